What follows belongs to an exercise in optimizing a design on an open flow for small area, a short achievable clock period and few clock cycles; a production flow would make more cautious choices.
RTL that was checked went through simulation tests only; none was proved equivalent to the original.
Order is by start time. A run may have started before the one above it ended, and the first run may already hold edits.
Some runs may be left out. An edit can pass the tests and still lose a function that they never use.
Function not checked in runs 1 to 4, 9 to 14, 19 and 23 to 25: the RTL went through the layout flow alone.
No activity file was given, so power comes from the tool's default toggle rates.

`design/flow/run.sh`:
```
#!/bin/bash
# synth_recipe.tcl (not shown) runs the flow's synth.tcl, then flattens the netlist and writes it again
# the make line also repeats each setting of config.mk as NAME=value (left out here)
make -C /OpenROAD-flow-scripts/flow DESIGN_CONFIG=/design/flow/config.mk WORK_HOME=/design/flow/orfs CLKGATE_MAP_FILE= SYNTH_SCRIPT=/design/flow/synth_recipe.tcl finish
```
`design/flow/config.mk`:
```
export PLATFORM = sky130hd
export DESIGN_NAME = dust_frame_engine
export DESIGN_NICKNAME = dust_frame_engine
export VERILOG_FILES = /design/flow/design.v
export SDC_FILE = /design/flow/constraint.sdc
export NUM_CORES = 4
export LEC_CHECK = 0
export CAP_MARGIN = 20
export CELL_PAD_IN_SITES_DETAIL_PLACEMENT = 1
export CELL_PAD_IN_SITES_GLOBAL_PLACEMENT = 2
export CORE_MARGIN = 2
export CORE_UTILIZATION = 30
export PLACE_DENSITY = 0.45
export SLEW_MARGIN = 20
export SYNTH_MEMORY_MAX_BITS = 8192
```
`design/flow/constraint.sdc`:
```
create_clock -name core_clock -period 10.0 [get_ports {clk}]
set_input_delay 2.0000 -clock core_clock [delete_from_list [all_inputs] [get_ports {clk}]]
set_output_delay 2.0000 -clock core_clock [all_outputs]
set_load 0.01 [all_outputs]
```
`design/flow/design.v`:
```
module dust_crc_table (
    input  wire        clk,
    input  wire        rst,
    input  wire        bld_valid,
    input  wire [15:0] bld_poly,
    output wire        bld_ready,
    output wire        tbl_valid,
    output reg  [15:0] poly
);
    reg built;
    always @(posedge clk) begin
        if (rst)
            built <= 1'b0;
        else if (bld_valid)
            built <= 1'b1;
    end
    always @(posedge clk) begin
        if (!built)
            poly <= bld_poly;
    end
    assign bld_ready = !built;
    assign tbl_valid = built;
endmodule
module dust_crc_step (
    input  wire [15:0] poly,
    input  wire [15:0] crc,
    input  wire [7:0]  b,
    output reg  [15:0] crc_next
);
    integer k;
    always @* begin
        crc_next = crc ^ {b, 8'h00};
        for (k = 0; k < 8; k = k + 1) begin
            if (crc_next[15])
                crc_next = {crc_next[14:0], 1'b0} ^ poly;
            else
                crc_next = {crc_next[14:0], 1'b0};
        end
    end
endmodule
module dust_tx (
    input  wire        clk,
    input  wire        rst,
    input  wire        enable,
    input  wire [15:0] poly,
    input  wire        hdr_valid,
    input  wire [1:0]  opcode,
    input  wire [1:0]  len_code,
    input  wire        ack,
    input  wire [10:0] pkt_num,
    output reg         hdr_ready,
    input  wire        in_valid,
    input  wire [7:0]  in_data,
    output reg         in_ready,
    output reg         out_valid,
    output reg  [7:0]  out_data,
    output reg         out_last,
    input  wire        out_ready
);
    localparam O_IDLE = 2'd0;
    localparam O_HDR  = 2'd1;
    localparam O_PAY  = 2'd2;
    localparam O_CRC  = 2'd3;
    reg        in_pay;       
    reg [7:0]  icnt;         
    reg        hpend;        
    reg [15:0] hi16;         
    reg [1:0]  hlen;
    reg        sv;           
    reg [7:0]  sd;
    reg [1:0]  ost;
    reg [1:0]  hcnt;
    reg [7:0]  ocnt;
    reg [15:0] crc;
    wire [15:0] crc_next;
    dust_crc_step u_step (.poly(poly), .crc(crc), .b(out_data), .crc_next(crc_next));
    wire hacc  = hdr_valid && hdr_ready;
    wire pacc  = in_valid && in_ready;
    wire ofree = !out_valid || out_ready;
    wire xfer  = out_valid && out_ready;
    wire [7:0] npay = (8'd32 << hlen) - 8'd1;
    reg        load;
    reg [7:0]  load_data;
    reg        from_sd;
    reg        pay_direct;
    always @* begin
        load       = 1'b0;
        load_data  = hi16[15:8];
        from_sd    = 1'b0;
        pay_direct = 1'b0;
        case (ost)
            O_IDLE: load = hpend && enable;
            O_HDR:  load = 1'b1;
            O_PAY: begin
                if (sv) begin
                    load = 1'b1; load_data = sd; from_sd = 1'b1;
                end else if (pacc) begin
                    load = 1'b1; load_data = in_data; pay_direct = 1'b1;
                end
            end
            O_CRC: begin
                load = 1'b1; load_data = crc_next[15:8];
            end
        endcase
    end
    wire do_load = ofree && load;
    reg sv_n;
    always @* begin
        sv_n = sv;
        if (do_load && from_sd) sv_n = 1'b0;
        if (pacc && !(do_load && pay_direct)) sv_n = 1'b1;
    end
    reg in_pay_n, hpend_n;
    always @* begin
        in_pay_n = in_pay;
        if (hacc) in_pay_n = 1'b1;
        else if (pacc && icnt == 8'd0) in_pay_n = 1'b0;
        hpend_n = hpend;
        if (hacc) hpend_n = 1'b1;
        else if (do_load && ost == O_IDLE) hpend_n = 1'b0;
    end
    always @(posedge clk) begin
        if (rst) begin
            in_pay    <= 1'b0;
            hpend     <= 1'b0;
            sv        <= 1'b0;
            hdr_ready <= 1'b0;
            in_ready  <= 1'b0;
            ost       <= O_IDLE;
            out_valid <= 1'b0;
            crc       <= 16'h0000;
        end else begin
            in_pay    <= in_pay_n;
            hpend     <= hpend_n;
            sv        <= sv_n;
            hdr_ready <= !in_pay_n && !hpend_n;
            in_ready  <= in_pay_n && !sv_n;
            if (xfer)
                crc <= crc_next;
            if (ofree)
                out_valid <= do_load;
            if (do_load) begin
                case (ost)
                    O_IDLE: begin ost <= O_HDR; end
                    O_HDR:  if (hcnt == 2'd3) ost <= O_PAY;
                    O_PAY:  if (ocnt == 8'd0) ost <= O_CRC;
                    O_CRC:  if (hcnt == 2'd1) ost <= O_IDLE;
                endcase
            end
        end
    end
    always @(posedge clk) begin
        if (hacc) begin
            hi16 <= {opcode, len_code, ack, pkt_num};
            hlen <= len_code;
        end else if (do_load && (ost == O_IDLE || ost == O_HDR))
            hi16 <= {hi16[7:0], ~hi16[15:8]};
        if (hacc)
            icnt <= (8'd32 << len_code) - 8'd1;
        else if (pacc)
            icnt <= icnt - 8'd1;
        if (pacc && !(do_load && pay_direct))
            sd <= in_data;
        if (do_load) begin
            out_data <= load_data;
            out_last <= (ost == O_CRC) && (hcnt == 2'd1);
            case (ost)
                O_IDLE: hcnt <= 2'd1;
                O_HDR:  begin hcnt <= 2'd0; if (hcnt == 2'd3) ocnt <= npay; else hcnt <= hcnt + 2'd1; end
                O_PAY:  ocnt <= ocnt - 8'd1;
                O_CRC:  hcnt <= hcnt + 2'd1;
            endcase
        end
    end
endmodule
module dust_rx (
    input  wire        clk,
    input  wire        rst,
    input  wire        enable,
    input  wire [15:0] poly,
    input  wire        in_valid,
    input  wire [7:0]  in_data,
    output wire        in_ready,
    output reg         res_valid,
    output reg         res_hdr_ok,
    output reg         res_crc_ok,
    output wire [31:0] res_hdr,
    output wire [15:0] res_residue
);
    reg        rv;           
    reg [7:0]  rd;
    reg        body;         
    reg        first;        
    reg [1:0]  hcnt;
    reg [8:0]  cnt;          
    reg [31:0] hdr_word;
    reg [15:0] crc;
    assign in_ready    = enable;
    assign res_hdr     = hdr_word;
    assign res_residue = crc;
    wire [15:0] crc_base = first ? 16'h0000 : crc;
    wire [15:0] crc_next;
    dust_crc_step u_step (.poly(poly), .crc(crc_base), .b(rd), .crc_next(crc_next));
    wire [31:0] hdr_full = {hdr_word[23:0], rd};
    wire        hdr_good = (hdr_full[31:16] ^ hdr_full[15:0]) == 16'hFFFF;
    wire [1:0]  hdr_len  = hdr_full[29:28];
    always @(posedge clk) begin
        if (rst) begin
            rv        <= 1'b0;
            body      <= 1'b0;
            first     <= 1'b1;
            hcnt      <= 2'd0;
            res_valid <= 1'b0;
        end else begin
            rv        <= in_valid && in_ready;
            res_valid <= 1'b0;
            if (rv) begin
                first <= 1'b0;
                if (!body) begin
                    hcnt <= hcnt + 2'd1;
                    if (hcnt == 2'd3) begin
                        if (hdr_good)
                            body <= 1'b1;
                        else begin
                            res_valid <= 1'b1;
                            first     <= 1'b1;
                        end
                    end
                end else if (cnt == 9'd0) begin
                    res_valid <= 1'b1;
                    first     <= 1'b1;
                    body      <= 1'b0;
                end
            end
        end
    end
    always @(posedge clk) begin
        rd <= in_data;
        if (rv) begin
            crc <= crc_next;
            if (!body) begin
                hdr_word <= hdr_full;
                if (hcnt == 2'd3) begin
                    cnt        <= (9'd32 << hdr_len) + 9'd1;
                    res_hdr_ok <= 1'b0;
                    res_crc_ok <= 1'b0;
                end
            end else begin
                cnt        <= cnt - 9'd1;
                res_hdr_ok <= 1'b1;
                res_crc_ok <= (crc_next == 16'h0000);
            end
        end
    end
endmodule
module dust_frame_engine (
    input  wire        clk,
    input  wire        rst,
    input  wire        bld_valid,
    input  wire [15:0] bld_poly,
    output wire        bld_ready,
    output wire        tbl_valid,
    input  wire        tx_hdr_valid,
    input  wire [1:0]  tx_opcode,
    input  wire [1:0]  tx_len_code,
    input  wire        tx_ack,
    input  wire [10:0] tx_pkt_num,
    output wire        tx_hdr_ready,
    input  wire        tx_in_valid,
    input  wire [7:0]  tx_in_data,
    output wire        tx_in_ready,
    output wire        tx_out_valid,
    output wire [7:0]  tx_out_data,
    output wire        tx_out_last,
    input  wire        tx_out_ready,
    input  wire        rx_in_valid,
    input  wire [7:0]  rx_in_data,
    output wire        rx_in_ready,
    output wire        rx_res_valid,
    output wire        rx_res_hdr_ok,
    output wire        rx_res_crc_ok,
    output wire [31:0] rx_res_hdr,
    output wire [15:0] rx_res_residue
);
    wire [15:0] poly;
    dust_crc_table u_table (
        .clk(clk), .rst(rst),
        .bld_valid(bld_valid), .bld_poly(bld_poly),
        .bld_ready(bld_ready), .tbl_valid(tbl_valid),
        .poly(poly)
    );
    dust_tx u_tx (
        .clk(clk), .rst(rst), .enable(tbl_valid), .poly(poly),
        .hdr_valid(tx_hdr_valid), .opcode(tx_opcode), .len_code(tx_len_code),
        .ack(tx_ack), .pkt_num(tx_pkt_num), .hdr_ready(tx_hdr_ready),
        .in_valid(tx_in_valid), .in_data(tx_in_data), .in_ready(tx_in_ready),
        .out_valid(tx_out_valid), .out_data(tx_out_data), .out_last(tx_out_last),
        .out_ready(tx_out_ready)
    );
    dust_rx u_rx (
        .clk(clk), .rst(rst), .enable(tbl_valid), .poly(poly),
        .in_valid(rx_in_valid), .in_data(rx_in_data), .in_ready(rx_in_ready),
        .res_valid(rx_res_valid), .res_hdr_ok(rx_res_hdr_ok), .res_crc_ok(rx_res_crc_ok),
        .res_hdr(rx_res_hdr), .res_residue(rx_res_residue)
    );
endmodule
```
==> flow_summary.toml, run 1 <==
[pwr]
power_switching_w = 0.00112
power.internal_w = 0.00182
switching_share = 0.381
ir_drop_mv = 0.116
power_density_nw_per_um2 = 217
pwr-share-seq = 0.295
clockPowerShare = 0.218
totalPowerFinal_w = 0.00294
power.leakage_nw = 4.79
p_comb_frac = 0.487

[final_layout]
seq_area_sq_um = 4620
layout_commonest_cell = "nand2_1"
stdcell_area_sq_um = 13600
fillers = 4299
diodes = 0
multi_input_area_sq_um = 6240
final_cell_mix = "263 x nand2_1, 188 x xnor2_1, 128 x edfxtp_1, 120 x clkdlybuf4s50_1, 70 x nor2_1"
area_growth_pct = 18.5
layout.nets = 1371
drive_gt1_frac = 0.0615

[die]
dieArea_sq_um = 39700
die-width_um = 199
num_rows = 71
ioPinCount = 121
initial_core_util = 0.304
die_h_um = 199
core_area_sq_um = 37600

[worst_setup_path]
cp_max_fo = 31
crit_path_start_kind = "flop"
crit_chain = "o21ai_0 -> and2_4 -> o31ai_1 -> nand2_1 -> o211a_1 -> or4_1 -> a32o_1 -> nor4_1 -> o211ai_1 -> a21oi_2 -> o2111ai_1 -> xor3_1 -> or4b_1 -> nor4_2"
r2r_cells = 14
crit_start = "u_rx.rd[7]"
path_buf_inv = 0
worstPathRequired_ps = 10280
crit-reg2reg-launch = "u_rx.rd[7]"
critPathKind = "reg2reg"
cp.depth = 14
arrival_ps = 6490
critPathMaxStageDelay_ps = 980
cpMaxStageDelayCell = "dfxtp_1"
end_kind = "flop"
cp_top_family = "compound AO/OA/AOI/OAI gates"

[clock_network]
clkLatencyLatePin_ps = 450
clock_sinks = 167
cts_tree = "built"
post_cts_buffers = 0
ctsRootBufferMaster = "clkbuf_16"
cts_resized = 0
ctsHoldBuffers = 0
cts_buffers = 17
cts.path.max_buffers = 2
cts-htree-levels = 4
cts.clk_slew.worst_paths_ps = 70

[yosys]
yosys_warnings = 4
synth_area_leaders = "edfxtp_1 34%, xnor2_1 14%, nand2_1 8.6%"
syn-num-nets = 1311
syn_inst = 1245
synth_area_leader_cell = "edfxtp_1"
ys_seq_elements = 167
syn_area_sq_um = 11400
syn-mean-instance-area_sq_um = 9.19
ys.flop_type = "edfxtp_1"
yosysUniqueCellTypes = 80
synth_top_area_frac = 0.336
synth_edf_count = 128
ys_seq_area_frac = 0.404
async_flop_share = 0

[placement]
dp_hpwl_um = 26100
portBuffers = 120
post-place-ws_ps = 3540
place_area_sq_um = 13000
globalplace.congestion = 0.759

[timing]
hold_ws_ps = 468
setup_viol = 0
worstMarginPinSlew_ps = 1010
rsz0062_at_grt = "false"
tns_ps = 0
fin_crit_sh = 0.620
clock_skew_ps = 14.4
hold_violations = 0
drv_slew = 0
fmax_mhz = 161
fin_crit_ps = 6200
setup_slack_ps = 3800
slew_headroom = 0.325

[drt]
drc_errors = 0
via_count = 9103
drt-wirelength-per-cell_um = 20.0
dr.pass1.iters = 5
via_per_inst = 4.98
drtIter0Drc = 385
routed_wl_um = 36600
drtAntennaViolNets = 0

[status]
status = "complete, no violations"

[min_path]
min_path_type = "reg2reg"
min_from = "u_tx.crc[6]"
whs_path_depth = 2

[job]
cap_violations = 0

[global_routing]
grt_pass1_vias = 8902
grt_pass1_wl_um = 56200
grt_overflow = 0
antenna_found_initial = 0
grt_util_all_layers = 0.188
grt_start_max_net_pins = 36
[metrics by stage]
stage	util	std cells
6_report	0.361	1828
5_1_grt	0.361	1828
3_5_place_dp	0.345	1796
4_1_cts	0.360	1827
2_1_floorplan	-	1245
3_3_place_gp	0.345	1795
[worst reg2reg max path, cell delays in order (launching register included)]
cell and delay, ps:
dfxtp_1 980, o21ai_0 170, and2_4 190, o31ai_1 480, nand2_1 250, o211a_1 290
or4_1 580, a32o_1 350, nor4_1 500, o211ai_1 280, a21oi_2 580, o2111ai_1 220
xor3_1 440, or4b_1 480, nor4_2 250
[path summary, 6_finish.rpt]
check	end	slack, ps
worst min register to register	u_tx.crc[6]	470
worst max-delay path	u_rx.res_crc_ok	3800
worst max register to register	u_rx.res_crc_ok	3800
worst min-delay path	u_tx.crc[6]	470
[routing by layer]
metal	vias up	part of all wire	wire (um)	track usage
li1	4419	-	-	-
met1	4544	0.52	18800	0.278
met2	124	0.45	16500	0.292
met3	16	0.024	889	0.0258
met4	0	0.010	369	0.0409
met5	-	0	0	0
[cell families after synthesis]
| kind of cell | count (synthesis) | share of synthesized area |
|---|---|---|
| AOI/OAI and AO/OA | 224 | 0.132 |
| buffers and inverters | 131 | 0.0533 |
| muxes | 13 | 0.0123 |
| xor gates and xnor gates | 248 | 0.212 |
| adders and majority gates | 12 | 0.0129 |
| DFF | 167 | 0.404 |
| and+or+nand+nor | 450 | 0.174 |
[power groups by stage]
stage | clock [W] | sequential [W] | combinational, W
after floorplan | 0 | 0.000862 | 0.00107
after global placement | 0 | 0.000885 | 0.00144
after detailed placement | 0 | 0.000884 | 0.00143
after CTS | 0.000674 | 0.000869 | 0.00145
after global routing | 0.000693 | 0.000874 | 0.00157
final | 0.000643 | 0.000868 | 0.00143
[synthesized netlist by cell type (all sizes together), types with 5 or more instances]
cell type    n
ha          11
and2         8
nand3       29
clkbuf      69
o211ai      12
a21oi       46
edfxtp     128
and3         7
or2          6
xnor2      189
buf         37
nor3        13
mux2         8
or4          9
o2111ai     17
nand2b      10
nor4         8
a211oi      11
dfxtp       39
mux2i        5
o211a        5
nand2      263
inv         24
xnor3       16
nor2        71
or3          8
a22oi       10
xor2        41
o21ai       67
[registers in the layout, summed over array words and instances, names as in the netlist, 8 cells and up]
signal and cells:
u_rx.hdr_word 32, u_tx.hi16 16, u_tx.icnt 8, u_table.poly 16
u_tx.sd 8, u_rx.cnt 9, u_tx.out_data 8, u_tx.crc 16
u_rx.rd 8, u_tx.ocnt 8, u_rx.crc 16
[area by class of cell]
cell class              instances  area share
well taps                     511      0.0472
multi-input cells             947       0.460
inverters                      25     0.00692
clock inverters                 8     0.00489
repair buffers                147       0.104
flip-flops and latches        167       0.341
clock buffers                  23      0.0361
==> run 2, diff against run 1 <==
--- a/design/flow/design.v
+++ b/design/flow/design.v
@@ -5,7 +5,8 @@
     input  wire [15:0] bld_poly,
     output wire        bld_ready,
     output wire        tbl_valid,
-    output reg  [15:0] poly
+    output reg  [15:0] poly,
+    output reg  [7:1]  d
 );
     reg built;
     always @(posedge clk) begin
@@ -18,24 +19,41 @@
         if (!built)
             poly <= bld_poly;
     end
+    reg [7:0] dd;
+    integer n, m;
+    always @* begin
+        dd = 8'd1;
+        for (n = 1; n < 8; n = n + 1) begin
+            dd[n] = 1'b0;
+            for (m = 1; m <= n; m = m + 1)
+                dd[n] = dd[n] ^ (poly[16-m] & dd[n-m]);
+        end
+    end
+    always @(posedge clk)
+        d <= dd[7:1];
     assign bld_ready = !built;
     assign tbl_valid = built;
 endmodule
 module dust_crc_step (
     input  wire [15:0] poly,
+    input  wire [7:1]  d,
     input  wire [15:0] crc,
     input  wire [7:0]  b,
     output reg  [15:0] crc_next
 );
-    integer k;
+    reg [7:0] u, f;
+    integer k, m;
     always @* begin
-        crc_next = crc ^ {b, 8'h00};
+        for (k = 0; k < 8; k = k + 1)
+            u[k] = crc[15-k] ^ b[7-k];
         for (k = 0; k < 8; k = k + 1) begin
-            if (crc_next[15])
-                crc_next = {crc_next[14:0], 1'b0} ^ poly;
-            else
-                crc_next = {crc_next[14:0], 1'b0};
+            f[k] = u[k];
+            for (m = 1; m <= k; m = m + 1)
+                f[k] = f[k] ^ (d[m] & u[k-m]);
         end
+        crc_next = {crc[7:0], 8'h00};
+        for (k = 0; k < 8; k = k + 1)
+            crc_next = crc_next ^ ({16{f[k]}} & (poly << (7 - k)));
     end
 endmodule
 module dust_tx (
@@ -43,6 +61,7 @@
     input  wire        rst,
     input  wire        enable,
     input  wire [15:0] poly,
+    input  wire [7:1]  d,
     input  wire        hdr_valid,
     input  wire [1:0]  opcode,
     input  wire [1:0]  len_code,
@@ -65,27 +84,28 @@
     reg [7:0]  icnt;         
     reg        hpend;        
     reg [15:0] hi16;         
-    reg [1:0]  hlen;
     reg        sv;           
     reg [7:0]  sd;
+    reg        sl;           
     reg [1:0]  ost;
     reg [1:0]  hcnt;
-    reg [7:0]  ocnt;
     reg [15:0] crc;
     wire [15:0] crc_next;
-    dust_crc_step u_step (.poly(poly), .crc(crc), .b(out_data), .crc_next(crc_next));
+    dust_crc_step u_step (.poly(poly), .d(d), .crc(crc), .b(out_data), .crc_next(crc_next));
     wire hacc  = hdr_valid && hdr_ready;
     wire pacc  = in_valid && in_ready;
+    wire plast = (icnt == 8'd0);
     wire ofree = !out_valid || out_ready;
     wire xfer  = out_valid && out_ready;
-    wire [7:0] npay = (8'd32 << hlen) - 8'd1;
     reg        load;
     reg [7:0]  load_data;
+    reg        load_plast;
     reg        from_sd;
     reg        pay_direct;
     always @* begin
         load       = 1'b0;
         load_data  = hi16[15:8];
+        load_plast = 1'b0;
         from_sd    = 1'b0;
         pay_direct = 1'b0;
         case (ost)
@@ -93,9 +113,9 @@
             O_HDR:  load = 1'b1;
             O_PAY: begin
                 if (sv) begin
-                    load = 1'b1; load_data = sd; from_sd = 1'b1;
+                    load = 1'b1; load_data = sd; load_plast = sl; from_sd = 1'b1;
                 end else if (pacc) begin
-                    load = 1'b1; load_data = in_data; pay_direct = 1'b1;
+                    load = 1'b1; load_data = in_data; load_plast = plast; pay_direct = 1'b1;
                 end
             end
             O_CRC: begin
@@ -104,17 +124,15 @@
         endcase
     end
     wire do_load = ofree && load;
-    reg sv_n;
+    wire to_sd   = pacc && !(do_load && pay_direct);
+    reg sv_n, in_pay_n, hpend_n;
     always @* begin
         sv_n = sv;
         if (do_load && from_sd) sv_n = 1'b0;
-        if (pacc && !(do_load && pay_direct)) sv_n = 1'b1;
-    end
-    reg in_pay_n, hpend_n;
-    always @* begin
+        if (to_sd) sv_n = 1'b1;
         in_pay_n = in_pay;
         if (hacc) in_pay_n = 1'b1;
-        else if (pacc && icnt == 8'd0) in_pay_n = 1'b0;
+        else if (pacc && plast) in_pay_n = 1'b0;
         hpend_n = hpend;
         if (hacc) hpend_n = 1'b1;
         else if (do_load && ost == O_IDLE) hpend_n = 1'b0;
@@ -141,34 +159,35 @@
                 out_valid <= do_load;
             if (do_load) begin
                 case (ost)
-                    O_IDLE: begin ost <= O_HDR; end
+                    O_IDLE: ost <= O_HDR;
                     O_HDR:  if (hcnt == 2'd3) ost <= O_PAY;
-                    O_PAY:  if (ocnt == 8'd0) ost <= O_CRC;
+                    O_PAY:  if (load_plast) ost <= O_CRC;
                     O_CRC:  if (hcnt == 2'd1) ost <= O_IDLE;
                 endcase
             end
         end
     end
     always @(posedge clk) begin
-        if (hacc) begin
+        if (hacc)
             hi16 <= {opcode, len_code, ack, pkt_num};
-            hlen <= len_code;
-        end else if (do_load && (ost == O_IDLE || ost == O_HDR))
+        else if (do_load && (ost == O_IDLE || ost == O_HDR))
             hi16 <= {hi16[7:0], ~hi16[15:8]};
         if (hacc)
             icnt <= (8'd32 << len_code) - 8'd1;
         else if (pacc)
             icnt <= icnt - 8'd1;
-        if (pacc && !(do_load && pay_direct))
+        if (to_sd) begin
             sd <= in_data;
+            sl <= plast;
+        end
         if (do_load) begin
             out_data <= load_data;
             out_last <= (ost == O_CRC) && (hcnt == 2'd1);
             case (ost)
                 O_IDLE: hcnt <= 2'd1;
-                O_HDR:  begin hcnt <= 2'd0; if (hcnt == 2'd3) ocnt <= npay; else hcnt <= hcnt + 2'd1; end
-                O_PAY:  ocnt <= ocnt - 8'd1;
+                O_HDR:  hcnt <= hcnt + 2'd1;
                 O_CRC:  hcnt <= hcnt + 2'd1;
+                default: ;
             endcase
         end
     end
@@ -178,6 +197,7 @@
     input  wire        rst,
     input  wire        enable,
     input  wire [15:0] poly,
+    input  wire [7:1]  d,
     input  wire        in_valid,
     input  wire [7:0]  in_data,
     output wire        in_ready,
@@ -200,7 +220,7 @@
     assign res_residue = crc;
     wire [15:0] crc_base = first ? 16'h0000 : crc;
     wire [15:0] crc_next;
-    dust_crc_step u_step (.poly(poly), .crc(crc_base), .b(rd), .crc_next(crc_next));
+    dust_crc_step u_step (.poly(poly), .d(d), .crc(crc_base), .b(rd), .crc_next(crc_next));
     wire [31:0] hdr_full = {hdr_word[23:0], rd};
     wire        hdr_good = (hdr_full[31:16] ^ hdr_full[15:0]) == 16'hFFFF;
     wire [1:0]  hdr_len  = hdr_full[29:28];
@@ -283,14 +303,15 @@
     output wire [15:0] rx_res_residue
 );
     wire [15:0] poly;
+    wire [7:1]  d;
     dust_crc_table u_table (
         .clk(clk), .rst(rst),
         .bld_valid(bld_valid), .bld_poly(bld_poly),
         .bld_ready(bld_ready), .tbl_valid(tbl_valid),
-        .poly(poly)
+        .poly(poly), .d(d)
     );
     dust_tx u_tx (
-        .clk(clk), .rst(rst), .enable(tbl_valid), .poly(poly),
+        .clk(clk), .rst(rst), .enable(tbl_valid), .poly(poly), .d(d),
         .hdr_valid(tx_hdr_valid), .opcode(tx_opcode), .len_code(tx_len_code),
         .ack(tx_ack), .pkt_num(tx_pkt_num), .hdr_ready(tx_hdr_ready),
         .in_valid(tx_in_valid), .in_data(tx_in_data), .in_ready(tx_in_ready),
@@ -298,7 +319,7 @@
         .out_ready(tx_out_ready)
     );
     dust_rx u_rx (
-        .clk(clk), .rst(rst), .enable(tbl_valid), .poly(poly),
+        .clk(clk), .rst(rst), .enable(tbl_valid), .poly(poly), .d(d),
         .in_valid(rx_in_valid), .in_data(rx_in_data), .in_ready(rx_in_ready),
         .res_valid(rx_res_valid), .res_hdr_ok(rx_res_hdr_ok), .res_crc_ok(rx_res_crc_ok),
         .res_hdr(rx_res_hdr), .res_residue(rx_res_residue)
==> run 2 against run 1 <==
Critical path depth fell by 5. Non-clock buffer count shrank 13. Sequential power increased by 5.4%. Register-to-register slack better by 2000 ps. Critical path type is now in2reg. Largest cell class unchanged. Largest power group unchanged.
==> flow_summary.toml, run 2 <==
[status]
status = "complete, no violations"

[clock_network]
cts.clk_slew.worst_paths_ps = 70
cts_resized = 0
cts.path.max_buffers = 2
ctsHoldBuffers = 0
clock_sinks = 165
cts-htree-levels = 4
ctsRootBufferMaster = "clkbuf_16"
cts_buffers = 17
cts_tree = "built"
post_cts_buffers = 0
clkLatencyLatePin_ps = 460

[yosys]
async_flop_share = 0
yosys_warnings = 4
ys_seq_area_frac = 0.422
synth-adder-area-share = 0.0174
synth_top_area_frac = 0.335
synth.most_common_cell = "nand2_1"
yosys.area_share.simple = 0.175
syn-num-nets = 1222
yosysUniqueCellTypes = 56
syn_inst = 1153
ys.flop_type = "edfxtp_1"
syn_area_sq_um = 10700
syn-mean-instance-area_sq_um = 9.24
synth_compound_area_frac = 0.0728
synth_edf_count = 119
synthTopCellsByCount = "321 x nand2_1, 190 x xnor2_1, 119 x edfxtp_1, 69 x xor2_1, 57 x clkbuf_1"
synth_comb_area_leader = "XOR/XNOR gates"
synth_area_leader_cell = "edfxtp_1"
synth-xor-area-share = 0.246
synth_area_leaders = "edfxtp_1 34%, xnor2_1 16%, nand2_1 11%"
ys_seq_elements = 165
synthMuxAreaShare = 0.0133

[job]
cap_violations = 0

[placement]
place_area_sq_um = 12100
post-place-ws_ps = 5120
dp_hpwl_um = 22600
globalplace.congestion = 0.720
portBuffers = 120

[timing]
setup_slack_ps = 5580
fin_crit_ps = 4420
rsz0062_at_grt = "false"
clock_skew_ps = 13.9
tns_ps = 0
hold_violations = 0
fin_crit_sh = 0.442
fmax_mhz = 226
setup_viol = 0
slew_headroom = 0.295
worstMarginPinSlew_ps = 1050
drv_slew = 0

[pwr]
power_density_nw_per_um2 = 248
power.leakage_nw = 4.63
ir_drop_mv = 0.134

[global_routing]
grt_pass1_wl_um = 49400
grt_start_max_net_pins = 44
grt_pass1_vias = 8204
antenna_found_initial = 0
grt_util_all_layers = 0.180
grt_overflow = 0

[worst_setup_path]
crit-reg2reg-launch = "u_rx.first"
cpMaxStageDelayCell = "a2111oi_0"
r2r_cells = 13
crit_chain = "clkdlybuf4s50_1 -> and2_1 -> o21ai_0 -> a21oi_1 -> a31oi_1 -> nand2b_1 -> a2111oi_0 -> mux2i_1 -> nor2_1"
critPathKind = "in2reg"
worstPathRequired_ps = 10320
arrival_ps = 4740
critPathMaxStageDelay_ps = 820
end_kind = "flop"
cp_max_fo = 13
r2r_end = "u_rx.res_crc_ok"
crit_path_start_kind = "input pin"
reg2reg_slack_ps = 5840

[final_layout]
largest_register = "u_rx.hdr_word"
finalCoreUtilization = 0.360
drive_gt1_frac = 0.0516
seq_area_sq_um = 4490
fillers = 4050
multi_input_area_sq_um = 5640
largest_reg_flops = 32
area_growth_pct = 19.2
layout_commonest_cell = "nand2_1"
stdcell_area_sq_um = 12700
layout.nets = 1278
final_cell_mix = "321 x nand2_1, 186 x xnor2_1, 120 x clkdlybuf4s50_1, 119 x edfxtp_1, 68 x xor2_1"
diodes = 0

[min_path]
min_from = "u_tx.crc[0]"
hold_end = "u_tx.crc[0]"
whs_path_depth = 2
min_path_type = "reg2reg"

[die]
die_h_um = 192
die-width_um = 192
ioPinCount = 121
num_rows = 69
initial_core_util = 0.302
dieArea_sq_um = 37000
core_area_sq_um = 35300

[drt]
drtAntennaViolNets = 0
via_count = 7907
drtIter0Drc = 427
routed_wl_um = 32200
drt-wirelength-per-cell_um = 19.1
drc_errors = 0
via_per_inst = 4.70
dr.pass1.iters = 5
[run 2: cell count changes after synthesis, sizes merged, moves of 8 or more]
cell and change:
a21oi -9, a22oi -9, clkbuf -12, edfxtp -9
nand2 +58, nand3 -22, nor2 -32, nor2b +12
o2111ai -17, o21ai -27, or4 -8, xor2 +28
[run 2: cell families (layout without fill, tap and decap cells)]
| logic type | Yosys count | after routing |
|---|---|---|
| and+or+nand+nor | 439 | 439 |
| buffers and inverters | 121 | 189 |
| xor gates and xnor gates | 275 | 275 |
| AOI/OAI and AO/OA | 125 | 125 |
| muxes | 13 | 13 |
| DFF | 165 | 165 |
| adders and majority gates | 15 | 15 |
[run 2: where the power goes]
group | switching [W] | leakage, nW | internal (W) | total, W
clock network | 0.000302 | 0.290 | 0.000393 | 0.000695
registers | 0.0000865 | 1.48 | 0.000829 | 0.000915
logic | 0.000833 | 2.86 | 0.000702 | 0.00154
[run 2: metal layers]
metal  track usage  vias up  part of all wire
met3        0.0311       17             0.031
met2         0.304       97              0.48
met5             0        -                 0
li1              -     3887                 -
met1         0.239     3906              0.48
met4        0.0432        0            0.0094
[run 2: metrics by stage]
stage	total power, W	cells	hold slack, ps
3_3_place_gp	0.00249	1651	455
2_1_floorplan	0.00206	1153	398
3_5_place_dp	0.00250	1651	458
5_1_grt	0.00335	1682	487
6_report	0.00315	1682	466
4_1_cts	0.00322	1682	469
[run 2: final cells by class]
| type | count | area share |
|---|---|---|
| clock buffers | 19 | 0.0341 |
| clock inverters | 12 | 0.0122 |
| inverters | 24 | 0.00709 |
| multi-input cells | 867 | 0.444 |
| flip-flops and latches | 165 | 0.354 |
| well taps | 461 | 0.0454 |
| repair buffers | 134 | 0.103 |
[run 2: worst max-delay path by stage]
stage | start | endpoint | slack (ps)
after floorplan | tx_in_valid | u_tx.hi16[0] | 5750
after global placement | tx_in_valid | u_tx.ost[1] | 5190
after detailed placement | tx_in_valid | u_tx.ost[1] | 5120
after CTS | tx_in_valid | u_tx.ost[1] | 5600
after global routing | tx_in_valid | u_tx.ost[0] | 5320
final | tx_in_valid | u_tx.ost[1] | 5580
[run 2: critical path: cells and delay by family]
kind | cells | cell delay [ps]
compound gates | 4 | 1330
buf+inv | 1 | 450
simple gates | 3 | 690
mux | 1 | 270
==> run 3, diff against run 2 <==
==> design/flow/flow/run.sh (new file) <==
#!/bin/bash
# Layout flow: the standard flow with ports buffered by buf_2 and the
# timing repair aiming for 6 ns of setup slack.
bash standard.sh finish BUFFER_PORTS_ARGS="-buffer_cell sky130_fd_sc_hd__buf_2" SETUP_SLACK_MARGIN=6 > standard.log 2>&1
==> design/flow/standard.sh (new file) <==
#!/bin/bash
# synth_recipe.tcl (not shown) runs the flow's synth.tcl, then flattens the netlist and writes it again
# the make line also repeats each setting of config.mk as NAME=value (left out here)
make -C /OpenROAD-flow-scripts/flow DESIGN_CONFIG=/design/flow/config.mk WORK_HOME=/design/flow/orfs CLKGATE_MAP_FILE= SYNTH_SCRIPT=/design/flow/synth_recipe.tcl "${@:-finish}"
removed: design/flow/run.sh
==> run 3 against run 2 <==
Global-route usage up 0.096 points. Via count up 0.35%. Sequential share of layout area up 1.4 points. Largest cell class unchanged.
==> flow_summary.toml, run 3 <==
[status]
status = "complete, no violations"

[global_routing]
grt_util_all_layers = 0.181
grt_pass1_wl_um = 49900
grt_pass1_vias = 8116
antenna_found_initial = 0
grt_start_max_net_pins = 44
grt_overflow = 0

[worst_setup_path]
critPathMaxStageDelay_ps = 540
r2r_cells = 13
crit_path_start_kind = "flop"
arrival_ps = 4110
cpMaxStageDelayCell = "or4_1"
crit-reg2reg-launch = "u_rx.first"
crit_chain = "buf_6 -> nor2b_2 -> xor2_2 -> buf_6 -> nand2_1 -> xnor3_1 -> xnor3_4 -> nand2_1 -> xnor3_1 -> xnor2_1 -> or4_1 -> nor3_2 -> and4b_1"
critPathKind = "reg2reg"
endpoint = "u_rx.res_crc_ok"
r2r_end = "u_rx.res_crc_ok"
reg2reg_slack_ps = 6200
end_kind = "flop"
crit_start = "u_rx.first"
cp_max_fo = 30
worstPathRequired_ps = 10310

[yosys]
ys_seq_area_frac = 0.422
synth_area_leader_cell = "edfxtp_1"
synth.most_common_cell = "nand2_1"
syn_area_sq_um = 10700
synth_top_area_frac = 0.335
ys_seq_elements = 165
async_flop_share = 0
syn-num-nets = 1222
yosysUniqueCellTypes = 56
syn_inst = 1153
ys.flop_type = "edfxtp_1"
syn-mean-instance-area_sq_um = 9.24
synth_edf_count = 119
yosys_warnings = 4
synthTopCellsByCount = "321 x nand2_1, 190 x xnor2_1, 119 x edfxtp_1, 69 x xor2_1, 57 x clkbuf_1"
synth_area_leaders = "edfxtp_1 34%, xnor2_1 16%, nand2_1 11%"

[timing]
fin_crit_ps = 3800
worstMarginPinSlew_ps = 990
drv_slew = 0
setup_slack_ps = 6200
hold_ws_ps = 469
clock_skew_ps = 9.16
fmax_mhz = 263
tns_ps = 0
setup_viol = 0
rsz0062_at_grt = "true"
slew_headroom = 0.339
fin_crit_sh = 0.380
hold_violations = 0

[drt]
via_count = 7935
drtAntennaViolNets = 0
dr.pass1.iters = 5
drtIter0Drc = 352
drt-wirelength-per-cell_um = 19.3
routed_wl_um = 32600
via_per_inst = 4.68
drc_errors = 0

[placement]
post-place-ws_ps = 5490
dp_hpwl_um = 22700
globalplace.congestion = 0.714
portBuffers = 120

[final_layout]
final_cell_mix = "321 x nand2_1, 184 x xnor2_1, 121 x buf_2, 119 x edfxtp_1, 65 x xor2_1"
diodes = 0
area_growth_pct = 14.7
finalCoreUtilization = 0.346
drive_gt1_frac = 0.169
layout.nets = 1289
layout_commonest_cell = "nand2_1"
largest_register = "u_rx.hdr_word"
largest_reg_flops = 32

[die]
num_rows = 69
die_h_um = 192
ioPinCount = 121
core_area_sq_um = 35300
initial_core_util = 0.302
dieArea_sq_um = 37000
die-width_um = 192

[clock_network]
cts_buffers = 17
clock_sinks = 165
cts_tree = "built"
ctsRootBufferMaster = "clkbuf_16"
cts.clk_slew.worst_paths_ps = 70
cts.path.max_buffers = 2
clkLatencyLatePin_ps = 440
cts-htree-levels = 4

[min_path]
min_from = "u_tx.crc[13]"
min_path_type = "reg2reg"

[pwr]
power.leakage_nw = 4.67
ir_drop_mv = 0.128
power_density_nw_per_um2 = 256

[job]
cap_violations = 0
run 3: through the flow:
step | power (W) | area [sq um] | std cells
after floorplan | 0.00206 | 10700 | 1153
after global placement | 0.00247 | 11500 | 1650
after detailed placement | 0.00247 | 11500 | 1650
after CTS | 0.00314 | 12100 | 1686
after global routing | 0.00334 | 12200 | 1694
final | 0.00313 | 12200 | 1694
run 3: worst max-delay path, delay by kind of cell, from the launching register on:
family	cells	cell delay (ps)
xor+xnor	5	1640
simple gates	6	1320
buf+inv	2	370
flops	1	310
run 3: final cells by class:
cell class	instances	area, sq um
inverter	24	90.1
fill	4072	23100
clock buffer	20	457
clock inverter	12	93.8
tap	461	577
sequential	165	4500
timing repair buffer	145	793
multi-input combinational	867	5710
run 3: how the worst min path moves through the flow:
stage	endpoint	slack (ps)	cells after the start
3_3_place_gp	u_tx.crc[2]	460	2
4_1_cts	u_tx.crc[14]	470	2
6_report	u_tx.crc[13]	470	2
2_1_floorplan	u_table.d[1]	400	0
3_5_place_dp	u_tx.crc[14]	460	2
5_1_grt	u_tx.crc[0]	490	2
run 3: cell families (layout without fill, tap and decap cells):
kind of cell / Yosys count / count (layout) / share of synthesized area
xor gates and xnor gates: 275 / 275 / 0.246
DFF: 165 / 165 / 0.422
and+or+nand+nor: 439 / 439 / 0.175
adders and majority gates: 15 / 15 / 0.0174
AOI/OAI and AO/OA: 125 / 125 / 0.0728
buffers and inverters: 121 / 201 / 0.0531
muxes: 13 / 13 / 0.0133
run 3: timing repair:
item                       4_1_cts  5_1_grt
cloned                           0        1
resized for setup                6       10
pin swaps                        1        1
hold buffers                     0        0
setup endpoints to repair        2       24
setup buffers                    4        7
run 3: routing by layer:
metal	part of all wire	up-vias	GRT usage
met1	0.48	3923	0.243
met2	0.49	93	0.309
met5	0	-	0
li1	-	3907	-
met3	0.024	12	0.0264
met4	0.0080	0	0.0370
run 3: power by group:
group          internal (W)  switching [W]
combinational      0.000725       0.000853
clock              0.000334       0.000300
sequential         0.000829      0.0000852
total               0.00189        0.00124
==> run 4, diff against run 3 <==
==> design/flow/flow/run.sh (replaced) <==
#!/bin/bash
# Layout flow: the standard flow with ports buffered by buf_2 and the
# timing repair aiming for 7 ns of setup slack.
bash standard.sh finish BUFFER_PORTS_ARGS="-buffer_cell sky130_fd_sc_hd__buf_2" SETUP_SLACK_MARGIN=7 > standard.log 2>&1
==> run 4 against run 3 <==
Flip-flop and latch count unchanged. Clock-buffer cell count decreased by 1. Global-route usage increased by 1.5 points. Critical path depth increased by 1. Hold slack got worse by 2.8 ps. Clock skew increased by 2.9 ps. Core utilization increased by 8.0 points. Register-to-register slack improved by 350 ps. Final cell count increased by 8.9%. Setup slack improved by 350 ps. Routed wire length increased by 12%. Highest routed layer unchanged.
==> flow_summary.toml, run 4 <==
[clock_network]
ctsRootBufferMaster = "clkbuf_16"
clkLatencyLatePin_ps = 460
cts_tree = "built"
cts.clk_slew.worst_paths_ps = 80
cts.path.max_buffers = 2
clock_sinks = 165
cts-htree-levels = 4
cts_buffers = 17

[drt]
routed_wl_um = 36600
drt-wirelength-per-cell_um = 19.8
drtIter0Drc = 402
dr.pass1.iters = 5
via_count = 8739
via_per_inst = 4.74
drc_errors = 0
drtAntennaViolNets = 0

[timing]
rsz0062_at_grt = "true"
drv_slew = 0
fin_crit_ps = 3450
tns_ps = 0
worstMarginPinSlew_ps = 1030
clock_skew_ps = 12.0
fmax_mhz = 290
fin_crit_sh = 0.345
setup_viol = 0
setup_slack_ps = 6550
hold_violations = 0
slew_headroom = 0.311
hold_ws_ps = 466

[global_routing]
grt_overflow = 0
grt_start_max_net_pins = 44
grt_pass1_wl_um = 53700
grt_util_all_layers = 0.196
antenna_found_initial = 0
grt_pass1_vias = 8721

[final_layout]
stdcell_area_sq_um = 15000
layout_commonest_cell = "nand2_1"
drive_gt1_frac = 0.371
final_cell_mix = "292 x nand2_1, 124 x buf_4, 119 x edfxtp_1, 112 x xnor2_1, 103 x buf_2"
layout.nets = 1440
seq_area_sq_um = 4520
largest_reg_flops = 32
final_cells = 1845
largest_register = "u_rx.hdr_word"
area_growth_pct = 41.1
diodes = 0
multi_input_area_sq_um = 6920
fillers = 3952

[die]
core_area_sq_um = 35300
die_h_um = 192
ioPinCount = 121
die-width_um = 192
dieArea_sq_um = 37000
initial_core_util = 0.302
num_rows = 69

[worst_setup_path]
cp_max_fo = 4
worstPathRequired_ps = 10320
crit_chain = "and2b_2 -> xor2_2 -> buf_4 -> nand2_2 -> xnor3_2 -> xnor2_4 -> buf_6 -> buf_4 -> nand2_1 -> xnor2_2 -> xnor2_2 -> or4_4 -> nor3_2 -> and4b_1"
end_kind = "flop"
cpMaxStageDelayCell = "or4_4"
arrival_ps = 3770
reg2reg_slack_ps = 6550
critPathKind = "reg2reg"
crit_path_start_kind = "flop"
critPathMaxStageDelay_ps = 490

[yosys]
syn_inst = 1153
yosys.area_share.simple = 0.175
yosysUniqueCellTypes = 56
synth_compound_area_frac = 0.0728
syn-mean-instance-area_sq_um = 9.24
synthMuxAreaShare = 0.0133
synth_top_area_frac = 0.335
ys.flop_type = "edfxtp_1"
synth-xor-area-share = 0.246
async_flop_share = 0
syn_area_sq_um = 10700
synthTopCellsByCount = "321 x nand2_1, 190 x xnor2_1, 119 x edfxtp_1, 69 x xor2_1, 57 x clkbuf_1"
ys_seq_elements = 165
synth.most_common_cell = "nand2_1"
synth-adder-area-share = 0.0174
synth_area_leader_cell = "edfxtp_1"
synth_comb_area_leader = "XOR/XNOR gates"
yosys_warnings = 4
synth_edf_count = 119
syn-num-nets = 1222
ys_seq_area_frac = 0.422
synth_area_leaders = "edfxtp_1 34%, xnor2_1 16%, nand2_1 11%"

[status]
status = "complete, no violations"

[placement]
placed_cells = 1651
dp_hpwl_um = 23200
place_area_sq_um = 11700
globalplace.congestion = 0.707
portBuffers = 120
post-place-ws_ps = 5750

[min_path]
min_path_type = "reg2reg"

[pwr]
power_density_nw_per_um2 = 266
power.leakage_nw = 6.17
ir_drop_mv = 0.157

[job]
cap_violations = 0
## run 4: cell counts after synthesis
No cell type changed its count.
## run 4: critical path: cells and delay by family, from the launching register on
kind,cells,cell delay (ps)
DFF,1,470
buffers and inverters,3,420
xor gates and xnor gates,5,1160
and+or+nand+nor,6,1250
## run 4: cell type report
cell class / instances / share of cell area
sequential: 165 / 0.301
timing repair buffer: 292 / 0.154
multi-input combinational: 871 / 0.460
inverter: 24 / 0.00649
clock buffer: 19 / 0.0288
clock inverter: 13 / 0.0114
tap: 461 / 0.0384
## run 4: repair_timing
item / in CTS / in global routing
setup buffers: 102 / 50
gates cloned: 4 / 6
hold buffers: 0 / 0
resized for setup: 116 / 148
setup endpoints to repair: 121 / 119
pin swaps: 36 / 86
## run 4: metal layers
metal  GRT usage  vias to the layer above  part of all wire
met2       0.336                      116              0.50
met5           0                        -                 0
met3      0.0315                       28             0.029
met1       0.255                     4393              0.46
met4      0.0552                        0             0.014
li1            -                     4202                 -
## run 4: kinds of logic (layout without fill, tap and decap cells)
family / Yosys count / after routing
AND/OR/NAND/NOR: 439 / 441
flip-flops: 165 / 165
buffers and inverters: 121 / 348
AO/OA/AOI/OAI: 125 / 126
XOR/XNOR: 275 / 276
multiplexers: 13 / 13
adder cells (fa/ha/maj): 15 / 15
## run 4: per-stage QoR
step / utilization / power, W
2_1_floorplan: - / 0.00207
4_1_cts: 0.388 / 0.00357
5_1_grt: 0.426 / 0.00421
3_5_place_dp: 0.330 / 0.00247
3_3_place_gp: 0.330 / 0.00247
6_report: 0.426 / 0.00400
## run 4: path summary, 6_finish.rpt
path           startpoint               to  depth (start not counted)
min reg2reg  u_tx.crc[15]     u_tx.crc[15]                          2
max          u_rx.crc[13]  u_rx.res_crc_ok                         14
max reg2reg  u_rx.crc[13]  u_rx.res_crc_ok                         14
min          u_tx.crc[15]     u_tx.crc[15]                          2
## run 4: where the power goes
part	internal, W	leakage [nW]	switching [W]
Clock	0.000397	0.283	0.000313
Combinational	0.00124	4.40	0.00113
Sequential	0.000829	1.49	0.0000818
==> run 5, diff against run 4 <==
--- a/design/flow/design.v
+++ b/design/flow/design.v
@@ -85,7 +85,7 @@
     reg        hpend;        
     reg [15:0] hi16;         
     reg        sv;           
-    reg [7:0]  sd;
+    reg [7:0]  sd;           
     reg        sl;           
     reg [1:0]  ost;
     reg [1:0]  hcnt;
@@ -97,46 +97,19 @@
     wire plast = (icnt == 8'd0);
     wire ofree = !out_valid || out_ready;
     wire xfer  = out_valid && out_ready;
-    reg        load;
-    reg [7:0]  load_data;
-    reg        load_plast;
-    reg        from_sd;
-    reg        pay_direct;
-    always @* begin
-        load       = 1'b0;
-        load_data  = hi16[15:8];
-        load_plast = 1'b0;
-        from_sd    = 1'b0;
-        pay_direct = 1'b0;
-        case (ost)
-            O_IDLE: load = hpend && enable;
-            O_HDR:  load = 1'b1;
-            O_PAY: begin
-                if (sv) begin
-                    load = 1'b1; load_data = sd; load_plast = sl; from_sd = 1'b1;
-                end else if (pacc) begin
-                    load = 1'b1; load_data = in_data; load_plast = plast; pay_direct = 1'b1;
-                end
-            end
-            O_CRC: begin
-                load = 1'b1; load_data = crc_next[15:8];
-            end
-        endcase
-    end
-    wire do_load = ofree && load;
-    wire to_sd   = pacc && !(do_load && pay_direct);
-    reg sv_n, in_pay_n, hpend_n;
-    always @* begin
-        sv_n = sv;
-        if (do_load && from_sd) sv_n = 1'b0;
-        if (to_sd) sv_n = 1'b1;
-        in_pay_n = in_pay;
-        if (hacc) in_pay_n = 1'b1;
-        else if (pacc && plast) in_pay_n = 1'b0;
-        hpend_n = hpend;
-        if (hacc) hpend_n = 1'b1;
-        else if (do_load && ost == O_IDLE) hpend_n = 1'b0;
-    end
+    wire st_idle = (ost == O_IDLE);
+    wire st_hdr  = (ost == O_HDR);
+    wire st_pay  = (ost == O_PAY);
+    wire st_crc  = (ost == O_CRC);
+    wire start   = st_idle && hpend && enable;
+    wire       load      = start || st_hdr || st_crc || (st_pay && (sv || pacc));
+    wire       pay_last  = sv ? sl : plast;
+    wire [7:0] pay_data  = sv ? sd : in_data;
+    wire [7:0] load_data = st_pay ? pay_data : st_crc ? crc_next[15:8] : hi16[15:8];
+    wire take = st_pay && ofree;
+    wire sv_n     = (sv || pacc) && !take;
+    wire in_pay_n = hacc || (in_pay && !(pacc && plast));
+    wire hpend_n  = hacc || (hpend && !(start && ofree));
     always @(posedge clk) begin
         if (rst) begin
             in_pay    <= 1'b0;
@@ -155,40 +128,39 @@
             in_ready  <= in_pay_n && !sv_n;
             if (xfer)
                 crc <= crc_next;
-            if (ofree)
-                out_valid <= do_load;
-            if (do_load) begin
-                case (ost)
-                    O_IDLE: ost <= O_HDR;
-                    O_HDR:  if (hcnt == 2'd3) ost <= O_PAY;
-                    O_PAY:  if (load_plast) ost <= O_CRC;
-                    O_CRC:  if (hcnt == 2'd1) ost <= O_IDLE;
-                endcase
+            if (ofree) begin
+                out_valid <= load;
+                if (start)
+                    ost <= O_HDR;
+                else if (st_hdr && hcnt == 2'd3)
+                    ost <= O_PAY;
+                else if (st_pay && load && pay_last)
+                    ost <= O_CRC;
+                else if (st_crc && hcnt == 2'd1)
+                    ost <= O_IDLE;
             end
         end
     end
     always @(posedge clk) begin
         if (hacc)
             hi16 <= {opcode, len_code, ack, pkt_num};
-        else if (do_load && (ost == O_IDLE || ost == O_HDR))
+        else if (ofree && (start || st_hdr))
             hi16 <= {hi16[7:0], ~hi16[15:8]};
         if (hacc)
             icnt <= (8'd32 << len_code) - 8'd1;
         else if (pacc)
             icnt <= icnt - 8'd1;
-        if (to_sd) begin
+        if (pacc) begin
             sd <= in_data;
             sl <= plast;
         end
-        if (do_load) begin
+        if (ofree) begin
             out_data <= load_data;
-            out_last <= (ost == O_CRC) && (hcnt == 2'd1);
-            case (ost)
-                O_IDLE: hcnt <= 2'd1;
-                O_HDR:  hcnt <= hcnt + 2'd1;
-                O_CRC:  hcnt <= hcnt + 2'd1;
-                default: ;
-            endcase
+            out_last <= st_crc && (hcnt == 2'd1);
+            if (start)
+                hcnt <= 2'd1;
+            else if (st_hdr || st_crc)
+                hcnt <= hcnt + 2'd1;
         end
     end
 endmodule
@@ -200,7 +172,7 @@
     input  wire [7:1]  d,
     input  wire        in_valid,
     input  wire [7:0]  in_data,
-    output wire        in_ready,
+    output reg         in_ready,
     output reg         res_valid,
     output reg         res_hdr_ok,
     output reg         res_crc_ok,
@@ -209,13 +181,13 @@
 );
     reg        rv;           
     reg [7:0]  rd;
+    reg        hold;         
     reg        body;         
     reg        first;        
     reg [1:0]  hcnt;
     reg [8:0]  cnt;          
     reg [31:0] hdr_word;
     reg [15:0] crc;
-    assign in_ready    = enable;
     assign res_hdr     = hdr_word;
     assign res_residue = crc;
     wire [15:0] crc_base = first ? 16'h0000 : crc;
@@ -224,53 +196,50 @@
     wire [31:0] hdr_full = {hdr_word[23:0], rd};
     wire        hdr_good = (hdr_full[31:16] ^ hdr_full[15:0]) == 16'hFFFF;
     wire [1:0]  hdr_len  = hdr_full[29:28];
+    wire proc     = rv && !hold;
+    wire hdr_end  = !body && (hcnt == 2'd3);
+    wire body_end = body && (cnt == 9'd0);
+    wire fr_end   = proc && (body_end || (hdr_end && !hdr_good));
     always @(posedge clk) begin
         if (rst) begin
             rv        <= 1'b0;
+            in_ready  <= 1'b0;
+            hold      <= 1'b0;
             body      <= 1'b0;
             first     <= 1'b1;
             hcnt      <= 2'd0;
             res_valid <= 1'b0;
         end else begin
-            rv        <= in_valid && in_ready;
-            res_valid <= 1'b0;
-            if (rv) begin
-                first <= 1'b0;
+            rv        <= (rv && hold) || (in_valid && in_ready);
+            in_ready  <= enable && !fr_end;
+            hold      <= fr_end;
+            res_valid <= hold;
+            if (proc) begin
+                first <= fr_end;
                 if (!body) begin
                     hcnt <= hcnt + 2'd1;
-                    if (hcnt == 2'd3) begin
-                        if (hdr_good)
-                            body <= 1'b1;
-                        else begin
-                            res_valid <= 1'b1;
-                            first     <= 1'b1;
-                        end
-                    end
-                end else if (cnt == 9'd0) begin
-                    res_valid <= 1'b1;
-                    first     <= 1'b1;
-                    body      <= 1'b0;
-                end
+                    if (hdr_end && hdr_good)
+                        body <= 1'b1;
+                end else if (body_end)
+                    body <= 1'b0;
             end
         end
     end
     always @(posedge clk) begin
-        rd <= in_data;
-        if (rv) begin
+        if (!hold)
+            rd <= in_data;
+        if (proc) begin
             crc <= crc_next;
             if (!body) begin
-                hdr_word <= hdr_full;
-                if (hcnt == 2'd3) begin
-                    cnt        <= (9'd32 << hdr_len) + 9'd1;
-                    res_hdr_ok <= 1'b0;
-                    res_crc_ok <= 1'b0;
-                end
-            end else begin
-                cnt        <= cnt - 9'd1;
-                res_hdr_ok <= 1'b1;
-                res_crc_ok <= (crc_next == 16'h0000);
-            end
+                hdr_word   <= hdr_full;
+                res_hdr_ok <= hdr_good;
+                if (hdr_end)
+                    cnt <= (9'd32 << hdr_len) + 9'd1;
+            end else
+                cnt <= cnt - 9'd1;
         end
+        if (hold)
+            res_crc_ok <= res_hdr_ok && (crc == 16'h0000);
     end
 endmodule
 module dust_frame_engine (
==> design/flow/flow/run.sh (replaced) <==
#!/bin/bash
# Layout flow: the standard flow with ports buffered by buf_2 and the
# timing repair aiming for 6 ns of setup slack.
bash standard.sh finish BUFFER_PORTS_ARGS="-buffer_cell sky130_fd_sc_hd__buf_2" SETUP_SLACK_MARGIN=6 > standard.log 2>&1
==> run 5 against run 4 <==
Highest routed layer unchanged. Routed wire length down 2.0%. Still clean. Clock power down 8.3%. Die area up 6.4%. Largest power group unchanged. Via count down 2.5%. Sequential power about the same.
==> flow_summary.toml, run 5 <==
[status]
status = "complete, no violations"

[placement]
portBuffers = 120
globalplace.congestion = 0.730
dp_hpwl_um = 24700

[drt]
routed_wl_um = 35900
drc_errors = 0
via_per_inst = 4.77
drtIter0Drc = 423
dr.pass1.iters = 6
via_count = 8518
drtAntennaViolNets = 0
drt-wirelength-per-cell_um = 20.1

[worst_setup_path]
cpMaxStageDelayCell = "o211a_1"
crit_path_start_kind = "flop"
worstPathRequired_ps = 10160
cp.depth = 9
r2r_cells = 9
crit_chain = "xnor2_1 -> o211ai_1 -> a211oi_1 -> o211a_1 -> nor3_2 -> xnor3_1 -> xnor3_1 -> a21oi_1 -> a21oi_1"
path_buf_inv = 0
cp_max_fo = 12
critPathKind = "reg2reg"
arrival_ps = 3860
end_kind = "flop"
critPathMaxStageDelay_ps = 630
cp_top_family = "compound AO/OA/AOI/OAI gates"

[global_routing]
antenna_found_initial = 0
grt_overflow = 0
grt_start_max_net_pins = 41
grt_pass1_wl_um = 54500
grt_pass1_vias = 8627
grt_util_all_layers = 0.187

[yosys]
yosysUniqueCellTypes = 64
synthTopCellsByCount = "287 x nand2_1, 130 x xnor2_1, 127 x edfxtp_1, 98 x nor2_1, 71 x a21oi_1"
synth_area_leaders = "edfxtp_1 34%, xnor2_1 10%, nand2_1 9.5%"
syn_inst = 1200
synth_edf_count = 127
synth.most_common_cell = "nand2_1"
yosys_warnings = 4
syn-num-nets = 1263
syn_area_sq_um = 11300
syn-mean-instance-area_sq_um = 9.46
ys.flop_type = "edfxtp_1"
synth_area_leader_cell = "edfxtp_1"
async_flop_share = 0
ys_seq_area_frac = 0.407
synth_top_area_frac = 0.336
ys_seq_elements = 167

[final_layout]
area_growth_pct = 13.2
layout_commonest_cell = "nand2_1"
largest_register = "u_rx.hdr_word"
layout.nets = 1326
seq_area_sq_um = 4620
multi_input_area_sq_um = 6200
drive_gt1_frac = 0.177
fillers = 4363
largest_reg_flops = 32
final_cell_mix = "287 x nand2_1, 128 x xnor2_1, 127 x edfxtp_1, 120 x buf_2, 97 x nor2_1"
diodes = 0

[timing]
drv_slew = 0
hold_ws_ps = 466
tns_ps = 0
worstMarginPinSlew_ps = 1030
clock_skew_ps = 9.79
rsz0062_at_grt = "false"
fin_crit_sh = 0.370
fin_crit_ps = 3700
slew_headroom = 0.310
hold_violations = 0
setup_viol = 0
fmax_mhz = 270

[die]
ioPinCount = 121
num_rows = 71
dieArea_sq_um = 39400
initial_core_util = 0.303
die_h_um = 198
core_area_sq_um = 37500
die-width_um = 198

[clock_network]
cts.clk_slew.worst_paths_ps = 70
cts_buffers = 17
ctsRootBufferMaster = "clkbuf_16"
cts-htree-levels = 4
cts_tree = "built"
clkLatencyLatePin_ps = 450
clock_sinks = 167
cts.path.max_buffers = 2
ctsHoldBuffers = 0

[job]
cap_violations = 0

[min_path]
whs_path_depth = 2
min_path_type = "reg2reg"

[pwr]
power.leakage_nw = 5.16
power_density_nw_per_um2 = 258
ir_drop_mv = 0.135
-- run 5: changes by cell type after synthesis, moves of 7 or more --
cell	previous run	this run
a21oi_1	37	71
a222oi_1	8	0
a22oi_1	1	10
clkbuf_1	57	47
edfxtp_1	119	127
nand2_1	321	287
nand2_2	0	7
nand2b_1	16	5
nor2_1	39	98
o211ai_1	5	13
xnor2_1	190	130
xnor2_2	1	8
xnor3_1	13	31
-- run 5: metrics by stage --
step | instances | utilization | worst slack [ps] | total power, W | cell area [sq um]
finish | 1787 | 0.343 | 6300 | 0.00331 | 12900
global route | 1787 | 0.343 | 6060 | 0.00352 | 12900
CTS | 1787 | 0.342 | 6080 | 0.00336 | 12800
detailed placement | 1755 | 0.327 | 6120 | 0.00269 | 12300
global placement | 1755 | 0.327 | 5920 | 0.00268 | 12200
floorplan | 1200 | - | 6240 | 0.00232 | 11300
-- run 5: final cells by class --
type | instances | area share
Sequential cell | 167 | 0.359
Inverter | 23 | 0.00672
Tap cell | 511 | 0.0498
Multi-Input combinational cell | 912 | 0.482
Clock buffer | 19 | 0.0337
Timing Repair Buffer | 142 | 0.0596
Clock inverter | 13 | 0.00896
-- run 5: what timing repair did --
item / CTS / global route
endpoints found under the setup margin: 0 / 19
gates resized for setup: 0 / 5
setup buffers: 0 / 0
-- run 5: cell families after synthesis --
logic type / Yosys count / synth area share
mux: 21 / 0.0197
compound gates: 168 / 0.0917
buf+inv: 121 / 0.0534
fa+ha+maj: 8 / 0.00882
simple gates: 472 / 0.182
xor+xnor: 243 / 0.238
flops: 167 / 0.407
-- run 5: final timing paths --
check / start / end / slack [ps]
worst max register to register: u_tx.out_data[1] / u_tx.out_data[7] / 6300
worst min-delay path: u_tx.crc[4] / u_tx.crc[4] / 470
worst min register to register: u_tx.crc[4] / u_tx.crc[4] / 470
worst max-delay path: u_tx.out_data[1] / u_tx.out_data[7] / 6300
-- run 5: power breakdown --
part / internal (W) / switching, W / total (W)
Sequential: 0.000839 / 0.0000685 / 0.000908
Combinational: 0.000882 / 0.000870 / 0.00175
Clock: 0.000327 / 0.000324 / 0.000651
-- run 5: tightest hold or removal path: stages (launching register included) --
cell     delay [ps]
dfxtp_1         320
nand2_1          60
a21oi_1          50
-- run 5: routing by layer --
layer  wire (um)  vias to the layer above  GRT usage
met3         820                       23     0.0264
met5           0                        -          0
met1       16900                     4258      0.242
met2       17800                      105      0.332
li1            -                     4132          -
met4         363                        0     0.0415
Testbench counts for the RTL of run 5, summed over its fixed seeds: cycles 13,087.
==> run 6, diff against run 5 <==
==> design/flow/flow/run.sh (replaced) <==
#!/bin/bash
# Layout flow: the standard flow with ports buffered by buf_2 and the
# timing repair aiming for 6.5 ns of setup slack.
bash standard.sh finish BUFFER_PORTS_ARGS="-buffer_cell sky130_fd_sc_hd__buf_2" SETUP_SLACK_MARGIN=6.5 > standard.log 2>&1
==> run 6 against run 5 <==
Still clean on timing, DRC and antenna. First-iteration DRC count decreased by 10%. Hold slack hardly changed. Largest power group unchanged. Critical path depth is 6 lower. Critical endpoint is now bld_ready.
==> flow_summary.toml, run 6 <==
[status]
status = "complete, no violations"

[drt]
drtAntennaViolNets = 0
drc_errors = 0
dr.pass1.iters = 4
drtIter0Drc = 379
drt-wirelength-per-cell_um = 19.9
via_per_inst = 4.70
routed_wl_um = 35800
via_count = 8435

[yosys]
syn_inst = 1200
async_flop_share = 0
yosysUniqueCellTypes = 64
synth.most_common_cell = "nand2_1"
synthTopCellsByCount = "287 x nand2_1, 130 x xnor2_1, 127 x edfxtp_1, 98 x nor2_1, 71 x a21oi_1"
synth_area_leader_cell = "edfxtp_1"
ys_seq_elements = 167
ys_seq_area_frac = 0.407
synth_area_leaders = "edfxtp_1 34%, xnor2_1 10%, nand2_1 9.5%"
ys.flop_type = "edfxtp_1"
syn-mean-instance-area_sq_um = 9.46
syn_area_sq_um = 11300
syn-num-nets = 1263
yosys_warnings = 4
synth_edf_count = 127
synth_top_area_frac = 0.336

[worst_setup_path]
reg2reg_slack_ps = 6630
r2r_end = "u_tx.out_data[1]"
end_kind = "output port"
crit_path_start_kind = "flop"
crit-reg2reg-launch = "u_tx.out_data[5]"
r2r_cells = 9
cp_max_fo = 19
worstPathRequired_ps = 8000
critPathKind = "reg2out"
arrival_ps = 1390

[job]
cap_violations = 0

[clock_network]
cts_tree = "built"
clock_sinks = 167
cts.clk_slew.worst_paths_ps = 70
clkLatencyLatePin_ps = 450
ctsHoldBuffers = 0
cts-htree-levels = 4
ctsRootBufferMaster = "clkbuf_16"
cts_buffers = 17
cts.path.max_buffers = 2

[die]
core_area_sq_um = 37500
num_rows = 71
dieArea_sq_um = 39400
die_h_um = 198
die-width_um = 198
ioPinCount = 121
initial_core_util = 0.303

[final_layout]
largest_reg_flops = 32
final_cell_mix = "286 x nand2_1, 127 x edfxtp_1, 125 x xnor2_1, 120 x buf_2, 97 x nor2_1"
multi_input_area_sq_um = 6260
layout_commonest_cell = "nand2_1"
fillers = 4372
drive_gt1_frac = 0.190
largest_register = "u_rx.hdr_word"
seq_area_sq_um = 4620
layout.nets = 1334
area_growth_pct = 15.1
final_cells = 1795
diodes = 0

[timing]
hold_violations = 0
drv_slew = 0
worstMarginPinSlew_ps = 1020
fin_crit_ps = 3390
setup_viol = 0
clock_skew_ps = 13.3
rsz0062_at_grt = "false"
fmax_mhz = 295
tns_ps = 0
fin_crit_sh = 0.339
slew_headroom = 0.318

[global_routing]
antenna_found_initial = 0
grt_util_all_layers = 0.188
grt_pass1_vias = 8568
grt_start_max_net_pins = 41
grt_pass1_wl_um = 54600
grt_overflow = 0

[min_path]
min_from = "u_tx.crc[2]"
whs_path_depth = 2
hold_end = "u_tx.crc[2]"
min_path_type = "reg2reg"

[placement]
placed_cells = 1755
dp_hpwl_um = 24400
globalplace.congestion = 0.741
portBuffers = 120

[pwr]
power.leakage_nw = 5.25
power_density_nw_per_um2 = 262
ir_drop_mv = 0.165
[run 6: cell counts after synthesis]
Identical to the previous run, type by type.
[run 6: report_power, final]
part           leakage [nW]  internal, W  total (W)  switching (W)
Combinational          3.42     0.000939    0.00181       0.000873
Sequential             1.54     0.000839   0.000910      0.0000704
Clock                 0.295     0.000359   0.000701       0.000341
Total                  5.25      0.00214    0.00342        0.00128
[run 6: layer usage]
metal,part of all wire,wire length [um],up-vias,track usage
li1,-,-,4154,-
met1,0.48,17100,4143,0.252
met2,0.48,17300,120,0.318
met3,0.029,1020,18,0.0303
met4,0.0096,345,0,0.0398
met5,0,0,-,0
[run 6: worst max-delay path, cell delays in order, from the launching register on]
cell and delay, ps:
dfxtp_1 340, inv_1 60, buf_4 330, buf_2 200
[run 6: final cells by class]
| cell class | count | share of cell area |
|---|---|---|
| clock buffers | 17 | 0.0326 |
| flip-flops and latches | 167 | 0.353 |
| well taps | 511 | 0.0490 |
| repair buffers | 150 | 0.0645 |
| multi-input cells | 912 | 0.480 |
| inverters | 23 | 0.00661 |
| clock inverters | 15 | 0.0144 |
[run 6: per-stage QoR]
| step | setup WS (ps) | hold WS (ps) | total power [W] | util | area (sq um) |
|---|---|---|---|---|---|
| after floorplan | 6500 | 421 | 0.00232 | - | 11400 |
| after global placement | 5900 | 454 | 0.00267 | 0.327 | 12200 |
| after detailed placement | 5760 | 460 | 0.00267 | 0.327 | 12200 |
| after CTS | 6430 | 470 | 0.00343 | 0.345 | 12900 |
| after global routing | 6500 | 488 | 0.00363 | 0.348 | 13100 |
| final | 6610 | 467 | 0.00342 | 0.348 | 13100 |
[run 6: worst max path at each step]
stage                startpoint          endpoint  slack (ps)  depth (start not counted)
6_report          u_table.built         bld_ready        6610                          3
5_1_grt           u_table.built         bld_ready        6500                          3
4_1_cts            u_table.d[1]  u_tx.out_data[7]        6430                         10
3_5_place_dp   u_tx.out_data[6]  u_tx.out_data[7]        5760                          9
3_3_place_gp   u_tx.out_data[6]  u_tx.out_data[7]        5900                          9
2_1_floorplan      tx_hdr_valid      u_tx.icnt[6]        6500                          9
[run 6: repair_timing]
item                                   4_1_cts  5_1_grt
setup buffers                                4        4
resized for setup                            9       12
pin swaps                                    1        1
setup endpoints to repair                   39       26
endpoints found under the hold margin        0        0
[run 6: kinds of logic (layout without fill, tap and decap cells)]
family,Yosys count,count (layout),synth area share
AOI/OAI and AO/OA,168,168,0.0917
muxes,21,21,0.0197
buffers and inverters,121,205,0.0534
and+or+nand+nor,472,472,0.182
xor gates and xnor gates,243,243,0.238
adders and majority gates,8,8,0.00882
DFF,167,167,0.407
==> run 7, diff against run 6 <==
==> design/flow/flow/run.sh (replaced) <==
#!/bin/bash
# Layout flow: the standard flow with ports buffered by buf_2 and the
# timing repair aiming for 7 ns of setup slack.
bash standard.sh finish BUFFER_PORTS_ARGS="-buffer_cell sky130_fd_sc_hd__buf_2" SETUP_SLACK_MARGIN=7 > standard.log 2>&1
==> run 7 against run 6 <==
Critical path depth is 1 lower. Routed wire length is 13% higher. Final cell count is 8.2% higher. First-iteration DRC count is 21% higher. Maximum frequency is 6.6% higher. Setup slack better by 210 ps. Flip-flop and latch count stayed put. Final area is 17% higher. Non-clock buffer count is 143 higher. Clock skew is 3.6 ps higher. Synthesized cell count stayed put. Register-to-register slack better by 250 ps. Largest power group unchanged.
==> flow_summary.toml, run 7 <==
[timing]
tns_ps = 0
setup_viol = 0
hold_violations = 0
rsz0062_at_grt = "true"
drv_slew = 0
fin_crit_sh = 0.318
fin_crit_ps = 3180
fmax_mhz = 314
slew_headroom = 0.303
worstMarginPinSlew_ps = 1040
clock_skew_ps = 16.8
setup_slack_ps = 6820

[worst_setup_path]
crit_chain = "buf_4 -> buf_6"
crit_path_start_kind = "flop"
r2r_end = "u_tx.out_data[7]"
r2r_cells = 10
worstPathRequired_ps = 8000
cpMaxStageDelayCell = "edfxtp_1"
cp_max_fo = 3
critPathMaxStageDelay_ps = 450
critPathKind = "reg2out"
crit-reg2reg-launch = "u_tx.out_data[2]"
arrival_ps = 1180
reg2reg_slack_ps = 6880
end_kind = "output port"

[global_routing]
antenna_found_initial = 0
grt_pass1_vias = 9229
grt_overflow = 0
grt_util_all_layers = 0.201
grt_pass1_wl_um = 58400
grt_start_max_net_pins = 41

[yosys]
syn_inst = 1200
synth.most_common_cell = "nand2_1"
synth_top_area_frac = 0.336
ys_seq_area_frac = 0.407
syn_area_sq_um = 11300
syn-mean-instance-area_sq_um = 9.46
yosys_warnings = 4
yosysUniqueCellTypes = 64
synth_edf_count = 127
ys.flop_type = "edfxtp_1"
synth_area_leader_cell = "edfxtp_1"
synth_area_leaders = "edfxtp_1 34%, xnor2_1 10%, nand2_1 9.5%"
ys_seq_elements = 167
synthTopCellsByCount = "287 x nand2_1, 130 x xnor2_1, 127 x edfxtp_1, 98 x nor2_1, 71 x a21oi_1"
syn-num-nets = 1263
async_flop_share = 0

[die]
dieArea_sq_um = 39400
core_area_sq_um = 37500
die-width_um = 198
ioPinCount = 121
die_h_um = 198
initial_core_util = 0.303
num_rows = 71

[placement]
dp_hpwl_um = 24700
portBuffers = 120
globalplace.congestion = 0.733
post-place-ws_ps = 5930

[drt]
routed_wl_um = 40400
dr.pass1.iters = 4
via_per_inst = 4.74
drtIter0Drc = 458
drtAntennaViolNets = 0
drt-wirelength-per-cell_um = 20.8
via_count = 9210
drc_errors = 0

[clock_network]
ctsRootBufferMaster = "clkbuf_16"
cts_tree = "built"
clock_sinks = 167
cts.path.max_buffers = 2
ctsHoldBuffers = 0
cts-htree-levels = 4
cts_buffers = 17
cts.clk_slew.worst_paths_ps = 80
clkLatencyLatePin_ps = 450

[pwr]
power_density_nw_per_um2 = 262
power.leakage_nw = 6.37
ir_drop_mv = 0.141
totalPowerFinal_w = 0.00399

[min_path]
min_from = "u_tx.crc[8]"
min_path_type = "reg2reg"
hold_end = "u_tx.crc[8]"
whs_path_depth = 2

[final_layout]
final_cell_mix = "266 x nand2_1, 135 x buf_4, 127 x edfxtp_1, 107 x buf_2, 95 x nor2_1"
area_growth_pct = 34.1
largest_reg_flops = 32
diodes = 0
layout.nets = 1482
largest_register = "u_rx.hdr_word"
drive_gt1_frac = 0.345
layout_commonest_cell = "nand2_1"
fillers = 4268

[status]
status = "complete, no violations"

[job]
cap_violations = 0
[run 7: cell counts after synthesis]
Identical to the previous run, type by type.
[run 7: critical path: cells and delay by family (launching register included)]
kind                   cells  cell delay (ps)
flip-flops                 1              450
buffers and inverters      2              290
[run 7: final cells by class]
cell class / count / area (sq um) / area share
Clock buffer: 17 / 425 / 0.0279
Clock inverter: 15 / 140 / 0.00921
Inverter: 23 / 93.8 / 0.00616
Multi-Input combinational cell: 917 / 7080 / 0.465
Sequential cell: 167 / 4630 / 0.304
Tap cell: 511 / 639 / 0.0420
Timing Repair Buffer: 293 / 2220 / 0.146
[run 7: worst max path at each step]
stage	from	endpoint	cells past startpoint
finish	u_tx.out_data[7]	tx_out_data[7]	2
global route	u_tx.out_data[7]	u_tx.out_data[1]	13
CTS	u_rx.crc[12]	rx_res_residue[12]	1
detailed placement	u_tx.out_data[6]	u_tx.out_data[7]	9
global placement	u_tx.out_data[6]	u_tx.out_data[7]	9
floorplan	tx_hdr_valid	u_tx.icnt[6]	9
[run 7: per-layer routing]
layer / vias up / GRT usage / part of all wire
met5: - / 0 / 0
met4: 0 / 0.0431 / 0.012
met3: 26 / 0.0297 / 0.027
met2: 117 / 0.350 / 0.50
met1: 4600 / 0.264 / 0.46
li1: 4467 / - / -
[run 7: cells by family (layout without fill, tap and decap cells)]
kind of cell,after synthesis,in the layout,synth area share
simple gates,472,473,0.182
xor+xnor,243,246,0.238
compound gates,168,169,0.0917
flops,167,167,0.407
buf+inv,121,348,0.0534
mux,21,21,0.0197
fa+ha+maj,8,8,0.00882
[run 7: per-stage QoR]
step                hold slack [ps]  instances   util  cell area (sq um)
finish                          473       1943  0.406              15200
global placement                456       1751  0.327              12300
floorplan                       421       1200      -              11400
CTS                             474       1880  0.380              14200
detailed placement              463       1751  0.327              12300
global route                    497       1943  0.406              15200
[run 7: timing repair]
action	in CTS	in global routing
cloned	3	5
gates resized for setup	112	85
pin swaps	45	63
setup buffers	94	58
setup endpoints to repair	100	112
[run 7: power breakdown]
group / leakage [nW] / total [W] / internal (W) / switching [W]
combinational: 4.56 / 0.00242 / 0.00134 / 0.00108
sequential: 1.54 / 0.000909 / 0.000840 / 0.0000689
clock: 0.273 / 0.000664 / 0.000330 / 0.000335
total: 6.37 / 0.00399 / 0.00251 / 0.00149
==> run 8, diff against run 7 <==
==> design/flow/flow/run.sh (replaced) <==
#!/bin/bash
# Layout flow: the standard flow with ports buffered by buf_2 and the
# timing repair aiming for 6.5 ns of setup slack.
bash standard.sh finish BUFFER_PORTS_ARGS="-buffer_cell sky130_fd_sc_hd__buf_2" SETUP_SLACK_MARGIN=6.5 > standard.log 2>&1
--- a/design/flow/config.mk
+++ b/design/flow/config.mk
@@ -5,6 +5,7 @@
 export SDC_FILE = /design/flow/constraint.sdc
 export NUM_CORES = 4
 export LEC_CHECK = 0
+export ABC_AREA = 1
 export CAP_MARGIN = 20
 export CELL_PAD_IN_SITES_DETAIL_PLACEMENT = 1
 export CELL_PAD_IN_SITES_GLOBAL_PLACEMENT = 2
==> run 8 against run 7 <==
Register-to-register slack got worse by 50 ps. Sequential share of layout area grew 1.2 points. Core utilization fell by 6.6 points. Routed wire length rose by 19%. Clock-buffer cell count rose by 1. Total power shrank 30%. Final cell count rose by 37%. Hold slack worse by 4.2 ps. Still clean on timing, DRC and antenna.
==> flow_summary.toml, run 8 <==
[status]
status = "complete, no violations"

[yosys]
yosysUniqueCellTypes = 48
ys.flop_type = "edfxtp_1"
syn-mean-instance-area_sq_um = 6.54
synth_edf_count = 127
syn_inst = 1996
ys_seq_area_frac = 0.353
synth_top_area_frac = 0.292
async_flop_share = 0
yosys_warnings = 4
syn_area_sq_um = 13100
synthTopCellsByCount = "796 x nand2_1, 260 x nand3_1, 226 x inv_1, 152 x nor2_1, 127 x edfxtp_1"
synth_area_leaders = "edfxtp_1 29%, nand2_1 23%, nand3_1 10%"
syn-num-nets = 2059
ys_seq_elements = 167
synth_area_leader_cell = "edfxtp_1"
synth.most_common_cell = "nand2_1"

[timing]
hold_ws_ps = 469
setup_slack_ps = 6640
rsz0062_at_grt = "true"
fmax_mhz = 297
clock_skew_ps = 11.5
drv_slew = 0
fin_crit_sh = 0.336
hold_violations = 0
tns_ps = 0
slew_headroom = 0.401
setup_viol = 0
worstMarginPinSlew_ps = 898
fin_crit_ps = 3360

[final_layout]
diodes = 0
layout.nets = 2129
largest_register = "u_rx.hdr_word"
fillers = 5584
final_cells = 2664
layout_commonest_cell = "nand2_1"
area_growth_pct = 11.9
largest_reg_flops = 32
finalCoreUtilization = 0.340
drive_gt1_frac = 0.120
final_cell_mix = "793 x nand2_1, 260 x nand3_1, 225 x inv_1, 150 x nor2_1, 127 x edfxtp_1"

[pwr]
power.leakage_nw = 7.29
power_density_nw_per_um2 = 191
ir_drop_mv = 0.0898

[clock_network]
cts_buffers = 17
cts_tree = "built"
ctsRootBufferMaster = "clkbuf_16"
cts.clk_slew.worst_paths_ps = 70
clkLatencyLatePin_ps = 490
post_cts_buffers = 0
cts-htree-levels = 4
cts.path.max_buffers = 2
clock_sinks = 167

[job]
cap_violations = 0

[global_routing]
antenna_found_initial = 0
grt_util_all_layers = 0.221
grt_pass1_vias = 12925
grt_start_max_net_pins = 40
grt_pass1_wl_um = 74500
grt_overflow = 0

[die]
die-width_um = 213
core_area_sq_um = 43000
die_h_um = 213
ioPinCount = 121
dieArea_sq_um = 45200
num_rows = 76
initial_core_util = 0.304

[drt]
via_per_inst = 4.85
dr.pass1.iters = 5
drc_errors = 0
drtAntennaViolNets = 0
drtIter0Drc = 568
via_count = 12923
routed_wl_um = 48100
drt-wirelength-per-cell_um = 18.0

[min_path]
min_path_type = "reg2reg"

[placement]
post-place-ws_ps = 5890
portBuffers = 120
globalplace.congestion = 0.795
placed_cells = 2630
dp_hpwl_um = 35900

[worst_setup_path]
end_kind = "output port"
cp_max_fo = 19
worstPathRequired_ps = 8000
crit_path_start_kind = "flop"
arrival_ps = 1360
critPathKind = "reg2out"
[run 8: critical path, stage by stage (launching register included)]
cell     delay (ps)
dfxtp_1         320
inv_1            70
buf_6           270
buf_2           190
[run 8: report_power, final]
part / switching, W / total (W) / internal (W) / leakage (nW)
Clock: 0.000337 / 0.000686 / 0.000349 / 0.272
Combinational: 0.000870 / 0.00124 / 0.000366 / 5.48
Sequential: 0.0000556 / 0.000863 / 0.000808 / 1.53
[run 8: path summary, 6_finish.rpt]
path	from	endpoint	slack [ps]	cells after the start
setup reg to reg	u_table.d[3]	u_tx.out_data[1]	6830	15
hold reg to reg	u_rx.rv	u_rx.rv	470	1
hold / removal	u_rx.rv	u_rx.rv	470	1
setup / recovery	u_table.built	bld_ready	6640	3
[run 8: routing by layer]
metal | track usage | up-vias | wire length [um]
met4 | 0.0649 | 0 | 842
met5 | 0 | - | 0
met3 | 0.0261 | 41 | 989
li1 | - | 6453 | -
met2 | 0.382 | 142 | 23400
met1 | 0.287 | 6287 | 22800
[run 8: final cells by class]
class | count | area [sq um] | share of cell area
Timing Repair inverter | 1 | 5.00 | 0.000342
Clock buffer | 18 | 429 | 0.0294
Sequential cell | 167 | 4620 | 0.316
Inverter | 239 | 906 | 0.0620
Tap cell | 585 | 732 | 0.0501
Clock inverter | 14 | 136 | 0.00933
Multi-Input combinational cell | 1503 | 7040 | 0.481
Timing Repair Buffer | 137 | 752 | 0.0515
[run 8: cell families after synthesis]
family                     Yosys count  synth area share
buffers and inverters              326             0.110
DFF                                167             0.353
adders and majority gates            8           0.00767
AOI/OAI and AO/OA                  112            0.0465
xor gates and xnor gates            70            0.0490
and+or+nand+nor                   1313             0.434
[run 8: metrics by stage]
stage | instance area, sq um | total power (W)
2_1_floorplan | 13100 | 0.00177
3_3_place_gp | 14000 | 0.00209
3_5_place_dp | 14000 | 0.00213
4_1_cts | 14600 | 0.00283
5_1_grt | 14600 | 0.00301
6_report | 14600 | 0.00278
[run 8: what timing repair did]
| item | CTS | global route |
|---|---|---|
| resized for setup | 4 | 4 |
| hold buffers | 0 | 0 |
| cloned | 0 | 1 |
| endpoints found under the setup margin | 6 | 11 |
==> run 9, diff against run 8 <==
--- a/design/flow/design.v
+++ b/design/flow/design.v
@@ -9,11 +9,15 @@
     output reg  [7:1]  d
 );
     reg built;
-    always @(posedge clk) begin
-        if (rst)
+    reg empty;       
+    always @(posedge clk) begin
+        if (rst) begin
             built <= 1'b0;
-        else if (bld_valid)
+            empty <= 1'b1;
+        end else if (bld_valid) begin
             built <= 1'b1;
+            empty <= 1'b0;
+        end
     end
     always @(posedge clk) begin
         if (!built)
@@ -31,7 +35,7 @@
     end
     always @(posedge clk)
         d <= dd[7:1];
-    assign bld_ready = !built;
+    assign bld_ready = empty;
     assign tbl_valid = built;
 endmodule
 module dust_crc_step (
@@ -142,15 +146,15 @@
         end
     end
     always @(posedge clk) begin
-        if (hacc)
+        if (hdr_ready)
             hi16 <= {opcode, len_code, ack, pkt_num};
         else if (ofree && (start || st_hdr))
             hi16 <= {hi16[7:0], ~hi16[15:8]};
-        if (hacc)
+        if (hdr_ready)
             icnt <= (8'd32 << len_code) - 8'd1;
         else if (pacc)
             icnt <= icnt - 8'd1;
-        if (pacc) begin
+        if (in_ready) begin
             sd <= in_data;
             sl <= plast;
         end
--- a/design/flow/config.mk
+++ b/design/flow/config.mk
@@ -5,7 +5,6 @@
 export SDC_FILE = /design/flow/constraint.sdc
 export NUM_CORES = 4
 export LEC_CHECK = 0
-export ABC_AREA = 1
 export CAP_MARGIN = 20
 export CELL_PAD_IN_SITES_DETAIL_PLACEMENT = 1
 export CELL_PAD_IN_SITES_GLOBAL_PLACEMENT = 2
==> run 9 against run 8 <==
Critical path depth down 2. Setup slack got worse by 29 ps. First-iteration DRC count fell by 36%. Final area shrank 11%. Synthesized cell count down 40%. Highest routed layer unchanged.
==> flow_summary.toml, run 9 <==
[worst_setup_path]
r2r_end = "u_tx.out_data[0]"
r2r_cells = 10
crit_chain = "buf_2"
arrival_ps = 1390
crit_start = "u_tx.in_ready"
reg2reg_slack_ps = 6720
endpoint = "tx_in_ready"
cp.depth = 1
end_kind = "output port"
critPathKind = "reg2out"
path_buf_inv = 1
cpMaxStageDelayCell = "dfxtp_1"
crit-reg2reg-launch = "u_tx.out_data[6]"
crit_path_start_kind = "flop"
critPathMaxStageDelay_ps = 700
cp_top_family = "flip-flops"
worstPathRequired_ps = 8000
cp_max_fo = 13

[die]
num_rows = 71
die_h_um = 198
die-width_um = 198
ioPinCount = 121
initial_core_util = 0.303
core_area_sq_um = 37400
dieArea_sq_um = 39300

[yosys]
synth_top_area_frac = 0.337
ys_seq_elements = 168
ys.flop_type = "edfxtp_1"
syn_area_sq_um = 11300
synth_area_leaders = "edfxtp_1 34%, xnor2_1 9.7%, nand2_1 9.7%"
synthTopCellsByCount = "292 x nand2_1, 127 x edfxtp_1, 126 x xnor2_1, 74 x nor2_1, 66 x xor2_1"
syn-num-nets = 1254
ys_seq_area_frac = 0.409
async_flop_share = 0
yosys_warnings = 4
synth_area_leader_cell = "edfxtp_1"
syn_inst = 1191
synth_edf_count = 127
synth.most_common_cell = "nand2_1"
syn-mean-instance-area_sq_um = 9.51
yosysUniqueCellTypes = 64

[drt]
drtAntennaViolNets = 0
drt-wirelength-per-cell_um = 19.7
dr.pass1.iters = 4
drc_errors = 0
drtIter0Drc = 364
via_count = 8443
via_per_inst = 4.75
routed_wl_um = 35100

[timing]
setup_viol = 0
hold_violations = 0
fmax_mhz = 295
worstMarginPinSlew_ps = 1020
slew_headroom = 0.318
drv_slew = 0
clock_skew_ps = 17.0
rsz0062_at_grt = "false"
tns_ps = 0
fin_crit_ps = 3390
fin_crit_sh = 0.339

[clock_network]
ctsHoldBuffers = 0
clock_sinks = 168
cts_buffers = 17
clkLatencyLatePin_ps = 450
cts.clk_slew.worst_paths_ps = 80
cts_tree = "built"
cts-htree-levels = 4
ctsRootBufferMaster = "clkbuf_16"
cts.path.max_buffers = 2

[final_layout]
final_cells = 1777
fillers = 4275
finalCoreUtilization = 0.346
layout_commonest_cell = "nand2_1"
stdcell_area_sq_um = 13000
diodes = 0
area_growth_pct = 14.4
layout.nets = 1316
largest_register = "u_rx.hdr_word"
drive_gt1_frac = 0.178
largest_reg_flops = 32
final_cell_mix = "292 x nand2_1, 127 x edfxtp_1, 120 x xnor2_1, 120 x buf_2, 73 x nor2_1"

[min_path]
min_path_type = "reg2reg"

[pwr]
ir_drop_mv = 0.146
pwr-share-seq = 0.253
p_comb_frac = 0.567
power.internal_w = 0.00230
switching_share = 0.381
power_density_nw_per_um2 = 286
power.leakage_nw = 5.25
power_switching_w = 0.00141
totalPowerFinal_w = 0.00371
clockPowerShare = 0.180

[global_routing]
grt_pass1_vias = 8778
grt_start_max_net_pins = 41
grt_util_all_layers = 0.184
antenna_found_initial = 0
grt_overflow = 0
grt_pass1_wl_um = 53900

[placement]
place_area_sq_um = 12200
globalplace.congestion = 0.733
dp_hpwl_um = 24400
portBuffers = 120
placed_cells = 1740

[job]
cap_violations = 0

[status]
status = "complete, no violations"
-- run 9: changes by cell type after synthesis, sizes merged, moves of 13 or more --
cell / previous run / this run
xor2: 46 / 67
clkbuf: 27 / 45
inv: 236 / 20
xnor2: 24 / 129
nand3b: 15 / 2
nand2: 826 / 292
xnor3: 0 / 34
nor2: 164 / 74
nand3: 272 / 22
a21oi: 32 / 58
-- run 9: repair_timing --
| item | 4_1_cts | 5_1_grt |
|---|---|---|
| resized for setup | 5 | 12 |
| setup endpoints to repair | 23 | 20 |
| pin swaps | 0 | 3 |
| setup buffers | 0 | 4 |
-- run 9: routing by layer --
| layer | track usage | vias up | share of wire |
|---|---|---|---|
| met4 | 0.0356 | 0 | 0.0091 |
| met3 | 0.0262 | 18 | 0.028 |
| li1 | - | 4131 | - |
| met5 | 0 | - | 0 |
| met1 | 0.248 | 4185 | 0.48 |
| met2 | 0.314 | 109 | 0.48 |
-- run 9: cell families after synthesis --
family / synth area share
AOI/OAI and AO/OA: 0.104
and+or+nand+nor: 0.169
buffers and inverters: 0.0538
xor gates and xnor gates: 0.236
DFF: 0.409
adders and majority gates: 0.00884
muxes: 0.0199
-- run 9: final cells by class --
cell class,count,area [sq um],area share
inverter,20,75.1,0.00579
clock inverter,15,156,0.0121
sequential,168,4640,0.358
multi-input combinational,901,6180,0.477
tap,511,639,0.0493
clock buffer,17,425,0.0328
timing repair buffer,145,841,0.0649
-- run 9: worst min-delay path by stage --
stage	start	slack, ps	cells after the start	end
floorplan	u_table.poly[15]	400	0	u_table.d[1]
global route	u_tx.in_pay	480	1	u_tx.hdr_ready
CTS	u_tx.in_pay	450	1	u_tx.hdr_ready
finish	u_tx.in_pay	450	1	u_tx.hdr_ready
detailed placement	u_tx.in_pay	440	1	u_tx.hdr_ready
global placement	u_tx.in_pay	430	1	u_tx.hdr_ready
-- run 9: power by group through the flow --
stage	Combinational (W)	Clock (W)	Sequential [W]
2_1_floorplan	0.00165	0	0.000914
3_3_place_gp	0.00205	0	0.000955
3_5_place_dp	0.00208	0	0.000955
4_1_cts	0.00209	0.000693	0.000939
5_1_grt	0.00230	0.000716	0.000950
6_report	0.00211	0.000667	0.000938
-- run 9: per-stage QoR --
stage               worst slack (ps)  hold slack (ps)
finish                          6610              449
global route                    6510              477
CTS                             6480              453
detailed placement              6180              436
global placement                6060              429
floorplan                       6730              398
==> run 10, diff against run 9 <==
--- a/design/flow/design.v
+++ b/design/flow/design.v
@@ -89,7 +89,6 @@
     reg        hpend;        
     reg [15:0] hi16;         
     reg        sv;           
-    reg [7:0]  sd;           
     reg        sl;           
     reg [1:0]  ost;
     reg [1:0]  hcnt;
@@ -106,9 +105,10 @@
     wire st_pay  = (ost == O_PAY);
     wire st_crc  = (ost == O_CRC);
     wire start   = st_idle && hpend && enable;
+    wire hdr_end = st_hdr && (hcnt == 2'd3);
     wire       load      = start || st_hdr || st_crc || (st_pay && (sv || pacc));
     wire       pay_last  = sv ? sl : plast;
-    wire [7:0] pay_data  = sv ? sd : in_data;
+    wire [7:0] pay_data  = sv ? hi16[7:0] : in_data;
     wire [7:0] load_data = st_pay ? pay_data : st_crc ? crc_next[15:8] : hi16[15:8];
     wire take = st_pay && ofree;
     wire sv_n     = (sv || pacc) && !take;
@@ -128,15 +128,15 @@
             in_pay    <= in_pay_n;
             hpend     <= hpend_n;
             sv        <= sv_n;
-            hdr_ready <= !in_pay_n && !hpend_n;
-            in_ready  <= in_pay_n && !sv_n;
+            hdr_ready <= !in_pay_n && !hpend_n && !sv_n;
+            in_ready  <= in_pay_n && !sv_n && (st_pay || (hdr_end && ofree));
             if (xfer)
                 crc <= crc_next;
             if (ofree) begin
                 out_valid <= load;
                 if (start)
                     ost <= O_HDR;
-                else if (st_hdr && hcnt == 2'd3)
+                else if (hdr_end)
                     ost <= O_PAY;
                 else if (st_pay && load && pay_last)
                     ost <= O_CRC;
@@ -150,14 +150,14 @@
             hi16 <= {opcode, len_code, ack, pkt_num};
         else if (ofree && (start || st_hdr))
             hi16 <= {hi16[7:0], ~hi16[15:8]};
+        else if (in_ready)
+            hi16[7:0] <= in_data;
         if (hdr_ready)
             icnt <= (8'd32 << len_code) - 8'd1;
         else if (pacc)
             icnt <= icnt - 8'd1;
-        if (in_ready) begin
-            sd <= in_data;
+        if (in_ready)
             sl <= plast;
-        end
         if (ofree) begin
             out_data <= load_data;
             out_last <= st_crc && (hcnt == 2'd1);
--- a/design/flow/config.mk
+++ b/design/flow/config.mk
@@ -9,7 +9,7 @@
 export CELL_PAD_IN_SITES_DETAIL_PLACEMENT = 1
 export CELL_PAD_IN_SITES_GLOBAL_PLACEMENT = 2
 export CORE_MARGIN = 2
-export CORE_UTILIZATION = 30
-export PLACE_DENSITY = 0.45
+export CORE_UTILIZATION = 50
+export PLACE_DENSITY = 0.65
 export SLEW_MARGIN = 20
 export SYNTH_MEMORY_MAX_BITS = 8192
==> run 10 against run 9 <==
Global-route usage grew 8.6 points. Clock power fell by 3.4%. Highest routed layer unchanged. Non-clock buffer count down 8. Routed wire length shrank 10%. Flip-flop and latch count is 8 lower. Still clean on timing, DRC and antenna. Sequential power decreased by 4.4%. Final area fell by 4.6%.
==> flow_summary.toml, run 10 <==
[yosys]
synthMuxAreaShare = 0.0181
yosysUniqueCellTypes = 58
yosys.area_share.simple = 0.179
synth.most_common_cell = "nand2_1"
synth_comb_area_leader = "XOR/XNOR gates"
synth_compound_area_frac = 0.103
syn-mean-instance-area_sq_um = 9.26
synth_edf_count = 119
ys_seq_area_frac = 0.396
yosys_warnings = 4
async_flop_share = 0
syn_area_sq_um = 11100
ys_seq_elements = 160
ys.flop_type = "edfxtp_1"
synth_area_leaders = "edfxtp_1 32%, xnor2_1 10%, nand2_1 9.0%"
synth-xor-area-share = 0.240
synth_area_leader_cell = "edfxtp_1"
synth-adder-area-share = 0.00903
syn_inst = 1197
synth_top_area_frac = 0.322
syn-num-nets = 1260
synthTopCellsByCount = "266 x nand2_1, 126 x xnor2_1, 119 x edfxtp_1, 75 x xor2_1, 67 x nor2_1"

[die]
dieArea_sq_um = 23400
die_h_um = 153
initial_core_util = 0.508
die-width_um = 153
ioPinCount = 121
core_area_sq_um = 21800
num_rows = 54

[final_layout]
layout_commonest_cell = "nand2_1"
final_cell_mix = "266 x nand2_1, 124 x xnor2_1, 120 x buf_2, 119 x edfxtp_1, 74 x xor2_1"
diodes = 0
drive_gt1_frac = 0.160
largest_register = "u_rx.hdr_word"
final_cells = 1539
area_growth_pct = 11.5
largest_reg_flops = 32
layout.nets = 1309

[placement]
globalplace.congestion = 0.829
portBuffers = 120
placed_cells = 1502
dp_hpwl_um = 21400

[worst_setup_path]
crit-reg2reg-launch = "u_rx.rd[6]"
cp_common_cell = "o21ai_0"
worstPathRequired_ps = 10170
crit_path_start_kind = "flop"
critPathMaxStageDelay_ps = 560
arrival_ps = 3560
reg2reg_slack_ps = 6610
r2r_cells = 10
cp_max_fo = 29
end_kind = "flop"
r2r_end = "u_rx.crc[8]"
cpMaxStageDelayCell = "edfxtp_1"
crit_chain = "nor2b_1 -> nor2_2 -> o21ai_0 -> a22oi_1 -> xnor2_2 -> buf_6 -> or2_2 -> o21ai_0 -> a31oi_1 -> xnor3_1"
critPathKind = "reg2reg"

[global_routing]
grt_overflow = 0
grt_pass1_vias = 8826
antenna_found_initial = 0
grt_util_all_layers = 0.270
grt_start_max_net_pins = 41
grt_pass1_wl_um = 49800

[drt]
via_count = 8686
via_per_inst = 5.64
drt-wirelength-per-cell_um = 20.5
drtAntennaViolNets = 0
drc_errors = 0
routed_wl_um = 31600
dr.pass1.iters = 5
drtIter0Drc = 556

[timing]
fin_crit_ps = 3390
fin_crit_sh = 0.339
slew_headroom = 0.316
setup_viol = 0
fmax_mhz = 295
drv_slew = 0
hold_violations = 0
tns_ps = 0
worstMarginPinSlew_ps = 1020
clock_skew_ps = 14.9
rsz0062_at_grt = "false"
hold_ws_ps = 466

[clock_network]
clock_sinks = 160
ctsRootBufferMaster = "clkbuf_16"
cts_buffers = 17
cts_tree = "built"
cts-htree-levels = 4
clkLatencyLatePin_ps = 430
cts.path.max_buffers = 2
cts.clk_slew.worst_paths_ps = 80

[min_path]
min_from = "u_tx.crc[0]"
hold_end = "u_tx.crc[0]"
min_path_type = "reg2reg"
whs_path_depth = 2

[pwr]
power.internal_w = 0.00212
pwr-share-seq = 0.256
power_switching_w = 0.00139
p_comb_frac = 0.560
ir_drop_mv = 0.196
clockPowerShare = 0.184
power_density_nw_per_um2 = 283
power.leakage_nw = 5.00
switching_share = 0.397

[job]
cap_violations = 0

[status]
status = "complete, no violations"
run 10: cell count changes after synthesis, moves of 9 or more:
cell,delta
nand2b_1,+9
a22oi_1,-10
a311o_1,+9
a21oi_1,-10
clkbuf_1,+22
nor2b_1,+15
a31oi_1,+13
xor2_1,+9
nand2_1,-26
run 10: critical path: cells and delay by family, from the launching register on:
family,cells,cell delay (ps)
AOI/OAI and AO/OA,4,850
and+or+nand+nor,3,800
xor gates and xnor gates,2,620
DFF,1,560
buffers and inverters,1,270
run 10: what timing repair did:
item | CTS | global route
pin swaps | 1 | 0
gates resized for setup | 14 | 10
endpoints found under the setup margin | 34 | 16
setup buffers | 2 | 2
hold buffers | 0 | 0
gates cloned | 1 | 0
run 10: layer usage:
metal,track usage,routed length [um]
met1,0.346,13800
met2,0.487,16200
met3,0.0391,1100
met4,0.0556,424
met5,0,0
run 10: final cells by class:
class	count	area, sq um
Timing Repair Buffer	137	736
Fill cell	2510	9460
Inverter	23	91.3
Multi-Input combinational cell	907	6220
Tap cell	280	350
Clock inverter	15	140
Clock buffer	17	425
Sequential cell	160	4400
run 10: how the worst max path moves through the flow:
stage                   endpoint  cells past startpoint    startpoint
global route         u_rx.crc[8]                     10    u_rx.rd[6]
CTS                  u_rx.crc[7]                      9    u_rx.first
global placement     u_rx.crc[7]                      9    u_rx.first
detailed placement   u_rx.crc[7]                      9    u_rx.first
floorplan           u_tx.hi16[0]                      5  tx_out_ready
finish               u_rx.crc[8]                     10    u_rx.rd[6]
run 10: metrics by stage:
| step | worst slack, ps | power (W) | instance area (sq um) | utilization |
|---|---|---|---|---|
| floorplan | 6520 | 0.00242 | 11100 | - |
| global placement | 5780 | 0.00277 | 11600 | 0.534 |
| detailed placement | 5590 | 0.00283 | 11600 | 0.534 |
| CTS | 6480 | 0.00351 | 12300 | 0.564 |
| global route | 6500 | 0.00370 | 12400 | 0.567 |
| finish | 6610 | 0.00350 | 12400 | 0.567 |
run 10: cells by family (layout without fill, tap and decap cells):
kind of cell / Yosys count / after routing
xor gates and xnor gates: 242 / 243
and+or+nand+nor: 451 / 451
buffers and inverters: 131 / 192
AOI/OAI and AO/OA: 186 / 186
DFF: 160 / 160
muxes: 19 / 19
adders and majority gates: 8 / 8
run 10: power by group through the flow:
stage | sequential, W | clock (W) | combinational (W)
3_3_place_gp | 0.000906 | 0 | 0.00186
5_1_grt | 0.000904 | 0.000676 | 0.00212
2_1_floorplan | 0.000871 | 0 | 0.00155
6_report | 0.000897 | 0.000644 | 0.00196
4_1_cts | 0.000895 | 0.000654 | 0.00196
3_5_place_dp | 0.000909 | 0 | 0.00192
==> run 11, diff against run 10 <==
--- a/design/flow/config.mk
+++ b/design/flow/config.mk
@@ -9,7 +9,7 @@
 export CELL_PAD_IN_SITES_DETAIL_PLACEMENT = 1
 export CELL_PAD_IN_SITES_GLOBAL_PLACEMENT = 2
 export CORE_MARGIN = 2
-export CORE_UTILIZATION = 50
-export PLACE_DENSITY = 0.65
+export CORE_UTILIZATION = 30
+export PLACE_DENSITY = 0.45
 export SLEW_MARGIN = 20
 export SYNTH_MEMORY_MAX_BITS = 8192
==> run 11 against run 10 <==
First-iteration DRC count down 48%. Non-clock buffer count up 7. Clock-buffer cell count unchanged. Routed wire length up 9.2%. Maximum frequency down 1.3%. Hold slack worse by 12 ps. Final cell count up 13%. Still clean. Largest cell class unchanged.
==> flow_summary.toml, run 11 <==
[yosys]
yosys_warnings = 4
synth_edf_count = 119
syn_inst = 1197
syn_area_sq_um = 11100
yosysUniqueCellTypes = 58
synth_area_leader_cell = "edfxtp_1"
syn-num-nets = 1260
syn-mean-instance-area_sq_um = 9.26
ys_seq_area_frac = 0.396
synth.most_common_cell = "nand2_1"
synthTopCellsByCount = "266 x nand2_1, 126 x xnor2_1, 119 x edfxtp_1, 75 x xor2_1, 67 x nor2_1"
synth_top_area_frac = 0.322
ys_seq_elements = 160
async_flop_share = 0
ys.flop_type = "edfxtp_1"
synth_area_leaders = "edfxtp_1 32%, xnor2_1 10%, nand2_1 9.0%"

[clock_network]
ctsHoldBuffers = 0
cts-htree-levels = 4
ctsRootBufferMaster = "clkbuf_16"
cts_tree = "built"
cts_buffers = 17
cts.clk_slew.worst_paths_ps = 70
clock_sinks = 160
clkLatencyLatePin_ps = 450
cts.path.max_buffers = 2

[global_routing]
grt_pass1_wl_um = 52700
grt_start_max_net_pins = 41
grt_busiest_layer = "met2"
grt_pass1_vias = 8588
grt_util_all_layers = 0.182
antenna_found_initial = 0
grt_overflow = 0
use_met2 = 0.306
grtUsageMet3 = 0.0325
use_met1 = 0.245

[drt]
drtAntennaViolNets = 0
dr.pass1.iters = 6
drtIter0Drc = 290
drc_errors = 0
via_per_inst = 4.82
drt-wirelength-per-cell_um = 19.9
routed_wl_um = 34400
via_count = 8361

[min_path]
min_from = "u_table.empty"
min_path_type = "reg2reg"
hold_end = "u_table.empty"
whs_path_depth = 1

[final_layout]
layout.nets = 1316
diodes = 0
final_cells = 1734
largest_reg_flops = 32
final_cell_mix = "266 x nand2_1, 120 x buf_2, 119 x edfxtp_1, 118 x xnor2_1, 75 x xor2_1"
fillers = 4197
layout_commonest_cell = "nand2_1"
drive_gt1_frac = 0.170
largest_register = "u_rx.hdr_word"
area_growth_pct = 14.5

[timing]
setup_slack_ps = 6570
worstMarginPinSlew_ps = 1130
fin_crit_sh = 0.343
hold_violations = 0
clock_skew_ps = 15.8
drv_slew = 0
fmax_mhz = 291
slew_headroom = 0.247
setup_viol = 0
rsz0062_at_grt = "true"
fin_crit_ps = 3430
tns_ps = 0

[worst_setup_path]
crit_path_start_kind = "flop"
r2r_cells = 9
crit-reg2reg-launch = "u_tx.out_data[3]"
arrival_ps = 3610
worstPathRequired_ps = 10170
r2r_end = "u_tx.out_data[4]"
end_kind = "flop"
critPathKind = "reg2reg"
cp_max_fo = 12
reg2reg_slack_ps = 6570

[status]
status = "complete, no violations"

[die]
initial_core_util = 0.304
core_area_sq_um = 36500
ioPinCount = 121
dieArea_sq_um = 38500
num_rows = 70
die-width_um = 196
die_h_um = 196

[placement]
dp_hpwl_um = 24200
post-place-ws_ps = 5850
placed_cells = 1692
portBuffers = 120
globalplace.congestion = 0.739

[pwr]
ir_drop_mv = 0.145
power_density_nw_per_um2 = 280
power.leakage_nw = 5.04

[job]
cap_violations = 0
## run 11: cell count changes in the layout (fill, tap and decap cells not counted), sizes merged
cell | previous run | this run
buf | 137 | 144
clkinv | 3 | 5
clkinvlp | 3 | 6
inv | 32 | 27
## run 11: layout make-up
type	count	area, sq um	share of cell area
inverter	23	95.1	0.00749
sequential	160	4390	0.346
clock inverter	15	130	0.0103
timing repair buffer	144	805	0.0634
clock buffer	17	425	0.0335
multi-input combinational	907	6260	0.493
tap	468	586	0.0461
## run 11: stage by stage
stage / power, W / utilization / area, sq um / hold WS [ps]
after floorplan: 0.00242 / - / 11100 / 398
after global placement: 0.00286 / 0.326 / 11900 / 436
after detailed placement: 0.00288 / 0.326 / 11900 / 442
after CTS: 0.00355 / 0.343 / 12500 / 459
after global routing: 0.00379 / 0.348 / 12700 / 481
final: 0.00355 / 0.348 / 12700 / 454
## run 11: layer usage
metal	wire length [um]	up-vias
met2	16600	122
met5	0	-
met4	260	0
li1	-	4136
met1	16700	4088
met3	943	15
## run 11: how the worst max path moves through the flow
stage,from,to,slack [ps],cells after the start
global route,u_table.d[2],u_tx.out_data[4],6460,10
detailed placement,tx_out_ready,u_tx.hi16[2],5850,6
finish,u_tx.out_data[3],u_tx.out_data[4],6570,9
floorplan,tx_out_ready,u_tx.hi16[0],6520,5
global placement,tx_out_ready,u_tx.hi16[3],5890,6
CTS,u_tx.out_data[7],u_tx.out_data[0],6500,10
## run 11: cells by family after synthesis
kind of cell	share of synthesized area
DFF	0.396
buffers and inverters	0.0543
AOI/OAI and AO/OA	0.103
adders and majority gates	0.00903
xor gates and xnor gates	0.240
muxes	0.0181
and+or+nand+nor	0.179
## run 11: critical path, cell delays in order (launching register included)
cell,delay (ps)
edfxtp_1,510
xor2_1,290
o211ai_1,180
a211oi_1,490
o211ai_1,270
and2_2,350
nand2_1,110
xnor3_1,410
xnor2_1,330
o221ai_1,200
## run 11: report_power, final
part           internal (W)  switching [W]
Clock              0.000325       0.000312
Combinational       0.00101        0.00101
Sequential         0.000819      0.0000774
## run 11: repair_timing
item / 4_1_cts / 5_1_grt
pin swaps: 0 / 3
endpoints found under the setup margin: 33 / 28
gates cloned: 0 / 1
setup buffers: 0 / 9
gates resized for setup: 12 / 14
==> run 12, diff against run 11 <==
--- a/design/flow/config.mk
+++ b/design/flow/config.mk
@@ -9,7 +9,8 @@
 export CELL_PAD_IN_SITES_DETAIL_PLACEMENT = 1
 export CELL_PAD_IN_SITES_GLOBAL_PLACEMENT = 2
 export CORE_MARGIN = 2
-export CORE_UTILIZATION = 30
-export PLACE_DENSITY = 0.45
+export CORE_UTILIZATION = 50
+export CTS_BUF_LIST = sky130_fd_sc_hd__clkbuf_8
+export PLACE_DENSITY = 0.65
 export SLEW_MARGIN = 20
 export SYNTH_MEMORY_MAX_BITS = 8192
==> run 12 against run 11 <==
Routed wire length is 11% lower. Critical path depth is 7 lower. Die area is 39% lower. Global-route usage is 8.2 points higher. Via count is 2.8% higher. Non-clock buffer count is 7 lower. Setup slack better by 73 ps. Area after synthesis stayed put. Sequential power hardly changed. Clock power is 25% lower. Total power is 6.6% lower. Clock skew is 2.6 ps higher.
==> flow_summary.toml, run 12 <==
[worst_setup_path]
cp_max_fo = 40
critPathKind = "reg2out"
arrival_ps = 1360
end_kind = "output port"
worstPathRequired_ps = 8000
crit_path_start_kind = "flop"

[clock_network]
cts.clk_slew.worst_paths_ps = 100
ctsRootBufferMaster = "clkbuf_8"
ctsHoldBuffers = 0
clkLatencyLatePin_ps = 470
cts_tree = "built"
cts-htree-levels = 4
clock_sinks = 160
cts_buffers = 17
cts.path.max_buffers = 2

[pwr]
power_density_nw_per_um2 = 272
switching_share = 0.407
pwr-share-seq = 0.270
p_comb_frac = 0.585
power_switching_w = 0.00135
power.leakage_nw = 4.90
ir_drop_mv = 0.167
totalPowerFinal_w = 0.00332
power.internal_w = 0.00197
clockPowerShare = 0.145

[global_routing]
use_met1 = 0.344
use_met2 = 0.467
grt_pass1_wl_um = 48800
grt_start_max_net_pins = 41
antenna_found_initial = 0
grtUsageMet3 = 0.0414
grt_pass1_vias = 8652
grt_overflow = 0
grt_busiest_layer = "met2"
grt_util_all_layers = 0.264

[placement]
portBuffers = 120
globalplace.congestion = 0.829
place_area_sq_um = 11600
dp_hpwl_um = 21400

[die]
die-width_um = 153
num_rows = 54
dieArea_sq_um = 23400
core_area_sq_um = 21800
initial_core_util = 0.508
ioPinCount = 121
die_h_um = 153

[final_layout]
layout_commonest_cell = "nand2_1"
largest_reg_flops = 32
diodes = 0
drive_gt1_frac = 0.160
layout.nets = 1309
area_growth_pct = 9.76
largest_register = "u_rx.hdr_word"
final_cell_mix = "266 x nand2_1, 124 x xnor2_1, 120 x buf_2, 119 x edfxtp_1, 74 x xor2_1"
stdcell_area_sq_um = 12200

[yosys]
synth_top_area_frac = 0.322
ys.flop_type = "edfxtp_1"
synth_edf_count = 119
syn-num-nets = 1260
yosysUniqueCellTypes = 58
async_flop_share = 0
syn-mean-instance-area_sq_um = 9.26
synth_area_leaders = "edfxtp_1 32%, xnor2_1 10%, nand2_1 9.0%"
ys_seq_elements = 160
synth.most_common_cell = "nand2_1"
syn_inst = 1197
yosys_warnings = 4
ys_seq_area_frac = 0.396
syn_area_sq_um = 11100
synth_area_leader_cell = "edfxtp_1"
synthTopCellsByCount = "266 x nand2_1, 126 x xnor2_1, 119 x edfxtp_1, 75 x xor2_1, 67 x nor2_1"

[drt]
via_count = 8595
drc_errors = 0
drt-wirelength-per-cell_um = 20.0
drtAntennaViolNets = 0
via_per_inst = 5.58
drtIter0Drc = 487
routed_wl_um = 30700
dr.pass1.iters = 5

[timing]
worstMarginPinSlew_ps = 992
slew_headroom = 0.337
drv_slew = 0
hold_violations = 0
fmax_mhz = 298
rsz0062_at_grt = "true"
tns_ps = 0
clock_skew_ps = 18.4
fin_crit_ps = 3360
setup_viol = 0
fin_crit_sh = 0.336

[min_path]
min_path_type = "reg2reg"

[status]
status = "complete, no violations"

[job]
cap_violations = 0
-- run 12: power groups by stage --
stage | sequential, W | clock (W) | combinational, W
6_report | 0.000895 | 0.000480 | 0.00194
5_1_grt | 0.000903 | 0.000513 | 0.00210
4_1_cts | 0.000894 | 0.000486 | 0.00194
3_5_place_dp | 0.000909 | 0 | 0.00192
3_3_place_gp | 0.000906 | 0 | 0.00186
2_1_floorplan | 0.000871 | 0 | 0.00155
-- run 12: area by class of cell --
type,instances,area (sq um)
fillers,2529,9650
multi-input cells,907,6220
repair buffers,137,739
well taps,280,350
clock buffers,17,234
flip-flops and latches,160,4400
inverters,23,91.3
clock inverters,15,140
-- run 12: cells by family after synthesis --
kind of cell	synth area share
xor+xnor	0.240
compound gates	0.103
simple gates	0.179
fa+ha+maj	0.00903
flops	0.396
buf+inv	0.0543
mux	0.0181
-- run 12: repair_timing --
item	CTS	global route
gates resized for setup	12	13
setup endpoints to repair	33	24
cloned	1	0
setup buffers	4	0
pin swaps	1	0
-- run 12: worst paths after layout --
path	from	to	slack, ps	cells past startpoint
setup / recovery	u_tx.hdr_ready	tx_hdr_ready	6640	2
hold / removal	u_tx.crc[0]	u_tx.crc[0]	470	2
setup reg to reg	u_rx.rd[6]	u_rx.crc[8]	6700	11
hold reg to reg	u_tx.crc[0]	u_tx.crc[0]	470	2
-- run 12: metal layers --
layer / part of all wire / up-vias
met3: 0.044 / 23
li1: - / 4115
met4: 0.012 / 0
met1: 0.44 / 4270
met5: 0 / -
met2: 0.50 / 187
-- run 12: worst max-delay path, cell delays in order, from the launching register on --
cell and delay [ps]:
dfxtp_1 340, buf_4 340, buf_2 200
-- run 12: stage by stage --
| stage | utilization | instances | hold WS, ps | worst slack (ps) |
|---|---|---|---|---|
| finish | 0.558 | 1539 | 466 | 6640 |
| global placement | 0.534 | 1502 | 434 | 5780 |
| CTS | 0.555 | 1539 | 472 | 6490 |
| global route | 0.558 | 1539 | 490 | 6500 |
| detailed placement | 0.534 | 1502 | 451 | 5590 |
| floorplan | - | 1197 | 398 | 6520 |
==> run 13, diff against run 12 <==
--- a/design/flow/design.v
+++ b/design/flow/design.v
@@ -85,7 +85,6 @@
     localparam O_PAY  = 2'd2;
     localparam O_CRC  = 2'd3;
     reg        in_pay;       
-    reg [7:0]  icnt;         
     reg        hpend;        
     reg [15:0] hi16;         
     reg        sv;           
@@ -97,7 +96,7 @@
     dust_crc_step u_step (.poly(poly), .d(d), .crc(crc), .b(out_data), .crc_next(crc_next));
     wire hacc  = hdr_valid && hdr_ready;
     wire pacc  = in_valid && in_ready;
-    wire plast = (icnt == 8'd0);
+    wire plast = (hi16[15:8] == 8'd0);
     wire ofree = !out_valid || out_ready;
     wire xfer  = out_valid && out_ready;
     wire st_idle = (ost == O_IDLE);
@@ -148,14 +147,16 @@
     always @(posedge clk) begin
         if (hdr_ready)
             hi16 <= {opcode, len_code, ack, pkt_num};
+        else if (ofree && hdr_end)
+            hi16[15:8] <= (8'd32 << hi16[5:4]) - 8'd1;
         else if (ofree && (start || st_hdr))
             hi16 <= {hi16[7:0], ~hi16[15:8]};
-        else if (in_ready)
-            hi16[7:0] <= in_data;
-        if (hdr_ready)
-            icnt <= (8'd32 << len_code) - 8'd1;
-        else if (pacc)
-            icnt <= icnt - 8'd1;
+        else begin
+            if (pacc)
+                hi16[15:8] <= hi16[15:8] - 8'd1;
+            if (in_ready)
+                hi16[7:0] <= in_data;
+        end
         if (in_ready)
             sl <= plast;
         if (ofree) begin
@@ -189,8 +190,7 @@
     reg        body;         
     reg        first;        
     reg [1:0]  hcnt;
-    reg [8:0]  cnt;          
-    reg [31:0] hdr_word;
+    reg [31:0] hdr_word;     
     reg [15:0] crc;
     assign res_hdr     = hdr_word;
     assign res_residue = crc;
@@ -202,7 +202,7 @@
     wire [1:0]  hdr_len  = hdr_full[29:28];
     wire proc     = rv && !hold;
     wire hdr_end  = !body && (hcnt == 2'd3);
-    wire body_end = body && (cnt == 9'd0);
+    wire body_end = body && (hdr_word[8:0] == 9'd0);
     wire fr_end   = proc && (body_end || (hdr_end && !hdr_good));
     always @(posedge clk) begin
         if (rst) begin
@@ -237,10 +237,12 @@
             if (!body) begin
                 hdr_word   <= hdr_full;
                 res_hdr_ok <= hdr_good;
-                if (hdr_end)
-                    cnt <= (9'd32 << hdr_len) + 9'd1;
-            end else
-                cnt <= cnt - 9'd1;
+                if (hdr_end && hdr_good)
+                    hdr_word[8:0] <= (9'd32 << hdr_len) + 9'd1;
+            end else if (body_end)
+                hdr_word[8:0] <= ~hdr_word[24:16];
+            else
+                hdr_word[8:0] <= hdr_word[8:0] - 9'd1;
         end
         if (hold)
             res_crc_ok <= res_hdr_ok && (crc == 16'h0000);
==> run 13 against run 12 <==
Critical path type is now reg2reg. Register-to-register slack got worse by 60 ps. Sequential share of layout area fell by 3.6 points. Clock-buffer cell count stayed put. Still clean. Maximum frequency about the same. Largest cell class unchanged. Highest routed layer unchanged.
==> flow_summary.toml, run 13 <==
[status]
status = "complete, no violations"

[die]
core_area_sq_um = 21200
ioPinCount = 121
num_rows = 53
initial_core_util = 0.513
die-width_um = 151
die_h_um = 151
dieArea_sq_um = 22900

[yosys]
syn-num-nets = 1311
synth_area_leaders = "edfxtp_1 28%, nand2_1 11%, xnor2_1 10%"
syn_inst = 1247
ys_seq_area_frac = 0.358
synth_top_area_frac = 0.282
yosys_warnings = 4
synth.most_common_cell = "nand2_1"
synthTopCellsByCount = "308 x nand2_1, 130 x xnor2_1, 102 x edfxtp_1, 93 x nor2_1, 68 x xor2_1"
ys.flop_type = "edfxtp_1"
async_flop_share = 0
yosysUniqueCellTypes = 55
ys_seq_elements = 143
syn-mean-instance-area_sq_um = 8.70
synth_area_leader_cell = "edfxtp_1"
synth_edf_count = 102
syn_area_sq_um = 10800

[pwr]
ir_drop_mv = 0.244
power.internal_w = 0.00203
power_switching_w = 0.00143
power_density_nw_per_um2 = 291
p_comb_frac = 0.625
clockPowerShare = 0.133
totalPowerFinal_w = 0.00347
pwr-share-seq = 0.242
power.leakage_nw = 4.87
switching_share = 0.413

[global_routing]
grt_util_all_layers = 0.277
grt_start_max_net_pins = 38
grt_pass1_vias = 8890
antenna_found_initial = 0
grt_overflow = 0
grt_pass1_wl_um = 48800

[final_layout]
diodes = 0
layout.nets = 1360
area_growth_pct = 9.99
largest_reg_flops = 32
largest_register = "u_rx.hdr_word"
layout_commonest_cell = "nand2_1"
final_cell_mix = "308 x nand2_1, 126 x xnor2_1, 121 x buf_2, 102 x edfxtp_1, 92 x nor2_1"
drive_gt1_frac = 0.162

[timing]
setup_viol = 0
fmax_mhz = 297
clock_skew_ps = 20.3
hold_violations = 0
drv_slew = 0
fin_crit_sh = 0.336
hold_ws_ps = 459
rsz0062_at_grt = "false"
fin_crit_ps = 3360
tns_ps = 0
worstMarginPinSlew_ps = 982
slew_headroom = 0.345

[drt]
dr.pass1.iters = 5
drtAntennaViolNets = 0
drt-wirelength-per-cell_um = 19.7
via_per_inst = 5.61
drtIter0Drc = 465
routed_wl_um = 31200
drc_errors = 0
via_count = 8884

[worst_setup_path]
worstPathRequired_ps = 10230
reg2reg_slack_ps = 6640
crit-reg2reg-launch = "u_tx.out_data[5]"
cp_max_fo = 15
end_kind = "flop"
r2r_end = "u_tx.out_data[2]"
r2r_cells = 9
crit_path_start_kind = "flop"
critPathKind = "reg2reg"
endpoint = "u_tx.out_data[2]"
crit_start = "u_tx.out_data[5]"
arrival_ps = 3590

[placement]
portBuffers = 120
dp_hpwl_um = 21500
globalplace.congestion = 0.798

[min_path]
min_path_type = "reg2reg"
whs_path_depth = 1
min_from = "u_table.empty"

[clock_network]
clock_sinks = 143
cts.path.max_buffers = 2
cts_tree = "built"
cts.clk_slew.worst_paths_ps = 90
clkLatencyLatePin_ps = 470
ctsHoldBuffers = 0
cts_buffers = 17
cts-htree-levels = 4
ctsRootBufferMaster = "clkbuf_8"

[job]
cap_violations = 0
[run 13: cell count changes after synthesis, moves of 11 or more]
| cell | before | now |
|---|---|---|
| a31oi_1 | 18 | 7 |
| nor2_1 | 67 | 93 |
| edfxtp_1 | 119 | 102 |
| o211ai_1 | 6 | 25 |
| a21oi_1 | 48 | 67 |
| nand2_1 | 266 | 308 |
[run 13: kinds of logic (layout without fill, tap and decap cells)]
family | count (synthesis) | after routing | share of synthesized area
and+or+nand+nor | 499 | 499 | 0.197
xor gates and xnor gates | 241 | 241 | 0.247
DFF | 143 | 143 | 0.358
adders and majority gates | 9 | 9 | 0.0104
muxes | 22 | 22 | 0.0213
buffers and inverters | 135 | 197 | 0.0579
AOI/OAI and AO/OA | 198 | 198 | 0.109
[run 13: power by group through the flow]
| stage | sequential, W | combinational (W) | clock [W] |
|---|---|---|---|
| final | 0.000837 | 0.00217 | 0.000461 |
| after global routing | 0.000847 | 0.00233 | 0.000491 |
| after CTS | 0.000833 | 0.00213 | 0.000471 |
| after detailed placement | 0.000847 | 0.00210 | 0 |
| after global placement | 0.000846 | 0.00205 | 0 |
| after floorplan | 0.000795 | 0.00171 | 0 |
[run 13: critical path: stages (launching register included)]
cell,delay (ps)
edfxtp_1,520
xor2_4,270
nand2_1,90
xnor3_1,380
xnor3_4,640
nand2_1,150
xnor3_1,370
xnor3_1,450
a21oi_1,180
nor2_1,70
[run 13: worst min-delay path by stage]
stage,slack (ps),end
finish,460,u_table.empty
global route,490,u_table.empty
CTS,470,u_table.empty
detailed placement,440,u_table.empty
global placement,430,u_table.empty
floorplan,400,u_table.d[1]
[run 13: per-layer routing]
metal  global-route usage  up-vias  share of wire
met5                    0        -              0
met4               0.0682        0          0.013
met3               0.0340       29          0.045
met2                0.478      217           0.50
met1                0.370     4397           0.45
li1                     -     4241              -
[run 13: layout make-up]
cell class | instances | area [sq um]
fill | 2588 | 9220
multi-input combinational | 969 | 6470
sequential | 143 | 3890
timing repair buffer | 141 | 768
tap | 275 | 344
clock buffer | 17 | 234
clock inverter | 15 | 138
inverter | 24 | 91.3
[run 13: timing repair]
item	CTS	global route
setup endpoints to repair	31	23
setup buffers	3	2
endpoints found under the hold margin	0	0
pin swaps	0	1
resized for setup	8	11
gates cloned	0	0
[run 13: through the flow]
step           instances  setup WS, ps   util  area [sq um]
2_1_floorplan       1247          6540      -         10900
3_3_place_gp        1547          6070  0.538         11400
4_1_cts             1582          6510  0.559         11800
5_1_grt             1584          6510  0.564         11900
3_5_place_dp        1547          5970  0.538         11400
6_report            1584          6640  0.564         11900
==> run 14, diff against run 13 <==
==> design/flow/flow/run.sh (replaced) <==
#!/bin/bash
# Layout flow: the standard flow with ports buffered by buf_1 and the
# timing repair aiming for 6.5 ns of setup slack.
bash standard.sh finish BUFFER_PORTS_ARGS="-buffer_cell sky130_fd_sc_hd__buf_1" SETUP_SLACK_MARGIN=6.5 > standard.log 2>&1
==> run 14 against run 13 <==
First-iteration DRC count increased by 10%. Synthesized cell count unchanged. Routed wire length increased by 1.1%. Critical path depth unchanged. Clock skew increased by 0.52 ps. Die area unchanged. Clock power decreased by 2%. Combinational power about the same. Global-route usage increased by 0.19 points. Still clean on timing, DRC and antenna. Total power decreased by 0.38%. Clock-buffer cell count unchanged. Register-to-register slack about the same.
==> flow_summary.toml, run 14 <==
[clock_network]
cts.path.max_buffers = 2
cts_buffers = 17
ctsRootBufferMaster = "clkbuf_8"
cts_tree = "built"
clkLatencyLatePin_ps = 470
cts.clk_slew.worst_paths_ps = 90
cts-htree-levels = 4
ctsHoldBuffers = 0
clock_sinks = 143

[worst_setup_path]
critPathKind = "reg2reg"
r2r_cells = 9
cpMaxStageDelayCell = "xnor3_4"
critPathMaxStageDelay_ps = 640
crit_chain = "xnor2_2 -> nor2_1 -> xnor3_1 -> xnor3_4 -> nand2_1 -> xnor3_1 -> xnor3_1 -> a21oi_1 -> nor2_1"
arrival_ps = 3570
cp_common_cell = "xnor3_1"
worstPathRequired_ps = 10220
crit-reg2reg-launch = "u_tx.out_data[7]"
cp_max_fo = 15
r2r_end = "u_tx.out_data[0]"
crit_path_start_kind = "flop"
reg2reg_slack_ps = 6650
end_kind = "flop"

[die]
core_area_sq_um = 21200
num_rows = 53
dieArea_sq_um = 22900
die-width_um = 151
ioPinCount = 121
die_h_um = 151
initial_core_util = 0.513

[timing]
setup_viol = 0
slew_headroom = 0.364
fin_crit_ps = 3350
fin_crit_sh = 0.335
hold_violations = 0
rsz0062_at_grt = "false"
fmax_mhz = 298
tns_ps = 0
worstMarginPinSlew_ps = 954
clock_skew_ps = 20.8
drv_slew = 0

[final_layout]
area_growth_pct = 8.56
stdcell_area_sq_um = 11800
layout_commonest_cell = "nand2_1"
layout.nets = 1363
final_cell_mix = "308 x nand2_1, 127 x xnor2_1, 119 x buf_1, 102 x edfxtp_1, 92 x nor2_1"
largest_reg_flops = 32
largest_register = "u_rx.hdr_word"
drive_gt1_frac = 0.0709
fillers = 2547
diodes = 0

[yosys]
ys_seq_area_frac = 0.358
syn_inst = 1247
async_flop_share = 0
syn-num-nets = 1311
synth_edf_count = 102
yosys_warnings = 4
synth_compound_area_frac = 0.109
synth-adder-area-share = 0.0104
synthMuxAreaShare = 0.0213
ys_seq_elements = 143
synth.most_common_cell = "nand2_1"
syn-mean-instance-area_sq_um = 8.70
synth_comb_area_leader = "XOR/XNOR gates"
synthTopCellsByCount = "308 x nand2_1, 130 x xnor2_1, 102 x edfxtp_1, 93 x nor2_1, 68 x xor2_1"
synth_area_leader_cell = "edfxtp_1"
synth_top_area_frac = 0.282
synth_area_leaders = "edfxtp_1 28%, nand2_1 11%, xnor2_1 10%"
ys.flop_type = "edfxtp_1"
yosysUniqueCellTypes = 55
yosys.area_share.simple = 0.197
syn_area_sq_um = 10800
synth-xor-area-share = 0.247

[drt]
via_per_inst = 5.70
drtIter0Drc = 512
drc_errors = 0
routed_wl_um = 31600
drt-wirelength-per-cell_um = 19.9
dr.pass1.iters = 5
via_count = 9050
drtAntennaViolNets = 0

[min_path]
whs_path_depth = 2
min_from = "u_tx.crc[9]"
hold_end = "u_tx.crc[9]"
min_path_type = "reg2reg"

[placement]
dp_hpwl_um = 21800
portBuffers = 120
globalplace.congestion = 0.805
place_area_sq_um = 11300

[pwr]
switching_share = 0.415
clockPowerShare = 0.130
power_density_nw_per_um2 = 293
ir_drop_mv = 0.217
power.leakage_nw = 4.54
p_comb_frac = 0.628
pwr-share-seq = 0.242
power.internal_w = 0.00202
power_switching_w = 0.00143

[global_routing]
antenna_found_initial = 0
grt_pass1_vias = 9103
grt_util_all_layers = 0.279
grt_pass1_wl_um = 49100
grt_overflow = 0
grt_start_max_net_pins = 38

[status]
status = "complete, no violations"

[job]
cap_violations = 0
[run 14: cell counts after synthesis]
No cell type changed its count.
[run 14: timing repair]
item / CTS / global route
setup endpoints to repair: 33 / 24
pin swaps: 0 / 1
setup buffers: 1 / 6
endpoints found under the hold margin: 0 / 0
gates resized for setup: 6 / 10
[run 14: layout make-up]
class / instances / area (sq um) / area share
Multi-Input combinational cell: 969 / 6450 / 0.548
Inverter: 24 / 91.3 / 0.00776
Sequential cell: 143 / 3890 / 0.330
Timing Repair Buffer: 144 / 644 / 0.0547
Tap cell: 275 / 344 / 0.0292
Clock buffer: 17 / 234 / 0.0199
Clock inverter: 15 / 125 / 0.0106
[run 14: worst max-delay path by stage]
stage / endpoint / slack, ps / depth (start not counted) / startpoint
floorplan: u_tx.hi16[13] / 6540 / 7 / tx_out_ready
global placement: u_tx.hi16[10] / 6080 / 5 / tx_out_ready
detailed placement: u_tx.hi16[11] / 5950 / 5 / tx_out_ready
CTS: u_tx.out_data[4] / 6430 / 9 / u_tx.out_data[4]
global route: u_rx.crc[5] / 6490 / 9 / u_rx.crc[13]
finish: u_tx.out_data[0] / 6650 / 9 / u_tx.out_data[7]
[run 14: metrics by stage]
stage / hold WS (ps) / setup WS (ps) / utilization / std cells / power [W]
after floorplan: 398 / 6540 / - / 1247 / 0.00250
after global placement: 436 / 6080 / 0.532 / 1548 / 0.00289
after detailed placement: 449 / 5950 / 0.532 / 1548 / 0.00295
after CTS: 469 / 6430 / 0.551 / 1581 / 0.00342
after global routing: 506 / 6490 / 0.557 / 1587 / 0.00365
final: 469 / 6650 / 0.557 / 1587 / 0.00345
[run 14: power groups by stage]
stage / Sequential, W / Clock, W / Combinational, W
after CTS: 0.000835 / 0.000459 / 0.00213
after floorplan: 0.000795 / 0 / 0.00171
final: 0.000836 / 0.000450 / 0.00217
after global placement: 0.000846 / 0 / 0.00204
after global routing: 0.000845 / 0.000479 / 0.00233
after detailed placement: 0.000848 / 0 / 0.00210
[run 14: critical path, delay by kind of cell, from the launching register on]
family	cells	cell delay (ps)
xor+xnor	5	2140
simple gates	3	300
flops	1	480
compound gates	1	180
[run 14: cells by family after synthesis]
kind of cell,count (synthesis)
AND/OR/NAND/NOR,499
multiplexers,22
AO/OA/AOI/OAI,198
adder cells (fa/ha/maj),9
XOR/XNOR,241
buffers and inverters,135
flip-flops,143
[run 14: layer usage]
layer | up-vias | global-route usage | wire length [um]
met5 | - | 0 | 0
met4 | 0 | 0.0879 | 553
met3 | 40 | 0.0419 | 1540
met2 | 249 | 0.474 | 15700
met1 | 4507 | 0.366 | 13800
li1 | 4254 | - | -
==> run 15, diff against run 14 <==
--- a/design/flow/design.v
+++ b/design/flow/design.v
@@ -186,7 +186,7 @@
 );
     reg        rv;           
     reg [7:0]  rd;
-    reg        hold;         
+    reg        pend;         
     reg        body;         
     reg        first;        
     reg [1:0]  hcnt;
@@ -197,28 +197,31 @@
     wire [15:0] crc_base = first ? 16'h0000 : crc;
     wire [15:0] crc_next;
     dust_crc_step u_step (.poly(poly), .d(d), .crc(crc_base), .b(rd), .crc_next(crc_next));
-    wire [31:0] hdr_full = {hdr_word[23:0], rd};
-    wire        hdr_good = (hdr_full[31:16] ^ hdr_full[15:0]) == 16'hFFFF;
-    wire [1:0]  hdr_len  = hdr_full[29:28];
-    wire proc     = rv && !hold;
+    wire        half_ok  = (rd == ~hdr_word[15:8]);
+    wire        hdr_good = res_hdr_ok && half_ok;
+    wire [1:0]  hdr_len  = hdr_word[21:20];
+    wire [8:0]  cnt      = hdr_word[8:0];
     wire hdr_end  = !body && (hcnt == 2'd3);
-    wire body_end = body && (hdr_word[8:0] == 9'd0);
-    wire fr_end   = proc && (body_end || (hdr_end && !hdr_good));
+    wire body_end = body && (cnt == 9'd0);
+    wire fr_end   = rv && (body_end || (hdr_end && !hdr_good));
+    wire take     = in_valid && in_ready;
+    wire take_4th = !body && (rv ? (hcnt == 2'd2) : (hcnt == 2'd3));
+    wire take_end = body && (rv ? (cnt == 9'd1) : (cnt == 9'd0));
     always @(posedge clk) begin
         if (rst) begin
             rv        <= 1'b0;
             in_ready  <= 1'b0;
-            hold      <= 1'b0;
+            pend      <= 1'b0;
             body      <= 1'b0;
             first     <= 1'b1;
             hcnt      <= 2'd0;
             res_valid <= 1'b0;
         end else begin
-            rv        <= (rv && hold) || (in_valid && in_ready);
-            in_ready  <= enable && !fr_end;
-            hold      <= fr_end;
-            res_valid <= hold;
-            if (proc) begin
+            rv        <= take;
+            in_ready  <= enable && !(take && (take_4th || take_end));
+            pend      <= fr_end;
+            res_valid <= pend;
+            if (rv) begin
                 first <= fr_end;
                 if (!body) begin
                     hcnt <= hcnt + 2'd1;
@@ -230,21 +233,23 @@
         end
     end
     always @(posedge clk) begin
-        if (!hold)
-            rd <= in_data;
-        if (proc) begin
+        rd <= in_data;
+        if (rv) begin
             crc <= crc_next;
             if (!body) begin
-                hdr_word   <= hdr_full;
-                res_hdr_ok <= hdr_good;
+                hdr_word <= {hdr_word[23:0], rd};
+                if (hcnt == 2'd2)
+                    res_hdr_ok <= half_ok;
+                if (hcnt == 2'd3)
+                    res_hdr_ok <= hdr_good;
                 if (hdr_end && hdr_good)
                     hdr_word[8:0] <= (9'd32 << hdr_len) + 9'd1;
             end else if (body_end)
                 hdr_word[8:0] <= ~hdr_word[24:16];
             else
-                hdr_word[8:0] <= hdr_word[8:0] - 9'd1;
+                hdr_word[8:0] <= cnt - 9'd1;
         end
-        if (hold)
+        if (pend)
             res_crc_ok <= res_hdr_ok && (crc == 16'h0000);
     end
 endmodule
==> design/flow/flow/run.sh (replaced) <==
#!/bin/bash
# Layout flow: the standard flow with ports buffered by buf_1 and the
# timing repair aiming for 6.8 ns of setup slack.
bash standard.sh finish BUFFER_PORTS_ARGS="-buffer_cell sky130_fd_sc_hd__buf_1" SETUP_SLACK_MARGIN=6.8 > standard.log 2>&1
==> run 15 against run 14 <==
First-iteration DRC count grew 3.5%. Clock skew shrank 1.8 ps. Non-clock buffer count grew 25. Synthesized cell count shrank 0.96%. Sequential share of layout area shrank 1.7 points. Register-to-register slack gained 180 ps. Maximum frequency grew 4.2%. Hold slack gained 7.8 ps. Still clean. Critical path type is now reg2out. Routed wire length grew 6.6%. Final area grew 3.5%. Total power shrank 1.7%. Clock power grew 14%. Largest power group unchanged.
==> flow_summary.toml, run 15 <==
[min_path]
min_path_type = "reg2reg"
whs_path_depth = 2
hold_end = "u_tx.crc[8]"
min_from = "u_tx.crc[8]"

[drt]
dr.pass1.iters = 5
drc_errors = 0
drt-wirelength-per-cell_um = 20.7
drtIter0Drc = 530
via_per_inst = 5.75
drtAntennaViolNets = 0
via_count = 9356
routed_wl_um = 33700

[yosys]
synth_area_leaders = "edfxtp_1 27%, xnor2_1 11%, nand2_1 10%"
synth_area_leader_cell = "edfxtp_1"
ys.flop_type = "edfxtp_1"
syn_area_sq_um = 10600
ys_seq_area_frac = 0.360
syn-num-nets = 1301
synthTopCellsByCount = "284 x nand2_1, 138 x xnor2_1, 122 x nor2_1, 94 x edfxtp_1, 80 x a21oi_1"
yosys_warnings = 4
ys_seq_elements = 143
yosysUniqueCellTypes = 53
syn_inst = 1235
synth.most_common_cell = "nand2_1"
syn-mean-instance-area_sq_um = 8.55
synth_edf_count = 94
async_flop_share = 0
synth_top_area_frac = 0.267

[timing]
slew_headroom = 0.390
drv_slew = 0
worstMarginPinSlew_ps = 913
fmax_mhz = 311
clock_skew_ps = 19.0
setup_viol = 0
rsz0062_at_grt = "true"
hold_ws_ps = 477
tns_ps = 0
setup_slack_ps = 6780
fin_crit_ps = 3220
fin_crit_sh = 0.322
hold_violations = 0

[worst_setup_path]
cpMaxStageDelayCell = "edfxtp_1"
r2r_cells = 10
r2r_end = "u_rx.crc[14]"
reg2reg_slack_ps = 6830
end_kind = "output port"
crit_chain = "buf_2"
worstPathRequired_ps = 8000
critPathKind = "reg2out"
arrival_ps = 1220
critPathMaxStageDelay_ps = 520
cp_max_fo = 3
path_buf_inv = 1
crit-reg2reg-launch = "u_rx.first"
crit_path_start_kind = "flop"
cp_top_family = "flip-flops"

[global_routing]
grt_pass1_vias = 9209
grt_start_max_net_pins = 35
antenna_found_initial = 0
grt_overflow = 0
grt_pass1_wl_um = 50700
grt_util_all_layers = 0.293

[die]
num_rows = 53
die-width_um = 149
core_area_sq_um = 20900
ioPinCount = 121
dieArea_sq_um = 22300
die_h_um = 149
initial_core_util = 0.506

[pwr]
ir_drop_mv = 0.229
power.leakage_nw = 4.74
power_density_nw_per_um2 = 278
totalPowerFinal_w = 0.00339

[clock_network]
cts.path.max_buffers = 2
cts-htree-levels = 4
cts.clk_slew.worst_paths_ps = 100
cts_tree = "built"
clock_sinks = 143
ctsRootBufferMaster = "clkbuf_8"
ctsHoldBuffers = 0
cts_buffers = 17
clkLatencyLatePin_ps = 480

[final_layout]
finalCoreUtilization = 0.583
largest_register = "u_rx.hdr_word"
fillers = 2530
layout_commonest_cell = "nand2_1"
diodes = 0
area_growth_pct = 15.4
largest_reg_flops = 32
layout.nets = 1405
final_cell_mix = "283 x nand2_1, 124 x xnor2_1, 122 x nor2_1, 118 x buf_1, 94 x edfxtp_1"
drive_gt1_frac = 0.106

[job]
cap_violations = 0

[placement]
post-place-ws_ps = 6230
globalplace.congestion = 0.847
dp_hpwl_um = 22000
portBuffers = 120

[status]
status = "complete, no violations"
==> run 15: per-layer routing <==
metal / global-route usage / wire [um]
met5: 0 / 0
met4: 0.0862 / 759
met3: 0.0425 / 1830
met2: 0.512 / 17100
met1: 0.377 / 14000
==> run 15: layout make-up <==
class	count	area, sq um	area share
multi-input combinational	986	6620	0.543
sequential	143	3810	0.313
timing repair buffer	169	897	0.0736
tap	275	344	0.0282
clock buffer	17	234	0.0192
clock inverter	15	200	0.0164
inverter	22	82.6	0.00678
==> run 15: logic make-up (layout without fill, tap and decap cells) <==
family | count (synthesis) | in the layout | synth area share
compound gates | 212 | 213 | 0.120
xor+xnor | 228 | 229 | 0.236
fa+ha+maj | 11 | 11 | 0.0130
buf+inv | 108 | 223 | 0.0429
flops | 143 | 143 | 0.360
mux | 26 | 26 | 0.0263
simple gates | 507 | 507 | 0.203
==> run 15: through the flow <==
stage          std cells  area, sq um
5_1_grt             1627        12200
2_1_floorplan       1235        10600
3_5_place_dp        1558        11100
3_3_place_gp        1558        11100
6_report            1627        12200
4_1_cts             1607        11800
==> run 15: how the worst max path moves through the flow <==
| stage | slack, ps | cells after the start | end | start |
|---|---|---|---|---|
| 2_1_floorplan | 6780 | 6 | u_tx.hi16[0] | tx_out_ready |
| 3_3_place_gp | 6300 | 6 | u_tx.hi16[13] | tx_out_ready |
| 3_5_place_dp | 6230 | 6 | u_tx.hi16[13] | tx_out_ready |
| 4_1_cts | 6720 | 1 | tx_out_data[7] | u_tx.out_data[7] |
| 5_1_grt | 6680 | 9 | u_tx.out_data[7] | u_tx.out_data[6] |
| 6_report | 6780 | 1 | tx_out_data[6] | u_tx.out_data[6] |
==> run 15: timing repair <==
action                                  in CTS  in global routing
gates cloned                                 1                  2
hold endpoints to repair                     0                  0
pin swaps                                    1                 10
gates resized for setup                     20                 28
endpoints found under the setup margin      46                 31
setup buffers                               16                 18
==> run 15: power by group <==
group	switching [W]	internal, W	total [W]
Sequential	0.0000854	0.000728	0.000813
Combinational	0.000991	0.00108	0.00207
Clock	0.000279	0.000235	0.000513
Total	0.00136	0.00204	0.00339
Testbench counts for the RTL of run 15, summed over its fixed seeds: cycles 13,123.
==> run 16, diff against run 15 <==
==> design/flow/flow/run.sh (replaced) <==
#!/bin/bash
# Layout flow: the standard flow with ports buffered by buf_1 and the
# timing repair aiming for 6.5 ns of setup slack.
bash standard.sh finish BUFFER_PORTS_ARGS="-buffer_cell sky130_fd_sc_hd__buf_1" SETUP_SLACK_MARGIN=6.5 > standard.log 2>&1
--- a/design/flow/config.mk
+++ b/design/flow/config.mk
@@ -5,6 +5,7 @@
 export SDC_FILE = /design/flow/constraint.sdc
 export NUM_CORES = 4
 export LEC_CHECK = 0
+export ABC_CLOCK_PERIOD_IN_PS = 2500
 export CAP_MARGIN = 20
 export CELL_PAD_IN_SITES_DETAIL_PLACEMENT = 1
 export CELL_PAD_IN_SITES_GLOBAL_PLACEMENT = 2
==> run 16 against run 15 <==
Still clean on timing, DRC and antenna. Non-clock buffer count is 33 lower. Routed wire length is 7.1% lower. Global-route usage is 0.89 points lower. Final area is 5.0% lower. Synthesized cell count stayed put. Clock-buffer cell count stayed put. Area after synthesis stayed put. Clock power is 3% lower. Clock skew hardly changed. Register-to-register slack worse by 90 ps.
==> flow_summary.toml, run 16 <==
[yosys]
yosys_warnings = 4
syn-mean-instance-area_sq_um = 8.55
synth_area_leader_cell = "edfxtp_1"
async_flop_share = 0
ys_seq_area_frac = 0.360
synth_area_leaders = "edfxtp_1 27%, xnor2_1 11%, nand2_1 10%"
syn-num-nets = 1301
syn_inst = 1235
synth_top_area_frac = 0.267
synthTopCellsByCount = "284 x nand2_1, 138 x xnor2_1, 122 x nor2_1, 94 x edfxtp_1, 80 x a21oi_1"
ys.flop_type = "edfxtp_1"
yosysUniqueCellTypes = 53
synth.most_common_cell = "nand2_1"
syn_area_sq_um = 10600
ys_seq_elements = 143
synth_edf_count = 94

[clock_network]
cts.path.max_buffers = 2
cts_tree = "built"
cts-htree-levels = 4
clock_sinks = 143
ctsHoldBuffers = 0
clkLatencyLatePin_ps = 470
ctsRootBufferMaster = "clkbuf_8"
cts_buffers = 17
cts.clk_slew.worst_paths_ps = 90

[final_layout]
layout_commonest_cell = "nand2_1"
drive_gt1_frac = 0.0623
area_growth_pct = 9.56
largest_register = "u_rx.hdr_word"
final_cell_mix = "284 x nand2_1, 136 x xnor2_1, 122 x nor2_1, 120 x buf_1, 94 x edfxtp_1"
layout.nets = 1370
diodes = 0
largest_reg_flops = 32

[global_routing]
grt_util_all_layers = 0.284
grt_overflow = 0
grt_pass1_wl_um = 49700
grt_start_max_net_pins = 37
grt_pass1_vias = 9118
antenna_found_initial = 0

[die]
die-width_um = 149
num_rows = 53
ioPinCount = 121
dieArea_sq_um = 22300
initial_core_util = 0.506
die_h_um = 149
core_area_sq_um = 20900

[min_path]
min_path_type = "reg2reg"

[timing]
setup_slack_ps = 6680
setup_viol = 0
rsz0062_at_grt = "false"
fin_crit_sh = 0.332
tns_ps = 0
drv_slew = 0
worstMarginPinSlew_ps = 977
clock_skew_ps = 19.4
fin_crit_ps = 3320
hold_violations = 0
fmax_mhz = 301
slew_headroom = 0.347

[pwr]
power_density_nw_per_um2 = 283
power.leakage_nw = 4.41
ir_drop_mv = 0.258

[worst_setup_path]
end_kind = "output port"
endpoint = "tx_hdr_ready"
critPathMaxStageDelay_ps = 650
cp_max_fo = 32
crit-reg2reg-launch = "u_rx.crc[14]"
cp_top_family = "flip-flops"
crit_chain = "buf_1"
reg2reg_slack_ps = 6740
crit_start = "u_tx.hdr_ready"
critPathKind = "reg2out"
r2r_cells = 10
crit_path_start_kind = "flop"
r2r_end = "u_rx.crc[15]"
worstPathRequired_ps = 8000
arrival_ps = 1320
cpMaxStageDelayCell = "dfxtp_2"
path_buf_inv = 1
cp.depth = 1

[job]
cap_violations = 0

[drt]
drc_errors = 0
drtAntennaViolNets = 0
routed_wl_um = 31300
via_count = 9049
drtIter0Drc = 487
dr.pass1.iters = 4
via_per_inst = 5.68
drt-wirelength-per-cell_um = 19.7

[status]
status = "complete, no violations"

[placement]
post-place-ws_ps = 6220
portBuffers = 120
globalplace.congestion = 0.827
dp_hpwl_um = 21800
## run 16: final cells by class
type / count / area, sq um
Inverter: 22 / 82.6
Fill cell: 2551 / 9320
Clock inverter: 15 / 170
Clock buffer: 17 / 234
Tap cell: 275 / 344
Timing Repair Buffer: 136 / 571
Sequential cell: 143 / 3810
Multi-Input combinational cell: 984 / 6370
## run 16: worst min path at each step
stage	from	end	slack, ps	cells past startpoint
6_report	u_table.empty	u_table.empty	470	2
5_1_grt	u_tx.crc[0]	u_tx.crc[0]	500	2
4_1_cts	u_table.empty	u_table.empty	470	2
3_5_place_dp	u_table.empty	u_table.empty	460	2
3_3_place_gp	u_table.empty	u_table.empty	450	2
2_1_floorplan	u_table.poly[15]	u_table.d[1]	400	0
## run 16: what timing repair did
item                                    in CTS  in global routing
gates resized for setup                      2                  5
endpoints found under the setup margin       2                 21
setup buffers                                0                  1
## run 16: worst register-to-register path: stages (launching register included)
cell and delay (ps):
edfxtp_1 570, clkbuf_4 270, nand3b_1 180, a21oi_1 140
a21oi_1 50, o21ai_0 270, xor2_2 480, nand2_1 160
xor2_1 220, xnor2_1 220, xnor3_1 440
## run 16: power by group
group          switching, W  leakage, nW  internal [W]
logic              0.000968         2.91      0.000992
registers         0.0000934         1.30      0.000728
clock network      0.000285        0.206      0.000212
## run 16: kinds of logic (layout without fill, tap and decap cells)
family,after synthesis,count (layout),synth area share
DFF,143,143,0.360
AOI/OAI and AO/OA,212,212,0.120
muxes,26,26,0.0263
xor gates and xnor gates,228,228,0.236
adders and majority gates,11,11,0.0130
buffers and inverters,108,190,0.0429
and+or+nand+nor,507,507,0.203
## run 16: per-stage QoR
| step | power (W) | instance area, sq um | utilization | cells | hold WS, ps |
|---|---|---|---|---|---|
| 5_1_grt | 0.00348 | 11600 | 0.554 | 1592 | 501 |
| 6_report | 0.00328 | 11600 | 0.554 | 1592 | 469 |
| 3_5_place_dp | 0.00279 | 11100 | 0.532 | 1559 | 456 |
| 3_3_place_gp | 0.00274 | 11100 | 0.532 | 1559 | 455 |
| 2_1_floorplan | 0.00240 | 10600 | - | 1235 | 398 |
| 4_1_cts | 0.00329 | 11500 | 0.552 | 1591 | 471 |
## run 16: layer usage
layer	vias up	wire (um)	track usage
met5	-	0	0
met4	0	278	0.0557
met3	28	1250	0.0376
met2	226	15700	0.491
met1	4514	14100	0.384
li1	4281	-	-
==> run 17, diff against run 16 <==
--- a/design/flow/config.mk
+++ b/design/flow/config.mk
@@ -5,7 +5,7 @@
 export SDC_FILE = /design/flow/constraint.sdc
 export NUM_CORES = 4
 export LEC_CHECK = 0
-export ABC_CLOCK_PERIOD_IN_PS = 2500
+export ABC_CLOCK_PERIOD_IN_PS = 3500
 export CAP_MARGIN = 20
 export CELL_PAD_IN_SITES_DETAIL_PLACEMENT = 1
 export CELL_PAD_IN_SITES_GLOBAL_PLACEMENT = 2
==> run 17 against run 16 <==
Largest power group unchanged. Setup slack is the same. First-iteration DRC count unchanged. Clock-buffer cell count stayed put. Critical endpoint unchanged.
==> flow_summary.toml, run 17 <==
[pwr]
ir_drop_mv = 0.258
pwr-share-seq = 0.251
power.internal_w = 0.00193
clockPowerShare = 0.152
power_switching_w = 0.00135
power.leakage_nw = 4.41
switching_share = 0.411
power_density_nw_per_um2 = 283
p_comb_frac = 0.598

[global_routing]
grt_util_all_layers = 0.284
grt_pass1_wl_um = 49700
grt_start_max_net_pins = 37
antenna_found_initial = 0
grt_pass1_vias = 9118
grt_overflow = 0

[worst_setup_path]
reg2reg_slack_ps = 6740
cp_top_family = "flip-flops"
end_kind = "output port"
r2r_cells = 10
critPathKind = "reg2out"
critPathMaxStageDelay_ps = 650
arrival_ps = 1320
crit_path_start_kind = "flop"
crit_chain = "buf_1"
path_buf_inv = 1
worstPathRequired_ps = 8000
cpMaxStageDelayCell = "dfxtp_2"
cp_max_fo = 32
r2r_end = "u_rx.crc[15]"
crit-reg2reg-launch = "u_rx.crc[14]"

[clock_network]
cts.path.max_buffers = 2
cts_tree = "built"
clock_sinks = 143
ctsHoldBuffers = 0
cts-htree-levels = 4
ctsRootBufferMaster = "clkbuf_8"
clkLatencyLatePin_ps = 470
cts_buffers = 17
cts.clk_slew.worst_paths_ps = 90

[drt]
drtIter0Drc = 487
drc_errors = 0
drt-wirelength-per-cell_um = 19.7
via_per_inst = 5.68
dr.pass1.iters = 4
routed_wl_um = 31300
via_count = 9049
drtAntennaViolNets = 0

[placement]
dp_hpwl_um = 21800
portBuffers = 120
placed_cells = 1559
globalplace.congestion = 0.827
post-place-ws_ps = 6220
place_area_sq_um = 11100

[final_layout]
finalCoreUtilization = 0.554
final_cell_mix = "284 x nand2_1, 136 x xnor2_1, 122 x nor2_1, 120 x buf_1, 94 x edfxtp_1"
layout_commonest_cell = "nand2_1"
layout.nets = 1370
diodes = 0
final_cells = 1592
largest_reg_flops = 32
area_growth_pct = 9.56
drive_gt1_frac = 0.0623
largest_register = "u_rx.hdr_word"
stdcell_area_sq_um = 11600

[yosys]
yosys.area_share.simple = 0.203
syn_area_sq_um = 10600
yosysUniqueCellTypes = 53
ys_seq_area_frac = 0.360
synth_comb_area_leader = "XOR/XNOR gates"
synthTopCellsByCount = "284 x nand2_1, 138 x xnor2_1, 122 x nor2_1, 94 x edfxtp_1, 80 x a21oi_1"
syn-mean-instance-area_sq_um = 8.55
synth_compound_area_frac = 0.120
yosys_warnings = 4
synth.most_common_cell = "nand2_1"
synth-xor-area-share = 0.236
ys_seq_elements = 143
synth_edf_count = 94
synth_area_leaders = "edfxtp_1 27%, xnor2_1 11%, nand2_1 10%"
ys.flop_type = "edfxtp_1"
async_flop_share = 0
synthMuxAreaShare = 0.0263
synth_area_leader_cell = "edfxtp_1"
syn_inst = 1235
synth_top_area_frac = 0.267
synth-adder-area-share = 0.0130
syn-num-nets = 1301

[min_path]
min_path_type = "reg2reg"
whs_path_depth = 2
hold_end = "u_table.empty"
min_from = "u_table.empty"

[die]
initial_core_util = 0.506
die_h_um = 149
core_area_sq_um = 20900
num_rows = 53
dieArea_sq_um = 22300
ioPinCount = 121
die-width_um = 149

[timing]
fmax_mhz = 301
fin_crit_ps = 3320
setup_slack_ps = 6680
tns_ps = 0
worstMarginPinSlew_ps = 977
rsz0062_at_grt = "false"
slew_headroom = 0.347
setup_viol = 0
drv_slew = 0
hold_violations = 0
fin_crit_sh = 0.332
clock_skew_ps = 19.4

[job]
cap_violations = 0

[status]
status = "complete, no violations"
==> run 17: metrics by stage <==
step,hold slack [ps],power (W)
3_3_place_gp,455,0.00274
6_report,469,0.00328
5_1_grt,501,0.00348
2_1_floorplan,398,0.00240
4_1_cts,471,0.00329
3_5_place_dp,456,0.00279
==> run 17: worst max path at each step <==
| stage | endpoint | cells past startpoint | slack, ps | startpoint |
|---|---|---|---|---|
| after global routing | u_rx.crc[5] | 10 | 6530 | u_rx.first |
| after CTS | u_rx.crc[11] | 9 | 6550 | u_rx.crc[14] |
| after detailed placement | u_tx.hi16[10] | 5 | 6220 | tx_out_ready |
| final | tx_hdr_ready | 1 | 6680 | u_tx.hdr_ready |
| after global placement | u_tx.hi16[11] | 5 | 6250 | tx_out_ready |
| after floorplan | u_tx.hi16[0] | 6 | 6520 | tx_out_ready |
==> run 17: metal layers <==
metal  part of all wire  track usage  vias up
li1                   -            -     4281
met1               0.45        0.384     4514
met2               0.50        0.491      226
met3              0.040       0.0376       28
met4             0.0089       0.0557        0
met5                  0            0        -
==> run 17: area by class of cell <==
| class | count | area [sq um] |
|---|---|---|
| Fill cell | 2551 | 9320 |
| Clock inverter | 15 | 170 |
| Tap cell | 275 | 344 |
| Multi-Input combinational cell | 984 | 6370 |
| Timing Repair Buffer | 136 | 571 |
| Clock buffer | 17 | 234 |
| Inverter | 22 | 82.6 |
| Sequential cell | 143 | 3810 |
==> run 17: power by group through the flow <==
stage	registers, W	clock network [W]	logic [W]
3_5_place_dp	0.000834	0	0.00195
4_1_cts	0.000820	0.000502	0.00197
3_3_place_gp	0.000832	0	0.00191
2_1_floorplan	0.000786	0	0.00161
6_report	0.000822	0.000497	0.00196
5_1_grt	0.000831	0.000525	0.00212
==> run 17: kinds of logic (layout without fill, tap and decap cells) <==
family | after synthesis | count (layout)
simple gates | 507 | 507
xor+xnor | 228 | 228
compound gates | 212 | 212
flops | 143 | 143
buf+inv | 108 | 190
mux | 26 | 26
fa+ha+maj | 11 | 11
==> run 17: what timing repair did <==
action	4_1_cts	5_1_grt
resized for setup	2	5
setup endpoints to repair	2	21
setup buffers	0	1
==> run 17: worst min-delay path, cell delays in order (launching register included) <==
cell and delay (ps):
dfxtp_1 320, inv_1 40, o21ai_0 70
==> run 18, diff against run 17 <==
--- a/design/flow/config.mk
+++ b/design/flow/config.mk
@@ -5,7 +5,6 @@
 export SDC_FILE = /design/flow/constraint.sdc
 export NUM_CORES = 4
 export LEC_CHECK = 0
-export ABC_CLOCK_PERIOD_IN_PS = 3500
 export CAP_MARGIN = 20
 export CELL_PAD_IN_SITES_DETAIL_PLACEMENT = 1
 export CELL_PAD_IN_SITES_GLOBAL_PLACEMENT = 2
==> run 18 against run 17 <==
Still clean. Non-clock buffer count stayed put. Critical path depth is the same. Hold slack stayed put. Total power did not move. Sequential power about the same. Clock skew unchanged. Register-to-register slack hardly changed. Sequential share of layout area did not move. Via count stayed put. Critical endpoint unchanged. Largest cell class unchanged.
==> flow_summary.toml, run 18 <==
[timing]
fin_crit_ps = 3320
setup_viol = 0
setup_slack_ps = 6680
fin_crit_sh = 0.332
rsz0062_at_grt = "false"
hold_violations = 0
clock_skew_ps = 19.4
drv_slew = 0
fmax_mhz = 301
slew_headroom = 0.347
tns_ps = 0
worstMarginPinSlew_ps = 977

[pwr]
power_density_nw_per_um2 = 283
power_switching_w = 0.00135
clockPowerShare = 0.152
power.internal_w = 0.00193
totalPowerFinal_w = 0.00328
pwr-share-seq = 0.251
p_comb_frac = 0.598
power.leakage_nw = 4.41
ir_drop_mv = 0.258
switching_share = 0.411

[drt]
drtIter0Drc = 487
dr.pass1.iters = 4
drc_errors = 0
routed_wl_um = 31300
via_per_inst = 5.68
drtAntennaViolNets = 0
drt-wirelength-per-cell_um = 19.7
via_count = 9049

[yosys]
synth_edf_count = 94
synthTopCellsByCount = "284 x nand2_1, 138 x xnor2_1, 122 x nor2_1, 94 x edfxtp_1, 80 x a21oi_1"
synth_area_leader_cell = "edfxtp_1"
async_flop_share = 0
ys.flop_type = "edfxtp_1"
yosys_warnings = 4
synth_top_area_frac = 0.267
syn-num-nets = 1301
ys_seq_elements = 143
syn_inst = 1235
synth_area_leaders = "edfxtp_1 27%, xnor2_1 11%, nand2_1 10%"
syn_area_sq_um = 10600
ys_seq_area_frac = 0.360
syn-mean-instance-area_sq_um = 8.55
synth.most_common_cell = "nand2_1"
yosysUniqueCellTypes = 53

[die]
core_area_sq_um = 20900
num_rows = 53
die_h_um = 149
dieArea_sq_um = 22300
initial_core_util = 0.506
ioPinCount = 121
die-width_um = 149

[worst_setup_path]
cp_top_family = "flip-flops"
critPathMaxStageDelay_ps = 650
worstPathRequired_ps = 8000
crit_chain = "buf_1"
end_kind = "output port"
cp_max_fo = 32
crit_path_start_kind = "flop"
path_buf_inv = 1
arrival_ps = 1320
critPathKind = "reg2out"
cpMaxStageDelayCell = "dfxtp_2"

[final_layout]
drive_gt1_frac = 0.0623
diodes = 0
final_cells = 1592
finalCoreUtilization = 0.554
largest_register = "u_rx.hdr_word"
layout.nets = 1370
layout_commonest_cell = "nand2_1"
largest_reg_flops = 32
fillers = 2551
final_cell_mix = "284 x nand2_1, 136 x xnor2_1, 122 x nor2_1, 120 x buf_1, 94 x edfxtp_1"
area_growth_pct = 9.56

[placement]
dp_hpwl_um = 21800
globalplace.congestion = 0.827
placed_cells = 1559
portBuffers = 120
post-place-ws_ps = 6220

[global_routing]
grt_overflow = 0
grt_pass1_wl_um = 49700
antenna_found_initial = 0
grt_pass1_vias = 9118
grt_util_all_layers = 0.284
grt_start_max_net_pins = 37

[clock_network]
ctsRootBufferMaster = "clkbuf_8"
clkLatencyLatePin_ps = 470
cts_tree = "built"
ctsHoldBuffers = 0
cts.path.max_buffers = 2
cts_buffers = 17
cts.clk_slew.worst_paths_ps = 90
cts-htree-levels = 4
clock_sinks = 143

[job]
cap_violations = 0

[status]
status = "complete, no violations"

[min_path]
min_path_type = "reg2reg"
## run 18: cell counts after synthesis
Identical to the previous run, type by type.
## run 18: metrics by stage
stage | area [sq um] | hold WS [ps]
final | 11600 | 469
after global routing | 11600 | 501
after CTS | 11500 | 471
after detailed placement | 11100 | 456
after global placement | 11100 | 455
after floorplan | 10600 | 398
## run 18: area by class of cell
cell class	count	area, sq um	share of cell area
Sequential cell	143	3810	0.329
Multi-Input combinational cell	984	6370	0.550
Clock buffer	17	234	0.0202
Timing Repair Buffer	136	571	0.0493
Tap cell	275	344	0.0297
Inverter	22	82.6	0.00714
Clock inverter	15	170	0.0147
## run 18: what timing repair did
action / 4_1_cts / 5_1_grt
resized for setup: 2 / 5
setup buffers: 0 / 1
endpoints found under the setup margin: 2 / 21
## run 18: cells by family (layout without fill, tap and decap cells)
family / after synthesis / after routing / share of synthesized area
adder cells (fa/ha/maj): 11 / 11 / 0.0130
buffers and inverters: 108 / 190 / 0.0429
XOR/XNOR: 228 / 228 / 0.236
AND/OR/NAND/NOR: 507 / 507 / 0.203
multiplexers: 26 / 26 / 0.0263
AO/OA/AOI/OAI: 212 / 212 / 0.120
flip-flops: 143 / 143 / 0.360
## run 18: power by group through the flow
stage	registers, W	logic (W)	clock network [W]
finish	0.000822	0.00196	0.000497
global route	0.000831	0.00212	0.000525
CTS	0.000820	0.00197	0.000502
detailed placement	0.000834	0.00195	0
global placement	0.000832	0.00191	0
floorplan	0.000786	0.00161	0
## run 18: path summary, 6_finish.rpt
kind / from / end / slack (ps) / cells past startpoint
setup / recovery: u_tx.hdr_ready / tx_hdr_ready / 6680 / 1
hold / removal: u_table.empty / u_table.empty / 470 / 2
setup reg to reg: u_rx.crc[14] / u_rx.crc[15] / 6740 / 10
hold reg to reg: u_table.empty / u_table.empty / 470 / 2
## run 18: layer usage
metal,track usage,vias up,routed length (um)
li1,-,4281,-
met1,0.384,4514,14100
met2,0.491,226,15700
met3,0.0376,28,1250
met4,0.0557,0,278
met5,0,-,0
==> run 19, diff against run 18 <==
--- a/design/flow/design.v
+++ b/design/flow/design.v
@@ -91,6 +91,7 @@
     reg        sl;           
     reg [1:0]  ost;
     reg [1:0]  hcnt;
+    reg        fresh;        
     reg [15:0] crc;
     wire [15:0] crc_next;
     dust_crc_step u_step (.poly(poly), .d(d), .crc(crc), .b(out_data), .crc_next(crc_next));
@@ -98,17 +99,20 @@
     wire pacc  = in_valid && in_ready;
     wire plast = (hi16[15:8] == 8'd0);
     wire ofree = !out_valid || out_ready;
-    wire xfer  = out_valid && out_ready;
     wire st_idle = (ost == O_IDLE);
     wire st_hdr  = (ost == O_HDR);
     wire st_pay  = (ost == O_PAY);
     wire st_crc  = (ost == O_CRC);
     wire start   = st_idle && hpend && enable;
     wire hdr_end = st_hdr && (hcnt == 2'd3);
+    wire hdr_free = !in_pay && !hpend && !sv;
+    wire skid_in  = in_pay && !sv && st_pay;
+    wire [7:0] hdr_byte = {8{hcnt[1]}} ^ (hcnt[0] ? hi16[7:0] : hi16[15:8]);
+    wire [7:0] crc_byte = fresh ? crc_next[15:8] : crc[15:8];
     wire       load      = start || st_hdr || st_crc || (st_pay && (sv || pacc));
     wire       pay_last  = sv ? sl : plast;
     wire [7:0] pay_data  = sv ? hi16[7:0] : in_data;
-    wire [7:0] load_data = st_pay ? pay_data : st_crc ? crc_next[15:8] : hi16[15:8];
+    wire [7:0] load_data = st_pay ? pay_data : st_crc ? crc_byte : hdr_byte;
     wire take = st_pay && ofree;
     wire sv_n     = (sv || pacc) && !take;
     wire in_pay_n = hacc || (in_pay && !(pacc && plast));
@@ -122,6 +126,7 @@
             in_ready  <= 1'b0;
             ost       <= O_IDLE;
             out_valid <= 1'b0;
+            fresh     <= 1'b0;
             crc       <= 16'h0000;
         end else begin
             in_pay    <= in_pay_n;
@@ -129,7 +134,8 @@
             sv        <= sv_n;
             hdr_ready <= !in_pay_n && !hpend_n && !sv_n;
             in_ready  <= in_pay_n && !sv_n && (st_pay || (hdr_end && ofree));
-            if (xfer)
+            fresh     <= ofree && load;
+            if (fresh)
                 crc <= crc_next;
             if (ofree) begin
                 out_valid <= load;
@@ -139,33 +145,37 @@
                     ost <= O_PAY;
                 else if (st_pay && load && pay_last)
                     ost <= O_CRC;
-                else if (st_crc && hcnt == 2'd1)
+                else if (st_crc && hcnt[0])
                     ost <= O_IDLE;
             end
         end
     end
     always @(posedge clk) begin
-        if (hdr_ready)
+        if (hdr_free)
             hi16 <= {opcode, len_code, ack, pkt_num};
-        else if (ofree && hdr_end)
-            hi16[15:8] <= (8'd32 << hi16[5:4]) - 8'd1;
-        else if (ofree && (start || st_hdr))
-            hi16 <= {hi16[7:0], ~hi16[15:8]};
         else begin
-            if (pacc)
+            if (ofree && st_hdr && hcnt == 2'd2)
+                hi16[15:8] <= (8'd32 << hi16[13:12]) - 8'd1;
+            else if (pacc)
                 hi16[15:8] <= hi16[15:8] - 8'd1;
-            if (in_ready)
+            if (skid_in)
                 hi16[7:0] <= in_data;
         end
-        if (in_ready)
+        if (skid_in)
             sl <= plast;
         if (ofree) begin
             out_data <= load_data;
-            out_last <= st_crc && (hcnt == 2'd1);
-            if (start)
-                hcnt <= 2'd1;
-            else if (st_hdr || st_crc)
+            out_last <= st_crc && hcnt[0];
+        end
+    end
+    always @(posedge clk) begin
+        if (rst)
+            hcnt <= 2'd0;
+        else if (ofree) begin
+            if (start || st_hdr)
                 hcnt <= hcnt + 2'd1;
+            else if (st_crc)
+                hcnt <= {1'b0, !hcnt[0]};
         end
     end
 endmodule
==> run 19 against run 18 <==
Highest routed layer unchanged. Critical path type unchanged. Synthesized cell count up 0.32%. Setup slack got worse by 50 ps. Non-clock buffer count up 18. Sequential power increased by 4.3%. Largest power group unchanged. Critical path depth unchanged. Core utilization grew 1.5 points. Combinational power is 45% higher.
==> flow_summary.toml, run 19 <==
[pwr]
ir_drop_mv = 0.318
power.leakage_nw = 4.73
power_density_nw_per_um2 = 350

[worst_setup_path]
worstPathRequired_ps = 8000
critPathKind = "reg2out"
crit_chain = "buf_1"
cpMaxStageDelayCell = "edfxtp_1"
end_kind = "output port"
arrival_ps = 1370
path_buf_inv = 1
cp_max_fo = 13
crit-reg2reg-launch = "u_table.d[1]"
crit_path_start_kind = "flop"
critPathMaxStageDelay_ps = 700
r2r_end = "u_tx.out_data[2]"
r2r_cells = 9
cp_top_family = "flip-flops"
reg2reg_slack_ps = 6630

[timing]
worstMarginPinSlew_ps = 928
hold_violations = 0
fin_crit_ps = 3370
drv_slew = 0
fmax_mhz = 297
tns_ps = 0
rsz0062_at_grt = "false"
slew_headroom = 0.381
fin_crit_sh = 0.337
setup_viol = 0
clock_skew_ps = 26.1
hold_ws_ps = 469

[status]
status = "complete, no violations"

[yosys]
synth_top_area_frac = 0.257
yosys_warnings = 4
yosysUniqueCellTypes = 65
synth.most_common_cell = "nand2_1"
syn_inst = 1239
syn-num-nets = 1304
synth_area_leaders = "edfxtp_1 26%, nand2_1 10%, xnor2_1 10%"
ys.flop_type = "edfxtp_1"
async_flop_share = 0
synthTopCellsByCount = "298 x nand2_1, 127 x xnor2_1, 99 x nor2_1, 92 x edfxtp_1, 65 x clkbuf_1"
ys_seq_area_frac = 0.353
ys_seq_elements = 144
syn-mean-instance-area_sq_um = 8.69
synth_area_leader_cell = "edfxtp_1"
synth_edf_count = 92
syn_area_sq_um = 10800

[global_routing]
grt_pass1_wl_um = 50700
grt_start_max_net_pins = 39
grt_pass1_vias = 9465
antenna_found_initial = 0
grt_overflow = 0
grt_util_all_layers = 0.287

[final_layout]
area_growth_pct = 11.5
layout.nets = 1385
largest_register = "u_rx.hdr_word"
diodes = 0
drive_gt1_frac = 0.0803
largest_reg_flops = 32
layout_commonest_cell = "nand2_1"
final_cell_mix = "298 x nand2_1, 123 x xnor2_1, 119 x buf_1, 99 x nor2_1, 92 x edfxtp_1"

[clock_network]
clock_sinks = 144
ctsRootBufferMaster = "clkbuf_8"
cts_buffers = 17
cts.path.max_buffers = 2
clkLatencyLatePin_ps = 480
ctsHoldBuffers = 0
cts.clk_slew.worst_paths_ps = 100
cts_tree = "built"
cts-htree-levels = 4

[drt]
drtAntennaViolNets = 0
routed_wl_um = 31800
via_per_inst = 5.74
drtIter0Drc = 544
via_count = 9235
drc_errors = 0
drt-wirelength-per-cell_um = 19.8
dr.pass1.iters = 5

[die]
core_area_sq_um = 21100
die_h_um = 151
die-width_um = 151
initial_core_util = 0.510
dieArea_sq_um = 22700
num_rows = 53
ioPinCount = 121

[min_path]
min_path_type = "reg2reg"
hold_end = "u_table.empty"
whs_path_depth = 1
min_from = "u_table.empty"

[job]
cap_violations = 0

[placement]
portBuffers = 120
globalplace.congestion = 0.833
dp_hpwl_um = 21800
-- run 19: metal layers --
metal	global-route usage	wire length, um
met1	0.371	14200
met2	0.500	15800
met3	0.0394	1130
met4	0.0846	655
met5	0	0
-- run 19: power breakdown --
part           internal, W  switching [W]  total (W)  leakage (nW)
combinational      0.00146        0.00140    0.00285          3.21
clock             0.000192       0.000298   0.000491         0.205
sequential        0.000746       0.000111   0.000857          1.31
-- run 19: cells by family after synthesis --
kind of cell | Yosys count | synth area share
multiplexers | 40 | 0.0382
AO/OA/AOI/OAI | 190 | 0.116
AND/OR/NAND/NOR | 510 | 0.202
adder cells (fa/ha/maj) | 10 | 0.0116
flip-flops | 144 | 0.353
XOR/XNOR | 231 | 0.235
buffers and inverters | 114 | 0.0431
-- run 19: timing repair --
item / CTS / global route
setup buffers: 7 / 8
cloned: 0 / 0
resized for setup: 7 / 5
endpoints found under the setup margin: 31 / 21
pin swaps: 1 / 3
endpoints found under the hold margin: 0 / 0
-- run 19: worst max path at each step --
stage	slack, ps	depth (start not counted)	to	startpoint
after detailed placement	6010	9	u_rx.crc[8]	u_rx.crc[15]
final	6630	1	rx_res_residue[13]	u_rx.crc[13]
after floorplan	6500	9	u_tx.hi16[14]	tx_out_ready
after global routing	6510	9	u_tx.out_data[2]	u_table.d[1]
after global placement	6240	9	u_rx.crc[15]	u_rx.crc[15]
after CTS	6530	8	u_tx.out_data[0]	u_tx.crc[14]
-- run 19: layout make-up --
class | instances | area, sq um
Tap cell | 275 | 344
Multi-Input combinational cell | 981 | 6630
Clock inverter | 15 | 180
Clock buffer | 17 | 234
Fill cell | 2517 | 9080
Timing Repair Buffer | 154 | 732
Inverter | 22 | 87.6
Sequential cell | 144 | 3800
-- run 19: per-stage QoR --
stage	instances	power (W)	cell area, sq um	setup WS (ps)	utilization
after floorplan	1239	0.00305	10800	6500	-
after global placement	1561	0.00347	11400	6240	0.539
after detailed placement	1561	0.00356	11400	6010	0.539
after CTS	1600	0.00410	11900	6530	0.564
after global routing	1608	0.00445	12000	6510	0.569
final	1608	0.00420	12000	6630	0.569
==> run 20, diff against run 19 <==
--- a/design/flow/design.v
+++ b/design/flow/design.v
@@ -5,6 +5,7 @@
     input  wire [15:0] bld_poly,
     output wire        bld_ready,
     output wire        tbl_valid,
+    output wire        built_n,      
     output reg  [15:0] poly,
     output reg  [7:1]  d
 );
@@ -35,6 +36,7 @@
     end
     always @(posedge clk)
         d <= dd[7:1];
+    assign built_n   = built || bld_valid;
     assign bld_ready = empty;
     assign tbl_valid = built;
 endmodule
@@ -91,7 +93,6 @@
     reg        sl;           
     reg [1:0]  ost;
     reg [1:0]  hcnt;
-    reg        fresh;        
     reg [15:0] crc;
     wire [15:0] crc_next;
     dust_crc_step u_step (.poly(poly), .d(d), .crc(crc), .b(out_data), .crc_next(crc_next));
@@ -99,20 +100,19 @@
     wire pacc  = in_valid && in_ready;
     wire plast = (hi16[15:8] == 8'd0);
     wire ofree = !out_valid || out_ready;
+    wire xfer  = out_valid && out_ready;
     wire st_idle = (ost == O_IDLE);
     wire st_hdr  = (ost == O_HDR);
     wire st_pay  = (ost == O_PAY);
     wire st_crc  = (ost == O_CRC);
     wire start   = st_idle && hpend && enable;
     wire hdr_end = st_hdr && (hcnt == 2'd3);
-    wire hdr_free = !in_pay && !hpend && !sv;
-    wire skid_in  = in_pay && !sv && st_pay;
-    wire [7:0] hdr_byte = {8{hcnt[1]}} ^ (hcnt[0] ? hi16[7:0] : hi16[15:8]);
-    wire [7:0] crc_byte = fresh ? crc_next[15:8] : crc[15:8];
     wire       load      = start || st_hdr || st_crc || (st_pay && (sv || pacc));
     wire       pay_last  = sv ? sl : plast;
     wire [7:0] pay_data  = sv ? hi16[7:0] : in_data;
-    wire [7:0] load_data = st_pay ? pay_data : st_crc ? crc_byte : hdr_byte;
+    wire [7:0] load_data = st_pay ? pay_data : st_crc ? crc_next[15:8] : hi16[15:8];
+    wire hdr_free = !in_pay && !hpend && !sv;
+    wire skid_in  = in_pay && !sv && st_pay;
     wire take = st_pay && ofree;
     wire sv_n     = (sv || pacc) && !take;
     wire in_pay_n = hacc || (in_pay && !(pacc && plast));
@@ -122,11 +122,10 @@
             in_pay    <= 1'b0;
             hpend     <= 1'b0;
             sv        <= 1'b0;
-            hdr_ready <= 1'b0;
+            hdr_ready <= 1'b1;
             in_ready  <= 1'b0;
             ost       <= O_IDLE;
             out_valid <= 1'b0;
-            fresh     <= 1'b0;
             crc       <= 16'h0000;
         end else begin
             in_pay    <= in_pay_n;
@@ -134,8 +133,7 @@
             sv        <= sv_n;
             hdr_ready <= !in_pay_n && !hpend_n && !sv_n;
             in_ready  <= in_pay_n && !sv_n && (st_pay || (hdr_end && ofree));
-            fresh     <= ofree && load;
-            if (fresh)
+            if (xfer)
                 crc <= crc_next;
             if (ofree) begin
                 out_valid <= load;
@@ -145,7 +143,7 @@
                     ost <= O_PAY;
                 else if (st_pay && load && pay_last)
                     ost <= O_CRC;
-                else if (st_crc && hcnt[0])
+                else if (st_crc && hcnt == 2'd1)
                     ost <= O_IDLE;
             end
         end
@@ -153,10 +151,12 @@
     always @(posedge clk) begin
         if (hdr_free)
             hi16 <= {opcode, len_code, ack, pkt_num};
+        else if (ofree && hdr_end)
+            hi16[15:8] <= (8'd32 << hi16[5:4]) - 8'd1;
+        else if (ofree && (start || st_hdr))
+            hi16 <= {hi16[7:0], ~hi16[15:8]};
         else begin
-            if (ofree && st_hdr && hcnt == 2'd2)
-                hi16[15:8] <= (8'd32 << hi16[13:12]) - 8'd1;
-            else if (pacc)
+            if (pacc)
                 hi16[15:8] <= hi16[15:8] - 8'd1;
             if (skid_in)
                 hi16[7:0] <= in_data;
@@ -165,17 +165,11 @@
             sl <= plast;
         if (ofree) begin
             out_data <= load_data;
-            out_last <= st_crc && hcnt[0];
-        end
-    end
-    always @(posedge clk) begin
-        if (rst)
-            hcnt <= 2'd0;
-        else if (ofree) begin
-            if (start || st_hdr)
+            out_last <= st_crc && (hcnt == 2'd1);
+            if (start)
+                hcnt <= 2'd1;
+            else if (st_hdr || st_crc)
                 hcnt <= hcnt + 2'd1;
-            else if (st_crc)
-                hcnt <= {1'b0, !hcnt[0]};
         end
     end
 endmodule
@@ -213,9 +207,9 @@
     wire [8:0]  cnt      = hdr_word[8:0];
     wire hdr_end  = !body && (hcnt == 2'd3);
     wire body_end = body && (cnt == 9'd0);
-    wire fr_end   = rv && (body_end || (hdr_end && !hdr_good));
+    wire end_good = rv && body_end;
+    wire end_bad  = rv && hdr_end && !hdr_good;
     wire take     = in_valid && in_ready;
-    wire take_4th = !body && (rv ? (hcnt == 2'd2) : (hcnt == 2'd3));
     wire take_end = body && (rv ? (cnt == 9'd1) : (cnt == 9'd0));
     always @(posedge clk) begin
         if (rst) begin
@@ -228,11 +222,11 @@
             res_valid <= 1'b0;
         end else begin
             rv        <= take;
-            in_ready  <= enable && !(take && (take_4th || take_end));
-            pend      <= fr_end;
-            res_valid <= pend;
+            in_ready  <= enable && !(take && take_end);
+            pend      <= end_good;
+            res_valid <= pend || end_bad;
             if (rv) begin
-                first <= fr_end;
+                first <= end_good || end_bad;
                 if (!body) begin
                     hcnt <= hcnt + 2'd1;
                     if (hdr_end && hdr_good)
@@ -261,6 +255,8 @@
         end
         if (pend)
             res_crc_ok <= res_hdr_ok && (crc == 16'h0000);
+        else if (end_bad)
+            res_crc_ok <= 1'b0;
     end
 endmodule
 module dust_frame_engine (
@@ -294,10 +290,11 @@
 );
     wire [15:0] poly;
     wire [7:1]  d;
+    wire        built_n;
     dust_crc_table u_table (
         .clk(clk), .rst(rst),
         .bld_valid(bld_valid), .bld_poly(bld_poly),
-        .bld_ready(bld_ready), .tbl_valid(tbl_valid),
+        .bld_ready(bld_ready), .tbl_valid(tbl_valid), .built_n(built_n),
         .poly(poly), .d(d)
     );
     dust_tx u_tx (
@@ -309,7 +306,7 @@
         .out_ready(tx_out_ready)
     );
     dust_rx u_rx (
-        .clk(clk), .rst(rst), .enable(tbl_valid), .poly(poly), .d(d),
+        .clk(clk), .rst(rst), .enable(built_n), .poly(poly), .d(d),
         .in_valid(rx_in_valid), .in_data(rx_in_data), .in_ready(rx_in_ready),
         .res_valid(rx_res_valid), .res_hdr_ok(rx_res_hdr_ok), .res_crc_ok(rx_res_crc_ok),
         .res_hdr(rx_res_hdr), .res_residue(rx_res_residue)
--- a/design/flow/config.mk
+++ b/design/flow/config.mk
@@ -10,7 +10,9 @@
 export CELL_PAD_IN_SITES_GLOBAL_PLACEMENT = 2
 export CORE_MARGIN = 2
 export CORE_UTILIZATION = 50
-export CTS_BUF_LIST = sky130_fd_sc_hd__clkbuf_8
+export CTS_BUF_LIST = sky130_fd_sc_hd__clkbuf_16
+export CTS_CLUSTER_DIAMETER = 120
+export CTS_CLUSTER_SIZE = 40
 export PLACE_DENSITY = 0.65
 export SLEW_MARGIN = 20
 export SYNTH_MEMORY_MAX_BITS = 8192
==> run 20 against run 19 <==
Still clean. Via count decreased by 1.2%. Clock skew down 14 ps. Global-route usage grew 1.6 points. Die area shrank 2.5%. Combinational power down 6%. Sequential share of layout area hardly changed. Clock power is about 40% higher. Clock-buffer cell count stayed put. Flip-flop and latch count decreased by 1. Register-to-register slack got worse by 40 ps. Maximum frequency is 1.1% lower. Final area hardly changed. Critical path type is now reg2reg. Critical endpoint is now u_tx.out_data[4]. Largest power group unchanged.
==> flow_summary.toml, run 20 <==
[pwr]
power_density_nw_per_um2 = 355
switching_share = 0.413
power.leakage_nw = 4.70
ir_drop_mv = 0.163
clockPowerShare = 0.162
totalPowerFinal_w = 0.00426
p_comb_frac = 0.632
pwr-share-seq = 0.207
power.internal_w = 0.00250
power_switching_w = 0.00176

[job]
cap_violations = 0

[drt]
drt-wirelength-per-cell_um = 21.1
routed_wl_um = 33200
drtAntennaViolNets = 0
dr.pass1.iters = 5
via_count = 9120
via_per_inst = 5.78
drtIter0Drc = 625
drc_errors = 0

[yosys]
syn-num-nets = 1270
async_flop_share = 0
synth.most_common_cell = "nand2_1"
synthTopCellsByCount = "296 x nand2_1, 129 x xnor2_1, 94 x edfxtp_1, 91 x nor2_1, 65 x a21oi_1"
synth_top_area_frac = 0.269
syn_inst = 1204
ys_seq_area_frac = 0.363
synth_area_leaders = "edfxtp_1 27%, xnor2_1 11%, nand2_1 11%"
syn_area_sq_um = 10500
yosys_warnings = 4
ys.flop_type = "edfxtp_1"
synth_edf_count = 94
syn-mean-instance-area_sq_um = 8.71
ys_seq_elements = 143
yosysUniqueCellTypes = 55
synth_area_leader_cell = "edfxtp_1"

[timing]
worstMarginPinSlew_ps = 1100
rsz0062_at_grt = "false"
slew_headroom = 0.265
hold_violations = 0
clock_skew_ps = 11.8
tns_ps = 0
fin_crit_ps = 3410
fin_crit_sh = 0.341
drv_slew = 0
setup_viol = 0
fmax_mhz = 293

[clock_network]
clkLatencyLatePin_ps = 440
cts_tree = "built"
cts_buffers = 17
clock_sinks = 143
cts.path.max_buffers = 2
ctsRootBufferMaster = "clkbuf_16"
cts.clk_slew.worst_paths_ps = 70
cts-htree-levels = 4

[placement]
dp_hpwl_um = 22200
placed_cells = 1527
place_area_sq_um = 11100
globalplace.congestion = 0.822
portBuffers = 120

[min_path]
whs_path_depth = 2
min_path_type = "reg2reg"

[global_routing]
grt_start_max_net_pins = 39
antenna_found_initial = 0
grt_pass1_vias = 9131
grt_util_all_layers = 0.303
grt_pass1_wl_um = 51800
grt_overflow = 0

[final_layout]
area_growth_pct = 14.4
drive_gt1_frac = 0.0818
stdcell_area_sq_um = 12000
layout.nets = 1361
largest_reg_flops = 32
diodes = 0
largest_register = "u_rx.hdr_word"
final_cell_mix = "296 x nand2_1, 123 x xnor2_1, 120 x buf_1, 94 x edfxtp_1, 89 x nor2_1"
layout_commonest_cell = "nand2_1"
finalCoreUtilization = 0.587
final_cells = 1578

[die]
num_rows = 52
core_area_sq_um = 20400
ioPinCount = 121
initial_core_util = 0.513
die-width_um = 149
dieArea_sq_um = 22200
die_h_um = 149

[worst_setup_path]
critPathKind = "reg2reg"
worstPathRequired_ps = 10160
r2r_cells = 9
crit_path_start_kind = "flop"
cp_max_fo = 13
arrival_ps = 3570
end_kind = "flop"

[status]
status = "complete, no violations"
==> run 20: changes by cell type in the layout (fill, tap and decap cells not counted), moves of 10 or more <==
cell       delta
mux2i_1      -17
nor2_1       -10
a21oi_1      +14
clkbuf_8     -17
o21ai_0      +21
clkbuf_16    +17
==> run 20: worst max-delay path: stages, from the launching register on <==
cell	delay (ps)
edfxtp_1	550
xnor2_4	370
nor2_1	120
xnor3_1	400
xnor2_2	570
nand2_1	150
xnor2_1	230
xnor3_1	280
xnor2_1	300
o221ai_1	170
==> run 20: power by group through the flow <==
| stage | clock network [W] | registers (W) | logic, W |
|---|---|---|---|
| 2_1_floorplan | 0 | 0.000830 | 0.00210 |
| 3_3_place_gp | 0 | 0.000886 | 0.00245 |
| 3_5_place_dp | 0 | 0.000888 | 0.00252 |
| 4_1_cts | 0.000695 | 0.000880 | 0.00258 |
| 5_1_grt | 0.000717 | 0.000891 | 0.00288 |
| 6_report | 0.000689 | 0.000881 | 0.00269 |
==> run 20: metal layers <==
layer  vias up  global-route usage  routed length (um)
met5         -                   0                   0
met4         0              0.0800                 563
met3        40              0.0453                1800
met2       288               0.516               16300
met1      4553               0.406               14600
li1       4239                   -                   -
==> run 20: area by class of cell <==
cell class                 instances  area (sq um)
clock inverter                    15           194
tap                              270           338
multi-input combinational        959          6450
fill                            2430          8430
timing repair buffer             152           703
inverter                          22          85.1
sequential                       143          3810
clock buffer                      17           425
==> run 20: kinds of logic after synthesis <==
family	share of synthesized area
buf+inv	0.0400
mux	0.0241
flops	0.363
simple gates	0.201
xor+xnor	0.244
compound gates	0.115
fa+ha+maj	0.0131
==> run 20: final timing paths <==
check,end,startpoint,slack [ps]
min,u_tx.crc[4],u_tx.crc[4],480
max,u_tx.out_data[4],u_tx.out_data[7],6590
min reg2reg,u_tx.crc[4],u_tx.crc[4],480
max reg2reg,u_tx.out_data[4],u_tx.out_data[7],6590
==> run 20: stage by stage <==
step                      hold WS (ps)  setup WS (ps)
after floorplan                    398           6540
after global placement             436           6060
after detailed placement           465           5900
after CTS                          474           6430
after global routing               487           6530
final                              479           6590
==> run 20: what timing repair did <==
item / in CTS / in global routing
resized for setup: 10 / 12
endpoints found under the setup margin: 55 / 54
cloned: 1 / 0
hold buffers: 0 / 0
pin swaps: 1 / 3
setup buffers: 1 / 17
Testbench counts for the RTL of run 20, summed over its fixed seeds: cycles 13,079.
==> run 21, diff against run 20 <==
==> design/flow/flow/run.sh (replaced) <==
#!/bin/bash
# Layout flow: the standard flow with ports buffered by buf_1 and the
# timing repair aiming for 6.3 ns of setup slack.
bash standard.sh finish BUFFER_PORTS_ARGS="-buffer_cell sky130_fd_sc_hd__buf_1" SETUP_SLACK_MARGIN=6.3 > standard.log 2>&1
--- a/design/flow/config.mk
+++ b/design/flow/config.mk
@@ -10,9 +10,7 @@
 export CELL_PAD_IN_SITES_GLOBAL_PLACEMENT = 2
 export CORE_MARGIN = 2
 export CORE_UTILIZATION = 50
-export CTS_BUF_LIST = sky130_fd_sc_hd__clkbuf_16
-export CTS_CLUSTER_DIAMETER = 120
-export CTS_CLUSTER_SIZE = 40
+export CTS_BUF_LIST = sky130_fd_sc_hd__clkbuf_8
 export PLACE_DENSITY = 0.65
 export SLEW_MARGIN = 20
 export SYNTH_MEMORY_MAX_BITS = 8192
==> run 21 against run 20 <==
Synthesized cell count is the same. Register-to-register slack lost 130 ps. Maximum frequency shrank 3.8%. Via count is essentially flat. Combinational power grew 1%. Routed wire length shrank 0.89%. Sequential share of layout area grew 0.71 points. Total power shrank 3.8%. Die area is the same.
==> flow_summary.toml, run 21 <==
[die]
die-width_um = 149
ioPinCount = 121
die_h_um = 149
initial_core_util = 0.513
dieArea_sq_um = 22200
core_area_sq_um = 20400
num_rows = 52

[drt]
via_count = 9123
drt-wirelength-per-cell_um = 20.9
drtIter0Drc = 607
dr.pass1.iters = 5
drtAntennaViolNets = 0
routed_wl_um = 32900
drc_errors = 0
via_per_inst = 5.79

[min_path]
min_path_type = "reg2reg"
whs_path_depth = 1
min_from = "u_table.empty"
hold_end = "u_table.empty"

[status]
status = "complete, no violations"

[pwr]
ir_drop_mv = 0.198
power.leakage_nw = 4.58
power_density_nw_per_um2 = 350

[timing]
hold_violations = 0
fmax_mhz = 282
setup_viol = 0
setup_slack_ps = 6460
rsz0062_at_grt = "false"
fin_crit_sh = 0.354
worstMarginPinSlew_ps = 1020
drv_slew = 0
slew_headroom = 0.318
clock_skew_ps = 15.3
fin_crit_ps = 3540
tns_ps = 0
hold_ws_ps = 465

[final_layout]
drive_gt1_frac = 0.0735
fillers = 2481
layout.nets = 1360
layout_commonest_cell = "nand2_1"
largest_register = "u_rx.hdr_word"
seq_area_sq_um = 3800
area_growth_pct = 11.8
final_cell_mix = "296 x nand2_1, 125 x xnor2_1, 120 x buf_1, 94 x edfxtp_1, 89 x nor2_1"
stdcell_area_sq_um = 11700
diodes = 0
multi_input_area_sq_um = 6370
largest_reg_flops = 32

[worst_setup_path]
reg2reg_slack_ps = 6460
cp_max_fo = 10
critPathKind = "reg2reg"
arrival_ps = 3740
r2r_cells = 9
crit-reg2reg-launch = "u_tx.out_data[7]"
r2r_end = "u_tx.out_data[4]"
worstPathRequired_ps = 10200
crit_path_start_kind = "flop"
end_kind = "flop"

[yosys]
synthTopCellsByCount = "296 x nand2_1, 129 x xnor2_1, 94 x edfxtp_1, 91 x nor2_1, 65 x a21oi_1"
syn_inst = 1204
syn_area_sq_um = 10500
syn-num-nets = 1270
ys_seq_area_frac = 0.363
async_flop_share = 0
yosys_warnings = 4
synth_edf_count = 94
yosysUniqueCellTypes = 55
synth_top_area_frac = 0.269
synth_area_leader_cell = "edfxtp_1"
syn-mean-instance-area_sq_um = 8.71
ys.flop_type = "edfxtp_1"
synth_area_leaders = "edfxtp_1 27%, xnor2_1 11%, nand2_1 11%"
ys_seq_elements = 143
synth.most_common_cell = "nand2_1"

[clock_network]
clock_sinks = 143
cts_buffers = 17
ctsRootBufferMaster = "clkbuf_8"
cts_tree = "built"
cts.path.max_buffers = 2
cts.clk_slew.worst_paths_ps = 100
clkLatencyLatePin_ps = 470
cts-htree-levels = 4
ctsHoldBuffers = 0

[placement]
place_area_sq_um = 11100
globalplace.congestion = 0.793
post-place-ws_ps = 5670
dp_hpwl_um = 22100
portBuffers = 120

[global_routing]
grt_overflow = 0
grt_pass1_vias = 9290
grt_start_max_net_pins = 38
antenna_found_initial = 0
grt_util_all_layers = 0.301
grt_pass1_wl_um = 51500

[job]
cap_violations = 0
-- run 21: cell counts after synthesis --
No cell type changed its count.
-- run 21: repair_timing --
item,CTS,global route
pin swaps,0,2
resized for setup,6,3
setup endpoints to repair,26,27
setup buffers,1,11
-- run 21: cell type report --
cell class | count | area share
Multi-Input combinational cell | 958 | 0.543
Sequential cell | 143 | 0.324
Timing Repair Buffer | 152 | 0.0600
Tap cell | 270 | 0.0288
Clock buffer | 17 | 0.0199
Clock inverter | 15 | 0.0167
Inverter | 22 | 0.00736
-- run 21: how the worst max path moves through the flow --
stage	slack, ps	startpoint	to	depth (start not counted)
after floorplan	6330	tx_out_ready	u_tx.hi16[13]	7
after global placement	5810	tx_out_ready	u_tx.hi16[10]	5
after detailed placement	5670	tx_out_ready	u_tx.hi16[9]	5
after CTS	6320	u_rx.crc[15]	u_rx.crc[6]	9
after global routing	6270	tx_out_ready	u_tx.hi16[15]	8
final	6460	u_tx.out_data[7]	u_tx.out_data[4]	9
-- run 21: worst max-delay path, cell delays in order (launching register included) --
cell and delay [ps]:
edfxtp_1 560, xnor2_2 420, o211ai_1 170, a211oi_1 450, o211ai_2 280, and2_2 360, nand2_1 120, xnor3_1 420
xnor2_1 310, o221ai_1 180
-- run 21: cells by family after synthesis --
logic type / Yosys count / synth area share
and+or+nand+nor: 493 / 0.201
xor gates and xnor gates: 229 / 0.244
AOI/OAI and AO/OA: 201 / 0.115
DFF: 143 / 0.363
buffers and inverters: 103 / 0.0400
muxes: 24 / 0.0241
adders and majority gates: 11 / 0.0131
-- run 21: stage by stage --
step           power [W]  cells   util
4_1_cts          0.00404   1566  0.568
2_1_floorplan    0.00293   1204      -
5_1_grt          0.00434   1577  0.574
6_report         0.00410   1577  0.574
3_5_place_dp     0.00349   1533  0.545
3_3_place_gp     0.00341   1533  0.544
-- run 21: power breakdown --
| part | internal [W] | switching (W) |
|---|---|---|
| combinational | 0.00134 | 0.00139 |
| sequential | 0.000753 | 0.000108 |
| clock | 0.000216 | 0.000296 |
-- run 21: per-layer routing --
metal | up-vias | GRT usage | routed length [um]
li1 | 4239 | - | -
met1 | 4580 | 0.402 | 14500
met2 | 255 | 0.511 | 16000
met4 | 0 | 0.0771 | 624
met3 | 49 | 0.0517 | 1780
met5 | - | 0 | 0
==> run 22, diff against run 21 <==
==> design/flow/flow/run.sh (replaced) <==
#!/bin/bash
# Layout flow: the standard flow with ports buffered by buf_1 and the
# timing repair aiming for 6.5 ns of setup slack.
bash standard.sh finish BUFFER_PORTS_ARGS="-buffer_cell sky130_fd_sc_hd__buf_1" SETUP_SLACK_MARGIN=6.5 > standard.log 2>&1
==> design/flow/config.mk (replaced) <==
export PLATFORM = sky130hd
export DESIGN_NAME = dust_frame_engine
export DESIGN_NICKNAME = dust_frame_engine
export VERILOG_FILES = /design/flow/design.v
export SDC_FILE = /design/flow/constraint.sdc
export NUM_CORES = 4
export LEC_CHECK = 0
export CAP_MARGIN = 20
export CELL_PAD_IN_SITES_DETAIL_PLACEMENT = 0
export CELL_PAD_IN_SITES_GLOBAL_PLACEMENT = 0
export CORE_MARGIN = 2
export CORE_UTILIZATION = 60
export CTS_BUF_LIST = sky130_fd_sc_hd__clkbuf_8
export PLACE_DENSITY = 0.8
export SLEW_MARGIN = 20
export SYNTH_MEMORY_MAX_BITS = 8192
==> run 22 against run 21 <==
Total power decreased by 5.1%. Core utilization is 9.8 points higher. Clock skew grew 2.9 ps. Largest cell class unchanged.
==> flow_summary.toml, run 22 <==
[drt]
drc_errors = 0
drtIter0Drc = 937
via_per_inst = 5.91
drt-wirelength-per-cell_um = 17.5
dr.pass1.iters = 6
via_count = 8967
routed_wl_um = 26500
drtAntennaViolNets = 0

[final_layout]
largest_reg_flops = 32
layout_commonest_cell = "nand2_1"
largest_register = "u_rx.hdr_word"
fillers = 1392
area_growth_pct = 10.0
final_cell_mix = "296 x nand2_1, 126 x xnor2_1, 120 x buf_1, 94 x edfxtp_1, 89 x nor2_1"
drive_gt1_frac = 0.0634
seq_area_sq_um = 3810
final_cells = 1518
diodes = 0
multi_input_area_sq_um = 6410
layout.nets = 1346

[worst_setup_path]
end_kind = "flop"
arrival_ps = 3640
cp_max_fo = 14
worstPathRequired_ps = 10200
crit_path_start_kind = "flop"
critPathKind = "reg2reg"

[pwr]
power.leakage_nw = 4.51
totalPowerFinal_w = 0.00389
power_density_nw_per_um2 = 337
ir_drop_mv = 0.194

[timing]
setup_viol = 0
slew_headroom = 0.393
rsz0062_at_grt = "true"
tns_ps = 0
fin_crit_sh = 0.344
fmax_mhz = 291
fin_crit_ps = 3440
worstMarginPinSlew_ps = 911
drv_slew = 0
clock_skew_ps = 18.2
hold_violations = 0

[yosys]
synth_compound_area_frac = 0.115
ys_seq_elements = 143
synth_area_leaders = "edfxtp_1 27%, xnor2_1 11%, nand2_1 11%"
syn-mean-instance-area_sq_um = 8.71
ys.flop_type = "edfxtp_1"
ys_seq_area_frac = 0.363
syn_inst = 1204
yosys_warnings = 4
syn_area_sq_um = 10500
yosys.area_share.simple = 0.201
synth_area_leader_cell = "edfxtp_1"
synth_top_area_frac = 0.269
async_flop_share = 0
syn-num-nets = 1270
synth_edf_count = 94
synth.most_common_cell = "nand2_1"
synthTopCellsByCount = "296 x nand2_1, 129 x xnor2_1, 94 x edfxtp_1, 91 x nor2_1, 65 x a21oi_1"
synth_comb_area_leader = "XOR/XNOR gates"
synthMuxAreaShare = 0.0241
synth-xor-area-share = 0.244
synth-adder-area-share = 0.0131
yosysUniqueCellTypes = 55

[job]
cap_violations = 0

[die]
dieArea_sq_um = 18600
die-width_um = 136
num_rows = 48
initial_core_util = 0.611
die_h_um = 136
core_area_sq_um = 17200
ioPinCount = 121

[global_routing]
grt_start_max_net_pins = 39
grt_pass1_wl_um = 42200
grt_util_all_layers = 0.292
grt_overflow = 0
grt_pass1_vias = 8398
antenna_found_initial = 0

[clock_network]
cts.clk_slew.worst_paths_ps = 80
clock_sinks = 143
ctsRootBufferMaster = "clkbuf_8"
cts.path.max_buffers = 2
cts-htree-levels = 4
cts_tree = "built"
clkLatencyLatePin_ps = 480
ctsHoldBuffers = 0
cts_buffers = 17

[placement]
placed_cells = 1477
portBuffers = 120
dp_hpwl_um = 17900
globalplace.congestion = 0.889

[status]
status = "complete, no violations"

[min_path]
min_path_type = "reg2reg"
[run 22: cell counts after synthesis]
Identical to the previous run, type by type.
[run 22: layout make-up]
class                   count  share of cell area
well taps                 225              0.0244
multi-input cells         959               0.555
repair buffers            137              0.0501
flip-flops and latches    143               0.330
clock buffers              18              0.0215
clock inverters            14              0.0113
inverters                  22             0.00716
[run 22: path summary, 6_finish.rpt]
kind	start	end	slack, ps	depth (start not counted)
worst max register to register	u_tx.out_data[6]	u_tx.out_data[2]	6560	9
worst max-delay path	u_tx.out_data[6]	u_tx.out_data[2]	6560	9
worst min-delay path	u_tx.crc[0]	u_tx.crc[0]	450	2
worst min register to register	u_tx.crc[0]	u_tx.crc[0]	450	2
[run 22: through the flow]
| step | setup WS (ps) | hold WS [ps] | instance area (sq um) | utilization |
|---|---|---|---|---|
| after CTS | 6550 | 458 | 11400 | 0.666 |
| final | 6560 | 453 | 11500 | 0.672 |
| after detailed placement | 6060 | 447 | 11000 | 0.639 |
| after global routing | 6470 | 490 | 11500 | 0.672 |
| after global placement | 6160 | 432 | 11000 | 0.639 |
| after floorplan | 6540 | 398 | 10500 | - |
[run 22: what timing repair did]
item | CTS | global route
pin swaps | 2 | 1
resized for setup | 8 | 7
setup buffers | 2 | 6
cloned | 1 | 0
setup endpoints to repair | 29 | 20
[run 22: report_power, final]
part | switching (W) | internal (W)
combinational | 0.00124 | 0.00131
sequential | 0.000125 | 0.000753
clock | 0.000232 | 0.000225
[run 22: cell families (layout without fill, tap and decap cells)]
logic type / count (synthesis) / count (layout)
xor+xnor: 229 / 230
compound gates: 201 / 201
fa+ha+maj: 11 / 11
flops: 143 / 143
simple gates: 493 / 493
mux: 24 / 24
buf+inv: 103 / 191
[run 22: routing by layer]
layer / global-route usage / routed length (um) / vias to the layer above
li1: - / - / 4214
met1: 0.379 / 10800 / 4253
met2: 0.487 / 13100 / 454
met3: 0.0552 / 2120 / 46
met4: 0.102 / 542 / 0
met5: 0 / 0 / -
[run 22: worst max-delay path, stage by stage, from the launching register on]
cell and delay [ps]:
edfxtp_1 580, xor2_4 430, a21oi_1 150, a211o_1 310, a211o_2 380, and2_1 330, nand2_1 130, xnor3_1 410
xnor2_1 290, o221ai_1 170
==> run 23, diff against run 22 <==
--- a/design/flow/design.v
+++ b/design/flow/design.v
@@ -148,23 +148,21 @@
             end
         end
     end
+    wire       rot    = ofree && (start || st_hdr);
+    wire       hi_en  = hdr_free || rot || pacc;
+    wire [7:0] hi_val = hdr_free ? {opcode, len_code, ack, pkt_num[10:8]} :
+                        st_pay   ? hi16[15:8] - 8'd1 :
+                        hdr_end  ? (8'd32 << hi16[5:4]) - 8'd1 : hi16[7:0];
+    wire       lo_en  = hdr_free || rot || skid_in;
+    wire [7:0] lo_val = hdr_free ? pkt_num[7:0] :
+                        st_pay   ? in_data : ~hi16[15:8];
     always @(posedge clk) begin
-        if (hdr_free)
-            hi16 <= {opcode, len_code, ack, pkt_num};
-        else if (ofree && hdr_end)
-            hi16[15:8] <= (8'd32 << hi16[5:4]) - 8'd1;
-        else if (ofree && (start || st_hdr))
-            hi16 <= {hi16[7:0], ~hi16[15:8]};
-        else begin
-            if (pacc)
-                hi16[15:8] <= hi16[15:8] - 8'd1;
-            if (skid_in)
-                hi16[7:0] <= in_data;
-        end
+        hi16[15:8] <= ({8{hi_en}} & hi_val) | ({8{!hi_en}} & hi16[15:8]);
+        hi16[7:0]  <= ({8{lo_en}} & lo_val) | ({8{!lo_en}} & hi16[7:0]);
         if (skid_in)
             sl <= plast;
+        out_data <= ({8{ofree}} & load_data) | ({8{!ofree}} & out_data);
         if (ofree) begin
-            out_data <= load_data;
             out_last <= st_crc && (hcnt == 2'd1);
             if (start)
                 hcnt <= 2'd1;
@@ -238,8 +236,8 @@
     end
     always @(posedge clk) begin
         rd <= in_data;
+        crc <= ({16{rv}} & crc_next) | ({16{!rv}} & crc);
         if (rv) begin
-            crc <= crc_next;
             if (!body) begin
                 hdr_word <= {hdr_word[23:0], rd};
                 if (hcnt == 2'd2)
==> design/flow/config.mk (replaced) <==
export PLATFORM = sky130hd
export DESIGN_NAME = dust_frame_engine
export DESIGN_NICKNAME = dust_frame_engine
export VERILOG_FILES = /design/flow/design.v
export SDC_FILE = /design/flow/constraint.sdc
export NUM_CORES = 4
export LEC_CHECK = 0
export CAP_MARGIN = 20
export CELL_PAD_IN_SITES_DETAIL_PLACEMENT = 1
export CELL_PAD_IN_SITES_GLOBAL_PLACEMENT = 2
export CORE_MARGIN = 2
export CORE_UTILIZATION = 50
export CTS_BUF_LIST = sky130_fd_sc_hd__clkbuf_8
export PLACE_DENSITY = 0.65
export SLEW_MARGIN = 20
export SYNTH_MEMORY_MAX_BITS = 8192
==> run 23 against run 22 <==
Still clean on timing, DRC and antenna. Combinational power up 2%. Flip-flop and latch count stayed put. Final cell count grew 2.5%. Non-clock buffer count rose by 7.
==> flow_summary.toml, run 23 <==
[status]
status = "complete, no violations"

[yosys]
async_flop_share = 0
yosysUniqueCellTypes = 62
syn_area_sq_um = 10400
synth_edf_count = 94
ys.flop_type = "edfxtp_1"
synth_area_leader_cell = "edfxtp_1"
syn-mean-instance-area_sq_um = 8.75
synth-xor-area-share = 0.245
synthTopCellsByCount = "279 x nand2_1, 111 x nor2_1, 111 x xnor2_1, 95 x a21oi_1, 94 x edfxtp_1"
synth-adder-area-share = 0.0132
syn_inst = 1190
synth_top_area_frac = 0.271
yosys_warnings = 4
synth_comb_area_leader = "XOR/XNOR gates"
synth.most_common_cell = "nand2_1"
ys_seq_elements = 143
synthMuxAreaShare = 0.0157
ys_seq_area_frac = 0.365
yosys.area_share.simple = 0.199
synth_area_leaders = "edfxtp_1 27%, nand2_1 10%, dfxtp_1 9.4%"
synth_compound_area_frac = 0.120
syn-num-nets = 1256

[final_layout]
final_cell_mix = "279 x nand2_1, 120 x buf_1, 110 x nor2_1, 101 x xnor2_1, 95 x a21oi_1"
diodes = 0
drive_gt1_frac = 0.0708
layout.nets = 1339
multi_input_area_sq_um = 6340
layout_commonest_cell = "nand2_1"
seq_area_sq_um = 3810
fillers = 2448
area_growth_pct = 11.8
finalCoreUtilization = 0.572

[timing]
hold_violations = 0
slew_headroom = 0.345
drv_slew = 0
fmax_mhz = 295
fin_crit_ps = 3390
fin_crit_sh = 0.339
setup_viol = 0
clock_skew_ps = 16.7
worstMarginPinSlew_ps = 982
tns_ps = 0
rsz0062_at_grt = "false"
setup_slack_ps = 6610

[drt]
routed_wl_um = 32400
drtIter0Drc = 518
via_per_inst = 5.76
top_layer = "met4"
drtAntennaViolNets = 0
via_count = 8955
wl_met2_um = 15800
dr.pass1.iters = 5
drc_errors = 0
wl_met1_um = 14400
drt-wirelength-per-cell_um = 20.8
route.met3.wl_um = 1460

[pwr]
pwr-share-seq = 0.219
power.leakage_nw = 4.59
switching_share = 0.431
totalPowerFinal_w = 0.00399
ir_drop_mv = 0.195
power_switching_w = 0.00172
power_density_nw_per_um2 = 343
clockPowerShare = 0.125
power.internal_w = 0.00227
p_comb_frac = 0.656

[min_path]
min_path_type = "reg2reg"

[global_routing]
grt_pass1_vias = 9237
grt_start_max_net_pins = 36
antenna_found_initial = 0
grt_pass1_wl_um = 50800
grt_overflow = 0
grt_util_all_layers = 0.298

[worst_setup_path]
arrival_ps = 1390
critPathKind = "reg2out"
cp_max_fo = 9
worstPathRequired_ps = 8000
crit_path_start_kind = "flop"
end_kind = "output port"

[job]
cap_violations = 0

[clock_network]
cts.path.max_buffers = 2
ctsRootBufferMaster = "clkbuf_8"
clock_sinks = 143
cts.clk_slew.worst_paths_ps = 100
cts_buffers = 17
ctsHoldBuffers = 0
clkLatencyLatePin_ps = 490
cts_tree = "built"
cts-htree-levels = 4

[die]
die-width_um = 148
num_rows = 52
initial_core_util = 0.511
die_h_um = 148
core_area_sq_um = 20400
dieArea_sq_um = 22000
ioPinCount = 121

[placement]
post-place-ws_ps = 5920
globalplace.congestion = 0.832
dp_hpwl_um = 22400
portBuffers = 120
==> run 23: cell types whose count changed in the layout (fill, tap and decap cells not counted), sizes merged, moves of 11 or more <==
cell / change
o211ai: -11
o21ai: -27
a21oi: +30
nand2: -17
xnor2: -19
nor2: +20
==> run 23: timing repair <==
item                       4_1_cts  5_1_grt
setup endpoints to repair       50       20
pin swaps                        1        3
resized for setup               14       13
setup buffers                    4        7
==> run 23: cell families (layout without fill, tap and decap cells) <==
family	count (synthesis)	count (layout)
xor+xnor	224	224
simple gates	485	485
compound gates	205	205
fa+ha+maj	11	11
mux	16	16
buf+inv	106	202
flops	143	143
==> run 23: worst max-delay path, stage by stage, from the launching register on <==
cell      delay (ps)
edfxtp_1         570
buf_4            190
buf_1            150
==> run 23: final cells by class <==
| type | instances | area share |
|---|---|---|
| multi-input combinational | 941 | 0.545 |
| sequential | 143 | 0.327 |
| timing repair buffer | 144 | 0.0542 |
| tap | 270 | 0.0290 |
| clock buffer | 17 | 0.0201 |
| clock inverter | 15 | 0.0159 |
| inverter | 26 | 0.00849 |
==> run 23: path summary, 6_finish.rpt <==
path                                      endpoint  cells past startpoint  slack, ps           from
worst max register to register                flop                     10       6680   u_table.d[1]
worst min-delay path                 u_table.empty                      1        470  u_table.empty
worst min register to register       u_table.empty                      1        470  u_table.empty
worst max-delay path            rx_res_residue[13]                      2       6610           flop
==> run 23: routing by layer <==
metal | track usage | up-vias
met2 | 0.504 | 232
met3 | 0.0436 | 47
met1 | 0.400 | 4494
met5 | 0 | -
met4 | 0.0862 | 0
li1 | - | 4182
==> run 23: power by group through the flow <==
stage | sequential, W | clock [W] | combinational, W
2_1_floorplan | 0.000824 | 0 | 0.00207
3_3_place_gp | 0.000880 | 0 | 0.00242
3_5_place_dp | 0.000880 | 0 | 0.00250
4_1_cts | 0.000870 | 0.000510 | 0.00256
5_1_grt | 0.000886 | 0.000529 | 0.00281
6_report | 0.000876 | 0.000500 | 0.00262
==> run 23: per-stage QoR <==
stage               instances  hold slack (ps)  area [sq um]
global placement         1513              439         11000
floorplan                1190              398         10400
global route             1556              492         11600
CTS                      1549              474         11500
detailed placement       1513              442         11000
finish                   1556              472         11600
==> run 24, diff against run 23 <==
--- a/design/flow/design.v
+++ b/design/flow/design.v
@@ -148,17 +148,19 @@
             end
         end
     end
-    wire       rot    = ofree && (start || st_hdr);
-    wire       hi_en  = hdr_free || rot || pacc;
-    wire [7:0] hi_val = hdr_free ? {opcode, len_code, ack, pkt_num[10:8]} :
-                        st_pay   ? hi16[15:8] - 8'd1 :
-                        hdr_end  ? (8'd32 << hi16[5:4]) - 8'd1 : hi16[7:0];
-    wire       lo_en  = hdr_free || rot || skid_in;
-    wire [7:0] lo_val = hdr_free ? pkt_num[7:0] :
-                        st_pay   ? in_data : ~hi16[15:8];
     always @(posedge clk) begin
-        hi16[15:8] <= ({8{hi_en}} & hi_val) | ({8{!hi_en}} & hi16[15:8]);
-        hi16[7:0]  <= ({8{lo_en}} & lo_val) | ({8{!lo_en}} & hi16[7:0]);
+        if (hdr_free)
+            hi16 <= {opcode, len_code, ack, pkt_num};
+        else if (ofree && hdr_end)
+            hi16[15:8] <= (8'd32 << hi16[5:4]) - 8'd1;
+        else if (ofree && (start || st_hdr))
+            hi16 <= {hi16[7:0], ~hi16[15:8]};
+        else begin
+            if (pacc)
+                hi16[15:8] <= hi16[15:8] - 8'd1;
+            if (skid_in)
+                hi16[7:0] <= in_data;
+        end
         if (skid_in)
             sl <= plast;
         out_data <= ({8{ofree}} & load_data) | ({8{!ofree}} & out_data);
==> run 24 against run 23 <==
Total power fell by 3.1%. Still clean. Non-clock buffer count did not move. Setup slack improved by 22 ps. Maximum frequency rose by 0.65%. Global-route usage fell by 0.88 points. Combinational power fell by 2%.
==> flow_summary.toml, run 24 <==
[status]
status = "complete, no violations"

[pwr]
switching_share = 0.437
power.internal_w = 0.00218
p_comb_frac = 0.662
pwr-share-seq = 0.221
power_switching_w = 0.00169
power.leakage_nw = 4.46
power_density_nw_per_um2 = 331
clockPowerShare = 0.117
ir_drop_mv = 0.261

[worst_setup_path]
end_kind = "flop"
worstPathRequired_ps = 10220
critPathKind = "in2reg"
r2r_cells = 10
arrival_ps = 3580
crit_path_start_kind = "input pin"
cp_max_fo = 13

[clock_network]
clock_sinks = 143
cts.clk_slew.worst_paths_ps = 100
cts.path.max_buffers = 2
ctsHoldBuffers = 0
cts_tree = "built"
cts_buffers = 17
clkLatencyLatePin_ps = 480
ctsRootBufferMaster = "clkbuf_8"
cts-htree-levels = 4

[timing]
slew_headroom = 0.358
setup_viol = 0
worstMarginPinSlew_ps = 963
fmax_mhz = 297
tns_ps = 0
fin_crit_ps = 3360
fin_crit_sh = 0.336
hold_violations = 0
drv_slew = 0
clock_skew_ps = 23.2
rsz0062_at_grt = "false"

[drt]
routed_wl_um = 31600
via_per_inst = 5.74
drtAntennaViolNets = 0
drtIter0Drc = 506
drc_errors = 0
drt-wirelength-per-cell_um = 19.9
via_count = 9085
dr.pass1.iters = 4

[yosys]
syn-mean-instance-area_sq_um = 8.70
synth.most_common_cell = "nand2_1"
synth_top_area_frac = 0.266
ys.flop_type = "edfxtp_1"
ys_seq_elements = 143
yosysUniqueCellTypes = 58
yosys_warnings = 4
synthTopCellsByCount = "269 x nand2_1, 141 x xnor2_1, 103 x nor2_1, 94 x edfxtp_1, 75 x a21oi_1"
syn_area_sq_um = 10600
syn_inst = 1221
synth_area_leaders = "edfxtp_1 27%, xnor2_1 12%, nand2_1 9.5%"
synth_edf_count = 94
async_flop_share = 0
synth_area_leader_cell = "edfxtp_1"
ys_seq_area_frac = 0.358
syn-num-nets = 1287

[placement]
dp_hpwl_um = 21800
portBuffers = 120
globalplace.congestion = 0.835
place_area_sq_um = 11200

[die]
num_rows = 53
dieArea_sq_um = 22400
initial_core_util = 0.507
die_h_um = 150
die-width_um = 150
core_area_sq_um = 21000
ioPinCount = 121

[min_path]
min_path_type = "reg2reg"
whs_path_depth = 2

[final_layout]
fillers = 2580
drive_gt1_frac = 0.0742
area_growth_pct = 10.3
multi_input_area_sq_um = 6470
seq_area_sq_um = 3810
final_cell_mix = "269 x nand2_1, 140 x xnor2_1, 120 x buf_1, 103 x nor2_1, 94 x edfxtp_1"
stdcell_area_sq_um = 11700
layout_commonest_cell = "nand2_1"
layout.nets = 1361

[global_routing]
grt_overflow = 0
grt_pass1_wl_um = 50400
grt_pass1_vias = 9309
antenna_found_initial = 1
grt_start_max_net_pins = 37
grt_util_all_layers = 0.289

[job]
cap_violations = 0
## run 24: changes by cell type after synthesis, moves of 8 or more
cell	change
xor2_1	-13
xnor2_1	+30
nor2_1	-8
mux2_2	+9
a22o_1	+9
o21ai_0	+25
nand2_1	-10
nand2b_1	-8
a32oi_1	+9
nor2b_1	+13
a21oi_1	-20
## run 24: stage by stage
step / util / std cells / worst slack, ps / power (W) / hold slack (ps)
6_report: 0.559 / 1584 / 6640 / 0.00387 / 471
5_1_grt: 0.559 / 1584 / 6480 / 0.00413 / 491
4_1_cts: 0.555 / 1580 / 6510 / 0.00387 / 474
3_5_place_dp: 0.535 / 1548 / 5830 / 0.00339 / 462
3_3_place_gp: 0.535 / 1548 / 5910 / 0.00334 / 438
2_1_floorplan: - / 1221 / 6520 / 0.00286 / 444
## run 24: layout make-up
type / instances / area share
Multi-Input combinational cell: 967 / 0.553
Clock buffer: 17 / 0.0200
Sequential cell: 143 / 0.325
Timing Repair Buffer: 144 / 0.0545
Clock inverter: 15 / 0.0109
Inverter: 22 / 0.00705
Tap cell: 275 / 0.0294
Antenna cell: 1 / 0.000214
## run 24: critical path, cell delays in order
cell and delay [ps]:
buf_1 130, nor2b_2 100, inv_2 250, and3_1 480
mux2_2 380, o22ai_1 140, o21ai_0 90
## run 24: power groups by stage
stage,registers (W),logic [W],clock network (W)
floorplan,0.000830,0.00203,0
global placement,0.000864,0.00248,0
detailed placement,0.000866,0.00253,0
CTS,0.000854,0.00255,0.000461
global route,0.000866,0.00278,0.000484
finish,0.000855,0.00257,0.000453
## run 24: metal layers
layer / wire (um) / GRT usage
met2: 16000 / 0.499
met5: 0 / 0
met1: 13900 / 0.387
met4: 517 / 0.0769
met3: 1210 / 0.0345
## run 24: repair_timing
action                     4_1_cts  5_1_grt
setup buffers                    0        3
pin swaps                        0        1
gates resized for setup          7       14
setup endpoints to repair       40       35
## run 24: final timing paths
path	from	to	slack [ps]
setup reg to reg	u_rx.first	flop	6680
setup / recovery	tx_out_ready	u_tx.hi16[13]	6640
hold reg to reg	u_tx.crc[4]	u_tx.crc[4]	470
hold / removal	u_tx.crc[4]	u_tx.crc[4]	470
## run 24: cells by family (layout without fill, tap and decap cells)
group	count (synthesis)	count (layout)	synth area share
adder cells (fa/ha/maj)	11	11	0.0130
AO/OA/AOI/OAI	220	220	0.129
other	0	1	0
AND/OR/NAND/NOR	479	479	0.197
multiplexers	25	25	0.0250
buffers and inverters	111	198	0.0424
flip-flops	143	143	0.358
XOR/XNOR	232	232	0.235
==> run 25, diff against run 24 <==
--- a/design/flow/design.v
+++ b/design/flow/design.v
@@ -126,6 +126,7 @@
             in_ready  <= 1'b0;
             ost       <= O_IDLE;
             out_valid <= 1'b0;
+            out_data  <= 8'h00;
             crc       <= 16'h0000;
         end else begin
             in_pay    <= in_pay_n;
@@ -137,6 +138,7 @@
                 crc <= crc_next;
             if (ofree) begin
                 out_valid <= load;
+                out_data  <= load_data;
                 if (start)
                     ost <= O_HDR;
                 else if (hdr_end)
@@ -163,7 +165,6 @@
         end
         if (skid_in)
             sl <= plast;
-        out_data <= ({8{ofree}} & load_data) | ({8{!ofree}} & out_data);
         if (ofree) begin
             out_last <= st_crc && (hcnt == 2'd1);
             if (start)
@@ -220,11 +221,14 @@
             first     <= 1'b1;
             hcnt      <= 2'd0;
             res_valid <= 1'b0;
+            crc       <= 16'h0000;
         end else begin
             rv        <= take;
             in_ready  <= enable && !(take && take_end);
             pend      <= end_good;
             res_valid <= pend || end_bad;
+            if (rv)
+                crc <= crc_next;
             if (rv) begin
                 first <= end_good || end_bad;
                 if (!body) begin
@@ -238,7 +242,6 @@
     end
     always @(posedge clk) begin
         rd <= in_data;
-        crc <= ({16{rv}} & crc_next) | ({16{!rv}} & crc);
         if (rv) begin
             if (!body) begin
                 hdr_word <= {hdr_word[23:0], rd};
==> run 25 against run 24 <==
First-iteration DRC count rose by 45%. Non-clock buffer count is 1 lower. Via count up 6.5%.
==> flow_summary.toml, run 25 <==
[timing]
fin_crit_sh = 0.335
fin_crit_ps = 3350
clock_skew_ps = 21.3
fmax_mhz = 299
slew_headroom = 0.295
drv_slew = 0
worstMarginPinSlew_ps = 1060
tns_ps = 0
rsz0062_at_grt = "false"
setup_viol = 0
hold_violations = 0

[die]
dieArea_sq_um = 22900
die-width_um = 151
num_rows = 53
initial_core_util = 0.512
ioPinCount = 121
core_area_sq_um = 21200
die_h_um = 151

[global_routing]
grt_pass1_vias = 9625
antenna_found_initial = 0
grt_overflow = 0
grt_util_all_layers = 0.305
grt_pass1_wl_um = 53600
grt_start_max_net_pins = 60

[worst_setup_path]
crit_chain = "nand2b_1 -> xnor2_1 -> nand2_1 -> xnor3_1 -> xnor2_4 -> nand2_1 -> xnor2_1 -> xnor3_1 -> a211oi_2"
crit_path_start_kind = "flop"
r2r_cells = 9
r2r_end = "u_rx.crc[7]"
cpMaxStageDelayCell = "dfxtp_1"
cp_max_fo = 16
reg2reg_slack_ps = 6650
arrival_ps = 3730
crit-reg2reg-launch = "u_rx.crc[14]"
path_buf_inv = 0
critPathKind = "reg2reg"
cp_top_family = "XOR/XNOR gates"
critPathMaxStageDelay_ps = 640
end_kind = "flop"
worstPathRequired_ps = 10380

[pwr]
totalPowerFinal_w = 0.00321
power.leakage_nw = 4.71
power_density_nw_per_um2 = 270
ir_drop_mv = 0.230

[min_path]
min_from = "u_table.empty"
whs_path_depth = 1
hold_end = "u_table.empty"
min_path_type = "reg2reg"

[yosys]
synth-adder-area-share = 0.0127
synth_area_leaders = "edfxtp_1 19%, dfxtp_1 13%, xnor3_1 11%"
synth_comb_area_leader = "XOR/XNOR gates"
syn-mean-instance-area_sq_um = 8.64
yosys_warnings = 4
synth.most_common_cell = "nand2_1"
ys_seq_elements = 143
async_flop_share = 0
ys.flop_type = "dfxtp_1"
synth_area_leader_cell = "edfxtp_1"
synth_compound_area_frac = 0.154
synthTopCellsByCount = "251 x nand2_1, 107 x xnor2_1, 85 x o21ai_0, 82 x nor2_1, 81 x clkbuf_1"
syn_inst = 1254
syn_area_sq_um = 10800
syn-num-nets = 1320
synthMuxAreaShare = 0.0169
synth-xor-area-share = 0.229
synth_edf_count = 70
yosys.area_share.simple = 0.211
ys_seq_area_frac = 0.329
synth_top_area_frac = 0.194
yosysUniqueCellTypes = 70

[clock_network]
cts_buffers = 17
cts.clk_slew.worst_paths_ps = 90
ctsHoldBuffers = 0
clock_sinks = 143
ctsRootBufferMaster = "clkbuf_8"
clkLatencyLatePin_ps = 470
cts_tree = "built"
cts-htree-levels = 4
cts.path.max_buffers = 2

[final_layout]
layout.nets = 1385
final_cell_mix = "251 x nand2_1, 119 x buf_1, 107 x xnor2_1, 84 x o21ai_0, 80 x nor2_1"
diodes = 0
stdcell_area_sq_um = 11900
layout_commonest_cell = "nand2_1"
area_growth_pct = 9.76
fillers = 2562
largest_register = "u_rx.hdr_word"
drive_gt1_frac = 0.0631
largest_reg_flops = 32

[drt]
dr.pass1.iters = 5
drtAntennaViolNets = 0
drtIter0Drc = 733
via_count = 9676
drc_errors = 0
drt-wirelength-per-cell_um = 21.3
via_per_inst = 6.02
routed_wl_um = 34300

[status]
status = "complete, no violations"

[placement]
portBuffers = 120
dp_hpwl_um = 23200
globalplace.congestion = 0.834
place_area_sq_um = 11400

[job]
cap_violations = 0
[run 25: cell types whose count changed after synthesis, sizes merged, moves of 13 or more]
cell    change
edfxtp     -24
o21ai      +23
o211ai     +13
xnor2      -34
xnor3      +20
clkbuf     +17
nor2       -21
nand2      -18
dfxtp      +24
a21oi      -20
xor2       -21
o221ai     +15
nand3      +28
[run 25: metrics by stage]
stage,hold slack [ps],worst slack [ps],util,std cells
2_1_floorplan,398,6530,-,1254
3_3_place_gp,435,5660,0.539,1572
3_5_place_dp,447,5580,0.540,1573
4_1_cts,468,6570,0.561,1607
5_1_grt,480,6510,0.562,1607
6_report,461,6650,0.562,1607
[run 25: cells by family (layout without fill, tap and decap cells)]
family	after synthesis	count (layout)
AOI/OAI and AO/OA	258	258
xor gates and xnor gates	198	198
adders and majority gates	11	11
buffers and inverters	129	207
DFF	143	143
muxes	18	18
and+or+nand+nor	497	497
[run 25: worst max-delay path by stage]
stage | startpoint | end | slack, ps | cells after the start
global placement | tx_out_ready | u_tx.hi16[3] | 5660 | 8
finish | u_rx.crc[14] | u_rx.crc[7] | 6650 | 9
floorplan | tx_out_ready | u_tx.hi16[0] | 6530 | 7
global route | u_rx.crc[14] | u_rx.crc[7] | 6510 | 9
CTS | u_rx.rd[7] | u_rx.crc[7] | 6570 | 10
detailed placement | tx_out_ready | u_tx.hi16[2] | 5580 | 6
[run 25: layout make-up]
type,count,area [sq um],share of cell area
inverters,31,120,0.0101
clock buffers,17,234,0.0197
multi-input cells,982,6820,0.574
repair inverters,1,5.00,0.000421
flip-flops and latches,143,3560,0.300
repair buffers,143,628,0.0528
well taps,275,344,0.0289
clock inverters,15,173,0.0145
[run 25: timing repair]
item,4_1_cts,5_1_grt
setup endpoints to repair,27,30
endpoints found under the hold margin,0,0
gates resized for setup,6,9
setup buffers,1,0
pin swaps,0,2
cloned,1,0
[run 25: where the power goes]
part | total [W] | internal [W] | switching (W) | leakage [nW]
Clock | 0.000502 | 0.000247 | 0.000255 | 0.205
Combinational | 0.00193 | 0.000942 | 0.000987 | 3.23
Sequential | 0.000775 | 0.000678 | 0.0000973 | 1.27
[run 25: routing by layer]
metal  global-route usage  wire, um  share of wire  vias up
met5                    0         0              0        -
met4                0.114       908          0.026        0
met3               0.0286      1500          0.044       55
met2                0.505     16600           0.48      287
met1                0.414     15300           0.45     4832
li1                     -         -              -     4502
[run 25: worst reg2reg max path: cells and delay by family (launching register included)]
family,cells,cell delay [ps]
compound gates,1,210
simple gates,3,550
xor+xnor,5,1860
flops,1,640
==> run 26, diff against run 25 <==
--- a/design/flow/design.v
+++ b/design/flow/design.v
@@ -126,7 +126,6 @@
             in_ready  <= 1'b0;
             ost       <= O_IDLE;
             out_valid <= 1'b0;
-            out_data  <= 8'h00;
             crc       <= 16'h0000;
         end else begin
             in_pay    <= in_pay_n;
@@ -138,7 +137,6 @@
                 crc <= crc_next;
             if (ofree) begin
                 out_valid <= load;
-                out_data  <= load_data;
                 if (start)
                     ost <= O_HDR;
                 else if (hdr_end)
@@ -166,6 +164,7 @@
         if (skid_in)
             sl <= plast;
         if (ofree) begin
+            out_data <= load_data;
             out_last <= st_crc && (hcnt == 2'd1);
             if (start)
                 hcnt <= 2'd1;
@@ -221,14 +220,11 @@
             first     <= 1'b1;
             hcnt      <= 2'd0;
             res_valid <= 1'b0;
-            crc       <= 16'h0000;
         end else begin
             rv        <= take;
             in_ready  <= enable && !(take && take_end);
             pend      <= end_good;
             res_valid <= pend || end_bad;
-            if (rv)
-                crc <= crc_next;
             if (rv) begin
                 first <= end_good || end_bad;
                 if (!body) begin
@@ -243,6 +239,7 @@
     always @(posedge clk) begin
         rd <= in_data;
         if (rv) begin
+            crc <= crc_next;
             if (!body) begin
                 hdr_word <= {hdr_word[23:0], rd};
                 if (hcnt == 2'd2)
==> run 26 against run 25 <==
Flip-flop and latch count is the same. Still clean. Total power is 27% higher. Final cell count shrank 1.9%.
==> flow_summary.toml, run 26 <==
[yosys]
syn_inst = 1204
synth_top_area_frac = 0.269
ys_seq_elements = 143
synth_area_leader_cell = "edfxtp_1"
synth_edf_count = 94
syn-mean-instance-area_sq_um = 8.71
ys_seq_area_frac = 0.363
synth_area_leaders = "edfxtp_1 27%, xnor2_1 11%, nand2_1 11%"
synth.most_common_cell = "nand2_1"
ys.flop_type = "edfxtp_1"
async_flop_share = 0
yosys_warnings = 4
syn-num-nets = 1270
yosysUniqueCellTypes = 55
syn_area_sq_um = 10500
synthTopCellsByCount = "296 x nand2_1, 129 x xnor2_1, 94 x edfxtp_1, 91 x nor2_1, 65 x a21oi_1"

[global_routing]
use_met2 = 0.507
grt_util_all_layers = 0.296
grt_pass1_wl_um = 50600
grtUsageMet3 = 0.0486
antenna_found_initial = 0
grt_pass1_vias = 9070
grt_start_max_net_pins = 39
grt_overflow = 0
use_met1 = 0.393
grt_busiest_layer = "met2"

[drt]
dr.pass1.iters = 5
drtIter0Drc = 586
routed_wl_um = 32800
drc_errors = 0
drt-wirelength-per-cell_um = 20.8
drtAntennaViolNets = 0
via_per_inst = 5.76
via_count = 9091

[min_path]
hold_end = "u_tx.crc[4]"
whs_path_depth = 2
min_from = "u_tx.crc[4]"
min_path_type = "reg2reg"

[timing]
hold_violations = 0
fin_crit_sh = 0.341
tns_ps = 0
slew_headroom = 0.289
clock_skew_ps = 20.0
fin_crit_ps = 3410
setup_viol = 0
fmax_mhz = 293
drv_slew = 0
rsz0062_at_grt = "false"
worstMarginPinSlew_ps = 1070

[worst_setup_path]
critPathMaxStageDelay_ps = 650
arrival_ps = 1410
worstPathRequired_ps = 8000
cpMaxStageDelayCell = "edfxtp_1"
path_buf_inv = 1
crit-reg2reg-launch = "u_tx.out_data[6]"
crit_path_start_kind = "flop"
cp_max_fo = 4
cp_top_family = "flip-flops"
crit_chain = "buf_1"
r2r_end = "u_tx.out_data[7]"
end_kind = "output port"
r2r_cells = 9
reg2reg_slack_ps = 6650
critPathKind = "reg2out"

[placement]
globalplace.congestion = 0.822
dp_hpwl_um = 22200
portBuffers = 120

[job]
cap_violations = 0

[clock_network]
cts-htree-levels = 4
cts.clk_slew.worst_paths_ps = 90
clkLatencyLatePin_ps = 470
cts_buffers = 17
ctsHoldBuffers = 0
clock_sinks = 143
ctsRootBufferMaster = "clkbuf_8"
cts_tree = "built"
cts.path.max_buffers = 2

[die]
num_rows = 52
ioPinCount = 121
core_area_sq_um = 20400
dieArea_sq_um = 22200
die_h_um = 149
initial_core_util = 0.513
die-width_um = 149

[final_layout]
largest_reg_flops = 32
area_growth_pct = 12.4
layout_commonest_cell = "nand2_1"
diodes = 0
multi_input_area_sq_um = 6450
fillers = 2452
largest_register = "u_rx.hdr_word"
drive_gt1_frac = 0.0803
finalCoreUtilization = 0.577
seq_area_sq_um = 3810
layout.nets = 1360
final_cell_mix = "296 x nand2_1, 123 x xnor2_1, 120 x buf_1, 94 x edfxtp_1, 89 x nor2_1"

[pwr]
power.leakage_nw = 4.60
ir_drop_mv = 0.181
power_density_nw_per_um2 = 345

[status]
status = "complete, no violations"
==> run 26: cell count changes after synthesis, sizes merged, moves of 9 or more <==
cell	change
nor3	-10
dfxtp	-24
clkbuf	-23
nor2	+9
a22o	-9
a21oi	+10
nand2	+46
xor2	+24
nand3	-26
edfxtp	+24
nand2b	+10
o21ai	-21
xnor3	-14
xnor2	+22
==> run 26: final cells by class <==
cell class / instances / area share
clock inverters: 15 / 0.0164
repair buffers: 150 / 0.0584
multi-input cells: 960 / 0.547
clock buffers: 17 / 0.0198
well taps: 270 / 0.0286
inverters: 22 / 0.00721
flip-flops and latches: 143 / 0.323
==> run 26: stage by stage <==
| step | hold slack [ps] | setup slack [ps] | total power [W] | std cells | area [sq um] |
|---|---|---|---|---|---|
| after global routing | 490 | 6470 | 0.00430 | 1577 | 11800 |
| after CTS | 478 | 6450 | 0.00397 | 1562 | 11600 |
| final | 480 | 6590 | 0.00407 | 1577 | 11800 |
| after detailed placement | 465 | 5900 | 0.00341 | 1527 | 11100 |
| after global placement | 436 | 6060 | 0.00334 | 1527 | 11100 |
| after floorplan | 398 | 6540 | 0.00293 | 1204 | 10500 |
==> run 26: worst max path at each step <==
| stage | from | to | slack, ps | cells past startpoint |
|---|---|---|---|---|
| 4_1_cts | u_tx.out_data[6] | u_tx.out_data[4] | 6450 | 9 |
| 2_1_floorplan | tx_out_ready | u_tx.hi16[0] | 6540 | 7 |
| 3_3_place_gp | u_tx.out_data[6] | u_tx.out_data[4] | 6060 | 9 |
| 5_1_grt | u_rx.crc[14] | u_rx.crc[12] | 6470 | 10 |
| 3_5_place_dp | u_tx.out_data[6] | u_tx.out_data[4] | 5900 | 9 |
| 6_report | u_tx.out_data[6] | tx_out_data[6] | 6590 | 1 |
==> run 26: worst register-to-register path, cell delays in order (launching register included) <==
cell and delay [ps]:
edfxtp_1 600, xnor2_2 460, nor2_1 110, xnor2_1 180, xnor2_2 570, nand2_1 190
xnor3_1 310, xnor3_1 450, nand3_1 100, o221ai_1 120
==> run 26: metal layers <==
metal	vias up	share of wire
li1	4247	-
met1	4530	0.44
met2	278	0.49
met3	36	0.058
met4	0	0.013
met5	-	0
==> run 26: cells by family after synthesis <==
kind of cell	after synthesis	share of synthesized area
and+or+nand+nor	493	0.201
xor gates and xnor gates	229	0.244
AOI/OAI and AO/OA	201	0.115
DFF	143	0.363
buffers and inverters	103	0.0400
muxes	24	0.0241
adders and majority gates	11	0.0131
==> run 26: power by group <==
group | total (W) | internal [W] | switching (W)
Clock | 0.000518 | 0.000237 | 0.000281
Combinational | 0.00267 | 0.00136 | 0.00132
Sequential | 0.000879 | 0.000753 | 0.000126
Total | 0.00407 | 0.00235 | 0.00172
==> run 26: what timing repair did <==
action | CTS | global route
setup buffers | 3 | 13
resized for setup | 8 | 12
pin swaps | 1 | 2
endpoints found under the setup margin | 34 | 39
cloned | 0 | 2
Testbench counts for the RTL of run 26, summed over its fixed seeds: cycles 13,079.
==> run 27, diff against run 26 <==
==> design/flow/flow/run.sh (replaced) <==
#!/bin/bash
# Layout flow: the standard flow with ports buffered by buf_1 and the
# timing repair aiming for 6.6 ns of setup slack.
bash standard.sh finish BUFFER_PORTS_ARGS="-buffer_cell sky130_fd_sc_hd__buf_1" SETUP_SLACK_MARGIN=6.6 > standard.log 2>&1
==> run 27 against run 26 <==
Largest cell class unchanged. Non-clock buffer count is 3 lower. Routed wire length is 0.66% higher. Setup slack better by 45 ps. Critical path type unchanged. Core utilization is 0.29 points higher. Maximum frequency is 1.3% higher. Still clean on timing, DRC and antenna. Area after synthesis stayed put. Die area stayed put.
==> flow_summary.toml, run 27 <==
[final_layout]
final_cell_mix = "296 x nand2_1, 120 x xnor2_1, 120 x buf_1, 94 x edfxtp_1, 89 x nor2_1"
drive_gt1_frac = 0.0821
layout_commonest_cell = "nand2_1"
largest_register = "u_rx.hdr_word"
area_growth_pct = 13.0
layout.nets = 1357
final_cells = 1575
largest_reg_flops = 32

[die]
core_area_sq_um = 20400
die-width_um = 149
dieArea_sq_um = 22200
num_rows = 52
ioPinCount = 121
initial_core_util = 0.513
die_h_um = 149

[global_routing]
grt_util_all_layers = 0.301
grt_pass1_vias = 9265
antenna_found_initial = 1
grt_start_max_net_pins = 35
grt_pass1_wl_um = 51000
grt_overflow = 0

[pwr]
power_switching_w = 0.00172
ir_drop_mv = 0.166
p_comb_frac = 0.656
totalPowerFinal_w = 0.00405
pwr-share-seq = 0.217
power.internal_w = 0.00233
switching_share = 0.426
power_density_nw_per_um2 = 342
power.leakage_nw = 4.62
clockPowerShare = 0.127

[worst_setup_path]
arrival_ps = 1370
cp_max_fo = 4
critPathKind = "reg2out"
cpMaxStageDelayCell = "edfxtp_1"
worstPathRequired_ps = 8000
cp_top_family = "flip-flops"
crit_path_start_kind = "flop"
end_kind = "output port"
critPathMaxStageDelay_ps = 620
crit_chain = "buf_1"
path_buf_inv = 1

[drt]
via_per_inst = 5.80
dr.pass1.iters = 5
drtAntennaViolNets = 0
drc_errors = 0
drt-wirelength-per-cell_um = 21.0
routed_wl_um = 33000
via_count = 9132
drtIter0Drc = 649

[yosys]
syn_area_sq_um = 10500
syn-mean-instance-area_sq_um = 8.71
synth_top_area_frac = 0.269
synth_edf_count = 94
yosysUniqueCellTypes = 55
ys.flop_type = "edfxtp_1"
synthTopCellsByCount = "296 x nand2_1, 129 x xnor2_1, 94 x edfxtp_1, 91 x nor2_1, 65 x a21oi_1"
syn-num-nets = 1270
synth.most_common_cell = "nand2_1"
ys_seq_elements = 143
yosys_warnings = 4
synth_area_leaders = "edfxtp_1 27%, xnor2_1 11%, nand2_1 11%"
synth_area_leader_cell = "edfxtp_1"
ys_seq_area_frac = 0.363
syn_inst = 1204
async_flop_share = 0

[timing]
slew_headroom = 0.265
worstMarginPinSlew_ps = 1090
setup_viol = 0
fin_crit_sh = 0.337
rsz0062_at_grt = "true"
fmax_mhz = 297
clock_skew_ps = 17.3
hold_violations = 0
fin_crit_ps = 3370
drv_slew = 0
tns_ps = 0

[job]
cap_violations = 0

[clock_network]
cts-htree-levels = 4
cts.path.max_buffers = 2
cts_tree = "built"
cts.clk_slew.worst_paths_ps = 100
ctsHoldBuffers = 0
ctsRootBufferMaster = "clkbuf_8"
clkLatencyLatePin_ps = 480
cts_buffers = 17
clock_sinks = 143

[status]
status = "complete, no violations"

[min_path]
min_path_type = "reg2reg"

[placement]
portBuffers = 120
globalplace.congestion = 0.829
dp_hpwl_um = 22500
placed_cells = 1529
run 27: cell counts after synthesis:
No cell type changed its count.
run 27: per-layer routing:
| metal | GRT usage | wire length, um |
|---|---|---|
| met1 | 0.405 | 14400 |
| met2 | 0.502 | 15900 |
| met3 | 0.0434 | 1990 |
| met4 | 0.0981 | 686 |
| met5 | 0 | 0 |
run 27: layout make-up:
| class | count | area, sq um |
|---|---|---|
| Sequential cell | 143 | 3810 |
| Clock buffer | 17 | 234 |
| Inverter | 22 | 85.1 |
| Antenna cell | 1 | 2.50 |
| Tap cell | 270 | 338 |
| Clock inverter | 15 | 189 |
| Fill cell | 2457 | 8580 |
| Timing Repair Buffer | 147 | 677 |
| Multi-Input combinational cell | 960 | 6520 |
run 27: cells by family after synthesis:
| family | after synthesis | synth area share |
|---|---|---|
| xor+xnor | 229 | 0.244 |
| flops | 143 | 0.363 |
| simple gates | 493 | 0.201 |
| buf+inv | 103 | 0.0400 |
| fa+ha+maj | 11 | 0.0131 |
| compound gates | 201 | 0.115 |
| mux | 24 | 0.0241 |
run 27: repair_timing:
item                                    4_1_cts  5_1_grt
cloned                                        1        1
gates resized for setup                      12       18
setup buffers                                 6        5
endpoints found under the setup margin       34       35
pin swaps                                     3        2
run 27: per-stage QoR:
step                      worst slack (ps)  hold slack (ps)  area (sq um)  utilization
after global placement                6060              442         11100        0.543
after floorplan                       6640              398         10500            -
after global routing                  6570              499         11800        0.580
after detailed placement              5990              450         11100        0.543
final                                 6630              466         11900        0.580
after CTS                             6570              463         11700        0.572
run 27: power groups by stage:
stage | combinational, W | sequential, W | clock, W
after floorplan | 0.00210 | 0.000830 | 0
after global placement | 0.00244 | 0.000880 | 0
after detailed placement | 0.00251 | 0.000884 | 0
after CTS | 0.00261 | 0.000873 | 0.000518
after global routing | 0.00287 | 0.000889 | 0.000533
final | 0.00266 | 0.000881 | 0.000514
run 27: final timing paths:
path | start | endpoint | slack [ps] | depth (start not counted)
min reg2reg | u_tx.crc[0] | u_tx.crc[0] | 470 | 2
min | u_tx.crc[0] | u_tx.crc[0] | 470 | 2
max | u_tx.out_data[6] | tx_out_data[6] | 6630 | 1
max reg2reg | u_tx.out_data[6] | u_tx.out_data[0] | 6720 | 10
==> run 28, diff against run 27 <==
==> design/flow/flow/run.sh (replaced) <==
#!/bin/bash
# Layout flow: the standard flow with ports buffered by buf_1 and the
# timing repair aiming for 6.5 ns of setup slack.
bash standard.sh finish BUFFER_PORTS_ARGS="-buffer_cell sky130_fd_sc_hd__buf_1" SETUP_SLACK_MARGIN=6.5 > standard.log 2>&1
--- a/design/flow/config.mk
+++ b/design/flow/config.mk
@@ -9,8 +9,8 @@
 export CELL_PAD_IN_SITES_DETAIL_PLACEMENT = 1
 export CELL_PAD_IN_SITES_GLOBAL_PLACEMENT = 2
 export CORE_MARGIN = 2
-export CORE_UTILIZATION = 50
+export CORE_UTILIZATION = 45
 export CTS_BUF_LIST = sky130_fd_sc_hd__clkbuf_8
-export PLACE_DENSITY = 0.65
+export PLACE_DENSITY = 0.55
 export SLEW_MARGIN = 20
 export SYNTH_MEMORY_MAX_BITS = 8192
==> run 28 against run 27 <==
Clock skew down 3.0 ps. First-iteration DRC count down 12%. Register-to-register slack worse by 30 ps. Total power down 0.68%. Largest power group unchanged.
==> flow_summary.toml, run 28 <==
[yosys]
synthTopCellsByCount = "296 x nand2_1, 129 x xnor2_1, 94 x edfxtp_1, 91 x nor2_1, 65 x a21oi_1"
yosysUniqueCellTypes = 55
ys_seq_elements = 143
syn-mean-instance-area_sq_um = 8.71
yosys_warnings = 4
syn-num-nets = 1270
syn_inst = 1204
async_flop_share = 0
synth_area_leaders = "edfxtp_1 27%, xnor2_1 11%, nand2_1 11%"
synth_area_leader_cell = "edfxtp_1"
synth_top_area_frac = 0.269
ys.flop_type = "edfxtp_1"
ys_seq_area_frac = 0.363
synth.most_common_cell = "nand2_1"
synth_edf_count = 94
syn_area_sq_um = 10500

[global_routing]
grt_pass1_wl_um = 49400
grt_util_all_layers = 0.261
grt_pass1_vias = 8783
grt_start_max_net_pins = 39
grt_overflow = 0
antenna_found_initial = 0

[timing]
fin_crit_sh = 0.338
tns_ps = 0
clock_skew_ps = 14.3
setup_viol = 0
hold_violations = 0
slew_headroom = 0.385
worstMarginPinSlew_ps = 915
rsz0062_at_grt = "false"
drv_slew = 0
hold_ws_ps = 465
fin_crit_ps = 3380
fmax_mhz = 296
setup_slack_ps = 6620

[die]
initial_core_util = 0.460
die-width_um = 157
die_h_um = 157
core_area_sq_um = 22800
num_rows = 55
ioPinCount = 121
dieArea_sq_um = 24500

[job]
cap_violations = 0

[clock_network]
cts_buffers = 17
ctsHoldBuffers = 0
cts.clk_slew.worst_paths_ps = 100
clock_sinks = 143
cts-htree-levels = 4
ctsRootBufferMaster = "clkbuf_8"
cts.path.max_buffers = 2
cts_tree = "built"
clkLatencyLatePin_ps = 480

[final_layout]
finalCoreUtilization = 0.517
final_cell_mix = "296 x nand2_1, 125 x xnor2_1, 120 x buf_1, 94 x edfxtp_1, 89 x nor2_1"
area_growth_pct = 12.3
final_cells = 1615
drive_gt1_frac = 0.0753
largest_reg_flops = 32
layout.nets = 1355
diodes = 0
fillers = 2729
largest_register = "u_rx.hdr_word"
layout_commonest_cell = "nand2_1"

[pwr]
power_density_nw_per_um2 = 342
power.leakage_nw = 4.56
ir_drop_mv = 0.341

[drt]
via_count = 8874
drtAntennaViolNets = 0
dr.pass1.iters = 5
drc_errors = 0
drtIter0Drc = 570
drt-wirelength-per-cell_um = 19.5
via_per_inst = 5.49
routed_wl_um = 31400

[worst_setup_path]
reg2reg_slack_ps = 6690
crit-reg2reg-launch = "u_tx.out_data[7]"
r2r_cells = 9
worstPathRequired_ps = 8000
arrival_ps = 1380
endpoint = "tx_out_data[7]"
crit_path_start_kind = "flop"
cp_max_fo = 3
critPathKind = "reg2out"
end_kind = "output port"
r2r_end = "u_tx.out_data[2]"
crit_start = "u_tx.out_data[7]"

[placement]
placed_cells = 1573
globalplace.congestion = 0.810
dp_hpwl_um = 21700
portBuffers = 120
post-place-ws_ps = 5990

[status]
status = "complete, no violations"

[min_path]
min_path_type = "reg2reg"
[run 28: cell types whose count changed in the layout (fill, tap and decap cells not counted), moves of 2 or more]
cell / previous run / this run
clkinv_4: 0 / 2
xnor2_4: 5 / 2
buf_4: 23 / 26
buf_6: 3 / 0
xnor2_1: 120 / 125
xnor2_2: 6 / 4
clkinv_8: 3 / 7
inv_8: 6 / 3
[run 28: cells by family after synthesis]
group | after synthesis | synth area share
fa+ha+maj | 11 | 0.0131
compound gates | 201 | 0.115
mux | 24 | 0.0241
flops | 143 | 0.363
simple gates | 493 | 0.201
xor+xnor | 229 | 0.244
buf+inv | 103 | 0.0400
[run 28: metal layers]
metal	global-route usage	share of wire
met4	0.0629	0.012
met2	0.438	0.48
met1	0.358	0.46
met5	0	0
met3	0.0363	0.043
[run 28: worst max-delay path, cell delays in order, from the launching register on]
cell and delay [ps]:
edfxtp_1 580, buf_4 190, buf_1 150
[run 28: area by class of cell]
type | count | area, sq um | share of cell area
clock buffers | 17 | 234 | 0.0199
clock inverters | 15 | 191 | 0.0163
inverters | 22 | 82.6 | 0.00701
multi-input cells | 959 | 6420 | 0.545
flip-flops and latches | 143 | 3810 | 0.324
well taps | 313 | 392 | 0.0333
repair buffers | 146 | 646 | 0.0548
[run 28: what timing repair did]
item                                    4_1_cts  5_1_grt
gates cloned                                  1        0
setup buffers                                 3        6
pin swaps                                     2        0
endpoints found under the setup margin       29       24
resized for setup                             8       11
[run 28: worst min-delay path by stage]
stage | from | end | slack, ps | cells past startpoint
after floorplan | u_table.poly[15] | u_table.d[1] | 400 | 0
after global placement | u_table.empty | u_table.empty | 440 | 1
after detailed placement | u_table.empty | u_table.empty | 450 | 1
after CTS | u_table.empty | u_table.empty | 470 | 1
after global routing | u_tx.crc[6] | u_tx.crc[6] | 490 | 2
final | u_table.empty | u_table.empty | 470 | 1
[run 28: through the flow]
stage | total power, W | cell area [sq um]
after global placement | 0.00343 | 11100
after floorplan | 0.00293 | 10500
after detailed placement | 0.00349 | 11100
final | 0.00402 | 11800
after global routing | 0.00429 | 11800
after CTS | 0.00404 | 11700
[run 28: where the power goes]
part | internal (W) | switching, W | leakage, nW
logic | 0.00133 | 0.00132 | 3.05
clock network | 0.000193 | 0.000295 | 0.210
registers | 0.000753 | 0.000125 | 1.30
total | 0.00228 | 0.00174 | 4.56

## static timing again, ports no longer ideal
The results above use ideal ports. As a check the final layouts listed here were re-extracted and re-timed, cells and wires unchanged.
Step 1, drivers: a clkbuf_16 drives clk and a buf_2 each remaining input, both assumed.
Step 2 adds t to the input delays and takes it off the output delays; t is the mean of the earliest and latest rising clock arrival at the registers after step 1. Input paths then give back, and output paths get back, about the clock's delay inside the block.
Slacks: ideal ports / drivers / drivers and shift; pairs: ideal ports / drivers.
run	t, ns	setup slack, ns	hold WS [ns]	latest minus earliest clock arrival (ns)	worst slew at a driven data input, ns
run 1	0.495	3.797 / 3.797 / 3.797	0.468 / 0.468 / 0.468	0.015 / 0.014	0.08
run 2	0.503	5.584 / 5.612 / 5.109	0.466 / 0.466 / 0.466	0.014 / 0.014	0.05
run 3	0.488	6.201 / 6.201 / 5.746	0.469 / 0.469 / 0.469	0.009 / 0.009	0.05
run 4	0.504	6.553 / 6.553 / 6.420	0.466 / 0.466 / 0.466	0.012 / 0.012	0.05
run 5	0.496	6.298 / 6.298 / 6.298	0.466 / 0.466 / 0.466	0.012 / 0.012	0.06
run 6	0.496	6.610 / 6.556 / 6.328	0.467 / 0.467 / 0.467	0.014 / 0.014	0.06
run 7	0.495	6.820 / 6.767 / 6.628	0.473 / 0.473 / 0.473	0.017 / 0.017	0.06
run 8	0.538	6.637 / 6.581 / 6.206	0.469 / 0.469 / 0.469	0.014 / 0.013	0.06
run 9	0.495	6.609 / 6.555 / 6.572	0.449 / 0.449 / 0.449	0.017 / 0.018	0.06
run 10	0.469	6.611 / 6.611 / 6.192	0.466 / 0.466 / 0.466	0.016 / 0.016	0.04
run 11	0.496	6.567 / 6.567 / 6.236	0.454 / 0.454 / 0.454	0.017 / 0.017	0.05
run 12	0.508	6.640 / 6.597 / 6.217	0.466 / 0.466 / 0.466	0.020 / 0.020	0.05
run 13	0.508	6.638 / 6.598 / 6.235	0.459 / 0.459 / 0.459	0.023 / 0.022	0.05
run 14	0.506	6.647 / 6.646 / 6.228	0.469 / 0.469 / 0.469	0.022 / 0.023	0.04
run 15	0.512	6.781 / 6.737 / 6.413	0.477 / 0.477 / 0.477	0.019 / 0.019	0.04
run 16	0.507	6.681 / 6.638 / 6.235	0.469 / 0.469 / 0.469	0.022 / 0.022	0.06
run 17	0.507	6.681 / 6.638 / 6.235	0.469 / 0.469 / 0.469	0.022 / 0.022	0.06
run 18	0.507	6.681 / 6.638 / 6.235	0.469 / 0.469 / 0.469	0.022 / 0.022	0.06
run 19	0.510	6.630 / 6.587 / 6.187	0.469 / 0.469 / 0.469	0.026 / 0.027	0.06
run 20	0.481	6.593 / 6.593 / 6.229	0.479 / 0.479 / 0.479	0.012 / 0.013	0.07
run 21	0.507	6.458 / 6.458 / 5.996	0.465 / 0.465 / 0.465	0.017 / 0.016	0.05
run 22	0.506	6.562 / 6.562 / 6.150	0.453 / 0.453 / 0.453	0.020 / 0.020	0.03
run 23	0.526	6.615 / 6.570 / 6.190	0.472 / 0.472 / 0.472	0.016 / 0.017	0.04
run 24	0.511	6.637 / 6.656 / 6.145	0.471 / 0.471 / 0.471	0.023 / 0.024	0.07
run 25	0.505	6.652 / 6.652 / 6.222	0.461 / 0.461 / 0.461	0.022 / 0.022	0.04
run 26	0.504	6.588 / 6.543 / 6.227	0.480 / 0.480 / 0.480	0.020 / 0.021	0.06
run 27	0.522	6.633 / 6.586 / 6.206	0.466 / 0.466 / 0.466	0.023 / 0.023	0.07
run 28	0.511	6.619 / 6.575 / 6.159	0.465 / 0.465 / 0.465	0.020 / 0.020	0.04
After both steps every run listed still meets setup and hold. For run 24, which loses most, drivers alone change the setup slack by +0.019 ns; drivers and shift together by -0.492 ns.
